This is an optimization exercise on Yosys and OpenROAD, whose aim is small area and few clock cycles, not a production implementation.
In this exercise RTL edits were held to simulation tests only and were not proved equivalent to the original.
Runs are listed by start time; runs that overlapped did not see each other's results, and the first one shown may already differ from the original design.
Some runs may be left out. An edit can pass the tests and still lose a function that they never use.
The clock port is modelled as an ideal driver; clocking choices that lean on that would not hold on a real chip.

### flow/config.mk
export PLATFORM = sky130hd
export DESIGN_NAME = cas2wav
export DESIGN_NICKNAME = cas2wav
export VERILOG_FILES = /design/flow/design.v
export SDC_FILE = /design/flow/constraint.sdc
export NUM_CORES = 4
export LEC_CHECK = 0
export CAP_MARGIN = 20
export CORE_MARGIN = 2
export CORE_UTILIZATION = 40
export SLEW_MARGIN = 20
### flow/constraint.sdc
create_clock -name core_clock -period 8.0 [get_ports {clk}]
set_input_delay 1.6000 -clock core_clock [delete_from_list [all_inputs] [get_ports {clk}]]
set_output_delay 1.6000 -clock core_clock [all_outputs]
set_load 0.01 [all_outputs]
### flow/design.v
module cas2wav_mod #(
    parameter [31:0] OUT_CAP = 32'd2097152
) (
    input  wire        clk,
    input  wire        rst,         
    input  wire        clr,         
    input  wire        baud2,       
    input  wire        mop_valid,   
    input  wire [31:0] mop_word,
    output reg         mop_done,    
    output reg         mop_err,     
    output reg  [2:0]  mop_errcode,
    output wire [31:0] wp_out,
    output reg         out_wr,
    output reg  [31:0] out_addr,
    output reg  [7:0]  out_wdata
);
    localparam [2:0] M_IDLE   = 3'd0,
                     M_SIL    = 3'd1,
                     M_PSETUP = 3'd2,
                     M_PEMIT  = 3'd3,
                     M_FIN    = 3'd4;
    localparam [1:0] K_PULSE = 2'd0,
                     K_HDR   = 2'd1,
                     K_BYTE  = 2'd2;
    localparam [2:0] E_OVERFLOW = 3'd2,
                     E_ILLEGAL  = 3'd4;
    reg [2:0]  state;
    reg [1:0]  kind;
    reg [31:0] wp;
    reg [27:0] rem;        
    reg        ptone;      
    reg [7:0]  sr;         
    reg [3:0]  sym;        
    reg        half;       
    reg [5:0]  ph;
    reg [2:0]  inc;
    reg [5:0]  pcnt;
    reg [5:0]  hidx;       
    assign wp_out = wp;
    function [7:0] sine36;
        input [5:0] m;
        begin
            case (m)
                6'd0:  sine36 = 8'h80;  6'd1:  sine36 = 8'h96;  6'd2:  sine36 = 8'hAB;
                6'd3:  sine36 = 8'hBF;  6'd4:  sine36 = 8'hD1;  6'd5:  sine36 = 8'hE1;
                6'd6:  sine36 = 8'hED;  6'd7:  sine36 = 8'hF7;  6'd8:  sine36 = 8'hFD;
                6'd9:  sine36 = 8'hFF;  6'd10: sine36 = 8'hFD;  6'd11: sine36 = 8'hF7;
                6'd12: sine36 = 8'hED;  6'd13: sine36 = 8'hE1;  6'd14: sine36 = 8'hD1;
                6'd15: sine36 = 8'hBF;  6'd16: sine36 = 8'hAB;  6'd17: sine36 = 8'h96;
                6'd18: sine36 = 8'h80;  6'd19: sine36 = 8'h6A;  6'd20: sine36 = 8'h55;
                6'd21: sine36 = 8'h41;  6'd22: sine36 = 8'h2F;  6'd23: sine36 = 8'h1F;
                6'd24: sine36 = 8'h13;  6'd25: sine36 = 8'h09;  6'd26: sine36 = 8'h03;
                6'd27: sine36 = 8'h01;  6'd28: sine36 = 8'h03;  6'd29: sine36 = 8'h09;
                6'd30: sine36 = 8'h13;  6'd31: sine36 = 8'h1F;  6'd32: sine36 = 8'h2F;
                6'd33: sine36 = 8'h41;  6'd34: sine36 = 8'h55;  6'd35: sine36 = 8'h6A;
                default: sine36 = 8'h80;
            endcase
        end
    endfunction
    function [7:0] wav_hdr;
        input [5:0]  i;
        input [31:0] d;
        begin
            case (i)
                6'd0:  wav_hdr = 8'h52; 6'd1:  wav_hdr = 8'h49; 6'd2:  wav_hdr = 8'h46; 6'd3:  wav_hdr = 8'h46;
                6'd4:  wav_hdr = d[7:0];   6'd5:  wav_hdr = d[15:8];
                6'd6:  wav_hdr = d[23:16]; 6'd7:  wav_hdr = d[31:24];
                6'd8:  wav_hdr = 8'h57; 6'd9:  wav_hdr = 8'h41; 6'd10: wav_hdr = 8'h56; 6'd11: wav_hdr = 8'h45;
                6'd12: wav_hdr = 8'h66; 6'd13: wav_hdr = 8'h6D; 6'd14: wav_hdr = 8'h74; 6'd15: wav_hdr = 8'h20;
                6'd16: wav_hdr = 8'h10; 6'd17: wav_hdr = 8'h00; 6'd18: wav_hdr = 8'h00; 6'd19: wav_hdr = 8'h00;
                6'd20: wav_hdr = 8'h01; 6'd21: wav_hdr = 8'h00;
                6'd22: wav_hdr = 8'h01; 6'd23: wav_hdr = 8'h00;
                6'd24: wav_hdr = 8'hC0; 6'd25: wav_hdr = 8'hA8; 6'd26: wav_hdr = 8'h00; 6'd27: wav_hdr = 8'h00;
                6'd28: wav_hdr = 8'hC0; 6'd29: wav_hdr = 8'hA8; 6'd30: wav_hdr = 8'h00; 6'd31: wav_hdr = 8'h00;
                6'd32: wav_hdr = 8'h01; 6'd33: wav_hdr = 8'h00;
                6'd34: wav_hdr = 8'h08; 6'd35: wav_hdr = 8'h00;
                6'd36: wav_hdr = 8'h64; 6'd37: wav_hdr = 8'h61; 6'd38: wav_hdr = 8'h74; 6'd39: wav_hdr = 8'h61;
                6'd40: wav_hdr = d[7:0];   6'd41: wav_hdr = d[15:8];
                6'd42: wav_hdr = d[23:16]; 6'd43: wav_hdr = d[31:24];
                default: wav_hdr = 8'h00;
            endcase
        end
    endfunction
    wire [2:0] bit_idx   = sym[2:0] - 3'd1;
    wire       data_bit  = sr[bit_idx];
    wire       byte_tone = (sym == 4'd0) ? 1'b0 :
                           (sym <= 4'd8) ? data_bit : 1'b1;
    wire       next_tone = (kind == K_PULSE) ? ptone :
                           (kind == K_HDR)   ? 1'b1  : byte_tone;
    wire [2:0] next_inc  = next_tone ? (baud2 ? 3'd4 : 3'd2)
                                     : (baud2 ? 3'd2 : 3'd1);
    wire [5:0] next_len  = (next_inc == 3'd1) ? 6'd36 :
                           (next_inc == 3'd2) ? 6'd18 : 6'd9;
    wire       pulses_left = (kind == K_BYTE) ? (sym != 4'd13) : (rem != 28'd0);
    wire       overflow    = (wp >= OUT_CAP);
    wire [31:0] fin_d = wp - 32'd44;
    always @(*) begin
        mop_done    = 1'b0;
        mop_err     = 1'b0;
        mop_errcode = 3'd0;
        out_wr      = 1'b0;
        out_addr    = wp;
        out_wdata   = 8'h80;
        case (state)
            M_IDLE: begin
                if (mop_valid) begin
                    case (mop_word[31:28])
                        4'h1, 4'h3: ;
                        4'h2: if (mop_word[27:1] != 27'd0) begin mop_err = 1'b1; mop_errcode = E_ILLEGAL; end
                        4'h4: if (mop_word[27:8] != 20'd0) begin mop_err = 1'b1; mop_errcode = E_ILLEGAL; end
                        4'h5: if (mop_word[27:0] != 28'd0) begin mop_err = 1'b1; mop_errcode = E_ILLEGAL; end
                        default: begin mop_err = 1'b1; mop_errcode = E_ILLEGAL; end
                    endcase
                end
            end
            M_SIL: begin
                if (rem == 28'd0) begin
                    mop_done = 1'b1;
                end else if (overflow) begin
                    mop_err = 1'b1; mop_errcode = E_OVERFLOW;
                end else begin
                    out_wr    = 1'b1;
                    out_wdata = 8'h80;
                end
            end
            M_PSETUP: begin
                if (!pulses_left) mop_done = 1'b1;
            end
            M_PEMIT: begin
                if (overflow) begin
                    mop_err = 1'b1; mop_errcode = E_OVERFLOW;
                end else begin
                    out_wr    = 1'b1;
                    out_wdata = sine36(ph);
                end
            end
            M_FIN: begin
                out_wr    = 1'b1;
                out_addr  = {26'd0, hidx};
                out_wdata = wav_hdr(hidx, fin_d);
                if (hidx == 6'd43) mop_done = 1'b1;
            end
            default: ;
        endcase
    end
    always @(posedge clk) begin
        if (rst || clr) begin
            state <= M_IDLE;
            wp    <= 32'd44;
        end else begin
            if (out_wr && state != M_FIN) wp <= wp + 32'd1;
            case (state)
                M_IDLE: begin
                    if (mop_valid && !mop_err) begin
                        case (mop_word[31:28])
                            4'h1: begin
                                rem   <= mop_word[27:0];
                                state <= M_SIL;
                            end
                            4'h2: begin
                                kind  <= K_PULSE;
                                ptone <= mop_word[0];
                                rem   <= 28'd1;
                                state <= M_PSETUP;
                            end
                            4'h3: begin
                                kind  <= K_HDR;
                                rem   <= mop_word[27:0];
                                state <= M_PSETUP;
                            end
                            4'h4: begin
                                kind  <= K_BYTE;
                                sr    <= mop_word[7:0];
                                sym   <= 4'd0;
                                half  <= 1'b0;
                                state <= M_PSETUP;
                            end
                            4'h5: begin
                                hidx  <= 6'd0;
                                state <= M_FIN;
                            end
                            default: ;
                        endcase
                    end
                end
                M_SIL: begin
                    if (mop_done || mop_err) state <= M_IDLE;
                    else rem <= rem - 28'd1;
                end
                M_PSETUP: begin
                    if (mop_done) begin
                        state <= M_IDLE;
                    end else begin
                        ph    <= 6'd0;
                        inc   <= next_inc;
                        pcnt  <= next_len;
                        state <= M_PEMIT;
                        if (kind == K_BYTE) begin
                            if (sym >= 4'd1 && sym <= 4'd8 && data_bit && !half) begin
                                half <= 1'b1;
                            end else begin
                                half <= 1'b0;
                                sym  <= sym + 4'd1;
                            end
                        end else begin
                            rem <= rem - 28'd1;
                        end
                    end
                end
                M_PEMIT: begin
                    if (mop_err) begin
                        state <= M_IDLE;
                    end else begin
                        ph   <= ph + {3'd0, inc};
                        pcnt <= pcnt - 6'd1;
                        if (pcnt == 6'd1) state <= M_PSETUP;
                    end
                end
                M_FIN: begin
                    hidx <= hidx + 6'd1;
                    if (mop_done) state <= M_IDLE;
                end
                default: state <= M_IDLE;
            endcase
        end
    end
endmodule
module cas2wav_tpsm (
    input  wire        clk,
    input  wire        rst,         
    input  wire        clr,         
    input  wire        go,          
    input  wire [31:0] cas_len,
    input  wire        baud2,
    input  wire [31:0] leadin_s,
    output reg         cas_rd,
    output reg  [31:0] cas_addr,
    input  wire [7:0]  cas_rdata,
    output reg         mop_valid,
    output reg  [31:0] mop_word,
    input  wire        mop_done,
    input  wire        mop_err,
    output reg         cls_valid,   
    output reg  [1:0]  cls_mode,
    output reg         trunc_err,   
    output reg         run_ok       
);
    localparam [1:0] MODE_UNKNOWN = 2'd0,
                     MODE_ASCII   = 2'd1,
                     MODE_BIN     = 2'd2,
                     MODE_BASIC   = 2'd3;
    localparam [3:0] T_IDLE   = 4'd0,
                     T_SCAN   = 4'd1,
                     T_SRD    = 4'd2,
                     T_SCHK   = 4'd3,
                     T_SFOUND = 4'd4,
                     T_CRD    = 4'd5,
                     T_CCHK   = 4'd6,
                     T_POL    = 4'd7,
                     T_DATA   = 4'd8,
                     T_DRD    = 4'd9,
                     T_DCHK   = 4'd10,
                     T_TRD    = 4'd11,
                     T_TCHK   = 4'd12,
                     T_ISSUE  = 4'd13,
                     T_WAIT   = 4'd14,
                     T_END    = 4'd15;
    localparam [31:0] W_SIL = 32'h1000_0000,
                      W_HDR = 32'h3000_0000,
                      W_BYTE = 32'h4000_0000,
                      W_FIN = 32'h5000_0000;
    reg [3:0]  st;
    reg [3:0]  ret_st;
    reg [31:0] pos;
    reg [3:0]  idx;
    reg [1:0]  cur;
    reg        eof;
    reg [2:0]  pstep;
    reg [7:0]  b0;
    reg        m_ea, m_d0, m_d3;
    function [7:0] sync_byte;
        input [2:0] i;
        begin
            case (i)
                3'd0: sync_byte = 8'h1F; 3'd1: sync_byte = 8'hA6;
                3'd2: sync_byte = 8'hDE; 3'd3: sync_byte = 8'hBA;
                3'd4: sync_byte = 8'hCC; 3'd5: sync_byte = 8'h13;
                3'd6: sync_byte = 8'h7D; default: sync_byte = 8'h74;
            endcase
        end
    endfunction
    wire [31:0] remain   = cas_len - pos;
    wire        sync_ok  = (cas_rdata == sync_byte(idx[2:0]));
    wire        lead_pos = !leadin_s[31] && (leadin_s != 32'd0);
    wire [27:0] lead_n   = lead_pos ? (leadin_s[12:0] * 28'd43200) : 28'd86400;
    wire [27:0] hdr_long  = baud2 ? 28'd32000 : 28'd16000;
    wire [27:0] hdr_short = baud2 ? 28'd8000  : 28'd4000;
    wire        n_ea = m_ea && (cas_rdata == 8'hEA);
    wire        n_d0 = m_d0 && (cas_rdata == 8'hD0);
    wire        n_d3 = m_d3 && (cas_rdata == 8'hD3);
    wire [7:0]  enc_byte = (idx == 4'd0) ? cas_rdata : b0;
    always @(*) begin
        cas_rd    = 1'b0;
        cas_addr  = pos + {28'd0, idx};
        mop_valid = (st == T_ISSUE);
        case (st)
            T_SRD, T_CRD, T_DRD: cas_rd = 1'b1;
            T_TRD: begin
                cas_rd   = 1'b1;
                cas_addr = pos;
            end
            default: ;
        endcase
    end
    always @(posedge clk) begin
        cls_valid <= 1'b0;
        trunc_err <= 1'b0;
        run_ok    <= 1'b0;
        if (rst || clr) begin
            st  <= T_IDLE;
            pos <= 32'd0;
            eof <= 1'b0;
            cur <= MODE_UNKNOWN;
        end else begin
            case (st)
                T_IDLE: begin
                    if (go) begin
                        pos <= 32'd0;
                        eof <= 1'b0;
                        cur <= MODE_UNKNOWN;
                        st  <= T_SCAN;
                    end
                end
                T_SCAN: begin
                    idx <= 4'd0;
                    if (remain < 32'd8) begin
                        mop_word <= W_FIN;
                        ret_st   <= T_END;
                        st       <= T_ISSUE;
                    end else begin
                        st <= T_SRD;
                    end
                end
                T_SRD: st <= T_SCHK;
                T_SCHK: begin
                    if (!sync_ok) begin
                        pos <= pos + 32'd1;
                        st  <= T_SCAN;
                    end else if (idx == 4'd7) begin
                        pos <= pos + 32'd8;
                        st  <= T_SFOUND;
                    end else begin
                        idx <= idx + 4'd1;
                        st  <= T_SRD;
                    end
                end
                T_SFOUND: begin
                    if (remain < 32'd10) begin
                        trunc_err <= 1'b1;
                        st        <= T_IDLE;
                    end else begin
                        idx  <= 4'd0;
                        m_ea <= 1'b1;
                        m_d0 <= 1'b1;
                        m_d3 <= 1'b1;
                        st   <= T_CRD;
                    end
                end
                T_CRD: st <= T_CCHK;
                T_CCHK: begin
                    m_ea <= n_ea;
                    m_d0 <= n_d0;
                    m_d3 <= n_d3;
                    if (idx == 4'd9) begin
                        cls_valid <= 1'b1;
                        if (n_ea) begin
                            cls_mode <= MODE_ASCII;  cur <= MODE_ASCII;
                        end else if (n_d0) begin
                            cls_mode <= MODE_BIN;    cur <= MODE_BIN;
                        end else if (n_d3) begin
                            cls_mode <= MODE_BASIC;  cur <= MODE_BASIC;
                        end else begin
                            cls_mode <= MODE_UNKNOWN; cur <= MODE_UNKNOWN;
                        end
                        pstep <= 3'd0;
                        st    <= T_POL;
                    end else begin
                        idx <= idx + 4'd1;
                        st  <= T_CRD;
                    end
                end
                T_POL: begin
                    case (pstep)
                        3'd0: begin
                            mop_word <= W_SIL | {4'd0, (cur == MODE_UNKNOWN) ? 28'd86400 : lead_n};
                            pstep    <= 3'd1;
                            ret_st   <= T_POL;
                            st       <= T_ISSUE;
                        end
                        3'd1: begin
                            mop_word <= W_HDR | {4'd0, hdr_long};
                            pstep    <= 3'd2;
                            ret_st   <= T_POL;
                            st       <= T_ISSUE;
                        end
                        3'd2, 3'd6: begin
                            eof   <= 1'b0;
                            pstep <= pstep + 3'd1;
                            st    <= T_DATA;
                        end
                        3'd3, 3'd7: begin
                            if (cur == MODE_ASCII) begin
                                if (!eof && pos < cas_len) begin
                                    pos   <= pos + 32'd8;
                                    pstep <= 3'd4;
                                end else begin
                                    st <= T_SCAN;
                                end
                            end else if (cur != MODE_UNKNOWN && pstep == 3'd3) begin
                                pos   <= (remain >= 32'd8) ? pos + 32'd8 : cas_len;
                                pstep <= 3'd4;
                            end else begin
                                st <= T_SCAN;
                            end
                        end
                        3'd4: begin
                            mop_word <= W_SIL | 32'd43200;
                            pstep    <= 3'd5;
                            ret_st   <= T_POL;
                            st       <= T_ISSUE;
                        end
                        default: begin  
                            mop_word <= W_HDR | {4'd0, hdr_short};
                            pstep    <= 3'd6;
                            ret_st   <= T_POL;
                            st       <= T_ISSUE;
                        end
                    endcase
                end
                T_DATA: begin
                    idx <= 4'd0;
                    if (remain >= 32'd8)
                        st <= T_DRD;
                    else if (remain != 32'd0)
                        st <= T_TRD;
                    else
                        st <= T_POL;
                end
                T_DRD: st <= T_DCHK;
                T_DCHK: begin
                    if (idx == 4'd0) b0 <= cas_rdata;
                    if (!sync_ok) begin
                        mop_word <= W_BYTE | {24'd0, enc_byte};
                        if (enc_byte == 8'h1A) eof <= 1'b1;
                        pos    <= pos + 32'd1;
                        ret_st <= T_DATA;
                        st     <= T_ISSUE;
                    end else if (idx == 4'd7) begin
                        st <= T_POL;      
                    end else begin
                        idx <= idx + 4'd1;
                        st  <= T_DRD;
                    end
                end
                T_TRD: st <= T_TCHK;
                T_TCHK: begin
                    mop_word <= W_BYTE | {24'd0, cas_rdata};
                    pos      <= pos + 32'd1;
                    ret_st   <= T_DATA;
                    st       <= T_ISSUE;
                end
                T_ISSUE: st <= mop_err ? T_IDLE : T_WAIT;
                T_WAIT: begin
                    if (mop_err)
                        st <= T_IDLE;
                    else if (mop_done)
                        st <= ret_st;
                end
                T_END: begin
                    run_ok <= 1'b1;
                    st     <= T_IDLE;
                end
                default: st <= T_IDLE;
            endcase
        end
    end
endmodule
module cas2wav #(
    parameter [31:0] OUT_CAP = 32'd2097152,
    parameter [31:0] CAS_CAP = 32'd65536
) (
    input  wire        clk,
    input  wire        rst,           
    input  wire        reg_wr,
    input  wire [7:0]  reg_addr,
    input  wire [31:0] reg_wdata,
    output reg  [31:0] reg_rdata,
    output wire        cas_rd,
    output wire [31:0] cas_addr,
    input  wire [7:0]  cas_rdata,
    output wire        out_wr,
    output wire [31:0] out_addr,
    output wire [7:0]  out_wdata,
    output wire        done
);
    localparam [7:0] A_CTRL     = 8'h00,
                     A_STATUS   = 8'h04,
                     A_BAUD     = 8'h08,
                     A_LEADIN_S = 8'h0C,
                     A_CAS_LEN  = 8'h10,
                     A_OUT_LEN  = 8'h14,
                     A_OUT_CAP  = 8'h18;
    localparam [2:0] E_TRUNCATED  = 3'd1,
                     E_BAD_CONFIG = 3'd3;
    reg [31:0] baud;
    reg [31:0] leadin_s;
    reg [31:0] cas_len;
    reg [31:0] out_len;
    reg        busy;
    reg        done_r;
    reg        err;
    reg [2:0]  errcode;
    reg [1:0]  mode;
    reg        mode_valid;
    assign done = done_r;
    wire [31:0] status = {21'd0, mode_valid, mode, 1'b0, errcode, 1'b0, err, done_r, busy};
    always @(*) begin
        case (reg_addr)
            A_STATUS:   reg_rdata = status;
            A_BAUD:     reg_rdata = baud;
            A_LEADIN_S: reg_rdata = leadin_s;
            A_CAS_LEN:  reg_rdata = cas_len;
            A_OUT_LEN:  reg_rdata = out_len;
            A_OUT_CAP:  reg_rdata = OUT_CAP;
            default:    reg_rdata = 32'd0;
        endcase
    end
    wire ctrl_wr   = reg_wr && (reg_addr == A_CTRL);
    wire srst      = ctrl_wr && reg_wdata[1];
    wire start     = ctrl_wr && !reg_wdata[1] && reg_wdata[0] && !busy;
    wire config_ok = ((baud == 32'd1200) || (baud == 32'd2400)) &&
                     ($signed(leadin_s) <= $signed(32'd6213)) &&
                     (cas_len <= CAS_CAP);
    wire go        = start && config_ok;
    wire baud2     = (baud == 32'd2400);
    wire        mop_valid, mop_done, mop_err;
    wire [31:0] mop_word;
    wire [2:0]  mop_errcode;
    wire [31:0] wp;
    wire        cls_valid, trunc_err, run_ok;
    wire [1:0]  cls_mode;
    wire clr = srst || go || (busy && mop_err);
    cas2wav_tpsm u_tpsm (
        .clk       (clk),
        .rst       (rst),
        .clr       (srst || (busy && mop_err)),
        .go        (go),
        .cas_len   (cas_len),
        .baud2     (baud2),
        .leadin_s  (leadin_s),
        .cas_rd    (cas_rd),
        .cas_addr  (cas_addr),
        .cas_rdata (cas_rdata),
        .mop_valid (mop_valid),
        .mop_word  (mop_word),
        .mop_done  (mop_done),
        .mop_err   (mop_err),
        .cls_valid (cls_valid),
        .cls_mode  (cls_mode),
        .trunc_err (trunc_err),
        .run_ok    (run_ok)
    );
    cas2wav_mod #(.OUT_CAP(OUT_CAP)) u_mod (
        .clk         (clk),
        .rst         (rst),
        .clr         (clr),
        .baud2       (baud2),
        .mop_valid   (mop_valid),
        .mop_word    (mop_word),
        .mop_done    (mop_done),
        .mop_err     (mop_err),
        .mop_errcode (mop_errcode),
        .wp_out      (wp),
        .out_wr      (out_wr),
        .out_addr    (out_addr),
        .out_wdata   (out_wdata)
    );
    always @(posedge clk) begin
        if (rst) begin
            baud       <= 32'd1200;
            leadin_s   <= 32'd0;
            cas_len    <= 32'd0;
            out_len    <= 32'd0;
            busy       <= 1'b0;
            done_r     <= 1'b0;
            err        <= 1'b0;
            errcode    <= 3'd0;
            mode       <= 2'd0;
            mode_valid <= 1'b0;
        end else if (srst) begin
            out_len    <= 32'd0;
            busy       <= 1'b0;
            done_r     <= 1'b0;
            err        <= 1'b0;
            errcode    <= 3'd0;
            mode       <= 2'd0;
            mode_valid <= 1'b0;
        end else begin
            if (reg_wr && !busy) begin
                case (reg_addr)
                    A_BAUD:     baud     <= reg_wdata;
                    A_LEADIN_S: leadin_s <= reg_wdata;
                    A_CAS_LEN:  cas_len  <= reg_wdata;
                    default: ;
                endcase
            end
            if (start) begin
                out_len    <= 32'd0;
                mode       <= 2'd0;
                mode_valid <= 1'b0;
                if (config_ok) begin
                    busy    <= 1'b1;
                    done_r  <= 1'b0;
                    err     <= 1'b0;
                    errcode <= 3'd0;
                end else begin
                    done_r  <= 1'b1;
                    err     <= 1'b1;
                    errcode <= E_BAD_CONFIG;
                end
            end else if (busy) begin
                if (cls_valid && !mode_valid) begin
                    mode       <= cls_mode;
                    mode_valid <= 1'b1;
                end
                if (mop_err || trunc_err) begin
                    busy    <= 1'b0;
                    done_r  <= 1'b1;
                    err     <= 1'b1;
                    errcode <= mop_err ? mop_errcode : E_TRUNCATED;
                end else if (run_ok) begin
                    busy    <= 1'b0;
                    done_r  <= 1'b1;
                    out_len <= wp;
                end
            end
        end
    end
endmodule
### flow/run.sh
#!/bin/bash
# synth_recipe.tcl (not shown) runs the flow's synth.tcl, then flattens the netlist and writes it again
# the make line also repeats each setting of config.mk as NAME=value (left out here)
make -C /OpenROAD-flow-scripts/flow DESIGN_CONFIG=/design/flow/config.mk WORK_HOME=/design/flow/orfs CLKGATE_MAP_FILE= SYNTH_SCRIPT=/design/flow/synth_recipe.tcl finish
==> flow_metrics.py, run 1 <==
metrics = {
    "sta": {
        "setup_tns_ns": 0,
        "finalHoldViolations": 0,
        "rsz0062_at_grt": "no",
        "fmax_mhz": 158,
        "finalCritPeriodShare": 0.792,
        "drv_slew": 0,
        "fin_crit_ns": 6.34,
        "whs_ns": 0.473,
        "tightest_slew_ns": 1.13,
        "max-slew-margin-rel": 0.243,
        "fin_skew_ns": 0.0213,
        "setup_viol": 0,
    },
    "yosys": {
        "synthesis.area_um2": 25000,
        "ys_types": 108,
        "yosysSeqAreaShare": 0.317,
        "synth_seq_cells": 338,
        "ys_async_sr_fraction": 0,
        "yosys.area.top_type_share": 0.178,
        "syn_inst": 3199,
        "synth_top_flop_cell": "dfxtp_1",
        "synthTopCellsByArea": "dfxtp_1 (18%), edfxtp_1 (14%), nand2_1 (8.3%)",
        "synth.avg_cell_area_um2": 7.83,
        "synth-edff-count": 116,
        "yosysWarnings": 3,
        "netlist.top_cell.by_area": "dfxtp_1",
    },
    "floorplan": {
        "die_w_um": 254,
        "fp.dieH_um": 254,
        "initial_core_util": 0.405,
        "row_count": 91,
        "core_um2": 61800,
        "ios": 158,
        "die_area_um2": 64600,
    },
    "worst_hold_path": {
        "min_to": "out_len[4]",
        "min_path_cells": 2,
        "hold_class": "reg -> reg",
        "hold_path.startpoint": "out_len[4]",
    },
    "grt": {
        "grt_pass1_wl_um": 137000,
        "grt_pass1_vias": 23100,
        "antenna_found_initial": 3,
        "grt_util_all_layers": 0.273,
        "grt_max_degree": 98,
        "grt_overflow": 0,
    },
    "routing": {
        "post_drt_wl_per_cell_um": 21.9,
        "first_pass_iters": 8,
        "vias_per_cell": 5.93,
        "vias": 24500,
        "drtIter0Drc": 2307,
        "drc_errors": 0,
        "routed_wl_um": 90400,
        "ant_nets": 0,
    },
    "clock_tree": {
        "cts_tree": "done",
        "cts_buffer_depth": 3,
        "clk_pin_slew_ns": 0.06,
        "cts_sinks": 338,
        "clk_latency_ns": 0.60,
        "cts_root_buffer": "clkbuf_16",
        "cts_max_level": 2,
        "cts_setup_buffers": 0,
        "numCtsBuffers": 41,
        "cts-resized-gates": 0,
        "ctsHoldBuffers": 0,
    },
    "place": {
        "buffer_ports.inserted": 157,
        "placed_area_um2": 27200,
        "place.gp.congestion": 0.998,
        "place_inst": 4046,
        "dpl.hpwl_um": 69100,
    },
    "worst_setup_path": {
        "r2r_slack_ns": 2.42,
        "critical_path_class": "in -> out",
        "cpMaxStageDelayCell": "or4b_2",
        "end_kind": "output port",
        "reg2reg_to": "u_tpsm.mop_word[23]",
        "arrival_ns": 4.74,
        "rr_worst_depth": 14,
        "slowest_delay_ns": 0.73,
        "cp-start-kind": "input pin",
        "cp_cell_sequence": "clkdlybuf4s50_1 > or4b_2 > nor2_2 > buf_4 > a222oi_1 > nand2_1 > clkdlybuf4s50_1",
        "r2r-start": "u_tpsm.pos[12]",
        "crit_required_ns": 6.40,
        "critPathMostFrequentCell": "clkdlybuf4s50_1",
        "cp_max_fo": 15,
        "critical_path_buf_inv_count": 3,
        "cp_top_family": "simple AND/OR/NAND/NOR gates",
    },
    "layout": {
        "final_layout_size_suffix_gt1_frac": 0.0560,
        "area_growth_pct": 14.4,
        "final_cell_mix": "nand2_1 (553), a21oi_1 (321), nor2_1 (234)",
        "nets": 3480,
        "mostFrequentLayoutCell": "nand2_1",
        "final_cells": 4125,
        "post-route-cell-area_um2": 28700,
    },
    "job": {
        "maxCapViolCount": 0,
    },
    "run_status": {
        "outcome": "timing/DRC/antenna clean",
    },
}
-- synth_stat cells (all sizes together), types with 9 or more instances --
| library cell | number |
|---|---|
| a222oi | 9 |
| a31oi | 26 |
| or4 | 14 |
| edfxtp | 116 |
| nor2 | 242 |
| o21a | 15 |
| nor4b | 9 |
| o211ai | 22 |
| xor2 | 52 |
| a21o | 28 |
| or2 | 12 |
| a22oi | 63 |
| nand4 | 34 |
| nand2b | 32 |
| fa | 24 |
| buf | 30 |
| ha | 151 |
| nor3 | 78 |
| or3 | 19 |
| a21boi | 10 |
| inv | 166 |
| a21oi | 324 |
| dfxtp | 222 |
| and2 | 50 |
| o21ai | 171 |
| nor4 | 57 |
| nand3 | 68 |
| o221ai | 11 |
| clkbuf | 153 |
| mux2 | 15 |
| a221oi | 13 |
| nor2b | 37 |
| o31ai | 9 |
| a2111oi | 9 |
| a211oi | 15 |
| nand3b | 21 |
| o21bai | 12 |
| xnor2 | 117 |
| mux2i | 25 |
| nand2 | 559 |
| and3 | 40 |
| a311oi | 9 |
-- stage by stage --
step	worst slack, ns	utilization
CTS	1.74	0.463
detailed placement	1.75	0.440
finish	1.66	0.463
global route	1.55	0.463
global placement	1.80	0.440
floorplan	2.56	-
-- layout make-up --
cell class | count | area (um2)
clock inverters | 18 | 211
inverters | 168 | 633
fillers | 6155 | 33200
repair buffers | 195 | 1880
clock buffers | 57 | 1180
multi-input cells | 2510 | 15800
well taps | 837 | 1050
flip-flops and latches | 338 | 7930
diodes | 2 | 5.00
-- metal layers --
| layer | vias up | GRT usage | share of wire |
|---|---|---|---|
| met5 | - | 0 | 0.00030 |
| li1 | 11500 | - | - |
| met1 | 11800 | 0.374 | 0.43 |
| met3 | 177 | 0.0438 | 0.077 |
| met2 | 1022 | 0.440 | 0.46 |
| met4 | 4 | 0.0874 | 0.033 |
-- registers in the layout, indices dropped and copies added (netlist names), 4 cells and up, named ones only --
signal and count:
u_tpsm.pos 32, baud 32, u_mod.pcnt 6, u_mod.hidx 6, u_tpsm.st 4, u_tpsm.idx 4
leadin_s 32, u_mod.sr 8, u_tpsm.b0 8, out_len 32, cas_len 32, u_tpsm.mop_word 30
u_mod.wp 32, u_mod.rem 28, u_mod.sym 4, u_mod.ph 6
-- how the worst max path moves through the flow --
stage,startpoint,cells after the start,end,slack (ns)
after floorplan,cas_len[0],14,u_tpsm.mop_word[0],2.56
after global placement,reg_addr[4],7,reg_rdata[9],1.80
after detailed placement,reg_addr[3],7,reg_rdata[5],1.75
after CTS,reg_addr[3],7,reg_rdata[9],1.74
after global routing,u_mod.wp[6],11,out_wdata[7],1.55
final,reg_addr[4],7,reg_rdata[5],1.66
-- logic make-up after synthesis --
| kind of cell | share of synthesized area |
|---|---|
| adder cells (fa/ha/maj) | 0.0951 |
| multiplexers | 0.0185 |
| flip-flops | 0.317 |
| AND/OR/NAND/NOR | 0.249 |
| XOR/XNOR | 0.0591 |
| AO/OA/AOI/OAI | 0.206 |
| buffers and inverters | 0.0555 |
-- worst reg2reg max path: cells and delay by family (launching register included) --
kind | cells | cell delay [ns]
and+or+nand+nor | 7 | 2.02
AOI/OAI and AO/OA | 4 | 1.54
adders and majority gates | 1 | 0.63
DFF | 1 | 0.51
buffers and inverters | 2 | 0.48
Testbench counts, summed over its fixed seeds: cycles 11,211,055.
Power of run 1 is not shown: the default activity estimate is doubtful for this run.
==> run 2: changes to the inputs <==
==> flow/design.v (replaced) <==
module cas2wav_sine (
    input  wire [4:0] m,
    input  wire       neg,
    output wire [7:0] s
);
    wire [4:0] k = (m > 5'd9) ? 5'd18 - m : m;
    reg  [6:0] a;
    always @(*) begin
        case (k[3:0])
            4'd0: a = 7'd0;
            4'd1: a = 7'd22;
            4'd2: a = 7'd43;
            4'd3: a = 7'd63;
            4'd4: a = 7'd81;
            4'd5: a = 7'd97;
            4'd6: a = 7'd109;
            4'd7: a = 7'd119;
            4'd8: a = 7'd125;
            4'd9: a = 7'd127;
            default: a = 7'd0;
        endcase
    end
    wire [6:0] na = 7'd0 - a;
    assign s = neg ? {a == 7'd0, na} : {1'b1, a};
endmodule
module cas2wav_marker (
    input  wire [2:0] i,
    output reg  [7:0] b
);
    always @(*) begin
        case (i)
            3'd0: b = 8'h1F; 3'd1: b = 8'hA6;
            3'd2: b = 8'hDE; 3'd3: b = 8'hBA;
            3'd4: b = 8'hCC; 3'd5: b = 8'h13;
            3'd6: b = 8'h7D; default: b = 8'h74;
        endcase
    end
endmodule
module cas2wav #(
    parameter [31:0] OUT_CAP = 32'd2097152,
    parameter [31:0] CAS_CAP = 32'd65536
) (
    input  wire        clk,
    input  wire        rst,           
    input  wire        reg_wr,
    input  wire [7:0]  reg_addr,
    input  wire [31:0] reg_wdata,
    output reg  [31:0] reg_rdata,
    output wire        cas_rd,
    output wire [31:0] cas_addr,
    input  wire [7:0]  cas_rdata,
    output wire        out_wr,
    output wire [31:0] out_addr,
    output wire [7:0]  out_wdata,
    output wire        done
);
    localparam [3:0] S_IDLE   = 4'd0,
                     S_SRD    = 4'd1,    
                     S_SCK    = 4'd2,    
                     S_CRD    = 4'd3,    
                     S_CCK    = 4'd4,    
                     S_SIL    = 4'd5,    
                     S_HDR    = 4'd6,    
                     S_DRD    = 4'd7,    
                     S_DCK    = 4'd8,    
                     S_BYTE   = 4'd9,    
                     S_FIN    = 4'd10;   
    reg [31:0] baud;
    reg [31:0] leadin_s;
    reg [31:0] cas_len;
    reg        done_r;
    reg [1:0]  errc;         
    reg [1:0]  mode;
    reg        mode_valid;
    reg [3:0]  st;
    reg [16:0] pos;          
    reg [3:0]  idx;          
    reg [1:0]  typ;          
    reg        cont;         
    reg        eof;
    reg [21:0] wp;           
    reg [4:0]  m;            
    reg        neg;
    reg        half;         
    reg [13:0] cnt;          
    reg [12:0] sec;          
    reg [8:0]  sr;           
    reg        nochk;        
    wire busy = (st != S_IDLE);
    wire err  = (errc != 2'd0);
    assign done = done_r;
    wire a_hi0 = (reg_addr[7:5] == 3'd0) && (reg_addr[1:0] == 2'd0);
    wire [2:0] ra = reg_addr[4:2];
    wire [31:0] status = {21'd0, mode_valid, mode, 2'b00, errc, 1'b0, err, done_r, busy};
    wire [21:0] out_len = (done_r && !err) ? wp : 22'd0;
    always @(*) begin
        reg_rdata = 32'd0;
        if (a_hi0) begin
            case (ra)
                3'd1: reg_rdata = status;
                3'd2: reg_rdata = baud;
                3'd3: reg_rdata = leadin_s;
                3'd4: reg_rdata = cas_len;
                3'd5: reg_rdata = {10'd0, out_len};
                3'd6: reg_rdata = OUT_CAP;
                default: ;
            endcase
        end
    end
    wire ctrl_wr   = reg_wr && a_hi0 && (ra == 3'd0);
    wire srst      = ctrl_wr && reg_wdata[1];
    wire start     = ctrl_wr && !reg_wdata[1] && reg_wdata[0] && !busy;
    wire config_ok = ((baud == 32'd1200) || (baud == 32'd2400)) &&
                     ($signed(leadin_s) <= $signed(32'd6213)) &&
                     (cas_len <= CAS_CAP);
    wire cfg_wr    = reg_wr && a_hi0 && !busy;
    wire k2 = baud[11];
    reg         pcin;
    wire [17:0] psum    = {pos, 1'b1} + {13'd0, idx, pcin};
    wire [16:0] rd_addr = psum[17:1];
    wire        at_end  = (rd_addr == cas_len[16:0]);
    wire [7:0]  mk;
    cas2wav_marker u_mk (.i(idx[2:0]), .b(mk));
    wire        mk_ok   = (cas_rdata == mk) && !nochk;
    assign cas_rd   = ((st == S_SRD) || (st == S_CRD) || (st == S_DRD)) && !at_end;
    assign cas_addr = {15'd0, rd_addr};
    always @(*) begin
        case (st)
            S_SCK:   pcin = !mk_ok && (idx == 4'd0) || (mk_ok && idx == 4'd7);
            S_DCK:   pcin = 1'b1;
            default: pcin = 1'b0;
        endcase
    end
    wire        emit  = (st == S_SIL) || (st == S_HDR) || (st == S_BYTE);
    wire        ovf   = wp[21];
    wire        tone  = (st == S_HDR) || ((st == S_BYTE) && sr[0]);
    wire [2:0]  inc   = tone ? (k2 ? 3'd4 : 3'd2) : (k2 ? 3'd2 : 3'd1);
    wire [5:0]  msum  = {1'b0, m} + {3'd0, inc};
    wire        mwrap = (msum >= 6'd18);
    wire        pend  = neg && mwrap;              
    wire        wrap  = pend && (!tone || half);   
    wire [7:0]  sine;
    cas2wav_sine u_sine (.m(m), .neg(neg), .s(sine));
    wire [21:0] dlen = wp - 22'd44;
    reg  [7:0]  hdr_b;
    always @(*) begin
        case (cnt[5:0])
            6'd0:  hdr_b = 8'h52; 6'd1:  hdr_b = 8'h49; 6'd2:  hdr_b = 8'h46; 6'd3:  hdr_b = 8'h46;
            6'd4:  hdr_b = dlen[7:0];   6'd5:  hdr_b = dlen[15:8];
            6'd6:  hdr_b = {2'd0, dlen[21:16]}; 6'd7:  hdr_b = 8'h00;
            6'd8:  hdr_b = 8'h57; 6'd9:  hdr_b = 8'h41; 6'd10: hdr_b = 8'h56; 6'd11: hdr_b = 8'h45;
            6'd12: hdr_b = 8'h66; 6'd13: hdr_b = 8'h6D; 6'd14: hdr_b = 8'h74; 6'd15: hdr_b = 8'h20;
            6'd16: hdr_b = 8'h10; 6'd20: hdr_b = 8'h01; 6'd22: hdr_b = 8'h01;
            6'd24: hdr_b = 8'hC0; 6'd25: hdr_b = 8'hA8;
            6'd28: hdr_b = 8'hC0; 6'd29: hdr_b = 8'hA8;
            6'd32: hdr_b = 8'h01; 6'd34: hdr_b = 8'h08;
            6'd36: hdr_b = 8'h64; 6'd37: hdr_b = 8'h61; 6'd38: hdr_b = 8'h74; 6'd39: hdr_b = 8'h61;
            6'd40: hdr_b = dlen[7:0];   6'd41: hdr_b = dlen[15:8];
            6'd42: hdr_b = {2'd0, dlen[21:16]};
            default: hdr_b = 8'h00;
        endcase
    end
    assign out_wr    = (emit && !ovf) || (st == S_FIN);
    assign out_addr  = (st == S_FIN) ? {26'd0, cnt[5:0]} : {10'd0, wp};
    assign out_wdata = (st == S_FIN) ? hdr_b : (st == S_SIL) ? 8'h80 : sine;
    wire [13:0] n_hdr = cont ? (k2 ? 14'd3999 : 14'd1999) : (k2 ? 14'd15999 : 14'd7999);
    wire [13:0] n_sec = k2 ? 14'd2399 : 14'd1199;
    wire        lead_pos = !leadin_s[31] && (leadin_s[12:0] != 13'd0);   
    wire        more_bin = typ[1] && !cont;
    wire        more     = (typ == 2'd1) ? !eof : more_bin;
    wire [7:0]  cls_b  = (typ == 2'd1) ? 8'hEA : (typ == 2'd2) ? 8'hD0 : 8'hD3;
    wire [1:0]  cls_t  = (idx == 4'd0) ? ((cas_rdata == 8'hEA) ? 2'd1 :
                                          (cas_rdata == 8'hD0) ? 2'd2 :
                                          (cas_rdata == 8'hD3) ? 2'd3 : 2'd0)
                                       : ((cas_rdata == cls_b) ? typ : 2'd0);
    always @(posedge clk) begin
        if (rst) begin
            baud       <= 32'd1200;
            leadin_s   <= 32'd0;
            cas_len    <= 32'd0;
            done_r     <= 1'b0;
            errc       <= 2'd0;
            mode       <= 2'd0;
            mode_valid <= 1'b0;
            st         <= S_IDLE;
        end else if (srst) begin
            done_r     <= 1'b0;
            errc       <= 2'd0;
            mode       <= 2'd0;
            mode_valid <= 1'b0;
            st         <= S_IDLE;
        end else begin
            if (cfg_wr) begin
                case (ra)
                    3'd2: baud     <= reg_wdata;
                    3'd3: leadin_s <= reg_wdata;
                    3'd4: cas_len  <= reg_wdata;
                    default: ;
                endcase
            end
            if (emit) begin
                if (!ovf) wp <= wp + 22'd1;
                m    <= mwrap ? msum[4:0] - 5'd18 : msum[4:0];
                neg  <= neg ^ mwrap;
                if (pend) half <= tone && !half;
            end
            case (st)
                S_IDLE: begin
                    if (start) begin
                        mode       <= 2'd0;
                        mode_valid <= 1'b0;
                        if (config_ok) begin
                            done_r <= 1'b0;
                            errc   <= 2'd0;
                            pos    <= 17'd0;
                            idx    <= 4'd0;
                            nochk  <= 1'b0;
                            wp     <= 22'd44;
                            st     <= S_SRD;
                        end else begin
                            done_r <= 1'b1;
                            errc   <= 2'd3;
                        end
                    end
                end
                S_SRD: begin
                    if (at_end) begin
                        cnt <= 14'd43;
                        st  <= S_FIN;
                    end else begin
                        st <= S_SCK;
                    end
                end
                S_SCK: begin
                    pos <= rd_addr;
                    idx <= 4'd0;
                    st  <= S_SRD;
                    if (mk_ok && idx == 4'd7) begin
                        st  <= S_CRD;
                    end else if (mk_ok) begin
                        pos <= pos;
                        idx <= idx + 4'd1;
                    end
                end
                S_CRD: begin
                    if (at_end) begin
                        done_r <= 1'b1;
                        errc   <= 2'd1;
                        st     <= S_IDLE;
                    end else begin
                        st <= S_CCK;
                    end
                end
                S_CCK: begin
                    typ <= cls_t;
                    if (idx == 4'd9) begin
                        idx  <= 4'd0;
                        cont <= 1'b0;
                        m    <= 5'd0;
                        neg  <= 1'b0;
                        half <= 1'b0;
                        cnt  <= n_sec;
                        st   <= S_SIL;
                        if (!mode_valid) begin
                            mode_valid <= 1'b1;
                            mode       <= cls_t;
                        end
                        sec <= (cls_t != 2'd0 && lead_pos) ? leadin_s[12:0] : 13'd2;
                    end else begin
                        idx <= idx + 4'd1;
                        st  <= S_CRD;
                    end
                end
                S_SIL: begin
                    if (ovf) begin
                        done_r <= 1'b1;
                        errc   <= 2'd2;
                        st     <= S_IDLE;
                    end else if (wrap) begin
                        if (cnt == 14'd0) begin
                            if (sec == 13'd1) begin
                                cnt <= n_hdr;
                                st  <= S_HDR;
                            end else begin
                                sec <= sec - 13'd1;
                                cnt <= n_sec;
                            end
                        end else begin
                            cnt <= cnt - 14'd1;
                        end
                    end
                end
                S_HDR: begin
                    if (ovf) begin
                        done_r <= 1'b1;
                        errc   <= 2'd2;
                        st     <= S_IDLE;
                    end else if (wrap) begin
                        if (cnt == 14'd0) begin
                            eof <= 1'b0;
                            st  <= S_DRD;
                        end else begin
                            cnt <= cnt - 14'd1;
                        end
                    end
                end
                S_DRD: begin
                    if (at_end) begin
                        if (idx == 4'd0) begin
                            if (more_bin) begin
                                cont <= 1'b1;
                                cnt  <= n_sec;
                                sec  <= 13'd1;
                                st   <= S_SIL;
                            end else begin
                                cnt <= 14'd43;
                                st  <= S_FIN;
                            end
                        end else begin
                            nochk <= 1'b1;
                            idx   <= 4'd0;
                        end
                    end else begin
                        st <= S_DCK;
                    end
                end
                S_DCK: begin
                    nochk <= 1'b0;
                    if (mk_ok && idx == 4'd7) begin
                        pos <= rd_addr;
                        idx <= 4'd0;
                        if (more) begin
                            cont <= 1'b1;
                            cnt  <= n_sec;
                            sec  <= 13'd1;
                            st   <= S_SIL;
                        end else begin
                            st <= S_CRD;
                        end
                    end else if (mk_ok) begin
                        idx <= idx + 4'd1;
                        st  <= S_DRD;
                    end else if (idx != 4'd0) begin
                        nochk <= 1'b1;
                        idx   <= 4'd0;
                        st    <= S_DRD;
                    end else begin
                        sr  <= {cas_rdata, 1'b0};
                        if (cas_rdata == 8'h1A) eof <= 1'b1;
                        cnt <= 14'd10;
                        pos <= rd_addr;
                        st  <= S_BYTE;
                    end
                end
                S_BYTE: begin
                    if (ovf) begin
                        done_r <= 1'b1;
                        errc   <= 2'd2;
                        st     <= S_IDLE;
                    end else if (wrap) begin
                        sr <= {1'b1, sr[8:1]};
                        if (cnt == 14'd0)
                            st <= S_DRD;
                        else
                            cnt <= cnt - 14'd1;
                    end
                end
                S_FIN: begin
                    cnt <= cnt - 14'd1;
                    if (cnt[5:0] == 6'd0) begin
                        done_r <= 1'b1;
                        st     <= S_IDLE;
                    end
                end
                default: st <= S_IDLE;
            endcase
        end
    end
endmodule
==> run 2 against run 1 <==
Die area is 44% lower. Synthesized cell count fell by 46%. Non-clock buffer count fell by 21. First-iteration DRC count is 40% lower. Critical path type unchanged. Highest routed layer is now met4.
==> flow_metrics.py, run 2 <==
metrics = {
    "worst_setup_path": {
        "cp_cell_sequence": "clkdlybuf4s50_1 > o21a_1 > or4_4 > a221oi_2 > nand3_1 > and3_1 > fa_1 > nor2b_2 > o221a_2 > o211ai_1 > buf_4 > xor2_1 > a21oi_1 > o211ai_2 > a2111oi_4 > nand4_2 > nor3_2 > a2111oi_0 > clkbuf_2",
        "arrival_ns": 6.16,
        "cpMaxStageDelayCell": "a2111oi_0",
        "cp-start-kind": "input pin",
        "critical_path_buf_inv_count": 3,
        "end_kind": "output port",
        "cp_max_fo": 6,
        "slowest_delay_ns": 0.69,
        "cp_top_family": "compound AO/OA/AOI/OAI gates",
        "crit_required_ns": 6.40,
        "critical_path_class": "in -> out",
    },
    "layout": {
        "top_regs": "baud x32, cas_len x32, leadin_s x32",
        "area_growth_pct": 16.6,
        "antenna_cells": 0,
        "mostFrequentLayoutCell": "nand2_1",
        "final_cell_mix": "nand2_1 (313), nor2_1 (159), a21oi_1 (152)",
        "nets": 1896,
        "final_layout_size_suffix_gt1_frac": 0.0873,
    },
    "grt": {
        "grt_pass1_vias": 12200,
        "grt_max_degree": 98,
        "grt_util_all_layers": 0.243,
        "grt_pass1_wl_um": 69200,
        "grt_overflow": 0,
        "antenna_found_initial": 1,
    },
    "sta": {
        "fin_ws_ns": 0.237,
        "tightest_slew_ns": 1.03,
        "setup_viol": 0,
        "max-slew-margin-rel": 0.312,
        "drv_slew": 0,
        "finalCritPeriodShare": 0.970,
        "finalHoldViolations": 0,
        "whs_ns": 0.471,
        "fmax_mhz": 129,
        "fin_crit_ns": 7.76,
        "fin_skew_ns": 0.0156,
        "setup_tns_ns": 0,
    },
    "yosys": {
        "synth_seq_cells": 197,
        "ys_async_sr_fraction": 0,
        "synth_most_common_cell": "nand2_1",
        "synthesis.area_um2": 13800,
        "syn_inst": 1724,
        "synth_top_flop_cell": "dfxtp_1",
        "yosys.area.top_type_share": 0.198,
        "yosysWarnings": 3,
        "synth.avg_cell_area_um2": 8.02,
        "synthTopCellsByArea": "edfxtp_1 (20%), dfxtp_1 (15%), nand2_1 (8.5%)",
        "yosysSeqAreaShare": 0.351,
        "netlist.top_cell.by_area": "edfxtp_1",
        "ys_types": 97,
        "synth-edff-count": 91,
        "yosys-top-cells-count": "nand2_1 (313), nor2_1 (160), a21oi_1 (152)",
    },
    "floorplan": {
        "row_count": 68,
        "core_um2": 34300,
        "die_area_um2": 36100,
        "fp.dieH_um": 190,
        "die_w_um": 190,
        "ios": 158,
        "initial_core_util": 0.403,
    },
    "routing": {
        "drc_errors": 0,
        "ant_nets": 0,
        "first_pass_iters": 8,
        "routed_wl_um": 44100,
        "vias_per_cell": 5.75,
        "post_drt_wl_per_cell_um": 19.4,
        "drtIter0Drc": 1390,
        "vias": 13100,
    },
    "place": {
        "place.gp.congestion": 0.885,
        "dp_slack_ns": -0.151,
        "dpl.hpwl_um": 32400,
        "buffer_ports.inserted": 132,
    },
    "clock_tree": {
        "cts_max_level": 4,
        "cts_sinks": 197,
        "cts_root_buffer": "clkbuf_16",
        "clk_pin_slew_ns": 0.09,
        "cts_tree": "done",
        "cts_buffer_depth": 2,
        "numCtsBuffers": 17,
        "clk_latency_ns": 0.45,
    },
    "worst_hold_path": {
        "hold_class": "reg -> reg",
    },
    "run_status": {
        "outcome": "timing/DRC/antenna clean",
    },
    "job": {
        "maxCapViolCount": 0,
    },
}
run 2: cell count changes after synthesis, sizes merged, moves of 35 or more:
| cell | previous run | this run |
|---|---|---|
| inv | 166 | 50 |
| nor2 | 242 | 161 |
| nor3 | 78 | 43 |
| clkbuf | 153 | 96 |
| ha | 151 | 35 |
| nand3 | 68 | 30 |
| nand2 | 559 | 314 |
| o21ai | 171 | 69 |
| a21oi | 324 | 155 |
| dfxtp | 222 | 106 |
| a22oi | 63 | 24 |
| xnor2 | 117 | 63 |
run 2: what timing repair did:
action | in CTS | in global routing
endpoints found under the setup margin | 1 | 1
hold buffers | 0 | 0
pin swaps | 0 | 4
gates resized for setup | 1 | 3
setup buffers | 0 | 1
cloned | 0 | 0
run 2: cell type report:
cell class,count,area [um2]
Clock inverter,15,189
Clock buffer,17,425
Tap cell,455,569
Multi-Input combinational cell,1367,8280
Sequential cell,197,4850
Timing Repair Buffer,174,1620
Fill cell,3441,18200
Inverter,51,191
run 2: path summary, 6_finish.rpt:
| kind | startpoint | endpoint | slack (ns) | cells after the start |
|---|---|---|---|---|
| setup / recovery | cas_rdata[2] | cas_rd | 0.24 | 19 |
| hold / removal | baud[23] | baud[23] | 0.47 | 2 |
| setup reg to reg | idx[0] | idx[0] | 1.48 | 21 |
| hold reg to reg | baud[23] | baud[23] | 0.47 | 2 |
run 2: per-stage QoR:
stage / util / std cells / instance area (um2)
after floorplan: - / 1748 / 13900
after global routing: 0.470 / 2276 / 16100
after detailed placement: 0.452 / 2243 / 15500
after CTS: 0.470 / 2275 / 16100
final: 0.470 / 2276 / 16100
after global placement: 0.452 / 2243 / 15500
run 2: kinds of logic (layout without fill, tap and decap cells):
logic type	after synthesis	count (layout)	synth area share
compound gates	411	411	0.193
xor+xnor	111	111	0.0734
fa+ha+maj	38	38	0.0353
buf+inv	184	257	0.0608
flops	197	197	0.351
mux	45	45	0.0361
other cells	1	25	0.000271
simple gates	737	737	0.250
run 2: routing by layer:
metal	global-route usage	part of all wire	vias to the layer above
met5	0	0	-
met4	0.0736	0.023	0
met3	0.0397	0.055	53
met2	0.393	0.46	415
met1	0.334	0.46	6338
li1	-	-	6275
run 2: worst reg2reg max path, cell delays in order, from the launching register on:
cell and delay, ns:
edfxtp_1 0.53, inv_1 0.23, ha_1 0.35, nor3_2 0.10, o21a_1 0.18, or4_4 0.51
a221oi_2 0.35, nand3_1 0.14, and3_1 0.23, fa_1 0.42, nor2b_2 0.17, o221a_2 0.28
o211ai_1 0.15, a32oi_1 0.25, nand4_1 0.11, a311o_1 0.32, a2111oi_4 0.35, nand4_2 0.17
buf_4 0.18, nor4_2 0.49, a21oi_1 0.08, nor3_1 0.57
Testbench counts for the RTL of run 2, summed over its fixed seeds: cycles 10,482,878.
Power of run 2 is not shown: the default activity estimate is doubtful for this run.
==> run 3: changes to the inputs <==
--- a/flow/design.v
+++ b/flow/design.v
@@ -83,8 +83,9 @@
     reg        neg;
     reg        half;         
     reg [13:0] cnt;          
-    reg [12:0] sec;          
+    reg        bw;           
     reg [8:0]  sr;           
+    wire [12:0] sec = {idx, sr};
     reg        nochk;        
     wire busy = (st != S_IDLE);
     wire err  = (errc != 2'd0);
@@ -115,22 +116,17 @@
                      (cas_len <= CAS_CAP);
     wire cfg_wr    = reg_wr && a_hi0 && !busy;
     wire k2 = baud[11];
-    reg         pcin;
-    wire [17:0] psum    = {pos, 1'b1} + {13'd0, idx, pcin};
+    reg         c;
+    reg         rb;
+    wire [17:0] psum    = {pos, 1'b1} + {13'd0, idx, c};
     wire [16:0] rd_addr = psum[17:1];
     wire        at_end  = (rd_addr == cas_len[16:0]);
+    wire        rd_st   = (st == S_SRD) || (st == S_CRD) || (st == S_DRD);
     wire [7:0]  mk;
     cas2wav_marker u_mk (.i(idx[2:0]), .b(mk));
     wire        mk_ok   = (cas_rdata == mk) && !nochk;
-    assign cas_rd   = ((st == S_SRD) || (st == S_CRD) || (st == S_DRD)) && !at_end;
+    assign cas_rd   = rd_st && !at_end;
     assign cas_addr = {15'd0, rd_addr};
-    always @(*) begin
-        case (st)
-            S_SCK:   pcin = !mk_ok && (idx == 4'd0) || (mk_ok && idx == 4'd7);
-            S_DCK:   pcin = 1'b1;
-            default: pcin = 1'b0;
-        endcase
-    end
     wire        emit  = (st == S_SIL) || (st == S_HDR) || (st == S_BYTE);
     wire        ovf   = wp[21];
     wire        tone  = (st == S_HDR) || ((st == S_BYTE) && sr[0]);
@@ -141,13 +137,15 @@
     wire        wrap  = pend && (!tone || half);   
     wire [7:0]  sine;
     cas2wav_sine u_sine (.m(m), .neg(neg), .s(sine));
-    wire [21:0] dlen = wp - 22'd44;
+    wire [7:0]  wbyte = (pos[1:0] == 2'd0) ? wp[7:0] :
+                        (pos[1:0] == 2'd1) ? wp[15:8] : {2'd0, wp[21:16]};
+    wire [8:0]  dsub  = {1'b0, wbyte} - ((pos[1:0] == 2'd0) ? 9'd44 : {8'd0, bw});
+    wire [7:0]  dbyte = dsub[7:0];
     reg  [7:0]  hdr_b;
     always @(*) begin
-        case (cnt[5:0])
+        case (pos[5:0])
             6'd0:  hdr_b = 8'h52; 6'd1:  hdr_b = 8'h49; 6'd2:  hdr_b = 8'h46; 6'd3:  hdr_b = 8'h46;
-            6'd4:  hdr_b = dlen[7:0];   6'd5:  hdr_b = dlen[15:8];
-            6'd6:  hdr_b = {2'd0, dlen[21:16]}; 6'd7:  hdr_b = 8'h00;
+            6'd4:  hdr_b = dbyte; 6'd5:  hdr_b = dbyte; 6'd6:  hdr_b = dbyte; 6'd7:  hdr_b = 8'h00;
             6'd8:  hdr_b = 8'h57; 6'd9:  hdr_b = 8'h41; 6'd10: hdr_b = 8'h56; 6'd11: hdr_b = 8'h45;
             6'd12: hdr_b = 8'h66; 6'd13: hdr_b = 8'h6D; 6'd14: hdr_b = 8'h74; 6'd15: hdr_b = 8'h20;
             6'd16: hdr_b = 8'h10; 6'd20: hdr_b = 8'h01; 6'd22: hdr_b = 8'h01;
@@ -155,16 +153,20 @@
             6'd28: hdr_b = 8'hC0; 6'd29: hdr_b = 8'hA8;
             6'd32: hdr_b = 8'h01; 6'd34: hdr_b = 8'h08;
             6'd36: hdr_b = 8'h64; 6'd37: hdr_b = 8'h61; 6'd38: hdr_b = 8'h74; 6'd39: hdr_b = 8'h61;
-            6'd40: hdr_b = dlen[7:0];   6'd41: hdr_b = dlen[15:8];
-            6'd42: hdr_b = {2'd0, dlen[21:16]};
+            6'd40: hdr_b = dbyte; 6'd41: hdr_b = dbyte; 6'd42: hdr_b = dbyte;
             default: hdr_b = 8'h00;
         endcase
     end
     assign out_wr    = (emit && !ovf) || (st == S_FIN);
-    assign out_addr  = (st == S_FIN) ? {26'd0, cnt[5:0]} : {10'd0, wp};
+    assign out_addr  = (st == S_FIN) ? {26'd0, pos[5:0]} : {10'd0, wp};
     assign out_wdata = (st == S_FIN) ? hdr_b : (st == S_SIL) ? 8'h80 : sine;
-    wire [13:0] n_hdr = cont ? (k2 ? 14'd3999 : 14'd1999) : (k2 ? 14'd15999 : 14'd7999);
-    wire [13:0] n_sec = k2 ? 14'd2399 : 14'd1199;
+    localparam [13:0] L_10 = 14'h1B6F, L_1199 = 14'h2DAC, L_2399 = 14'h1250,
+                      L_1999 = 14'h0F9C, L_3999 = 14'h3C78,
+                      L_7999 = 14'h07B9, L_15999 = 14'h3F67;
+    wire [13:0] n_hdr = cont ? (k2 ? L_3999 : L_1999) : (k2 ? L_15999 : L_7999);
+    wire [13:0] n_sec = k2 ? L_2399 : L_1199;
+    wire [13:0] cnt_nx = {cnt[12:0], cnt[13] ^ cnt[12] ^ cnt[11] ^ cnt[1]};
+    wire        cnt_end = (cnt == 14'h3FFF);
     wire        lead_pos = !leadin_s[31] && (leadin_s[12:0] != 13'd0);   
     wire        more_bin = typ[1] && !cont;
     wire        more     = (typ == 2'd1) ? !eof : more_bin;
@@ -204,6 +206,14 @@
                 neg  <= neg ^ mwrap;
                 if (pend) half <= tone && !half;
             end
+            if (rd_st && !at_end) begin
+                if (rb) begin
+                    pos <= rd_addr;
+                    idx <= 4'd0;
+                end else begin
+                    idx <= idx + 4'd1;
+                end
+            end
             case (st)
                 S_IDLE: begin
                     if (start) begin
@@ -214,6 +224,8 @@
                             errc   <= 2'd0;
                             pos    <= 17'd0;
                             idx    <= 4'd0;
+                            c      <= 1'b0;
+                            rb     <= 1'b1;
                             nochk  <= 1'b0;
                             wp     <= 22'd44;
                             st     <= S_SRD;
@@ -225,22 +237,18 @@
                 end
                 S_SRD: begin
                     if (at_end) begin
-                        cnt <= 14'd43;
+                        pos <= 17'd0;
+                        idx <= 4'd0;
+                        c   <= 1'b1;
                         st  <= S_FIN;
                     end else begin
                         st <= S_SCK;
                     end
                 end
                 S_SCK: begin
-                    pos <= rd_addr;
-                    idx <= 4'd0;
-                    st  <= S_SRD;
-                    if (mk_ok && idx == 4'd7) begin
-                        st  <= S_CRD;
-                    end else if (mk_ok) begin
-                        pos <= pos;
-                        idx <= idx + 4'd1;
-                    end
+                    c  <= mk_ok || (idx == 4'd0);
+                    rb <= !mk_ok || (idx == 4'd7);
+                    st <= (mk_ok && idx == 4'd7) ? S_CRD : S_SRD;
                 end
                 S_CRD: begin
                     if (at_end) begin
@@ -253,8 +261,12 @@
                 end
                 S_CCK: begin
                     typ <= cls_t;
+                    c   <= 1'b1;
+                    rb  <= 1'b0;
+                    st  <= S_CRD;
                     if (idx == 4'd9) begin
-                        idx  <= 4'd0;
+                        c    <= 1'b0;
+                        rb   <= 1'b1;
                         cont <= 1'b0;
                         m    <= 5'd0;
                         neg  <= 1'b0;
@@ -265,10 +277,7 @@
                             mode_valid <= 1'b1;
                             mode       <= cls_t;
                         end
-                        sec <= (cls_t != 2'd0 && lead_pos) ? leadin_s[12:0] : 13'd2;
-                    end else begin
-                        idx <= idx + 4'd1;
-                        st  <= S_CRD;
+                        {idx, sr} <= (cls_t != 2'd0 && lead_pos) ? leadin_s[12:0] : 13'd2;
                     end
                 end
                 S_SIL: begin
@@ -277,16 +286,16 @@
                         errc   <= 2'd2;
                         st     <= S_IDLE;
                     end else if (wrap) begin
-                        if (cnt == 14'd0) begin
+                        if (cnt_end) begin
                             if (sec == 13'd1) begin
                                 cnt <= n_hdr;
                                 st  <= S_HDR;
                             end else begin
-                                sec <= sec - 13'd1;
+                                {idx, sr} <= sec - 13'd1;
                                 cnt <= n_sec;
                             end
                         end else begin
-                            cnt <= cnt - 14'd1;
+                            cnt <= cnt_nx;
                         end
                     end
                 end
@@ -296,29 +305,33 @@
                         errc   <= 2'd2;
                         st     <= S_IDLE;
                     end else if (wrap) begin
-                        if (cnt == 14'd0) begin
+                        if (cnt_end) begin
                             eof <= 1'b0;
                             st  <= S_DRD;
                         end else begin
-                            cnt <= cnt - 14'd1;
+                            cnt <= cnt_nx;
                         end
                     end
                 end
                 S_DRD: begin
                     if (at_end) begin
-                        if (idx == 4'd0) begin
+                        if (rb) begin
                             if (more_bin) begin
                                 cont <= 1'b1;
                                 cnt  <= n_sec;
-                                sec  <= 13'd1;
+                                {idx, sr} <= 13'd1;
                                 st   <= S_SIL;
                             end else begin
-                                cnt <= 14'd43;
+                                pos <= 17'd0;
+                                idx <= 4'd0;
+                                c   <= 1'b1;
                                 st  <= S_FIN;
                             end
                         end else begin
                             nochk <= 1'b1;
                             idx   <= 4'd0;
+                            c     <= 1'b0;
+                            rb    <= 1'b1;
                         end
                     end else begin
                         st <= S_DCK;
@@ -326,29 +339,32 @@
                 end
                 S_DCK: begin
                     nochk <= 1'b0;
+                    sr    <= {cas_rdata, 1'b0};
+                    c     <= 1'b1;
+                    rb    <= 1'b1;
                     if (mk_ok && idx == 4'd7) begin
-                        pos <= rd_addr;
+                        pos <= rd_addr;      
                         idx <= 4'd0;
+                        c   <= 1'b0;
                         if (more) begin
                             cont <= 1'b1;
                             cnt  <= n_sec;
-                            sec  <= 13'd1;
+                            {idx, sr} <= 13'd1;
                             st   <= S_SIL;
                         end else begin
                             st <= S_CRD;
                         end
                     end else if (mk_ok) begin
-                        idx <= idx + 4'd1;
-                        st  <= S_DRD;
+                        rb <= 1'b0;
+                        st <= S_DRD;
                     end else if (idx != 4'd0) begin
                         nochk <= 1'b1;
                         idx   <= 4'd0;
+                        c     <= 1'b0;
                         st    <= S_DRD;
                     end else begin
-                        sr  <= {cas_rdata, 1'b0};
                         if (cas_rdata == 8'h1A) eof <= 1'b1;
-                        cnt <= 14'd10;
-                        pos <= rd_addr;
+                        cnt <= L_10;
                         st  <= S_BYTE;
                     end
                 end
@@ -359,15 +375,16 @@
                         st     <= S_IDLE;
                     end else if (wrap) begin
                         sr <= {1'b1, sr[8:1]};
-                        if (cnt == 14'd0)
+                        if (cnt_end)
                             st <= S_DRD;
                         else
-                            cnt <= cnt - 14'd1;
+                            cnt <= cnt_nx;
                     end
                 end
                 S_FIN: begin
-                    cnt <= cnt - 14'd1;
-                    if (cnt[5:0] == 6'd0) begin
+                    pos <= rd_addr;      
+                    bw  <= dsub[8];
+                    if (pos[5:0] == 6'd43) begin
                         done_r <= 1'b1;
                         st     <= S_IDLE;
                     end
==> run 3 against run 2 <==
Core utilization down 0.29 points. Final cell count up 4.0%. Critical path depth down 8. Synthesized area up 1.2%. Critical path type is now reg -> out. Non-clock buffer count down 17. Register-to-register slack better by 1.4 ns. Wire length up 15%. Sequential share of layout area down 1.8 points. First-iteration DRC count up 9.9%. Sequential cell count down 10.
==> flow_metrics.py, run 3 <==
metrics = {
    "yosys": {
        "syn_inst": 1841,
        "yosysSeqAreaShare": 0.326,
        "synthesis.area_um2": 14000,
        "ys_async_sr_fraction": 0,
        "netlist.top_cell.by_area": "edfxtp_1",
        "synth_top_flop_cell": "dfxtp_1",
        "synth-edff-count": 81,
        "yosysWarnings": 3,
        "synth_most_common_cell": "nand2_1",
        "synth.avg_cell_area_um2": 7.60,
        "synthTopCellsByArea": "edfxtp_1 (17%), dfxtp_1 (15%), nand2_1 (8.9%)",
        "yosys.area.top_type_share": 0.174,
        "ys_types": 92,
        "synth_seq_cells": 187,
        "yosys-top-cells-count": "nand2_1 (331), nor2_1 (200), a21oi_1 (186)",
    },
    "worst_setup_path": {
        "reg2reg_to": "pos[16]",
        "cp-start-kind": "flop",
        "r2r_slack_ns": 2.89,
        "cp_top_family": "compound AO/OA/AOI/OAI gates",
        "critical_path_buf_inv_count": 3,
        "cpMaxStageDelayCell": "edfxtp_1",
        "slowest_delay_ns": 0.82,
        "end_kind": "output port",
        "critical_path_class": "reg -> out",
        "r2r-start": "pos[0]",
        "cp_max_fo": 18,
        "rr_worst_depth": 11,
        "critPathMostFrequentCell": "inv_1",
        "arrival_ns": 5.20,
        "crit_required_ns": 6.40,
        "cp_cell_sequence": "inv_1 > fa_1 > nor2b_1 > o221a_2 > o221ai_1 > a2111oi_0 > nand4b_1 > or4_4 > o21ai_1 > inv_1 > clkdlybuf4s50_1",
    },
    "floorplan": {
        "core_um2": 34500,
        "row_count": 68,
        "fp.dieH_um": 191,
        "die_area_um2": 36500,
        "initial_core_util": 0.406,
        "ios": 158,
        "die_w_um": 191,
    },
    "routing": {
        "post_drt_wl_per_cell_um": 21.5,
        "first_pass_iters": 5,
        "vias": 14300,
        "ant_nets": 0,
        "drtIter0Drc": 1527,
        "vias_per_cell": 6.05,
        "routed_wl_um": 51000,
        "drc_errors": 0,
    },
    "worst_hold_path": {
        "hold_path.startpoint": "cas_len[25]",
        "hold_class": "reg -> reg",
        "min_to": "cas_len[25]",
        "min_path_cells": 2,
    },
    "layout": {
        "area_growth_pct": 15.2,
        "nFillCells": 3513,
        "nets": 1988,
        "post-route-cell-area_um2": 16100,
        "final_cell_mix": "nand2_1 (331), nor2_1 (200), a21oi_1 (186)",
        "final_layout_size_suffix_gt1_frac": 0.0533,
        "mostFrequentLayoutCell": "nand2_1",
        "final_cells": 2368,
        "top_regs": "baud x32, cas_len x32, leadin_s x32",
    },
    "place": {
        "buffer_ports.inserted": 132,
        "placed_area_um2": 15500,
        "dpl.hpwl_um": 38100,
        "place_inst": 2335,
        "place.gp.congestion": 0.986,
    },
    "clock_tree": {
        "cts_sinks": 187,
        "cts_max_level": 4,
        "cts-resized-gates": 0,
        "cts_setup_buffers": 0,
        "clk_pin_slew_ns": 0.08,
        "cts_tree": "done",
        "clk_latency_ns": 0.45,
        "cts_buffer_depth": 2,
        "cts_root_buffer": "clkbuf_16",
        "numCtsBuffers": 17,
        "ctsHoldBuffers": 0,
    },
    "sta": {
        "fmax_mhz": 147,
        "drv_slew": 0,
        "setup_tns_ns": 0,
        "tightest_slew_ns": 1.13,
        "max-slew-margin-rel": 0.245,
        "finalHoldViolations": 0,
        "finalCritPeriodShare": 0.849,
        "fin_crit_ns": 6.80,
        "setup_viol": 0,
        "fin_skew_ns": 0.0171,
        "rsz0062_at_grt": "no",
    },
    "run_status": {
        "outcome": "timing/DRC/antenna clean",
    },
    "grt": {
        "grt_overflow": 0,
        "grt_util_all_layers": 0.277,
        "grt_pass1_wl_um": 78800,
        "antenna_found_initial": 2,
        "grt_max_degree": 58,
        "grt_pass1_vias": 13700,
    },
    "job": {
        "maxCapViolCount": 0,
    },
}
==> run 3: changes by cell type after synthesis, sizes merged, moves of 16 or more <==
cell / previous run / this run
nor2: 161 / 200
nand3: 30 / 46
nand2: 314 / 331
a21oi: 155 / 187
mux2: 39 / 7
xnor2: 63 / 39
a221oi: 13 / 29
==> run 3: worst reg2reg max path: cells and delay by family, from the launching register on <==
kind                       cells  cell delay [ns]
adders and majority gates      1             0.50
buffers and inverters          1             0.32
and+or+nand+nor                3             1.02
AOI/OAI and AO/OA              6             2.17
DFF                            1             0.82
==> run 3: metal layers <==
layer  vias to the layer above  part of all wire  global-route usage
met5                         -            0.0017                   0
met4                         2             0.037               0.119
met3                       129             0.082              0.0532
met2                       682              0.46               0.453
met1                      6790              0.42               0.357
li1                       6720                 -                   -
==> run 3: cell type report <==
type,count,area (um2),area share
multi-input combinational,1481,8700,0.540
sequential,187,4550,0.283
timing repair buffer,157,1500,0.0931
tap,455,569,0.0353
clock buffer,18,429,0.0266
inverter,55,206,0.0128
clock inverter,14,145,0.00901
antenna,1,2.50,0.000155
==> run 3: logic make-up after synthesis <==
group | count (synthesis) | share of synthesized area
compound gates | 513 | 0.245
other cells | 1 | 0.000268
simple gates | 809 | 0.269
xor+xnor | 75 | 0.0489
buf+inv | 197 | 0.0608
fa+ha+maj | 38 | 0.0351
flops | 187 | 0.326
mux | 21 | 0.0157
==> run 3: worst max-delay path by stage <==
stage | startpoint | cells past startpoint | slack (ns) | end
floorplan | pos[0] | 14 | 2.47 | cnt[0]
global placement | pos[0] | 11 | 1.82 | cas_rd
CTS | pos[0] | 11 | 1.25 | cas_rd
global route | pos[0] | 11 | 0.93 | cas_rd
finish | pos[0] | 11 | 1.20 | cas_rd
detailed placement | pos[0] | 11 | 1.74 | cas_rd
==> run 3: metrics by stage <==
stage	utilization	setup slack (ns)	hold WS [ns]
after floorplan	-	2.47	0.445
after global placement	0.450	1.82	0.455
after detailed placement	0.451	1.74	0.464
after CTS	0.467	1.25	0.476
after global routing	0.467	0.926	0.495
final	0.467	1.20	0.475
Testbench counts for the RTL of run 3, summed over its fixed seeds: cycles 10,482,878.
Power of run 3 is not shown: the default activity estimate is doubtful for this run.
==> run 4: changes to the inputs <==
==> flow/flow/run.sh (new file) <==
#!/bin/bash
# The standard layout (standard.sh) with two changes made through ORFS's
# own hooks:
#  - after floorplan, the combinational logic is re-synthesized for area by
#    OpenROAD's restructure (ABC); registers are not touched;
#  - ports are buffered with the smallest buffer, buf_1, which the resizer
#    may still upsize.
# Each tool's output stays in its ORFS log; make's output goes to standard.log.
set -euo pipefail
W=$PWD
export OWN_FLOW_DIR=$W/flow
export POST_FLOORPLAN_TCL=$W/flow/restructure.tcl
export BUFFER_PORTS_ARGS="-buffer_cell sky130_fd_sc_hd__buf_1"
bash standard.sh > standard.log 2>&1
==> flow/flow/libfilter.py (new file) <==
#!/usr/bin/env python3
# Copy a liberty file leaving out the named cells (the platform's don't-use
# list), so that ABC inside OpenROAD's restructure cannot pick them.
import re, sys
src, dst = sys.argv[1], sys.argv[2]
drop = set(sys.argv[3:])
text = open(src).read()
out = []
i = 0
pat = re.compile(r'^\s*cell\s*\(\s*"?([A-Za-z0-9_]+)"?\s*\)\s*\{', re.M)
while True:
    m = pat.search(text, i)
    if not m:
        out.append(text[i:])
        break
    name = m.group(1)
    # find the matching closing brace
    depth = 0
    j = m.end() - 1
    while True:
        ch = text[j]
        if ch == '{':
            depth += 1
        elif ch == '}':
            depth -= 1
            if depth == 0:
                break
        j += 1
    if name in drop or any(name.startswith(p.rstrip('*')) and p.endswith('*') for p in drop):
        out.append(text[i:m.start()])
    else:
        out.append(text[i:j + 1])
    i = j + 1
open(dst, 'w').write(''.join(out))
==> flow/flow/restructure.tcl (new file) <==
# Sourced at the end of ORFS's floorplan step (POST_FLOORPLAN_TCL).
# Re-synthesizes the combinational logic for area with OpenROAD's restructure.
# ABC there reads the liberty directly, so it gets a copy without the
# platform's don't-use cells.
set rs_lib [lindex $::env(LIB_FILES) 0]
set rs_dir $::env(OBJECTS_DIR)/restructure
file mkdir $rs_dir
exec python3 $::env(OWN_FLOW_DIR)/libfilter.py $rs_lib $rs_dir/no_dont_use.lib \
  {*}$::env(DONT_USE_CELLS) >& $rs_dir/libfilter.log
puts "restructure: area before [sta::format_area [rsz::design_area] 0]"
remove_buffers
set tielo "[lindex $::env(TIELO_CELL_AND_PORT) 0]/[lindex $::env(TIELO_CELL_AND_PORT) 1]"
set tiehi "[lindex $::env(TIEHI_CELL_AND_PORT) 0]/[lindex $::env(TIEHI_CELL_AND_PORT) 1]"
restructure -target area -liberty_file $rs_dir/no_dont_use.lib \
  -tielo_port $tielo -tiehi_port $tiehi -work_dir $rs_dir \
  -abc_logfile $rs_dir/abc.log
puts "restructure: area after [sta::format_area [rsz::design_area] 0]"
==> flow/standard.sh (new file) <==
#!/bin/bash
# synth_recipe.tcl (not shown) runs the flow's synth.tcl, then flattens the netlist and writes it again
# the make line also repeats each setting of config.mk as NAME=value (left out here)
make -C /OpenROAD-flow-scripts/flow DESIGN_CONFIG=/design/flow/config.mk WORK_HOME=/design/flow/orfs CLKGATE_MAP_FILE= SYNTH_SCRIPT=/design/flow/synth_recipe.tcl "${@:-finish}"
removed: flow/run.sh
==> run 4 against run 3 <==
Global-route usage is 3.0 points lower. Die area stayed put. Synthesized area stayed put. Critical path depth is 16 higher. Maximum frequency is 7.8% lower. Count of clock-buffer cells in the layout is 1 lower. Synthesized cell count stayed put. Clock skew is 0.0032 ns lower. Final area is 15% lower. Worst setup slack worse by 0.57 ns. Final cell count is 8.4% lower. First-iteration DRC count is 8.8% lower. Critical endpoint unchanged. Largest cell class unchanged. Highest routed layer is now met4.
==> flow_metrics.py, run 4 <==
metrics = {
    "run_status": {
        "outcome": "timing/DRC/antenna clean",
    },
    "worst_setup_path": {
        "critical_path_class": "reg -> out",
        "arrival_ns": 5.77,
        "slowest_delay_ns": 0.75,
        "cpMaxStageDelayCell": "edfxtp_1",
        "critPathMostFrequentCell": "clkinv_1",
        "end_kind": "output port",
        "crit_required_ns": 6.40,
        "cp_max_fo": 17,
        "cp-start-kind": "flop",
    },
    "yosys": {
        "yosysWarnings": 3,
        "synth_seq_cells": 187,
        "synth_top_flop_cell": "dfxtp_1",
        "synthesis.area_um2": 14000,
        "syn_inst": 1841,
        "ys_async_sr_fraction": 0,
        "netlist.top_cell.by_area": "edfxtp_1",
        "synth_most_common_cell": "nand2_1",
        "synth-edff-count": 81,
        "synthTopCellsByArea": "edfxtp_1 (17%), dfxtp_1 (15%), nand2_1 (8.9%)",
        "yosysSeqAreaShare": 0.326,
        "synth.avg_cell_area_um2": 7.60,
        "yosys.area.top_type_share": 0.174,
        "ys_types": 92,
        "yosys-top-cells-count": "nand2_1 (331), nor2_1 (200), a21oi_1 (186)",
    },
    "grt": {
        "grt_pass1_vias": 12000,
        "grt_overflow": 0,
        "antenna_found_initial": 0,
        "grt_pass1_wl_um": 69400,
        "grt_max_degree": 89,
        "grt_util_all_layers": 0.247,
    },
    "layout": {
        "top_regs": "baud x32, cas_len x32, leadin_s x32",
        "final_layout_size_suffix_gt1_frac": 0.0438,
        "area_growth_pct": -2.35,
        "final_cells": 2169,
        "nFillCells": 3664,
        "mostFrequentLayoutCell": "clkinv_1",
        "antenna_cells": 0,
        "nets": 1752,
        "final_cell_mix": "clkinv_1 (271), nor2_1 (207), o21ai_0 (180)",
    },
    "sta": {
        "tightest_slew_ns": 1.20,
        "drv_slew": 0,
        "rsz0062_at_grt": "no",
        "setup_tns_ns": 0,
        "finalHoldViolations": 0,
        "finalCritPeriodShare": 0.921,
        "fin_crit_ns": 7.37,
        "setup_viol": 0,
        "fin_skew_ns": 0.0139,
        "fmax_mhz": 136,
        "max-slew-margin-rel": 0.192,
    },
    "clock_tree": {
        "cts_root_buffer": "clkbuf_16",
        "ctsHoldBuffers": 0,
        "cts_tree": "done",
        "cts_buffer_depth": 2,
        "clk_pin_slew_ns": 0.08,
        "cts_sinks": 187,
        "cts_max_level": 4,
        "clk_latency_ns": 0.46,
        "numCtsBuffers": 17,
    },
    "routing": {
        "first_pass_iters": 5,
        "vias": 13000,
        "drc_errors": 0,
        "vias_per_cell": 5.98,
        "routed_wl_um": 45500,
        "ant_nets": 0,
        "post_drt_wl_per_cell_um": 21.0,
        "drtIter0Drc": 1392,
    },
    "floorplan": {
        "row_count": 68,
        "ios": 158,
        "die_w_um": 191,
        "die_area_um2": 36500,
        "initial_core_util": 0.406,
        "fp.dieH_um": 191,
        "core_um2": 34500,
    },
    "place": {
        "dpl.hpwl_um": 34000,
        "place.gp.congestion": 0.937,
        "place_inst": 2133,
        "buffer_ports.inserted": 132,
    },
    "job": {
        "maxCapViolCount": 0,
    },
    "worst_hold_path": {
        "hold_class": "reg -> reg",
    },
}
==> run 4: what timing repair did <==
action | 4_1_cts | 5_1_grt
endpoints found under the setup margin | 0 | 1
gates resized for setup | 0 | 4
setup buffers | 0 | 4
==> run 4: path summary, 6_finish.rpt <==
path	to	cells after the start	startpoint	slack (ns)
worst max register to register	wp[20]	28	st[3]	1.27
worst min register to register	cas_len[24]	2	cas_len[24]	0.46
worst max-delay path	cas_rd	27	pos[1]	0.63
worst min-delay path	cas_len[24]	2	cas_len[24]	0.46
==> run 4: per-stage QoR <==
| stage | setup WS [ns] | util | hold WS [ns] | area, um2 |
|---|---|---|---|---|
| after global routing | 0.0878 | 0.396 | 0.481 | 13700 |
| after CTS | 0.204 | 0.395 | 0.458 | 13600 |
| after global placement | 0.899 | 0.377 | 0.439 | 13000 |
| after floorplan | 2.47 | - | 0.445 | 14100 |
| after detailed placement | 0.723 | 0.377 | 0.446 | 13000 |
| final | 0.630 | 0.396 | 0.457 | 13700 |
==> run 4: area by class of cell <==
class                   instances  area (um2)  area share
flip-flops and latches        187        4550       0.333
well taps                     455         569      0.0417
multi-input cells            1056        6140       0.450
clock buffers                  17         425      0.0311
repair buffers                164         736      0.0539
clock inverters                15         196      0.0144
inverters                     275        1030      0.0756
==> run 4: cells by family (layout without fill, tap and decap cells) <==
family	count (synthesis)	after routing	share of synthesized area
AND/OR/NAND/NOR	809	390	0.269
AO/OA/AOI/OAI	513	636	0.245
buffers and inverters	197	471	0.0608
flip-flops	187	187	0.326
XOR/XNOR	75	5	0.0489
adder cells (fa/ha/maj)	38	0	0.0351
multiplexers	21	0	0.0157
other	1	25	0.000268
==> run 4: routing by layer <==
metal | vias to the layer above | wire [um] | track usage
met5 | - | 0 | 0
met4 | 0 | 1380 | 0.0948
met3 | 82 | 3260 | 0.0441
met2 | 617 | 21000 | 0.397
met1 | 6193 | 19900 | 0.330
li1 | 6079 | - | -
==> run 4: critical path: cells and delay by family (launching register included) <==
kind	cells	cell delay, ns
AND/OR/NAND/NOR	8	1.37
AO/OA/AOI/OAI	8	1.61
buffers and inverters	11	1.56
flip-flops	1	0.75
Power of run 4 is not shown: the default activity estimate is doubtful for this run.
==> run 5: changes to the inputs <==
==> flow/flow/restructure.tcl (replaced) <==
# Sourced at the end of ORFS's floorplan step (POST_FLOORPLAN_TCL).
# Re-synthesizes the combinational logic for area with OpenROAD's restructure.
# ABC there reads the liberty directly, so it gets a copy without the
# platform's don't-use cells.
set rs_lib [lindex $::env(LIB_FILES) 0]
set rs_dir $::env(OBJECTS_DIR)/restructure
file mkdir $rs_dir
exec python3 $::env(OWN_FLOW_DIR)/libfilter.py $rs_lib $rs_dir/no_dont_use.lib \
  {*}$::env(DONT_USE_CELLS) >& $rs_dir/libfilter.log
puts "restructure: area before [sta::format_area [rsz::design_area] 0]"
remove_buffers
set tie_cell [lindex $::env(TIELO_CELL_AND_PORT) 0]
set tielo "$tie_cell/[lindex $::env(TIELO_CELL_AND_PORT) 1]"
set tiehi "[lindex $::env(TIEHI_CELL_AND_PORT) 0]/[lindex $::env(TIEHI_CELL_AND_PORT) 1]"

# Output ports driven by a tie cell, and which tie pin drives each. A later
# restructure pass can drop these ties, so they are put back afterwards.
set block [ord::get_db_block]
set port_ties [dict create]
foreach bt [$block getBTerms] {
  set net [$bt getNet]
  if { $net == "NULL" } { continue }
  foreach it [$net getITerms] {
    if { [$it isOutputSignal] && [[[$it getInst] getMaster] getName] == $tie_cell } {
      dict set port_ties [$bt getName] [[$it getMTerm] getName]
    }
  }
}

foreach pass {1 2 3} {
  restructure -target area -liberty_file $rs_dir/no_dont_use.lib \
    -tielo_port $tielo -tiehi_port $tiehi -work_dir $rs_dir \
    -abc_logfile $rs_dir/abc.log
  puts "restructure: area after pass $pass [sta::format_area [rsz::design_area] 0]"
}

proc net_has_driver { net } {
  foreach it [$net getITerms] {
    if { [$it isOutputSignal] } { return 1 }
  }
  foreach bt [$net getBTerms] {
    if { [$bt getIoType] == "INPUT" } { return 1 }
  }
  return 0
}

set tie_master [[ord::get_db] findMaster $tie_cell]
set n 0
dict for {port pin} $port_ties {
  set net [[$block findBTerm $port] getNet]
  if { ![net_has_driver $net] } {
    set inst [odb::dbInst_create $block $tie_master "restructure_tie_$n"]
    [$inst findITerm $pin] connect $net
    incr n
  }
}
puts "restructure: ties put back on $n output ports"

# nothing may be left undriven
foreach net [$block getNets] {
  if { [$net getSigType] != "SIGNAL" } { continue }
  if { [llength [$net getITerms]] + [llength [$net getBTerms]] < 2 } { continue }
  if { ![net_has_driver $net] } {
    error "restructure: net [$net getName] has no driver"
  }
}
--- a/flow/config.mk
+++ b/flow/config.mk
@@ -8,4 +8,5 @@
 export CAP_MARGIN = 20
 export CORE_MARGIN = 2
 export CORE_UTILIZATION = 40
+export CTS_BUF_LIST = sky130_fd_sc_hd__clkbuf_8
 export SLEW_MARGIN = 20
==> run 5 against run 4 <==
Final area decreased by 2.5%. Global-route usage decreased by 0.12 points. Worst setup slack got worse by 0.074 ns. Register-to-register slack improved by 0.04 ns. Critical endpoint unchanged. Still clean on timing, DRC and antenna. Critical path depth decreased by 5. Maximum frequency decreased by 0.99%. Non-clock buffer count decreased by 6. Count of clock-buffer cells in the layout increased by 1.
==> flow_metrics.py, run 5 <==
metrics = {
    "place": {
        "placed_area_um2": 12900,
        "buffer_ports.inserted": 132,
        "place.gp.congestion": 0.959,
        "place_inst": 2118,
        "dpl.hpwl_um": 34300,
    },
    "yosys": {
        "synth_most_common_cell": "nand2_1",
        "synthTopCellsByArea": "edfxtp_1 (17%), dfxtp_1 (15%), nand2_1 (8.9%)",
        "syn_inst": 1841,
        "yosysWarnings": 3,
        "ys_types": 92,
        "synth-edff-count": 81,
        "ys_async_sr_fraction": 0,
        "yosys.area.top_type_share": 0.174,
        "synth_top_flop_cell": "dfxtp_1",
        "synthesis.area_um2": 14000,
        "netlist.top_cell.by_area": "edfxtp_1",
        "yosysSeqAreaShare": 0.326,
        "yosys-top-cells-count": "nand2_1 (331), nor2_1 (200), a21oi_1 (186)",
        "synth_seq_cells": 187,
        "synth.avg_cell_area_um2": 7.60,
    },
    "grt": {
        "use_met2": 0.407,
        "grt_overflow": 0,
        "met3_usage": 0.0362,
        "antenna_found_initial": 0,
        "grt_util_all_layers": 0.246,
        "grt_max_degree": 91,
        "busiest_layer": "met2",
        "grt_pass1_wl_um": 69600,
        "grt_pass1_vias": 12000,
        "grt_use_met1": 0.316,
    },
    "clock_tree": {
        "clk_pin_slew_ns": 0.11,
        "clk_latency_ns": 0.50,
        "cts_tree": "done",
        "cts_buffer_depth": 2,
        "cts_max_level": 4,
        "numCtsBuffers": 17,
        "cts_root_buffer": "clkbuf_8",
        "cts_setup_buffers": 0,
        "cts_sinks": 187,
        "ctsHoldBuffers": 0,
    },
    "worst_setup_path": {
        "cp_top_family": "compound AO/OA/AOI/OAI gates",
        "end_kind": "output port",
        "cpMaxStageDelayCell": "edfxtp_1",
        "cp-start-kind": "flop",
        "critical_path_class": "reg -> out",
        "critical_path_buf_inv_count": 6,
        "slowest_delay_ns": 0.52,
        "arrival_ns": 5.84,
        "crit_required_ns": 6.40,
        "cp_max_fo": 9,
        "cp_cell_sequence": "clkinv_1 > o21ai_0 > o21ai_0 > o21ai_0 > nand2_1 > clkinv_1 > a21oi_1 > o22ai_1 > nand4_1 > nor2_1 > clkinv_1 > nor3_4 > inv_2 > nor4_4 > o21ai_0 > a221oi_1 > o2111ai_1 > a311oi_2 > o21ai_2 > o211ai_1 > clkinv_1 > buf_1",
    },
    "sta": {
        "max-slew-margin-rel": 0.271,
        "setup_tns_ns": 0,
        "fmax_mhz": 134,
        "rsz0062_at_grt": "no",
        "setup_viol": 0,
        "tightest_slew_ns": 1.09,
        "whs_ns": 0.465,
        "finalHoldViolations": 0,
        "fin_skew_ns": 0.0258,
        "drv_slew": 0,
        "fin_crit_ns": 7.44,
        "finalCritPeriodShare": 0.930,
    },
    "layout": {
        "post-route-cell-area_um2": 13300,
        "antenna_cells": 0,
        "final_cells": 2150,
        "mostFrequentLayoutCell": "clkinv_1",
        "final_layout_size_suffix_gt1_frac": 0.0407,
        "final_cell_mix": "clkinv_1 (256), nor2_1 (209), o21ai_0 (177)",
        "area_growth_pct": -4.79,
        "top_regs": "baud x32, cas_len x32, leadin_s x32",
        "nets": 1733,
    },
    "routing": {
        "first_pass_iters": 6,
        "drtIter0Drc": 1399,
        "vias": 12900,
        "post_drt_wl_per_cell_um": 21.2,
        "ant_nets": 0,
        "vias_per_cell": 5.99,
        "routed_wl_um": 45500,
        "drc_errors": 0,
    },
    "floorplan": {
        "die_area_um2": 36500,
        "fp.dieH_um": 191,
        "die_w_um": 191,
        "ios": 158,
        "row_count": 68,
        "core_um2": 34500,
        "initial_core_util": 0.406,
    },
    "run_status": {
        "outcome": "timing/DRC/antenna clean",
    },
    "job": {
        "maxCapViolCount": 0,
    },
    "worst_hold_path": {
        "hold_class": "reg -> reg",
    },
}
-- run 5: cell count changes in the layout (fill, tap and decap cells not counted), sizes merged, moves of 6 or more --
cell	before	now
buf	164	158
clkinv	276	261
o221ai	26	19
o22ai	67	74
nor3	36	44
-- run 5: kinds of logic after synthesis --
family | after synthesis | share of synthesized area
multiplexers | 21 | 0.0157
adder cells (fa/ha/maj) | 38 | 0.0351
AO/OA/AOI/OAI | 513 | 0.245
flip-flops | 187 | 0.326
AND/OR/NAND/NOR | 809 | 0.269
buffers and inverters | 197 | 0.0608
other | 1 | 0.000268
XOR/XNOR | 75 | 0.0489
-- run 5: final cells by class --
| type | instances | area [um2] |
|---|---|---|
| Clock buffer | 18 | 248 |
| Clock inverter | 14 | 135 |
| Fill cell | 3671 | 21100 |
| Inverter | 259 | 972 |
| Multi-Input combinational cell | 1059 | 6150 |
| Sequential cell | 187 | 4550 |
| Tap cell | 455 | 569 |
| Timing Repair Buffer | 158 | 691 |
-- run 5: tightest hold or removal path, cell delays in order, from the launching register on --
cell      delay (ns)
dfxtp_1         0.33
clkinv_1        0.05
a21oi_1         0.05
-- run 5: path summary, 6_finish.rpt --
check	startpoint	end	slack, ns	cells after the start
min reg2reg	cas_len[23]	cas_len[23]	0.47	2
min	cas_len[23]	cas_len[23]	0.47	2
max reg2reg	st[3]	wp[20]	1.31	31
max	idx[0]	cas_rd	0.56	22
-- run 5: metrics by stage --
step / util / setup WS (ns)
final: 0.386 / 0.556
after global routing: 0.386 / 0.0441
after CTS: 0.386 / 0.164
after detailed placement: 0.374 / 0.167
after global placement: 0.374 / 0.573
after floorplan: - / 2.47
-- run 5: timing repair --
action | 4_1_cts | 5_1_grt
gates cloned | 0 | 0
resized for setup | 3 | 5
endpoints found under the setup margin | 1 | 1
-- run 5: routing by layer --
metal | routed length [um] | up-vias | part of all wire
li1 | - | 5991 | -
met1 | 18900 | 6121 | 0.42
met2 | 21100 | 661 | 0.46
met3 | 3370 | 108 | 0.074
met4 | 2140 | 0 | 0.047
met5 | 0 | - | 0
Power of run 5 is not shown: the default activity estimate is doubtful for this run.
==> run 6: changes to the inputs <==
--- a/flow/design.v
+++ b/flow/design.v
@@ -94,19 +94,16 @@
     wire [2:0] ra = reg_addr[4:2];
     wire [31:0] status = {21'd0, mode_valid, mode, 2'b00, errc, 1'b0, err, done_r, busy};
     wire [21:0] out_len = (done_r && !err) ? wp : 22'd0;
+    wire sel_st  = a_hi0 && (ra == 3'd1);
+    wire sel_bd  = a_hi0 && (ra == 3'd2);
+    wire sel_li  = a_hi0 && (ra == 3'd3);
+    wire sel_cl  = a_hi0 && (ra == 3'd4);
+    wire sel_ol  = a_hi0 && (ra == 3'd5) && done_r && !err;
+    wire sel_oc  = a_hi0 && (ra == 3'd6);
     always @(*) begin
-        reg_rdata = 32'd0;
-        if (a_hi0) begin
-            case (ra)
-                3'd1: reg_rdata = status;
-                3'd2: reg_rdata = baud;
-                3'd3: reg_rdata = leadin_s;
-                3'd4: reg_rdata = cas_len;
-                3'd5: reg_rdata = {10'd0, out_len};
-                3'd6: reg_rdata = OUT_CAP;
-                default: ;
-            endcase
-        end
+        reg_rdata = ({32{sel_bd}} & baud) | ({32{sel_li}} & leadin_s) |
+                    ({32{sel_cl}} & cas_len) | ({32{sel_st}} & status) |
+                    {10'd0, {22{sel_ol}} & wp} | ({32{sel_oc}} & OUT_CAP);
     end
     wire ctrl_wr   = reg_wr && a_hi0 && (ra == 3'd0);
     wire srst      = ctrl_wr && reg_wdata[1];
--- a/flow/config.mk
+++ b/flow/config.mk
@@ -5,8 +5,8 @@
 export SDC_FILE = /design/flow/constraint.sdc
 export NUM_CORES = 4
 export LEC_CHECK = 0
+export ABC_AREA = 1
 export CAP_MARGIN = 20
 export CORE_MARGIN = 2
 export CORE_UTILIZATION = 40
-export CTS_BUF_LIST = sky130_fd_sc_hd__clkbuf_8
 export SLEW_MARGIN = 20
==> run 6 against run 5 <==
Still clean. Highest routed layer unchanged. First-iteration DRC count is 16% lower. Critical path type unchanged. Clock skew fell by 0.0081 ns. Critical path depth increased by 3. Core utilization shrank 2.2 points. Count of clock-buffer cells in the layout is the same. Die area up 2.7%. Maximum frequency up 5.6%. Hold slack got worse by 0.0052 ns. Final cell count down 7.3%.
==> flow_metrics.py, run 6 <==
metrics = {
    "worst_setup_path": {
        "crit_required_ns": 6.40,
        "critical_path_class": "reg -> out",
        "cp_max_fo": 11,
        "cpMaxStageDelayCell": "edfxtp_1",
        "arrival_ns": 5.45,
        "cp_top_family": "compound AO/OA/AOI/OAI gates",
        "slowest_delay_ns": 0.56,
        "critical_path_buf_inv_count": 8,
        "end_kind": "output port",
        "cp-start-kind": "flop",
    },
    "sta": {
        "fin_crit_ns": 7.05,
        "finalHoldViolations": 0,
        "drv_slew": 0,
        "fin_skew_ns": 0.0176,
        "finalCritPeriodShare": 0.881,
        "max-slew-margin-rel": 0.271,
        "setup_tns_ns": 0,
        "setup_viol": 0,
        "rsz0062_at_grt": "no",
        "fmax_mhz": 142,
        "tightest_slew_ns": 1.08,
        "fin_ws_ns": 0.951,
    },
    "floorplan": {
        "row_count": 69,
        "die_w_um": 194,
        "die_area_um2": 37500,
        "ios": 158,
        "core_um2": 35500,
        "fp.dieH_um": 194,
        "initial_core_util": 0.405,
    },
    "layout": {
        "mostFrequentLayoutCell": "clkinv_1",
        "multiInputGateArea_um2": 5670,
        "final_cells": 1992,
        "top_regs": "baud x32, cas_len x32, leadin_s x32",
        "antenna_cells": 0,
        "nFillCells": 3704,
        "regArea_um2": 4550,
        "final_cell_mix": "clkinv_1 (238), nor2_1 (142), buf_1 (132)",
        "area_growth_pct": -9.94,
        "nets": 1570,
        "final_layout_size_suffix_gt1_frac": 0.0425,
        "utilization": 0.365,
    },
    "yosys": {
        "ys_async_sr_fraction": 0,
        "synth_top_flop_cell": "dfxtp_1",
        "synthTopCellsByArea": "edfxtp_1 (17%), dfxtp_1 (15%), nand2_1 (12%)",
        "synth_most_common_cell": "nand2_1",
        "syn_inst": 2156,
        "yosys.area.top_type_share": 0.169,
        "netlist.top_cell.by_area": "edfxtp_1",
        "synth_seq_cells": 187,
        "yosys-top-cells-count": "nand2_1 (444), inv_1 (341), nor2_1 (282)",
        "ys_types": 62,
        "yosysWarnings": 3,
        "yosysSeqAreaShare": 0.317,
        "synth-edff-count": 81,
        "synthesis.area_um2": 14400,
        "synth.avg_cell_area_um2": 6.67,
    },
    "grt": {
        "grt_overflow": 0,
        "grt_pass1_wl_um": 64000,
        "grt_util_all_layers": 0.217,
        "busiest_layer": "met2",
        "grt_pass1_vias": 10900,
        "use_met2": 0.340,
        "grt_use_met1": 0.290,
        "grt_max_degree": 61,
        "antenna_found_initial": 0,
        "met3_usage": 0.0441,
    },
    "routing": {
        "ant_nets": 0,
        "post_drt_wl_per_cell_um": 21.0,
        "vias": 11700,
        "routed_wl_um": 41800,
        "first_pass_iters": 8,
        "vias_per_cell": 5.88,
        "drc_errors": 0,
        "drtIter0Drc": 1182,
    },
    "job": {
        "maxCapViolCount": 0,
    },
    "clock_tree": {
        "cts_tree": "done",
        "cts_root_buffer": "clkbuf_16",
        "cts-resized-gates": 0,
        "cts_buffer_depth": 2,
        "clk_latency_ns": 0.45,
        "numCtsBuffers": 17,
        "clk_pin_slew_ns": 0.07,
        "cts_sinks": 187,
        "ctsHoldBuffers": 0,
        "cts_max_level": 4,
        "cts_setup_buffers": 0,
    },
    "place": {
        "dpl.hpwl_um": 31700,
        "place.gp.congestion": 0.942,
        "place_inst": 1961,
        "dp_slack_ns": 1.61,
        "buffer_ports.inserted": 132,
    },
    "worst_hold_path": {
        "hold_class": "reg -> reg",
    },
    "run_status": {
        "outcome": "timing/DRC/antenna clean",
    },
}
-- run 6: cell count changes in the layout (fill, tap and decap cells not counted), moves of 11 or more --
cell / before / now
a21oi_1: 123 / 106
nor4_1: 13 / 24
o221a_1: 22 / 52
clkbuf_8: 18 / 0
a22oi_1: 11 / 39
clkinv_1: 256 / 238
o221ai_1: 19 / 43
o22a_1: 34 / 7
o21ai_0: 177 / 126
o22ai_1: 74 / 54
clkbuf_16: 0 / 17
nor2_1: 209 / 142
-- run 6: final timing paths --
path | start | to | slack (ns) | depth (start not counted)
max | idx[0] | cas_rd | 0.95 | 25
max reg2reg | idx[0] | idx[0] | 1.57 | 31
min reg2reg | baud[20] | baud[20] | 0.46 | 2
min | baud[20] | baud[20] | 0.46 | 2
-- run 6: worst reg2reg max path, delay by kind of cell, from the launching register on --
family,cells,cell delay [ns]
simple gates,8,1.29
flops,1,0.56
compound gates,13,2.46
buf+inv,10,1.90
-- run 6: kinds of logic after synthesis --
family	after synthesis	synth area share
AO/OA/AOI/OAI	379	0.171
XOR/XNOR	22	0.0134
adder cells (fa/ha/maj)	37	0.0332
buffers and inverters	446	0.127
flip-flops	187	0.317
other	1	0.000261
AND/OR/NAND/NOR	1084	0.338
-- run 6: cell type report --
type,instances,share of cell area
tap,461,0.0445
multi-input combinational,919,0.438
inverter,239,0.0693
sequential,187,0.352
clock buffer,18,0.0331
clock inverter,13,0.0118
timing repair buffer,155,0.0516
-- run 6: through the flow --
step                cell area, um2  hold slack (ns)
floorplan                    14500            0.439
global placement             12400            0.444
detailed placement           12400            0.449
CTS                          12900            0.462
global route                 12900            0.492
finish                       12900            0.460
-- run 6: routing by layer --
metal  wire length (um)  up-vias
li1                   -     5527
met1              18000     5567
met2              18900      536
met3               3330       82
met4               1540        0
met5                  0        -
Testbench counts for the RTL of run 6, summed over its fixed seeds: cycles 10,482,878.
Power of run 6 is not shown: the default activity estimate is doubtful for this run.
==> run 7: changes to the inputs <==
--- a/flow/config.mk
+++ b/flow/config.mk
@@ -9,4 +9,5 @@
 export CAP_MARGIN = 20
 export CORE_MARGIN = 2
 export CORE_UTILIZATION = 40
+export CTS_BUF_LIST = sky130_fd_sc_hd__clkbuf_8
 export SLEW_MARGIN = 20
==> run 7 against run 6 <==
Synthesized cell count stayed put. Worst setup slack got worse by 0.10 ns. Count of clock-buffer cells in the layout shrank 1. Clock skew up 0.0026 ns. Wire length rose by 0.23%. First-iteration DRC count up 2.6%. Register-to-register slack worse by 0.06 ns. Final cell count is 0.10% higher. Die area stayed put. Largest cell class unchanged.
==> flow_metrics.py, run 7 <==
metrics = {
    "run_status": {
        "outcome": "timing/DRC/antenna clean",
    },
    "yosys": {
        "netlist.top_cell.by_area": "edfxtp_1",
        "synthesis.area_um2": 14400,
        "yosys-top-cells-count": "nand2_1 (444), inv_1 (341), nor2_1 (282)",
        "synth_most_common_cell": "nand2_1",
        "yosys.area.top_type_share": 0.169,
        "synthTopCellsByArea": "edfxtp_1 (17%), dfxtp_1 (15%), nand2_1 (12%)",
        "yosysWarnings": 3,
        "synth.avg_cell_area_um2": 6.67,
        "synth_top_flop_cell": "dfxtp_1",
        "synth-edff-count": 81,
        "yosysSeqAreaShare": 0.317,
        "ys_types": 62,
        "ys_async_sr_fraction": 0,
        "syn_inst": 2156,
        "synth_seq_cells": 187,
    },
    "layout": {
        "utilization": 0.360,
        "regArea_um2": 4550,
        "area_growth_pct": -11.2,
        "multiInputGateArea_um2": 5670,
        "nets": 1570,
        "mostFrequentLayoutCell": "clkinv_1",
        "nFillCells": 3731,
        "final_layout_size_suffix_gt1_frac": 0.0425,
        "final_cell_mix": "clkinv_1 (238), nor2_1 (142), buf_1 (132)",
        "top_regs": "baud x32, cas_len x32, leadin_s x32",
    },
    "floorplan": {
        "core_um2": 35500,
        "die_w_um": 194,
        "die_area_um2": 37500,
        "ios": 158,
        "row_count": 69,
        "fp.dieH_um": 194,
        "initial_core_util": 0.405,
    },
    "sta": {
        "fmax_mhz": 140,
        "fin_ws_ns": 0.851,
        "fin_crit_ns": 7.15,
        "setup_tns_ns": 0,
        "finalHoldViolations": 0,
        "rsz0062_at_grt": "no",
        "tightest_slew_ns": 1.09,
        "fin_skew_ns": 0.0203,
        "max-slew-margin-rel": 0.264,
        "drv_slew": 0,
        "finalCritPeriodShare": 0.894,
        "setup_viol": 0,
    },
    "clock_tree": {
        "cts_sinks": 187,
        "cts_root_buffer": "clkbuf_8",
        "cts_tree": "done",
        "clk_latency_ns": 0.50,
        "clk_pin_slew_ns": 0.11,
        "numCtsBuffers": 17,
        "cts_buffer_depth": 2,
        "cts_max_level": 4,
        "cts_setup_buffers": 0,
        "cts-resized-gates": 0,
        "ctsHoldBuffers": 0,
    },
    "grt": {
        "antenna_found_initial": 0,
        "grt_max_degree": 61,
        "grt_pass1_vias": 10800,
        "grt_pass1_wl_um": 64000,
        "grt_util_all_layers": 0.217,
        "grt_overflow": 0,
    },
    "worst_setup_path": {
        "critical_path_class": "reg -> out",
        "arrival_ns": 5.55,
        "end_kind": "output port",
        "cp-start-kind": "flop",
        "cp_max_fo": 11,
        "crit_required_ns": 6.40,
    },
    "routing": {
        "routed_wl_um": 41800,
        "vias_per_cell": 5.89,
        "drtIter0Drc": 1213,
        "drc_errors": 0,
        "vias": 11800,
        "first_pass_iters": 6,
        "ant_nets": 0,
        "post_drt_wl_per_cell_um": 21.0,
    },
    "job": {
        "maxCapViolCount": 0,
    },
    "place": {
        "dp_slack_ns": 1.61,
        "place.gp.congestion": 0.942,
        "dpl.hpwl_um": 31700,
        "buffer_ports.inserted": 132,
    },
    "worst_hold_path": {
        "hold_class": "reg -> reg",
    },
}
-- run 7: cell counts after synthesis --
No cell type changed its count.
-- run 7: path summary, 6_finish.rpt --
check                           startpoint        to  slack [ns]  cells past startpoint
worst min-delay path              baud[20]  baud[20]        0.47                      2
worst min register to register    baud[20]  baud[20]        0.47                      2
worst max-delay path                idx[0]    cas_rd        0.85                     25
worst max register to register      idx[0]    idx[0]        1.51                     31
-- run 7: through the flow --
step | std cells | area [um2] | hold WS, ns
2_1_floorplan | 2180 | 14500 | 0.439
6_report | 1994 | 12800 | 0.467
3_5_place_dp | 1961 | 12400 | 0.449
4_1_cts | 1992 | 12800 | 0.467
5_1_grt | 1992 | 12800 | 0.496
3_3_place_gp | 1961 | 12400 | 0.444
-- run 7: routing by layer --
metal / part of all wire / track usage / routed length (um)
met1: 0.42 / 0.290 / 17700
met2: 0.46 / 0.341 / 19100
met3: 0.086 / 0.0478 / 3590
met4: 0.035 / 0.0879 / 1450
met5: 0 / 0 / 0
-- run 7: worst max-delay path, cell delays in order, from the launching register on --
cell	delay, ns
edfxtp_1	0.57
clkinv_1	0.32
a21oi_1	0.29
a21oi_1	0.06
a21oi_1	0.21
a21oi_1	0.07
a21oi_1	0.21
a21oi_1	0.06
a21oi_1	0.23
nor3b_1	0.35
nand2_1	0.12
clkinv_1	0.07
nand2_1	0.06
clkinv_1	0.06
nand2_1	0.07
clkinv_1	0.06
nand2_1	0.06
clkinv_1	0.06
nand2_1	0.08
o2bb2ai_1	0.28
clkinv_1	0.15
a221oi_1	0.30
nand4_1	0.40
o21ai_0	0.42
clkinv_1	0.25
buf_1	0.23
-- run 7: logic make-up (layout without fill, tap and decap cells) --
logic type	after synthesis	in the layout	synth area share
AOI/OAI and AO/OA	379	552	0.171
xor gates and xnor gates	22	0	0.0134
and+or+nand+nor	1084	342	0.338
other	1	27	0.000261
adders and majority gates	37	0	0.0332
buffers and inverters	446	425	0.127
DFF	187	187	0.317
-- run 7: cell type report --
type	count	area share
antenna	2	0.000392
clock buffer	17	0.0183
clock inverter	14	0.0123
inverter	239	0.0703
multi-input combinational	919	0.444
sequential	187	0.357
tap	461	0.0452
timing repair buffer	155	0.0524
Power of run 7 is not shown: the default activity estimate is doubtful for this run.
==> run 8: changes to the inputs <==
--- a/flow/design.v
+++ b/flow/design.v
@@ -108,9 +108,12 @@
     wire ctrl_wr   = reg_wr && a_hi0 && (ra == 3'd0);
     wire srst      = ctrl_wr && reg_wdata[1];
     wire start     = ctrl_wr && !reg_wdata[1] && reg_wdata[0] && !busy;
-    wire config_ok = ((baud == 32'd1200) || (baud == 32'd2400)) &&
-                     ($signed(leadin_s) <= $signed(32'd6213)) &&
-                     (cas_len <= CAS_CAP);
+    wire baud_ok   = (baud[31:12] == 20'd0) &&
+                     ((baud[11:0] == 12'd1200) || (baud[11:0] == 12'd2400));
+    wire lead_ok   = leadin_s[31] ||
+                     ((leadin_s[30:13] == 18'd0) && (leadin_s[12:0] <= 13'd6213));
+    wire len_ok    = (cas_len[31:17] == 15'd0) && (!cas_len[16] || (cas_len[15:0] == 16'd0));
+    wire config_ok = baud_ok && lead_ok && len_ok;
     wire cfg_wr    = reg_wr && a_hi0 && !busy;
     wire k2 = baud[11];
     reg         c;
==> run 8 against run 7 <==
Synthesized area is 1.5% lower. Hold slack worse by 0.0093 ns. Final area up 0.18%. Largest cell class unchanged. Core utilization up 0.86 points. Register-to-register slack better by 0.36 ns. Critical path type unchanged. Global-route usage increased by 0.67 points.
==> flow_metrics.py, run 8 <==
metrics = {
    "layout": {
        "final_cell_mix": "clkinv_1 (231), nor2_1 (168), buf_1 (132)",
        "nets": 1540,
        "area_growth_pct": -9.73,
        "regArea_um2": 4550,
        "multiInputGateArea_um2": 5590,
        "top_regs": "baud x32, cas_len x32, leadin_s x32",
        "nFillCells": 3608,
        "final_layout_size_suffix_gt1_frac": 0.0493,
        "mostFrequentLayoutCell": "clkinv_1",
    },
    "yosys": {
        "netlist.top_cell.by_area": "edfxtp_1",
        "yosysSeqAreaShare": 0.322,
        "ys_types": 57,
        "synth_most_common_cell": "nand2_1",
        "synth_top_flop_cell": "dfxtp_1",
        "synth_seq_cells": 187,
        "yosys.area.top_type_share": 0.172,
        "yosysWarnings": 3,
        "synth.avg_cell_area_um2": 6.65,
        "syn_inst": 2129,
        "synthesis.area_um2": 14200,
        "yosys-top-cells-count": "nand2_1 (478), inv_1 (315), nor2_1 (288)",
        "synth-edff-count": 81,
        "ys_async_sr_fraction": 0,
        "synthTopCellsByArea": "edfxtp_1 (17%), dfxtp_1 (15%), nand2_1 (13%)",
    },
    "sta": {
        "fin_skew_ns": 0.0196,
        "fin_crit_ns": 7.29,
        "setup_tns_ns": 0,
        "tightest_slew_ns": 1.11,
        "fmax_mhz": 137,
        "setup_viol": 0,
        "finalHoldViolations": 0,
        "rsz0062_at_grt": "no",
        "max-slew-margin-rel": 0.259,
        "finalCritPeriodShare": 0.911,
        "drv_slew": 0,
    },
    "grt": {
        "grt_overflow": 0,
        "grt_pass1_vias": 10500,
        "grt_pass1_wl_um": 63000,
        "grt_max_degree": 89,
        "grt_util_all_layers": 0.224,
        "antenna_found_initial": 3,
    },
    "run_status": {
        "outcome": "timing/DRC/antenna clean",
    },
    "worst_setup_path": {
        "critical_path_buf_inv_count": 6,
        "arrival_ns": 5.69,
        "cp_cell_sequence": "clkinvlp_4 > o21ai_1 > o21ai_0 > o21ai_0 > o21ai_0 > clkinv_1 > o22ai_1 > nor2_1 > nor4b_2 > nand2_1 > nor2_1 > nand2_1 > a2111oi_1 > o221ai_1 > a2111oi_0 > o2111ai_1 > a21oi_1 > o21ai_0 > a2111oi_1 > buf_4 > clkinv_1 > o21ai_2 > clkinv_1 > buf_1",
        "cp_max_fo": 11,
        "cp_top_family": "compound AO/OA/AOI/OAI gates",
        "cpMaxStageDelayCell": "edfxtp_1",
        "end_kind": "output port",
        "critical_path_class": "reg -> out",
        "crit_required_ns": 6.40,
        "r2r-start": "idx[0]",
        "critPathMostFrequentCell": "o21ai_0",
        "startpoint": "idx[0]",
        "slowest_delay_ns": 0.52,
        "cp-start-kind": "flop",
    },
    "routing": {
        "drtIter0Drc": 1413,
        "routed_wl_um": 41900,
        "drc_errors": 0,
        "vias": 11700,
        "post_drt_wl_per_cell_um": 21.4,
        "first_pass_iters": 9,
        "ant_nets": 0,
        "vias_per_cell": 5.98,
    },
    "clock_tree": {
        "cts_tree": "done",
        "clk_latency_ns": 0.51,
        "ctsHoldBuffers": 0,
        "clk_pin_slew_ns": 0.11,
        "numCtsBuffers": 17,
        "cts_buffer_depth": 2,
        "cts_max_level": 4,
        "cts_sinks": 187,
        "cts_root_buffer": "clkbuf_8",
    },
    "worst_hold_path": {
        "hold_class": "reg -> reg",
        "hold_path.startpoint": "leadin_s[20]",
    },
    "place": {
        "buffer_ports.inserted": 132,
        "dpl.hpwl_um": 31500,
        "place.gp.congestion": 0.931,
    },
    "job": {
        "maxCapViolCount": 0,
    },
    "floorplan": {
        "core_um2": 34700,
        "die_area_um2": 36900,
        "fp.dieH_um": 192,
        "die_w_um": 192,
        "row_count": 68,
        "ios": 158,
        "initial_core_util": 0.408,
    },
}
## run 8: cell count changes after synthesis, sizes merged, moves of 5 or more
cell    before  now
nand3      199  149
clkinv       6   12
inv        352  319
xor2        19   25
nor2       300  306
nand4       35   53
o211ai       7   17
a221oi       7   14
a31oi        9    3
buf         54   36
o221ai      19   14
nand2      468  500
clkbuf      34   53
## run 8: layout make-up
type,instances,area share
Multi-Input combinational cell,888,0.437
Sequential cell,187,0.356
Inverter,235,0.0696
Timing Repair Buffer,160,0.0583
Tap cell,455,0.0445
Clock buffer,17,0.0183
Clock inverter,15,0.0157
Antenna cell,2,0.000391
## run 8: cell families after synthesis
| family | count (synthesis) | synth area share |
|---|---|---|
| AOI/OAI and AO/OA | 374 | 0.170 |
| xor gates and xnor gates | 32 | 0.0217 |
| adders and majority gates | 38 | 0.0346 |
| buffers and inverters | 420 | 0.120 |
| DFF | 187 | 0.322 |
| other | 1 | 0.000265 |
| and+or+nand+nor | 1077 | 0.332 |
## run 8: final timing paths
check,slack (ns),depth (start not counted),endpoint
max,0.71,24,cas_rd
min,0.46,2,leadin_s[20]
max reg2reg,1.87,25,pos[10]
min reg2reg,0.46,2,leadin_s[20]
## run 8: stage by stage
step / hold WS (ns) / setup slack (ns) / area, um2 / cells / utilization
3_3_place_gp: 0.439 / 0.848 / 12200 / 1920 / 0.353
5_1_grt: 0.493 / 0.0220 / 12800 / 1957 / 0.368
6_report: 0.457 / 0.714 / 12800 / 1959 / 0.368
4_1_cts: 0.462 / 0.103 / 12700 / 1952 / 0.365
3_5_place_dp: 0.445 / 0.723 / 12200 / 1920 / 0.353
2_1_floorplan: 0.439 / 2.94 / 14300 / 2153 / -
## run 8: repair_timing
action,in CTS,in global routing
setup endpoints to repair,0,1
resized for setup,0,7
setup buffers,0,3
## run 8: worst register-to-register path: stages (launching register included)
cell        delay (ns)
edfxtp_1          0.52
clkinvlp_4        0.26
o21ai_1           0.25
o21ai_0           0.11
o21ai_0           0.14
o21ai_0           0.18
clkinv_1          0.07
o22ai_1           0.10
nor2_1            0.20
nor4b_2           0.32
nand2_1           0.17
nor4_1            0.39
nand2_1           0.17
nor2_1            0.18
nand2_1           0.13
o32ai_1           0.36
clkinv_1          0.17
o21ai_0           0.20
a2111oi_1         0.07
buf_4             0.18
clkinv_1          0.09
o21ai_2           0.11
nor2_1            0.57
clkinv_1          0.38
nand2_1           0.43
o22ai_1           0.14
## run 8: per-layer routing
metal	wire length, um	global-route usage
met5	0	0
met4	784	0.0590
met3	4150	0.0446
met2	18700	0.346
met1	18300	0.318
Testbench counts for the RTL of run 8, summed over its fixed seeds: cycles 10,482,878.
Power of run 8 is not shown: the default activity estimate is doubtful for this run.
==> run 9: changes to the inputs <==
==> flow/flow/run.sh (replaced) <==
#!/bin/bash
# The standard layout (standard.sh) with two changes made through ORFS's
# own hooks:
#  - after floorplan, the combinational logic is re-synthesized for area by
#    OpenROAD's restructure (ABC); registers are not touched;
#  - ports are buffered with the smallest buffer, buf_1, which the resizer
#    may still upsize;
#  - clock tree synthesis uses clkbuf_8 and no dummy loads.
# Each tool's output stays in its ORFS log; make's output goes to standard.log.
set -euo pipefail
W=$PWD
export OWN_FLOW_DIR=$W/flow
export POST_FLOORPLAN_TCL=$W/flow/restructure.tcl
export BUFFER_PORTS_ARGS="-buffer_cell sky130_fd_sc_hd__buf_1"
export CTS_ARGS="-sink_clustering_enable -repair_clock_nets -buf_list sky130_fd_sc_hd__clkbuf_8 -dont_use_dummy_load"
bash standard.sh > standard.log 2>&1
==> run 9 against run 8 <==
Non-clock buffer count down 2. Hold slack got worse by 0.00061 ns. Final cell count decreased by 0.87%. Synthesized cell count stayed put. Global-route usage shrank 0.074 points. Critical path depth unchanged. Clock skew is 0.032 ns higher. Core utilization fell by 0.68 points. Register-to-register slack improved by 0.03 ns. Critical path type unchanged.
==> flow_metrics.py, run 9 <==
metrics = {
    "run_status": {
        "outcome": "timing/DRC/antenna clean",
    },
    "worst_setup_path": {
        "crit_required_ns": 6.40,
        "end_kind": "output port",
        "startpoint": "idx[0]",
        "cp_max_fo": 11,
        "cp_cell_sequence": "clkinvlp_4 > o21ai_1 > o21ai_0 > o21ai_0 > o21ai_0 > clkinv_1 > o22ai_1 > nor2_1 > nor4b_2 > nand2_1 > nor2_1 > nand2_1 > a2111oi_1 > o221ai_1 > a2111oi_0 > o2111ai_1 > a21oi_1 > o21ai_0 > a2111oi_1 > buf_4 > clkinv_1 > o21ai_2 > clkinv_1 > buf_1",
        "r2r-start": "idx[0]",
        "cpMaxStageDelayCell": "edfxtp_1",
        "cp-start-kind": "flop",
        "slowest_delay_ns": 0.51,
        "arrival_ns": 5.65,
        "critical_path_class": "reg -> out",
        "critPathMostFrequentCell": "o21ai_0",
    },
    "clock_tree": {
        "cts_root_buffer": "clkbuf_8",
        "clk_pin_slew_ns": 0.09,
        "cts_sinks": 187,
        "clk_latency_ns": 0.50,
        "cts_buffer_depth": 2,
        "ctsHoldBuffers": 0,
        "cts_tree": "done",
        "cts_max_level": 4,
        "numCtsBuffers": 17,
    },
    "grt": {
        "grt_max_degree": 89,
        "grt_pass1_wl_um": 62900,
        "grt_pass1_vias": 10400,
        "grt_overflow": 0,
        "antenna_found_initial": 3,
        "grt_util_all_layers": 0.223,
    },
    "sta": {
        "tightest_slew_ns": 1.09,
        "fin_crit_ns": 7.25,
        "finalHoldViolations": 0,
        "fin_ws_ns": 0.746,
        "max-slew-margin-rel": 0.273,
        "whs_ns": 0.457,
        "setup_viol": 0,
        "fmax_mhz": 138,
        "setup_tns_ns": 0,
        "drv_slew": 0,
        "finalCritPeriodShare": 0.907,
        "rsz0062_at_grt": "no",
        "fin_skew_ns": 0.0515,
    },
    "floorplan": {
        "die_area_um2": 36900,
        "row_count": 68,
        "ios": 158,
        "core_um2": 34700,
        "initial_core_util": 0.408,
        "die_w_um": 192,
        "fp.dieH_um": 192,
    },
    "worst_hold_path": {
        "hold_class": "reg -> reg",
        "hold_path.startpoint": "leadin_s[20]",
    },
    "routing": {
        "ant_nets": 0,
        "vias_per_cell": 6.03,
        "drc_errors": 0,
        "first_pass_iters": 8,
        "post_drt_wl_per_cell_um": 21.6,
        "routed_wl_um": 42000,
        "vias": 11700,
        "drtIter0Drc": 1427,
    },
    "job": {
        "maxCapViolCount": 0,
    },
    "yosys": {
        "synth-edff-count": 81,
        "ys_async_sr_fraction": 0,
        "ys_types": 57,
        "yosysSeqAreaShare": 0.322,
        "syn_inst": 2129,
        "yosysWarnings": 3,
        "yosys.area.top_type_share": 0.172,
        "yosys-top-cells-count": "nand2_1 (478), inv_1 (315), nor2_1 (288)",
        "netlist.top_cell.by_area": "edfxtp_1",
        "synth_seq_cells": 187,
        "synth_most_common_cell": "nand2_1",
        "synth.avg_cell_area_um2": 6.65,
        "synth_top_flop_cell": "dfxtp_1",
        "synthTopCellsByArea": "edfxtp_1 (17%), dfxtp_1 (15%), nand2_1 (13%)",
        "synthesis.area_um2": 14200,
    },
    "place": {
        "buffer_ports.inserted": 132,
        "dp_slack_ns": 0.723,
        "place.gp.congestion": 0.931,
        "dpl.hpwl_um": 31500,
    },
    "layout": {
        "top_regs": "baud x32, cas_len x32, leadin_s x32",
        "final_cell_mix": "clkinv_1 (230), nor2_1 (168), buf_1 (132)",
        "nFillCells": 3630,
        "mostFrequentLayoutCell": "clkinv_1",
        "final_layout_size_suffix_gt1_frac": 0.0391,
        "regArea_um2": 4550,
        "nets": 1538,
        "area_growth_pct": -11.4,
        "multiInputGateArea_um2": 5590,
    },
}
-- run 9: final timing paths --
kind / endpoint / slack, ns / cells after the start
setup / recovery: cas_rd / 0.75 / 24
hold / removal: leadin_s[20] / 0.46 / 2
setup reg to reg: cnt[12] / 1.90 / 25
hold reg to reg: leadin_s[20] / 0.46 / 2
-- run 9: layout make-up --
cell class              count  share of cell area
diodes                      2            0.000399
clock buffers              17              0.0186
inverters                 235              0.0709
multi-input cells         888               0.445
flip-flops and latches    187               0.363
well taps                 455              0.0454
repair buffers            158              0.0566
-- run 9: cell families after synthesis --
| logic type | after synthesis | synth area share |
|---|---|---|
| simple gates | 1077 | 0.332 |
| buf+inv | 420 | 0.120 |
| compound gates | 374 | 0.170 |
| flops | 187 | 0.322 |
| fa+ha+maj | 38 | 0.0346 |
| xor+xnor | 32 | 0.0217 |
| other cells | 1 | 0.000265 |
-- run 9: per-stage QoR --
step           std cells  area, um2   util
2_1_floorplan       2153      14300      -
3_3_place_gp        1920      12200  0.353
3_5_place_dp        1920      12200  0.353
4_1_cts             1937      12500  0.359
5_1_grt             1940      12500  0.361
6_report            1942      12500  0.362
-- run 9: what timing repair did --
item | CTS | global route
setup buffers | 0 | 2
gates resized for setup | 0 | 7
setup endpoints to repair | 0 | 1
-- run 9: metal layers --
layer | GRT usage | vias up | share of wire | routed length, um
li1 | - | 5391 | - | -
met5 | 0 | - | 0 | 0
met4 | 0.0570 | 0 | 0.020 | 836
met2 | 0.344 | 624 | 0.44 | 18600
met3 | 0.0424 | 62 | 0.10 | 4180
met1 | 0.319 | 5640 | 0.44 | 18300
-- run 9: worst max-delay path, delay by kind of cell, from the launching register on --
| family | cells | cell delay [ns] |
|---|---|---|
| compound gates | 13 | 2.57 |
| buf+inv | 6 | 1.07 |
| simple gates | 5 | 1.04 |
| flops | 1 | 0.51 |
Power of run 9 is not shown: the default activity estimate is doubtful for this run.
==> run 10: changes to the inputs <==
--- a/flow/flow/run.sh
+++ b/flow/flow/run.sh
@@ -1,5 +1,5 @@
 #!/bin/bash
-# The standard layout (standard.sh) with two changes made through ORFS's
+# The standard layout (standard.sh) with these changes made through ORFS's
 # own hooks:
 #  - after floorplan, the combinational logic is re-synthesized for area by
 #    OpenROAD's restructure (ABC); registers are not touched;
==> run 10 against run 9 <==
Synthesized area stayed put. Final area stayed put. Worst setup slack stayed put. Maximum frequency stayed put. Critical path depth stayed put. Via count stayed put. Still clean on timing, DRC and antenna. Global-route usage stayed put. Critical path type unchanged. Register-to-register slack hardly changed. Wire length stayed put. Final cell count stayed put. Clock skew stayed put. Critical endpoint unchanged.
==> flow_metrics.py, run 10 <==
metrics = {
    "worst_setup_path": {
        "arrival_ns": 5.65,
        "end_kind": "output port",
        "critical_path_class": "reg -> out",
        "crit_required_ns": 6.40,
        "cp_max_fo": 11,
        "cp-start-kind": "flop",
    },
    "grt": {
        "grt_pass1_vias": 10400,
        "grt_pass1_wl_um": 62900,
        "grt_overflow": 0,
        "grt_max_degree": 89,
        "antenna_found_initial": 3,
        "grt_util_all_layers": 0.223,
    },
    "routing": {
        "drc_errors": 0,
        "drtIter0Drc": 1427,
        "vias": 11700,
        "post_drt_wl_per_cell_um": 21.6,
        "routed_wl_um": 42000,
        "first_pass_iters": 8,
        "vias_per_cell": 6.03,
        "ant_nets": 0,
    },
    "yosys": {
        "ys_types": 57,
        "synth_most_common_cell": "nand2_1",
        "synth_seq_cells": 187,
        "synthTopCellsByArea": "edfxtp_1 (17%), dfxtp_1 (15%), nand2_1 (13%)",
        "yosys.area.top_type_share": 0.172,
        "yosys-top-cells-count": "nand2_1 (478), inv_1 (315), nor2_1 (288)",
        "netlist.top_cell.by_area": "edfxtp_1",
        "synth_top_flop_cell": "dfxtp_1",
        "yosysSeqAreaShare": 0.322,
        "synthesis.area_um2": 14200,
        "syn_inst": 2129,
        "synth.avg_cell_area_um2": 6.65,
        "synth-edff-count": 81,
        "yosysWarnings": 3,
        "ys_async_sr_fraction": 0,
    },
    "worst_hold_path": {
        "hold_class": "reg -> reg",
    },
    "sta": {
        "whs_ns": 0.457,
        "fin_skew_ns": 0.0515,
        "finalHoldViolations": 0,
        "max-slew-margin-rel": 0.273,
        "fmax_mhz": 138,
        "tightest_slew_ns": 1.09,
        "setup_tns_ns": 0,
        "drv_slew": 0,
        "fin_crit_ns": 7.25,
        "finalCritPeriodShare": 0.907,
        "setup_viol": 0,
        "rsz0062_at_grt": "no",
        "fin_ws_ns": 0.746,
    },
    "floorplan": {
        "die_area_um2": 36900,
        "row_count": 68,
        "fp.dieH_um": 192,
        "die_w_um": 192,
        "core_um2": 34700,
        "initial_core_util": 0.408,
        "ios": 158,
    },
    "run_status": {
        "outcome": "timing/DRC/antenna clean",
    },
    "place": {
        "buffer_ports.inserted": 132,
        "dp_slack_ns": 0.723,
        "dpl.hpwl_um": 31500,
        "place.gp.congestion": 0.931,
    },
    "layout": {
        "area_growth_pct": -11.4,
        "final_cell_mix": "clkinv_1 (230), nor2_1 (168), buf_1 (132)",
        "final_layout_size_suffix_gt1_frac": 0.0391,
        "top_regs": "baud x32, cas_len x32, leadin_s x32",
        "mostFrequentLayoutCell": "clkinv_1",
        "utilization": 0.362,
        "nets": 1538,
    },
    "clock_tree": {
        "cts_tree": "done",
        "cts_root_buffer": "clkbuf_8",
        "cts_sinks": 187,
        "numCtsBuffers": 17,
        "cts_buffer_depth": 2,
        "clk_pin_slew_ns": 0.09,
        "cts_max_level": 4,
        "clk_latency_ns": 0.50,
    },
    "job": {
        "maxCapViolCount": 0,
    },
}
## run 10: cell families after synthesis
logic type / share of synthesized area
XOR/XNOR: 0.0217
buffers and inverters: 0.120
other: 0.000265
AND/OR/NAND/NOR: 0.332
AO/OA/AOI/OAI: 0.170
adder cells (fa/ha/maj): 0.0346
flip-flops: 0.322
## run 10: area by class of cell
| cell class | instances | area [um2] |
|---|---|---|
| Inverter | 235 | 890 |
| Tap cell | 455 | 569 |
| Multi-Input combinational cell | 888 | 5590 |
| Sequential cell | 187 | 4550 |
| Fill cell | 3630 | 22200 |
| Antenna cell | 2 | 5.00 |
| Clock buffer | 17 | 234 |
| Timing Repair Buffer | 158 | 711 |
## run 10: metal layers
metal / vias up / wire length (um) / global-route usage / share of wire
li1: 5391 / - / - / -
met1: 5640 / 18300 / 0.319 / 0.44
met2: 624 / 18600 / 0.344 / 0.44
met3: 62 / 4180 / 0.0424 / 0.10
met4: 0 / 836 / 0.0570 / 0.020
met5: - / 0 / 0 / 0
## run 10: worst paths after layout
path	startpoint	to	slack (ns)	depth (start not counted)
worst max-delay path	idx[0]	cas_rd	0.75	24
worst min-delay path	leadin_s[20]	leadin_s[20]	0.46	2
worst max register to register	idx[0]	cnt[12]	1.90	25
worst min register to register	leadin_s[20]	leadin_s[20]	0.46	2
## run 10: stage by stage
stage	instances	area [um2]
global route	1940	12500
global placement	1920	12200
floorplan	2153	14300
finish	1942	12500
CTS	1937	12500
detailed placement	1920	12200
## run 10: what timing repair did
action,in CTS,in global routing
setup buffers,0,2
setup endpoints to repair,0,1
gates resized for setup,0,7
hold buffers,0,0
## run 10: critical path, stage by stage, from the launching register on
cell        delay [ns]
edfxtp_1          0.51
clkinvlp_4        0.25
o21ai_1           0.24
o21ai_0           0.11
o21ai_0           0.14
o21ai_0           0.18
clkinv_1          0.07
o22ai_1           0.10
nor2_1            0.21
nor4b_2           0.32
nand2_1           0.16
nor2_1            0.21
nand2_1           0.14
a2111oi_1         0.36
o221ai_1          0.20
a2111oi_0         0.41
o2111ai_1         0.17
a21oi_1           0.13
o21ai_0           0.10
a2111oi_1         0.28
buf_4             0.24
clkinv_1          0.12
o21ai_2           0.15
clkinv_1          0.18
buf_1             0.21
Power of run 10 is not shown: the default activity estimate is doubtful for this run.
==> run 11: changes to the inputs <==
--- a/flow/config.mk
+++ b/flow/config.mk
@@ -8,6 +8,6 @@
 export ABC_AREA = 1
 export CAP_MARGIN = 20
 export CORE_MARGIN = 2
-export CORE_UTILIZATION = 40
+export CORE_UTILIZATION = 60
 export CTS_BUF_LIST = sky130_fd_sc_hd__clkbuf_8
 export SLEW_MARGIN = 20
==> run 11 against run 10 <==
Synthesized cell count is the same. Core utilization is 17 points higher. Global-route usage is 9.8 points higher. Final area down 1.2%. Hold slack got worse by 0.0015 ns. Synthesized area stayed put. Worst setup slack lost 0.047 ns. Final cell count down 7.1%. Sequential cell count is the same. Register-to-register slack lost 0.26 ns. Count of clock-buffer cells in the layout unchanged.
==> flow_metrics.py, run 11 <==
metrics = {
    "routing": {
        "first_pass_iters": 8,
        "vias": 11500,
        "post_drt_wl_per_cell_um": 22.5,
        "drc_errors": 0,
        "ant_nets": 0,
        "vias_per_cell": 6.36,
        "drtIter0Drc": 1498,
        "routed_wl_um": 40600,
    },
    "layout": {
        "antenna_cells": 0,
        "mostFrequentLayoutCell": "clkinv_1",
        "top_regs": "baud x32, cas_len x32, leadin_s x32",
        "final_cell_mix": "clkinv_1 (231), nor2_1 (168), buf_1 (132)",
        "area_growth_pct": -12.5,
        "final_layout_size_suffix_gt1_frac": 0.0390,
        "nets": 1539,
    },
    "place": {
        "dpl.hpwl_um": 30500,
        "place.gp.congestion": 1.01,
        "buffer_ports.inserted": 132,
        "dp_slack_ns": 0.984,
    },
    "floorplan": {
        "die_w_um": 158,
        "row_count": 56,
        "die_area_um2": 24900,
        "core_um2": 23300,
        "fp.dieH_um": 158,
        "ios": 158,
        "initial_core_util": 0.607,
    },
    "sta": {
        "fin_skew_ns": 0.0599,
        "tightest_slew_ns": 0.908,
        "rsz0062_at_grt": "no",
        "fin_crit_ns": 7.30,
        "finalHoldViolations": 0,
        "setup_tns_ns": 0,
        "finalCritPeriodShare": 0.913,
        "max-slew-margin-rel": 0.391,
        "setup_viol": 0,
        "fin_ws_ns": 0.700,
        "fmax_mhz": 137,
        "drv_slew": 0,
    },
    "grt": {
        "grt_pass1_vias": 10600,
        "grt_max_degree": 89,
        "grt_overflow": 0,
        "grt_pass1_wl_um": 61100,
        "grt_util_all_layers": 0.322,
        "antenna_found_initial": 0,
    },
    "clock_tree": {
        "cts_setup_buffers": 0,
        "clk_pin_slew_ns": 0.10,
        "cts_tree": "done",
        "cts_max_level": 4,
        "clk_latency_ns": 0.47,
        "cts_sinks": 187,
        "numCtsBuffers": 17,
        "cts_buffer_depth": 2,
        "cts_root_buffer": "clkbuf_8",
        "cts-resized-gates": 0,
        "ctsHoldBuffers": 0,
    },
    "worst_setup_path": {
        "critical_path_class": "reg -> out",
        "cp_max_fo": 11,
        "cpMaxStageDelayCell": "edfxtp_1",
        "cp_top_family": "compound AO/OA/AOI/OAI gates",
        "arrival_ns": 5.70,
        "critical_path_buf_inv_count": 6,
        "cp_cell_sequence": "clkinv_1 > o21ai_0 > o21ai_0 > clkinv_1 > o22ai_1 > nor2_1 > nor4b_2 > nand2_1 > nor2_1 > nand2_1 > a2111oi_0 > o221ai_1 > a2111oi_0 > o2111ai_1 > a21oi_1 > o21ai_0 > a2111oi_2 > buf_4 > clkinv_1 > o21ai_0 > clkinv_1 > buf_1",
        "end_kind": "output port",
        "slowest_delay_ns": 0.58,
        "cp-start-kind": "flop",
        "r2r_slack_ns": 1.64,
        "crit_required_ns": 6.40,
    },
    "yosys": {
        "synth-edff-count": 81,
        "ys_async_sr_fraction": 0,
        "synth_most_common_cell": "nand2_1",
        "yosysWarnings": 3,
        "synth.avg_cell_area_um2": 6.65,
        "netlist.top_cell.by_area": "edfxtp_1",
        "synth_seq_cells": 187,
        "ys_types": 57,
        "synthTopCellsByArea": "edfxtp_1 (17%), dfxtp_1 (15%), nand2_1 (13%)",
        "synthesis.area_um2": 14200,
        "synth_top_flop_cell": "dfxtp_1",
        "yosysSeqAreaShare": 0.322,
        "syn_inst": 2129,
        "yosys-top-cells-count": "nand2_1 (478), inv_1 (315), nor2_1 (288)",
        "yosys.area.top_type_share": 0.172,
    },
    "job": {
        "maxCapViolCount": 0,
    },
    "worst_hold_path": {
        "hold_class": "reg -> reg",
    },
    "run_status": {
        "outcome": "timing/DRC/antenna clean",
    },
}
-- run 11: cell counts after synthesis --
Identical to the previous run, type by type.
-- run 11: final cells by class --
class                           instances  area, um2
Timing Repair Buffer                  159        718
Clock buffer                           17        234
Fill cell                            2322      10900
Multi-Input combinational cell        888       5600
Tap cell                              319        399
Sequential cell                       187       4550
Inverter                              235        890
-- run 11: cell families after synthesis --
logic type,synth area share
other,0.000265
AOI/OAI and AO/OA,0.170
buffers and inverters,0.120
adders and majority gates,0.0346
xor gates and xnor gates,0.0217
and+or+nand+nor,0.332
DFF,0.322
-- run 11: worst register-to-register path, stage by stage (launching register included) --
cell	delay [ns]
edfxtp_1	0.58
clkinv_1	0.38
o21ai_0	0.40
o21ai_0	0.19
clkinv_1	0.08
o22ai_1	0.10
nor2_1	0.21
nor4b_2	0.31
nand2_1	0.18
nor2_1	0.20
nand2_1	0.14
a2111oi_0	0.39
o221ai_1	0.20
a2111oi_0	0.40
o2111ai_1	0.17
a21oi_1	0.13
o21ai_0	0.10
a2111oi_2	0.26
buf_4	0.24
clkinv_1	0.11
nor2_1	0.16
o2111ai_1	0.40
nand2_1	0.60
o22ai_1	0.15
-- run 11: path summary, 6_finish.rpt --
path / from / end / cells past startpoint
setup / recovery: pos[1] / cas_rd / 22
hold / removal: leadin_s[20] / leadin_s[20] / 2
hold reg to reg: leadin_s[20] / leadin_s[20] / 2
setup reg to reg: pos[1] / pos[6] / 23
-- run 11: per-stage QoR --
stage,std cells,hold WS (ns),area [um2],utilization
2_1_floorplan,2153,0.439,14300,-
3_3_place_gp,1787,0.436,12100,0.519
3_5_place_dp,1787,0.442,12100,0.519
4_1_cts,1804,0.456,12300,0.529
5_1_grt,1805,0.479,12400,0.531
6_report,1805,0.455,12400,0.531
-- run 11: metal layers --
layer  wire [um]  track usage
met1       17100        0.425
met5           0            0
met2       19200        0.526
met3        2850       0.0495
met4        1550        0.134
Power of run 11 is not shown: the default activity estimate is doubtful for this run.
==> run 12: changes to the inputs <==
--- a/flow/design.v
+++ b/flow/design.v
@@ -108,11 +108,11 @@
     wire ctrl_wr   = reg_wr && a_hi0 && (ra == 3'd0);
     wire srst      = ctrl_wr && reg_wdata[1];
     wire start     = ctrl_wr && !reg_wdata[1] && reg_wdata[0] && !busy;
-    wire baud_ok   = (baud[31:12] == 20'd0) &&
-                     ((baud[11:0] == 12'd1200) || (baud[11:0] == 12'd2400));
-    wire lead_ok   = leadin_s[31] ||
-                     ((leadin_s[30:13] == 18'd0) && (leadin_s[12:0] <= 13'd6213));
-    wire len_ok    = (cas_len[31:17] == 15'd0) && (!cas_len[16] || (cas_len[15:0] == 16'd0));
+    reg  baud_ok, lead_ok, len_ok;
+    wire [31:0] wd = reg_wdata;
+    wire baud_ok_w = (wd[31:12] == 20'd0) && ((wd[11:0] == 12'd1200) || (wd[11:0] == 12'd2400));
+    wire lead_ok_w = wd[31] || ((wd[30:13] == 18'd0) && (wd[12:0] <= 13'd6213));
+    wire len_ok_w  = (wd[31:17] == 15'd0) && (!wd[16] || (wd[15:0] == 16'd0));
     wire config_ok = baud_ok && lead_ok && len_ok;
     wire cfg_wr    = reg_wr && a_hi0 && !busy;
     wire k2 = baud[11];
@@ -178,6 +178,9 @@
     always @(posedge clk) begin
         if (rst) begin
             baud       <= 32'd1200;
+            baud_ok    <= 1'b1;
+            lead_ok    <= 1'b1;
+            len_ok     <= 1'b1;
             leadin_s   <= 32'd0;
             cas_len    <= 32'd0;
             done_r     <= 1'b0;
@@ -194,9 +197,9 @@
         end else begin
             if (cfg_wr) begin
                 case (ra)
-                    3'd2: baud     <= reg_wdata;
-                    3'd3: leadin_s <= reg_wdata;
-                    3'd4: cas_len  <= reg_wdata;
+                    3'd2: begin baud     <= reg_wdata; baud_ok <= baud_ok_w; end
+                    3'd3: begin leadin_s <= reg_wdata; lead_ok <= lead_ok_w; end
+                    3'd4: begin cas_len  <= reg_wdata; len_ok  <= len_ok_w;  end
                     default: ;
                 endcase
             end
--- a/flow/flow/run.sh
+++ b/flow/flow/run.sh
@@ -12,5 +12,5 @@
 export OWN_FLOW_DIR=$W/flow
 export POST_FLOORPLAN_TCL=$W/flow/restructure.tcl
 export BUFFER_PORTS_ARGS="-buffer_cell sky130_fd_sc_hd__buf_1"
-export CTS_ARGS="-sink_clustering_enable -repair_clock_nets -buf_list sky130_fd_sc_hd__clkbuf_8 -dont_use_dummy_load"
+export CTS_ARGS="-sink_clustering_enable -repair_clock_nets -buf_list {sky130_fd_sc_hd__clkbuf_8 sky130_fd_sc_hd__clkbuf_16} -dont_use_dummy_load"
 bash standard.sh > standard.log 2>&1
--- a/flow/config.mk
+++ b/flow/config.mk
@@ -8,6 +8,6 @@
 export ABC_AREA = 1
 export CAP_MARGIN = 20
 export CORE_MARGIN = 2
-export CORE_UTILIZATION = 60
-export CTS_BUF_LIST = sky130_fd_sc_hd__clkbuf_8
+export CORE_UTILIZATION = 40
+export CTS_BUF_LIST = sky130_fd_sc_hd__clkbuf_8 sky130_fd_sc_hd__clkbuf_16
 export SLEW_MARGIN = 20
==> run 12 against run 11 <==
Highest routed layer unchanged. Still clean. Register-to-register slack worse by 0.15 ns. Via count is 0.15% higher. Count of clock-buffer cells in the layout stayed put. Critical endpoint unchanged.
==> flow_metrics.py, run 12 <==
metrics = {
    "run_status": {
        "outcome": "timing/DRC/antenna clean",
    },
    "clock_tree": {
        "clk_latency_ns": 0.46,
        "cts_setup_buffers": 0,
        "clk_pin_slew_ns": 0.06,
        "numCtsBuffers": 17,
        "cts_buffer_depth": 2,
        "cts_root_buffer": "clkbuf_16",
        "cts_max_level": 4,
        "ctsHoldBuffers": 0,
        "cts-resized-gates": 0,
        "cts_sinks": 190,
        "cts_tree": "done",
    },
    "place": {
        "buffer_ports.inserted": 132,
        "place.gp.congestion": 0.966,
        "placed_area_um2": 12200,
        "dpl.hpwl_um": 30300,
    },
    "routing": {
        "routed_wl_um": 40800,
        "ant_nets": 0,
        "drc_errors": 0,
        "post_drt_wl_per_cell_um": 20.8,
        "drtIter0Drc": 1144,
        "vias_per_cell": 5.85,
        "first_pass_iters": 9,
        "vias": 11500,
    },
    "worst_setup_path": {
        "cp_max_fo": 12,
        "cp_cell_sequence": "clkinv_1 > o21ai_0 > o221ai_1 > clkinv_1 > o22ai_1 > or2_0 > nor2_1 > nand2_1 > nor2_1 > clkinv_1 > o22ai_1 > clkinv_1 > o22ai_1 > nor4bb_1 > nand4b_1 > nor4b_1 > buf_4 > clkinv_1 > o21ai_0 > clkinv_1 > buf_1",
        "end_kind": "output port",
        "cp-start-kind": "flop",
        "slowest_delay_ns": 0.48,
        "critPathMostFrequentCell": "clkinv_1",
        "arrival_ns": 5.83,
        "critical_path_class": "reg -> out",
        "cpMaxStageDelayCell": "edfxtp_1",
        "crit_required_ns": 6.40,
    },
    "yosys": {
        "synth_top_flop_cell": "dfxtp_1",
        "synth_most_common_cell": "nand2_1",
        "yosysSeqAreaShare": 0.331,
        "ys_types": 64,
        "yosys-top-cells-count": "nand2_1 (482), inv_1 (275), nor2_1 (236)",
        "ys_async_sr_fraction": 0,
        "synthTopCellsByArea": "edfxtp_1 (17%), dfxtp_1 (16%), nand2_1 (13%)",
        "synth.avg_cell_area_um2": 6.62,
        "synth-edff-count": 81,
        "netlist.top_cell.by_area": "edfxtp_1",
        "synthesis.area_um2": 14000,
        "syn_inst": 2107,
        "yosys.area.top_type_share": 0.174,
        "yosysWarnings": 3,
        "synth_seq_cells": 190,
    },
    "sta": {
        "rsz0062_at_grt": "no",
        "setup_tns_ns": 0,
        "drv_slew": 0,
        "max-slew-margin-rel": 0.280,
        "setup_viol": 0,
        "tightest_slew_ns": 1.07,
        "finalHoldViolations": 0,
        "finalCritPeriodShare": 0.929,
        "fmax_mhz": 135,
        "fin_crit_ns": 7.43,
        "fin_skew_ns": 0.0316,
    },
    "layout": {
        "final_cell_mix": "clkinv_1 (246), nor2_1 (171), buf_1 (132)",
        "mostFrequentLayoutCell": "clkinv_1",
        "final_layout_size_suffix_gt1_frac": 0.0318,
        "post-route-cell-area_um2": 12700,
        "antenna_cells": 0,
        "area_growth_pct": -9.00,
        "nets": 1563,
        "top_regs": "baud x32, cas_len x32, leadin_s x32",
        "utilization": 0.369,
    },
    "grt": {
        "grt_use_met1": 0.290,
        "grt_util_all_layers": 0.221,
        "met3_usage": 0.0420,
        "grt_max_degree": 77,
        "antenna_found_initial": 0,
        "grt_overflow": 0,
        "busiest_layer": "met2",
        "grt_pass1_vias": 10800,
        "grt_pass1_wl_um": 62300,
        "use_met2": 0.359,
    },
    "floorplan": {
        "die_area_um2": 36400,
        "initial_core_util": 0.405,
        "die_w_um": 191,
        "fp.dieH_um": 191,
        "row_count": 68,
        "ios": 158,
        "core_um2": 34500,
    },
    "job": {
        "maxCapViolCount": 0,
    },
    "worst_hold_path": {
        "hold_class": "reg -> reg",
    },
}
==> run 12: routing by layer <==
metal | up-vias | part of all wire
met2 | 536 | 0.46
met1 | 5488 | 0.42
met5 | - | 0
met3 | 75 | 0.080
li1 | 5401 | -
met4 | 0 | 0.037
==> run 12: cell families (layout without fill, tap and decap cells) <==
| group | Yosys count | after routing | synth area share |
|---|---|---|---|
| AO/OA/AOI/OAI | 451 | 519 | 0.186 |
| XOR/XNOR | 24 | 1 | 0.0151 |
| other | 1 | 25 | 0.000269 |
| flip-flops | 190 | 190 | 0.331 |
| adder cells (fa/ha/maj) | 38 | 0 | 0.0351 |
| AND/OR/NAND/NOR | 1016 | 355 | 0.319 |
| buffers and inverters | 387 | 420 | 0.114 |
==> run 12: worst max-delay path: cells and delay by family, from the launching register on <==
family          cells  cell delay [ns]
flops               1             0.48
compound gates      6             1.46
simple gates        7             1.77
buf+inv             8             1.70
==> run 12: through the flow <==
step | instances | setup slack [ns] | hold slack (ns)
final | 1965 | 0.571 | 0.441
after global routing | 1965 | 0.0529 | 0.460
after CTS | 1964 | 0.812 | 0.444
after detailed placement | 1947 | 1.31 | 0.434
after global placement | 1947 | 1.68 | 0.427
after floorplan | 2131 | 3.13 | 0.428
==> run 12: final timing paths <==
| path | cells past startpoint | from | end | slack [ns] |
|---|---|---|---|---|
| min | 2 | baud[13] | baud[13] | 0.44 |
| min reg2reg | 2 | baud[13] | baud[13] | 0.44 |
| max reg2reg | 22 | idx[0] | pos[13] | 1.49 |
| max | 21 | idx[0] | cas_rd | 0.57 |
==> run 12: cell type report <==
cell class / instances / area [um2]
Timing Repair Buffer: 155 / 688
Tap cell: 455 / 569
Clock buffer: 17 / 425
Sequential cell: 190 / 4610
Multi-Input combinational cell: 900 / 5470
Fill cell: 3600 / 21800
Inverter: 248 / 931
Testbench counts for the RTL of run 12, summed over its fixed seeds: cycles 10,482,878.
Power of run 12 is not shown: the default activity estimate is doubtful for this run.
==> run 13: changes to the inputs <==
==> flow/flow/run.sh (replaced) <==
#!/bin/bash
# The standard layout (standard.sh) with these changes made through ORFS's
# own hooks:
#  - after floorplan, the combinational logic is re-synthesized for area by
#    OpenROAD's restructure (ABC); registers are not touched;
#  - ports are buffered with the smallest buffer, buf_1, which the resizer
#    may still upsize;
#  - clock tree synthesis uses clkbuf_8 and no dummy loads; after it, a clock
#    buffer whose flip-flops would see a slew near the limit becomes clkbuf_16.
# Each tool's output stays in its ORFS log; make's output goes to standard.log.
set -euo pipefail
W=$PWD
export OWN_FLOW_DIR=$W/flow
export POST_FLOORPLAN_TCL=$W/flow/restructure.tcl
export POST_CTS_TCL=$W/flow/clock_fix.tcl
export BUFFER_PORTS_ARGS="-buffer_cell sky130_fd_sc_hd__buf_1"
export CTS_ARGS="-sink_clustering_enable -repair_clock_nets -buf_list sky130_fd_sc_hd__clkbuf_8 -dont_use_dummy_load"
bash standard.sh > standard.log 2>&1
==> flow/flow/clock_fix.tcl (new file) <==
set big sky130_fd_sc_hd__clkbuf_16
estimate_parasitics -placement
set n 0
foreach inst [get_cells -filter "ref_name == sky130_fd_sc_hd__clkbuf_8"] {
  set out [get_pins -of_objects $inst -filter "direction == output"]
  set worst 0
  foreach ld [get_pins -of_objects [get_nets -of_objects $out] -filter "direction == input"] {
    set s [get_property $ld slew_max]
    if { $s > $worst } { set worst $s }
  }
  if { $worst > 0.100 } {
    puts "clock_fix: [get_full_name $inst] slew [format %.3f $worst] -> $big"
    replace_cell $inst $big
    incr n
  }
}
puts "clock_fix: upsized $n clock buffers"
if { $n > 0 } {
  detailed_placement
  check_placement -verbose
  estimate_parasitics -placement
}
--- a/flow/config.mk
+++ b/flow/config.mk
@@ -9,5 +9,5 @@
 export CAP_MARGIN = 20
 export CORE_MARGIN = 2
 export CORE_UTILIZATION = 40
-export CTS_BUF_LIST = sky130_fd_sc_hd__clkbuf_8 sky130_fd_sc_hd__clkbuf_16
+export CTS_BUF_LIST = sky130_fd_sc_hd__clkbuf_8
 export SLEW_MARGIN = 20
==> run 13 against run 12 <==
Critical endpoint unchanged. Global-route usage about the same. Largest cell class unchanged. Clock skew decreased by 0.0030 ns. First-iteration DRC count increased by 5.7%.
==> flow_metrics.py, run 13 <==
metrics = {
    "worst_setup_path": {
        "arrival_ns": 5.78,
        "reg2reg_to": "pos[13]",
        "cp-start-kind": "flop",
        "r2r-start": "idx[0]",
        "slowest_delay_ns": 0.48,
        "end_kind": "output port",
        "crit_required_ns": 6.40,
        "cpMaxStageDelayCell": "edfxtp_1",
        "rr_worst_depth": 22,
        "cp_max_fo": 12,
        "critical_path_class": "reg -> out",
        "r2r_slack_ns": 1.47,
        "cp_cell_sequence": "clkinv_1 > o21ai_0 > o221ai_1 > clkinv_1 > o22ai_1 > or2_0 > nor2_1 > nand2_1 > nor2_1 > clkinv_1 > o22ai_1 > clkinv_1 > o22ai_1 > nor4bb_1 > nand4b_1 > nor4b_1 > buf_4 > clkinv_1 > o21ai_0 > clkinv_1 > buf_1",
        "critPathMostFrequentCell": "clkinv_1",
    },
    "grt": {
        "grt_util_all_layers": 0.221,
        "grt_overflow": 0,
        "antenna_found_initial": 0,
        "grt_max_degree": 77,
        "grt_pass1_wl_um": 62200,
        "grt_pass1_vias": 10800,
    },
    "layout": {
        "final_layout_size_suffix_gt1_frac": 0.0318,
        "regArea_um2": 4610,
        "antenna_cells": 0,
        "nFillCells": 3619,
        "mostFrequentLayoutCell": "clkinv_1",
        "multiInputGateArea_um2": 5470,
        "area_growth_pct": -10.1,
        "final_cell_mix": "clkinv_1 (246), nor2_1 (171), buf_1 (132)",
        "nets": 1563,
        "top_regs": "baud x32, cas_len x32, leadin_s x32",
    },
    "sta": {
        "max-slew-margin-rel": 0.228,
        "fmax_mhz": 136,
        "fin_crit_ns": 7.38,
        "finalCritPeriodShare": 0.923,
        "setup_viol": 0,
        "tightest_slew_ns": 1.15,
        "fin_skew_ns": 0.0285,
        "setup_tns_ns": 0,
        "finalHoldViolations": 0,
        "drv_slew": 0,
        "rsz0062_at_grt": "no",
    },
    "routing": {
        "drtIter0Drc": 1209,
        "drc_errors": 0,
        "vias_per_cell": 5.86,
        "ant_nets": 0,
        "post_drt_wl_per_cell_um": 20.9,
        "vias": 11500,
        "first_pass_iters": 7,
        "routed_wl_um": 41000,
    },
    "yosys": {
        "yosysWarnings": 3,
        "synthTopCellsByArea": "edfxtp_1 (17%), dfxtp_1 (16%), nand2_1 (13%)",
        "yosys-top-cells-count": "nand2_1 (482), inv_1 (275), nor2_1 (236)",
        "yosysSeqAreaShare": 0.331,
        "ys_async_sr_fraction": 0,
        "ys_types": 64,
        "synthesis.area_um2": 14000,
        "synth.avg_cell_area_um2": 6.62,
        "synth_most_common_cell": "nand2_1",
        "synth_top_flop_cell": "dfxtp_1",
        "netlist.top_cell.by_area": "edfxtp_1",
        "synth_seq_cells": 190,
        "synth-edff-count": 81,
        "syn_inst": 2107,
        "yosys.area.top_type_share": 0.174,
    },
    "clock_tree": {
        "cts_tree": "done",
        "clk_latency_ns": 0.41,
        "cts_sinks": 190,
        "clk_pin_slew_ns": 0.09,
    },
    "worst_hold_path": {
        "min_to": "baud[19]",
        "hold_path.startpoint": "baud[19]",
        "min_path_cells": 2,
        "hold_class": "reg -> reg",
    },
    "floorplan": {
        "initial_core_util": 0.405,
        "row_count": 68,
        "core_um2": 34500,
        "fp.dieH_um": 191,
        "die_w_um": 191,
        "die_area_um2": 36400,
        "ios": 158,
    },
    "place": {
        "buffer_ports.inserted": 132,
        "dpl.hpwl_um": 30300,
        "place.gp.congestion": 0.966,
    },
    "run_status": {
        "outcome": "timing/DRC/antenna clean",
    },
    "job": {
        "maxCapViolCount": 0,
    },
}
==> run 13: cell counts after synthesis <==
Identical to the previous run, type by type.
==> run 13: worst max-delay path by stage <==
| stage | from | endpoint | cells after the start |
|---|---|---|---|
| after floorplan | st[0] | cnt[0] | 21 |
| after global placement | idx[0] | cas_rd | 21 |
| after detailed placement | idx[0] | cas_rd | 21 |
| after global routing | pos[0] | cas_rd | 21 |
| final | idx[0] | cas_rd | 21 |
==> run 13: worst max-delay path, delay by kind of cell, from the launching register on <==
family,cells,cell delay [ns]
flops,1,0.48
buf+inv,8,1.68
compound gates,6,1.47
simple gates,7,1.76
==> run 13: layout make-up, without the clock buffers <==
cell class | count | share of cell area
Multi-Input combinational cell | 900 | 0.436
Inverter | 248 | 0.0742
Sequential cell | 190 | 0.368
Timing Repair Buffer | 155 | 0.0539
Tap cell | 455 | 0.0454
==> run 13: stage by stage <==
stage                      util  hold WS (ns)  std cells  worst slack (ns)  cell area [um2]
after global placement    0.355         0.427       1947              1.68            12200
after detailed placement  0.355         0.434       1947              1.31            12200
final                     0.364         0.445       1965             0.620            12500
after floorplan               -         0.428       2131              3.13            14000
after global routing      0.364         0.464       1965             0.109            12500
==> run 13: cells by family (layout without fill, tap and decap cells) <==
family,after synthesis,in the layout,share of synthesized area
AND/OR/NAND/NOR,1016,355,0.319
buffers and inverters,387,420,0.114
adder cells (fa/ha/maj),38,0,0.0351
AO/OA/AOI/OAI,451,519,0.186
XOR/XNOR,24,1,0.0151
other,1,25,0.000269
flip-flops,190,190,0.331
==> run 13: per-layer routing <==
| metal | GRT usage | wire [um] |
|---|---|---|
| met1 | 0.290 | 17500 |
| met2 | 0.359 | 18900 |
| met4 | 0.0871 | 1510 |
| met5 | 0 | 0 |
| met3 | 0.0401 | 3090 |
Power of run 13 is not shown: the default activity estimate is doubtful for this run.

==> re-timing with driven ports <==
No port has a modelled driver above. Below, the same layouts with a new extraction and two added sets of constraints.
Step 1 sets driving cells, clkbuf_16 on the clock port and buf_2 on the other inputs (assumed; they add their load-dependent delay and slew).
Step 2 adds t to the input delays and takes it off the output delays; t is the mean of the earliest and latest rising clock arrival at the registers after step 1. Input paths then give back, and output paths get back, about the clock's delay inside the block.
Slacks: ideal ports / drivers / drivers and shift; pairs: ideal ports / drivers.
run | t, ns | setup WS [ns] | hold WS [ns]
run 1 | 0.641 | 1.660 / 1.631 / 1.631 | 0.473 / 0.473 / 0.473
run 2 | 0.501 | 0.237 / 0.211 / 0.211 | 0.471 / 0.471 / 0.471
run 3 | 0.489 | 1.204 / 1.153 / 1.643 | 0.475 / 0.475 / 0.475
run 4 | 0.508 | 0.630 / 0.579 / 1.087 | 0.457 / 0.457 / 0.457
run 5 | 0.534 | 0.556 / 0.506 / 1.040 | 0.465 / 0.465 / 0.465
run 6 | 0.492 | 0.951 / 0.902 / 1.394 | 0.460 / 0.460 / 0.460
run 7 | 0.536 | 0.851 / 0.803 / 1.339 | 0.467 / 0.467 / 0.467
run 8 | 0.544 | 0.714 / 0.666 / 1.210 | 0.457 / 0.457 / 0.457
run 9 | 0.516 | 0.746 / 0.698 / 1.215 | 0.457 / 0.457 / 0.457
run 10 | 0.516 | 0.746 / 0.698 / 1.215 | 0.457 / 0.457 / 0.457
run 11 | 0.485 | 0.700 / 0.656 / 1.141 | 0.455 / 0.455 / 0.455
run 12 | 0.491 | 0.571 / 0.520 / 1.011 | 0.441 / 0.441 / 0.441
run 13 | 0.447 | 0.620 / 0.569 / 1.015 | 0.445 / 0.445 / 0.445
After both steps every run listed still meets setup and hold. For run 1, which loses most, drivers alone change the setup slack by -0.029 ns; drivers and shift together by -0.029 ns.
